This design comes from an exercise in tuning for small area on the open sky130 flow, not from production work. The RTL was checked by simulation tests, not by an equivalence proof against the original design. The runs stand in the order in which they began. Some may have run side by side, so a run need not build on the results above it, and the first need not be the original design. Not every run is shown, and edits may drop behaviour that the tests do not exercise. In runs 8 to 15 the design's own scripts or RTL, not TritonCTS, make the clock network. No driver is modelled on the clock port, so clock power and skew are understated where the tree is cut down; a real chip needs a root buffer or a tree. Power figures rest on the tool's default switching activity, not on a simulated workload.

[design/flow/config.mk]
export PLATFORM = sky130hd
export DESIGN_NAME = dmqh
export DESIGN_NICKNAME = dmqh
export VERILOG_FILES = /design/flow/design.v
export SDC_FILE = /design/flow/constraint.sdc
export NUM_CORES = 4
export LEC_CHECK = 0
export CAP_MARGIN = 20
export CORE_MARGIN = 2
export CORE_UTILIZATION = 40
export PLACE_DENSITY = 0.6
export SLEW_MARGIN = 20
[design/flow/constraint.sdc]
create_clock -name core_clock -period 10.0 [get_ports {clk}]
set_input_delay 2.0000 -clock core_clock [delete_from_list [all_inputs] [get_ports {clk}]]
set_output_delay 2.0000 -clock core_clock [all_outputs]
set_load 0.01 [all_outputs]
[design/flow/design.v]
module dmqh_segenc (
    input  wire [7:0] code,
    input  wire       dp,
    input  wire       e,
    output reg  [7:0] seg
);
    reg [6:0] glyph;    
    always @* begin
        case (code)
            8'h20: glyph = 7'h00;   
            8'h2D: glyph = 7'h01;   
            8'h30: glyph = 7'h7E;   
            8'h31: glyph = 7'h30;   
            8'h32: glyph = 7'h6D;   
            8'h33: glyph = 7'h79;   
            8'h34: glyph = 7'h33;   
            8'h35: glyph = 7'h5B;   
            8'h36: glyph = 7'h5F;   
            8'h37: glyph = 7'h70;   
            8'h38: glyph = 7'h7F;   
            8'h39: glyph = 7'h7B;   
            8'h41: glyph = 7'h77;   
            8'h42: glyph = 7'h1F;   
            8'h43: glyph = 7'h4E;   
            8'h44: glyph = 7'h3D;   
            8'h45: glyph = 7'h4F;   
            8'h46: glyph = 7'h47;   
            8'h47: glyph = 7'h5E;   
            8'h48: glyph = 7'h37;   
            8'h49: glyph = 7'h06;   
            8'h4A: glyph = 7'h3C;   
            8'h4B: glyph = 7'h57;   
            8'h4C: glyph = 7'h0E;   
            8'h4D: glyph = 7'h54;   
            8'h4E: glyph = 7'h15;   
            8'h4F: glyph = 7'h7E;   
            8'h50: glyph = 7'h67;   
            8'h51: glyph = 7'h73;   
            8'h52: glyph = 7'h05;   
            8'h53: glyph = 7'h5B;   
            8'h54: glyph = 7'h0F;   
            8'h55: glyph = 7'h3E;   
            8'h56: glyph = 7'h1C;   
            8'h57: glyph = 7'h2A;   
            8'h58: glyph = 7'h37;   
            8'h59: glyph = 7'h3B;   
            8'h5A: glyph = 7'h6D;   
            default: glyph = 7'h00;  
        endcase
        if (e)
            glyph = 7'h7F;           
        seg = {glyph, dp};
    end
endmodule
module dmqh (
    input  wire        clk,
    input  wire        rst,              
    input  wire        tick_valid,
    input  wire [31:0] tick_cmd,
    output reg         tick_resp_valid,
    output wire [31:0] tick_resp,
    input  wire        host_valid,
    input  wire [31:0] host_cmd,
    output reg         host_resp_valid,
    output wire [31:0] host_resp,
    output wire [11:0] digit_en,
    output wire [7:0]  seg,
    output wire        relay,
    output wire        evt_pending
);
    reg [3:0]  idx;           
    reg [7:0]  buf_r [0:11];
    reg [7:0]  segout;
    reg [1:0]  lastph;
    reg        lastbtn;
    reg [1:0]  mbox;
    reg        relay_r;
    reg [15:0] tlow;
    reg [15:0] thigh;
    reg        t_err;         
    reg [1:0]  t_code;        
    reg [2:0]  h_kind;        
    reg [3:0]  h_arg;         
    localparam [2:0] K_SMALL = 3'd0;    
    localparam [2:0] K_ERR   = 3'd1;    
    localparam [2:0] K_RDDIG = 3'd2;    
    localparam [2:0] K_WRCHR = 3'd3;    
    localparam [2:0] K_RDREG = 3'd4;    
    wire [11:0] en;
    genvar gi;
    generate
        for (gi = 0; gi < 12; gi = gi + 1) begin : g_en
            assign en[gi] = (idx == gi);
        end
    endgenerate
    wire [3:0] idx_rd = {idx[3] & ~idx[2], idx[2:0]};
    assign digit_en    = en;
    assign seg         = segout;
    assign relay       = relay_r;
    assign evt_pending = mbox[1] | mbox[0];
    wire [3:0] t_op = tick_cmd[31:28];
    wire       t_opc  = t_op[3] & (t_op[2] | t_op[1]);
    wire       t_port = (t_op != 4'h1);
    wire       t_fld  = |tick_cmd[27:3];
    wire [1:0] t_status = t_opc ? 2'd1 : t_port ? 2'd2 : t_fld ? 2'd3 : 2'd0;
    wire       t_ok  = (t_status == 2'd0);
    wire       t_do  = tick_valid & t_ok;
    reg [3:0] idx_next;
    always @* begin
        case (idx)
            4'd0:  idx_next = 4'd5;
            4'd1:  idx_next = 4'd6;
            4'd2:  idx_next = 4'd7;
            4'd3:  idx_next = 4'd8;
            4'd4:  idx_next = 4'd9;
            4'd5:  idx_next = 4'd10;
            4'd6:  idx_next = 4'd11;
            4'd7:  idx_next = 4'd0;
            4'd8:  idx_next = 4'd1;
            4'd9:  idx_next = 4'd2;
            4'd10: idx_next = 4'd3;
            4'd11: idx_next = 4'd4;
            default: idx_next = 4'd0;
        endcase
    end
    wire       idx_7 = idx[2] & idx[1] & idx[0];    
    reg  [7:0] tick_byte;
    always @* begin
        tick_byte = ({8{en[0]}}  & buf_r[5])
                  | ({8{en[1]}}  & buf_r[6])
                  | ({8{en[2]}}  & buf_r[7])
                  | ({8{en[3]}}  & buf_r[8])
                  | ({8{en[4]}}  & buf_r[9])
                  | ({8{en[5]}}  & buf_r[10])
                  | ({8{en[6]}}  & buf_r[11])
                  | ({8{idx_7}}  & buf_r[0])
                  | ({8{en[8]}}  & buf_r[1])
                  | ({8{en[9]}}  & buf_r[2])
                  | ({8{en[10]}} & buf_r[3])
                  | ({8{en[11]}} & buf_r[4]);
    end
    wire [1:0] ph  = tick_cmd[1:0];
    wire       btn = tick_cmd[2];
    wire       press = lastbtn & ~btn;
    wire       ph11  = lastph[1] & lastph[0];
    wire [1:0] evt;
    assign evt[0] = press | (ph11 & ~ph[1] & ph[0]);
    assign evt[1] = press | (ph11 & ph[1] & ~ph[0]);
    wire [1:0] mbox_t = (t_do && evt != 2'd0) ? evt : mbox;
    wire [3:0]  h_op   = host_cmd[31:28];
    wire [3:0]  h_sel  = host_cmd[27:24];
    wire        h_f1   = host_cmd[17];
    wire        h_f0   = host_cmd[16];
    wire [15:0] h_data = host_cmd[15:0];
    wire z_sel = |host_cmd[27:24];
    wire z_mid = |host_cmd[23:18];
    wire z_hi8 = |host_cmd[15:8];
    wire z_lo5 = |host_cmd[7:3];
    wire z_lo3 = |host_cmd[2:0];
    reg mbz_bad;
    always @* begin
        case (h_op)
            4'h0, 4'h5: mbz_bad = z_sel | z_mid | h_f1 | h_f0 | z_hi8 | z_lo5 | z_lo3;
            4'h2:       mbz_bad = z_mid | h_f1 | h_f0 | z_hi8;
            4'h3, 4'h9: mbz_bad = z_mid | h_f1 | h_f0 | z_hi8 | z_lo5 | z_lo3;
            4'h4:       mbz_bad = z_mid | z_hi8;
            4'h6, 4'h7: mbz_bad = z_sel | z_mid | h_f1 | h_f0;
            4'h8:       mbz_bad = z_sel | z_mid | h_f1;
            default:    mbz_bad = 1'b0;
        endcase
    end
    wire sel_ge12 = h_sel[3] & h_sel[2];
    wire sel_ge10 = h_sel[3] & (h_sel[2] | h_sel[1]);
    wire is_wrdig = (h_op == 4'h2);
    wire is_rddig = (h_op == 4'h3);
    wire is_wrchr = (h_op == 4'h4);
    wire is_getev = (h_op == 4'h5);
    wire is_setlo = (h_op == 4'h6);
    wire is_sethi = (h_op == 4'h7);
    wire is_heval = (h_op == 4'h8);
    wire is_rdreg = (h_op == 4'h9);
    reg [2:0] h_status;
    always @* begin
        if (h_op[3] & (h_op[2] | h_op[1]))
            h_status = 3'd1;
        else if (h_op == 4'h1)
            h_status = 3'd2;
        else if (mbz_bad || (is_rdreg && sel_ge10))
            h_status = 3'd3;
        else if ((is_wrdig || is_rddig || is_wrchr) && sel_ge12)
            h_status = 3'd4;
        else
            h_status = 3'd0;
    end
    wire h_ok = (h_status == 3'd0);
    wire h_do = host_valid & h_ok;
    wire [7:0] enc_byte;
    dmqh_segenc u_enc (
        .code (h_data[7:0]),
        .dp   (h_f0),
        .e    (h_f1),
        .seg  (enc_byte)
    );
    wire [7:0] chr_byte = {enc_byte[4:2], enc_byte[7:5], enc_byte[1:0]};
    wire [3:0] chr_pos  = 4'd11 - h_sel;
    wire signed [15:0] temp_s  = h_data;
    wire signed [15:0] tlow_s  = tlow;
    wire signed [15:0] thigh_s = thigh;
    wire relay_new = ~h_f0 & ~(temp_s >= thigh_s) & ((temp_s <= tlow_s) | relay_r);
    wire [3:0] w_addr = is_wrchr ? chr_pos : h_sel;
    wire       w_any  = h_do & (is_wrdig | is_wrchr);
    wire [7:0] w_data = rst ? 8'd0 : (is_wrchr ? chr_byte : h_data[7:0]);
    wire [15:0] th_data = rst ? 16'h8000 : h_data;
    integer i;
    always @(posedge clk) begin
        for (i = 0; i < 12; i = i + 1)
            if (rst | (w_any & (w_addr == i)))
                buf_r[i] <= w_data;
        if (rst | (h_do & is_setlo))
            tlow <= th_data;
        if (rst | (h_do & is_sethi))
            thigh <= th_data;
        if (rst | t_do)
            segout <= rst ? 8'd0 : tick_byte;
        if (rst | t_do)
            idx <= rst ? 4'd15 : idx_next;
    end
    always @(posedge clk) begin
        if (rst) begin
            lastph  <= 2'b00;
            lastbtn <= 1'b0;
            mbox    <= 2'd0;
            relay_r <= 1'b0;
        end else begin
            if (t_do) begin
                lastph  <= ph;
                lastbtn <= btn;
            end
            if (h_do && is_getev)
                mbox <= 2'd0;
            else
                mbox <= mbox_t;
            if (h_do && is_heval)
                relay_r <= relay_new;
        end
    end
    always @(posedge clk) begin
        tick_resp_valid <= tick_valid & ~rst;
        host_resp_valid <= host_valid & ~rst;
        t_err  <= ~t_ok;
        t_code <= t_ok ? evt : t_status;
        if (!h_ok) begin
            h_kind <= K_ERR;
            h_arg  <= {1'b0, h_status};
        end else if (is_rddig) begin
            h_kind <= K_RDDIG;
            h_arg  <= h_sel;
        end else if (is_wrchr) begin
            h_kind <= K_WRCHR;
            h_arg  <= chr_pos;
        end else if (is_rdreg) begin
            h_kind <= K_RDREG;
            h_arg  <= h_sel;
        end else if (is_getev) begin
            h_kind <= K_SMALL;
            h_arg  <= {2'b00, mbox_t};
        end else if (is_heval) begin
            h_kind <= K_SMALL;
            h_arg  <= {2'b00, relay_new ^ relay_r, relay_new};
        end else begin
            h_kind <= K_SMALL;
            h_arg  <= 4'd0;
        end
    end
    assign tick_resp = {2'b00, t_err ? t_code : 2'b00, 22'd0,
                        t_err ? 2'b00 : t_code, t_err ? 4'd0 : idx};
    wire [7:0] rd_lo = h_arg[1] ? (h_arg[0] ? buf_r[3]  : buf_r[2])
                                : (h_arg[0] ? buf_r[1]  : buf_r[0]);
    wire [7:0] rd_md = h_arg[1] ? (h_arg[0] ? buf_r[7]  : buf_r[6])
                                : (h_arg[0] ? buf_r[5]  : buf_r[4]);
    wire [7:0] rd_hi = h_arg[1] ? (h_arg[0] ? buf_r[11] : buf_r[10])
                                : (h_arg[0] ? buf_r[9]  : buf_r[8]);
    wire [7:0] rd_byte = h_arg[3] ? rd_hi : (h_arg[2] ? rd_md : rd_lo);
    reg [15:0] reg_val;
    always @* begin
        case (h_arg)
            4'd0:    reg_val = {12'd0, idx_rd};
            4'd1:    reg_val = {4'd0, en};
            4'd2:    reg_val = {8'd0, segout};
            4'd3:    reg_val = {13'd0, lastbtn, lastph};
            4'd4:    reg_val = {14'd0, mbox};
            4'd5:    reg_val = {15'd0, relay_r};
            4'd6:    reg_val = tlow;
            4'd7:    reg_val = thigh;
            4'd8:    reg_val = 16'h050C;
            4'd9:    reg_val = 16'h0001;
            default: reg_val = 16'd0;
        endcase
    end
    reg [15:0] h_value;
    reg [2:0]  h_stat_out;
    always @* begin
        h_stat_out = 3'd0;
        case (h_kind)
            K_SMALL: h_value = {14'd0, h_arg[1:0]};
            K_ERR:   begin h_value = 16'd0; h_stat_out = h_arg[2:0]; end
            K_RDDIG: h_value = {8'd0, rd_byte};
            K_WRCHR: h_value = {4'd0, h_arg, rd_byte};
            K_RDREG: h_value = reg_val;
            default: h_value = 16'd0;
        endcase
    end
    assign host_resp = {1'b0, h_stat_out, 12'd0, h_value};
endmodule
[design/flow/run.sh]
#!/bin/bash
# synth_recipe.tcl (not shown) runs the flow's synth.tcl, then flattens the netlist and writes it again
# the make line also repeats each setting of config.mk as NAME=value (left out here)
make -C /OpenROAD-flow-scripts/flow DESIGN_CONFIG=/design/flow/config.mk WORK_HOME=/design/flow/orfs CLKGATE_MAP_FILE= SYNTH_SCRIPT=/design/flow/synth_recipe.tcl finish
==> reports/qor.csv, run 1 <==
stage,metric,value,unit
status,status,finished clean,
timing,Rel. slew slack,29.5,%
synthesis,largest area contributor in the synthesized netlist,edfxtp_1,
synthesis,Main synth FF type,edfxtp_1,
routing,routed metal-1 wirelength,12.4,mm
floorplanning,Rows,57,
synthesis,"top cells by area, synth","edfxtp_1 (43%), ha_1 (5.6%), mux4_2 (5.5%)",
routing,Vias,7896,
global_route,first-pass GRT wire length,45.0,mm
place,placed cell count,1305,
synthesis,share of the synthesized area in the top cell type,42.7,%
critical_path,Crit path required time,10.06,ns
timing,RSZ-0062 raised after global routing,false,
routing,Max Used Layer,met4,
clocking,total CTS buffers,17,
critical_path,Crit path arrival time,5.50,ns
power,Leak,0.00426,µW
critical_path,Critical Path End Type,flip-flop,
routing,met3 routed WL,2.55,mm
finish,Syn-to-layout area delta,19.3,%
floorplanning,die width,161,µm
synthesis,Mean Syn Cell Area,10.8,µm²
synthesis,"EDFF count, synth",140,
timing,Tmin final,5.44,ns
routing,Post-Route WL,29.7,mm
synthesis,YS warnings,3,
floorplanning,area of the core,24200,µm²
timing,Fin. Hold Viols,0,
place,dpl hpwl,21.7,mm
critical_path,kind of critical path,in2reg,
synthesis,Syn Inst Count,911,
timing,Slew @ Worst Pin,1.05,ns
clocking,Clock Sinks,158,
global_route,grt total ovfl,0,
power,worst vdd ir,0.115,mV
synthesis,synth cell count leaders,"edfxtp_1 (140), nor2_1 (62), a21oi_1 (53)",
global_route,GRT Util Overall,22.8,%
finish,Final nets,1112,
routing,vias per inst,5.91,
global_route,vias in the first global route,7394,
synthesis,Seq cells post-synth,158,
timing,f_max,184,MHz
synthesis,post-synthesis sequential area ratio,46.4,%
timing,max-slew violation count,0,
clocking,TritonCTS clock tree,built,
critical_path,CP Max Fanout,20,
finish,Non-Filler Instances,1337,
clocking,PostCTS Resize Cnt,0,
timing,Setup Viol. Count Final,0,
routing,DR WL/cell,22.2,µm
global_route,antenna violations before repair,0,
clocking,Clock Tree Root,clkbuf_16,
place,input/output buffers,118,
routing,DRT antenna net count,0,
floorplanning,initial cell density of the core,40.6,%
worst_hold_path,Hold Path Class,reg2reg,
finish,"Core Util, Final",48.5,%
routing,met2 wire len,14.3,mm
timing,Setup TNS Final,0,ns
timing,period utilisation layout,54.4,%
place,RePlAce Congestion,0.892,
clocking,cts-stage hold buffer count,0,
floorplanning,Die Area,25900,µm²
clocking,CTS max path bufs,2,
synthesis,fraction of registers with async set/reset,0,%
timing,clk_skew,0.00931,ns
flow_run,MaxCap Viol Count,0,
synthesis,synthesized cell area,9850,µm²
floorplanning,I/O Pins,156,
critical_path,Startpoint Class,input pin,
global_route,largest net degree at the start of global routing,60,
routing,# DRC,0,
finish,fraction of layout cells with a size suffix above 1,10.6,%
finish,fill cell count,2202,
routing,iteration-0 DRC count of the detailed router,955,
power,power density over the cells,156,nW/µm²
clocking,"Clk Latency, worst-skew pair",0.44,ns
clocking,Post-CTS Setup Bufs,0,
finish,diodes inserted,0,
synthesis,Cell variety after synth,81,
clocking,CTS H-Tree Depth,4,
routing,first drt pass iteration count,6,
synthesis,most common cell in the netlist,edfxtp_1,
floorplanning,Die Span Y,161,µm
power,Design Power,1830,µW
clocking,"Clk pin slew, worst setup/hold paths",0.07,ns
-- registers in the layout, summed over array words and instances (netlist names) --
name,count
tick_resp_valid,1
tlow,16
t_code,2
h_kind,3
lastbtn,1
host_resp_valid,1
lastph,2
idx,4
thigh,16
segout,8
t_err,1
buf_r,96
mbox,2
h_arg,4
relay_r,1
-- final cells by class --
class	count	area, µm²	share of cell area [%]
clock buffer	17	425	3.62
clock inverter	15	194	1.65
inverter	48	180	1.53
multi-input combinational	645	4710	40.1
sequential	158	4570	38.9
tap	324	405	3.45
timing repair buffer	130	1270	10.8
-- worst max-delay path, stage by stage --
cell and delay [ns]:
clkdlybuf4s50_1 0.48, nor4_1 0.76, nand2_1 0.11, or3_1 0.39
o21ai_0 0.19, nand3_1 0.29, nor3b_2 0.25, buf_4 0.26
a41o_1 0.75
-- worst paths after layout --
kind                   startpoint                   end  slack, ns  depth (start not counted)
max                   host_cmd[8]    thigh[8]$_DFFE_PP_       4.56                          9
min          lastbtn$_SDFFE_PP0P_  lastbtn$_SDFFE_PP0P_       0.55                          2
max reg2reg   thigh[15]$_DFFE_PP_      h_arg[1]$_DFF_P_       7.14                          9
min reg2reg  lastbtn$_SDFFE_PP0P_  lastbtn$_SDFFE_PP0P_       0.55                          2
-- kinds of logic after synthesis --
| logic type | Yosys count | synth area share (%) |
|---|---|---|
| buf+inv | 144 | 7.32 |
| mux | 46 | 7.79 |
| flops | 158 | 46.4 |
| other cells | 1 | 0.0381 |
| simple gates | 259 | 13.9 |
| xor+xnor | 6 | 0.534 |
| fa+ha+maj | 44 | 5.59 |
| compound gates | 253 | 18.5 |
-- metal layers --
metal  GRT usage [%]  up-vias
met5               0        -
met4            5.28        0
met3            4.42       42
met2            37.7      443
met1            31.3     3805
li1                -     3606
-- cell usage in the layout, fill, tap and decap left out, types with 6 or more instances in the layout --
cell type        synthesis  final
nor2b_1                 30     30
nand3_1                 15     15
a22o_1                  28     28
nor3_1                  14     14
a31o_2                  12     12
clkdlybuf4s50_1          0    117
a221oi_1                25     25
mux2i_1                 17     17
conb_1                   1     37
o211ai_1                 9      9
a22oi_1                 10     10
clkbuf_16                0     17
a211oi_1                10      8
o22ai_1                  9      9
edfxtp_1               140    140
a31oi_1                 11     11
nand4_1                  6      6
nand2b_1                14     14
ha_1                    44     44
mux4_2                  24     24
nand2_1                 47     47
a21oi_1                 53     53
dfxtp_1                 18     17
inv_1                   46     46
buf_4                   37     12
o21ai_0                 31     31
and2_1                  22     22
nor2_1                  62     62
nor4_1                  11     11
-- power by group --
group          total [µW]  leakage [µW]  internal (µW)  switching, µW
Combinational         346       0.00246            155            191
Sequential            816       0.00150            780           36.6
Clock                 666      0.000299            361            304
Total                1830       0.00426           1300            532
-- metrics by stage --
step / area (µm²) / hold WS (ns) / worst slack, ns
after global routing: 11700 / 0.576 / 4.30
final: 11700 / 0.548 / 4.56
after CTS: 11700 / 0.558 / 4.57
after floorplan: 9980 / 0.475 / 5.36
after global placement: 11100 / 0.510 / 4.16
after detailed placement: 11100 / 0.524 / 4.15
==> run 2: changes to the inputs <==
--- a/design/flow/design.v
+++ b/design/flow/design.v
@@ -81,11 +81,11 @@
     reg [1:0]  t_code;        
     reg [2:0]  h_kind;        
     reg [3:0]  h_arg;         
-    localparam [2:0] K_SMALL = 3'd0;    
-    localparam [2:0] K_ERR   = 3'd1;    
-    localparam [2:0] K_RDDIG = 3'd2;    
-    localparam [2:0] K_WRCHR = 3'd3;    
-    localparam [2:0] K_RDREG = 3'd4;    
+    localparam [2:0] K_SMALL = 3'b000;   
+    localparam [2:0] K_ERR   = 3'b100;   
+    localparam [2:0] K_RDDIG = 3'b001;   
+    localparam [2:0] K_WRCHR = 3'b101;   
+    localparam [2:0] K_RDREG = 3'b010;   
     wire [11:0] en;
     genvar gi;
     generate
@@ -203,10 +203,22 @@
     );
     wire [7:0] chr_byte = {enc_byte[4:2], enc_byte[7:5], enc_byte[1:0]};
     wire [3:0] chr_pos  = 4'd11 - h_sel;
-    wire signed [15:0] temp_s  = h_data;
-    wire signed [15:0] tlow_s  = tlow;
-    wire signed [15:0] thigh_s = thigh;
-    wire relay_new = ~h_f0 & ~(temp_s >= thigh_s) & ((temp_s <= tlow_s) | relay_r);
+    wire [16:0] c_ge_h, c_le_l;
+    assign c_ge_h[0] = 1'b1;
+    assign c_le_l[0] = 1'b1;
+    genvar gc;
+    generate
+        for (gc = 0; gc < 16; gc = gc + 1) begin : g_cmp
+            wire t_b = (gc == 15) ? ~h_data[gc] : h_data[gc];
+            wire h_b = (gc == 15) ? ~thigh[gc]  : thigh[gc];
+            wire l_b = (gc == 15) ? ~tlow[gc]   : tlow[gc];
+            assign c_ge_h[gc+1] = (t_b & ~h_b) | (t_b & c_ge_h[gc]) | (~h_b & c_ge_h[gc]);
+            assign c_le_l[gc+1] = (l_b & ~t_b) | (l_b & c_le_l[gc]) | (~t_b & c_le_l[gc]);
+        end
+    endgenerate
+    wire t_ge_h = c_ge_h[16];
+    wire t_le_l = c_le_l[16];
+    wire relay_new = ~h_f0 & ~t_ge_h & (t_le_l | relay_r);
     wire [3:0] w_addr = is_wrchr ? chr_pos : h_sel;
     wire       w_any  = h_do & (is_wrdig | is_wrchr);
     wire [7:0] w_data = rst ? 8'd0 : (is_wrchr ? chr_byte : h_data[7:0]);
@@ -274,41 +286,35 @@
     end
     assign tick_resp = {2'b00, t_err ? t_code : 2'b00, 22'd0,
                         t_err ? 2'b00 : t_code, t_err ? 4'd0 : idx};
-    wire [7:0] rd_lo = h_arg[1] ? (h_arg[0] ? buf_r[3]  : buf_r[2])
-                                : (h_arg[0] ? buf_r[1]  : buf_r[0]);
-    wire [7:0] rd_md = h_arg[1] ? (h_arg[0] ? buf_r[7]  : buf_r[6])
-                                : (h_arg[0] ? buf_r[5]  : buf_r[4]);
-    wire [7:0] rd_hi = h_arg[1] ? (h_arg[0] ? buf_r[11] : buf_r[10])
-                                : (h_arg[0] ? buf_r[9]  : buf_r[8]);
-    wire [7:0] rd_byte = h_arg[3] ? rd_hi : (h_arg[2] ? rd_md : rd_lo);
-    reg [15:0] reg_val;
-    always @* begin
-        case (h_arg)
-            4'd0:    reg_val = {12'd0, idx_rd};
-            4'd1:    reg_val = {4'd0, en};
-            4'd2:    reg_val = {8'd0, segout};
-            4'd3:    reg_val = {13'd0, lastbtn, lastph};
-            4'd4:    reg_val = {14'd0, mbox};
-            4'd5:    reg_val = {15'd0, relay_r};
-            4'd6:    reg_val = tlow;
-            4'd7:    reg_val = thigh;
-            4'd8:    reg_val = 16'h050C;
-            4'd9:    reg_val = 16'h0001;
-            default: reg_val = 16'd0;
-        endcase
-    end
+    wire [11:0] a_dec;
+    generate
+        for (gi = 0; gi < 12; gi = gi + 1) begin : g_adec
+            assign a_dec[gi] = (h_arg == gi);
+        end
+    endgenerate
+    wire k_buf = h_kind[0];
+    wire k_reg = h_kind[1];
+    wire k_x   = h_kind[2];
     reg [15:0] h_value;
-    reg [2:0]  h_stat_out;
+    integer k;
     always @* begin
-        h_stat_out = 3'd0;
-        case (h_kind)
-            K_SMALL: h_value = {14'd0, h_arg[1:0]};
-            K_ERR:   begin h_value = 16'd0; h_stat_out = h_arg[2:0]; end
-            K_RDDIG: h_value = {8'd0, rd_byte};
-            K_WRCHR: h_value = {4'd0, h_arg, rd_byte};
-            K_RDREG: h_value = reg_val;
-            default: h_value = 16'd0;
-        endcase
+        h_value = 16'd0;
+        for (k = 0; k < 12; k = k + 1)
+            h_value[7:0] = h_value[7:0] | ({8{k_buf & a_dec[k]}} & buf_r[k]);
+        h_value[11:8] = {4{k_buf & k_x}} & h_arg;
+        h_value[1:0]  = h_value[1:0] | ({2{~k_buf & ~k_reg & ~k_x}} & h_arg[1:0]);
+        h_value = h_value
+                | ({16{k_reg & a_dec[0]}} & {12'd0, idx_rd})
+                | ({16{k_reg & a_dec[1]}} & {4'd0, en})
+                | ({16{k_reg & a_dec[2]}} & {8'd0, segout})
+                | ({16{k_reg & a_dec[3]}} & {13'd0, lastbtn, lastph})
+                | ({16{k_reg & a_dec[4]}} & {14'd0, mbox})
+                | ({16{k_reg & a_dec[5]}} & {15'd0, relay_r})
+                | ({16{k_reg & a_dec[6]}} & tlow)
+                | ({16{k_reg & a_dec[7]}} & thigh)
+                | ({16{k_reg & a_dec[8]}} & 16'h050C)
+                | ({16{k_reg & a_dec[9]}} & 16'h0001);
     end
+    wire [2:0] h_stat_out = {3{~k_buf & ~k_reg & k_x}} & h_arg[2:0];
     assign host_resp = {1'b0, h_stat_out, 12'd0, h_value};
 endmodule
==> design/flow/flow/run.sh (new file) <==
#!/bin/bash
# Standard layout, with the smallest buffer on the ports and a clock tree
# without dummy loads.
set -euo pipefail
export BUFFER_PORTS_ARGS="-buffer_cell sky130_fd_sc_hd__buf_1"
export CTS_ARGS="-sink_clustering_enable -repair_clock_nets -dont_use_dummy_load"
bash standard.sh > flow.log 2>&1
==> design/flow/standard.sh (new file) <==
#!/bin/bash
# synth_recipe.tcl (not shown) runs the flow's synth.tcl, then flattens the netlist and writes it again
# the make line also repeats each setting of config.mk as NAME=value (left out here)
make -C /OpenROAD-flow-scripts/flow DESIGN_CONFIG=/design/flow/config.mk WORK_HOME=/design/flow/orfs CLKGATE_MAP_FILE= SYNTH_SCRIPT=/design/flow/synth_recipe.tcl "${@:-finish}"
removed: design/flow/run.sh
==> run 2 against run 1 <==
  * Still clean
  * Worst setup slack better by 0.46 ns
  * Sequential power up 2%
  * Design area fell by 14%
  * Core utilization fell by 3.3 points
  * Sequential share of layout area grew 6.2 points
  * First-iteration DRC count up 5.2%
  * Final cell count decreased by 6.1%
  * Worst hold slack worse by 0.0053 ns
  * Critical path type unchanged
  * Largest cell class is now sequential cells
  * Highest routed layer unchanged
==> reports/qor.csv, run 2 <==
stage,metric,value,unit
place,dpl hpwl,22.7,mm
routing,first drt pass iteration count,6,
synthesis,largest area contributor in the synthesized netlist,edfxtp_1,
global_route,first-pass GRT wire length,46.1,mm
synthesis,most common cell in the netlist,edfxtp_1,
finish,max FFs per register,96,
synthesis,share of the synthesized area in the top cell type,46.4,%
routing,DRT antenna net count,0,
critical_path,crit-path cells,buf_1 > inv_1 > ha_1 > nor4b_4 > nand4_1 > nor4b_1 > nor4_1 > nor3_4 > nand4_4 > nor2_1 > a21o_1,
worst_hold_path,hold path cells,2,
routing,Post-Route WL,31.2,mm
global_route,GRT Util Overall,25.9,%
synthesis,Main synth FF type,edfxtp_1,
finish,diodes inserted,0,
global_route,antenna violations before repair,0,
place,placed cell count,1237,
timing,Tmin final,4.98,ns
finish,most frequent cells in the layout,"edfxtp_1 (140), buf_1 (117), nor2_1 (84), a221oi_1 (54), a22o_1 (52)",
clocking,cts-stage hold buffer count,0,
critical_path,WP buf/inv,2,
critical_path,R2R setup slack,7.34,ns
clocking,"Clk Latency, worst-skew pair",0.42,ns
critical_path,Crit path required time,10.07,ns
critical_path,CP max stage delay,0.43,ns
routing,DR WL/cell,24.9,µm
synthesis,synthesized cell area,9070,µm²
finish,"commonest non-fill, non-tap cell in the layout",edfxtp_1,
synthesis,post-synthesis sequential area ratio,50.3,%
finish,Non-Filler Instances,1255,
clocking,Clock Sinks,158,
critical_path,Critical Path End Type,flip-flop,
critical_path,Crit path arrival time,5.05,ns
critical_path,CP max stage cell,a21o_1,
finish,"Core Util, Final",45.1,%
finish,fraction of layout cells with a size suffix above 1,6.29,%
critical_path,Startpoint Class,input pin,
synthesis,"EDFF count, synth",140,
clocking,CTS H-Tree Depth,4,
finish,Final nets,1054,
timing,Fin. Hold Viols,0,
clocking,CTS max path bufs,2,
worst_hold_path,Hold Path Class,reg2reg,
timing,Rel. slew slack,28.6,%
timing,f_max,201,MHz
synthesis,synth cell count leaders,"edfxtp_1 (140), nor2_1 (84), a221oi_1 (55)",
clocking,PostCTS Resize Cnt,0,
clocking,Post-CTS Setup Bufs,0,
synthesis,Seq cells post-synth,158,
routing,# DRC,0,
floorplanning,Rows,55,
clocking,total CTS buffers,17,
floorplanning,Die Area,23900,µm²
synthesis,Mean Syn Cell Area,10.5,µm²
clocking,TritonCTS clock tree,built,
flow_run,MaxCap Viol Count,0,
critical_path,CP Max Fanout,9,
timing,RSZ-0062 raised after global routing,false,
timing,Setup Viol. Count Final,0,
synthesis,"top cells by area, synth","edfxtp_1 (46%), a221oi_1 (5.3%), a22o_1 (5.0%)",
clocking,Clock Tree Root,clkbuf_16,
timing,period utilisation layout,49.8,%
synthesis,Cell variety after synth,76,
floorplanning,Die Span Y,155,µm
global_route,grt total ovfl,0,
global_route,largest net degree at the start of global routing,59,
routing,Vias,7994,
timing,Setup TNS Final,0,ns
synthesis,Syn Inst Count,863,
power,power density over the cells,153,nW/µm²
routing,iteration-0 DRC count of the detailed router,1005,
critical_path,path length in cells of the critical path,11,
critical_path,reg2reg path depth,8,
synthesis,fraction of registers with async set/reset,0,%
floorplanning,initial cell density of the core,40.4,%
finish,Syn-to-layout area delta,11.7,%
critical_path,kind of critical path,in2reg,
floorplanning,die width,155,µm
power,Leak,0.00356,µW
global_route,vias in the first global route,7258,
finish,"Most flops, register",buf_r,
floorplanning,area of the core,22400,µm²
place,input/output buffers,118,
timing,clk_skew,0.0177,ns
finish,Final Cell Area,10100,µm²
power,worst vdd ir,0.115,mV
routing,vias per inst,6.37,
clocking,"Clk pin slew, worst setup/hold paths",0.05,ns
synthesis,YS warnings,3,
finish,biggest regs,"buf_r (96), thigh (16), tlow (16)",
place,dpl cell area,9690,µm²
critical_path,Top Family by Delay on Critical Path,simple AND/OR/NAND/NOR gates,
place,RePlAce Congestion,0.981,
timing,max-slew violation count,0,
status,status,finished clean,
timing,Slew @ Worst Pin,1.07,ns
floorplanning,I/O Pins,156,
==> run 2: changes by cell type after synthesis, sizes merged, moves of 21 or more <==
cell and delta:
nor2 +22, a21oi -21, ha -30, a22o +24
mux4 -24, a221oi +30
==> run 2: area by class of cell <==
type                       count  area [µm²]
fill                        2102       12300
tap                          285         357
multi-input combinational    622        4060
inverter                      37         139
timing repair buffer         136         579
sequential                   158        4560
clock buffer                  17         425
==> run 2: layer usage <==
| layer | GRT usage, % | wire, µm | up-vias |
|---|---|---|---|
| li1 | - | - | 3493 |
| met1 | 35.4 | 12700 | 3752 |
| met2 | 38.1 | 13200 | 622 |
| met4 | 12.1 | 1490 | 0 |
| met5 | 0 | 0 | - |
| met3 | 7.26 | 3810 | 127 |
==> run 2: through the flow <==
stage               power [µW]  hold WS (ns)  setup WS [ns]
floorplan                  953         0.485           5.01
global placement          1040         0.543           4.78
detailed placement        1030         0.544           4.65
CTS                       1550         0.554           5.08
global route              1600         0.583           4.79
finish                    1550         0.542           5.02
==> run 2: worst paths after layout <==
check | to | startpoint
worst max-delay path | buf_r[6][0]$_DFFE_PP_ | host_cmd[1]
worst min-delay path | lastbtn$_SDFFE_PP0P_ | lastbtn$_SDFFE_PP0P_
worst max register to register | h_arg[1]$_DFF_P_ | thigh[0]$_DFFE_PP_
worst min register to register | lastbtn$_SDFFE_PP0P_ | lastbtn$_SDFFE_PP0P_
==> run 2: worst register-to-register path, delay by kind of cell, from the launching register on <==
family | cells | cell delay, ns
compound gates | 6 | 1.55
flops | 1 | 0.44
fa+ha+maj | 1 | 0.40
simple gates | 1 | 0.17
==> run 2: where the power goes <==
part	internal [µW]	switching, µW
combinational	64.2	132
sequential	781	51.6
clock	294	227
==> run 2: kinds of logic after synthesis <==
| family | Yosys count | share of synthesized area [%] |
|---|---|---|
| other | 1 | 0.0414 |
| AO/OA/AOI/OAI | 279 | 23.1 |
| flip-flops | 158 | 50.3 |
| multiplexers | 5 | 0.607 |
| buffers and inverters | 119 | 6.47 |
| AND/OR/NAND/NOR | 275 | 16.2 |
| XOR/XNOR | 2 | 0.193 |
| adder cells (fa/ha/maj) | 24 | 3.04 |
==> run 3: changes to the inputs <==
==> design/flow/run.sh (new file) <==
#!/bin/bash
# synth_recipe.tcl (not shown) runs the flow's synth.tcl, then flattens the netlist and writes it again
# the make line also repeats each setting of config.mk as NAME=value (left out here)
make -C /OpenROAD-flow-scripts/flow DESIGN_CONFIG=/design/flow/config.mk WORK_HOME=/design/flow/orfs CLKGATE_MAP_FILE= SYNTH_SCRIPT=/design/flow/synth_recipe.tcl finish
--- a/design/flow/config.mk
+++ b/design/flow/config.mk
@@ -8,5 +8,6 @@
 export CAP_MARGIN = 20
 export CORE_MARGIN = 2
 export CORE_UTILIZATION = 40
+export CTS_BUF_LIST = sky130_fd_sc_hd__clkbuf_4 sky130_fd_sc_hd__clkbuf_8
 export PLACE_DENSITY = 0.6
 export SLEW_MARGIN = 20
removed: design/flow/flow/run.sh
removed: design/flow/standard.sh
==> run 3 against run 2 <==
  * Power grew 1.8%
  * Maximum frequency shrank 9.4%
  * Critical endpoint is now host_resp[0]
  * Largest power group unchanged
  * Register-to-register slack lost 0.03 ns
  * Final cell count grew 0.96%
  * Worst hold slack gained 0.0025 ns
  * Critical path depth shrank 3
  * Routed wire length grew 2.8%
  * Synthesized cell count is the same
  * Largest cell class unchanged
==> reports/qor.csv, run 3 <==
stage,metric,value,unit
finish,Non-Filler Instances,1267,
status,status,finished clean,
clocking,"Clk pin slew, worst setup/hold paths",0.09,ns
routing,DRT antenna net count,0,
routing,DR WL/cell,25.3,µm
floorplanning,Die Span Y,155,µm
power,Leak,0.00385,µW
clocking,total CTS buffers,17,
floorplanning,I/O Pins,156,
critical_path,CP Max Fanout,16,
clocking,Clock Tree Root,clkbuf_8,
clocking,Post-CTS Setup Bufs,0,
finish,Syn-to-layout area delta,19.6,%
synthesis,"EDFF count, synth",140,
timing,RSZ-0062 raised after global routing,false,
finish,Final nets,1051,
timing,f_max,182,MHz
critical_path,kind of critical path,reg2out,
global_route,GRT Util Overall,26.5,%
finish,Multi-input gate area,4060,µm²
power,power density over the cells,146,nW/µm²
synthesis,Mean Syn Cell Area,10.5,µm²
worst_hold_path,Hold Path Class,reg2reg,
synthesis,Syn Inst Count,863,
timing,period utilisation layout,55.0,%
routing,iteration-0 DRC count of the detailed router,1046,
critical_path,Startpoint Class,flip-flop,
finish,diodes inserted,0,
timing,max-slew violation count,0,
clocking,TritonCTS clock tree,built,
synthesis,"top cells by area, synth","edfxtp_1 (46%), a221oi_1 (5.3%), a22o_1 (5.0%)",
critical_path,WP buf/inv,1,
power,worst vdd ir,0.0884,mV
place,RePlAce Congestion,1.02,
synthesis,Cell variety after synth,76,
routing,Max Used Layer,met4,
critical_path,CP max stage delay,0.89,ns
timing,Rel. slew slack,21.0,%
synthesis,largest area contributor in the synthesized netlist,edfxtp_1,
worst_hold_path,Hold Crit Start,lastbtn$_SDFFE_PP0P_,
flow_run,MaxCap Viol Count,0,
floorplanning,Die Area,23900,µm²
place,input/output buffers,118,
synthesis,synthesized cell area,9070,µm²
routing,routed metal-1 wirelength,13.2,mm
finish,"commonest non-fill, non-tap cell in the layout",edfxtp_1,
timing,Slew @ Worst Pin,1.18,ns
finish,Storage cell area,4560,µm²
synthesis,most common cell in the netlist,edfxtp_1,
finish,fraction of layout cells with a size suffix above 1,7.43,%
critical_path,Critical Path End Type,primary output,
floorplanning,Rows,55,
routing,vias per inst,6.30,
timing,Fin. Hold Viols,0,
floorplanning,initial cell density of the core,40.4,%
place,placed cell count,1234,
critical_path,Top Family by Delay on Critical Path,simple AND/OR/NAND/NOR gates,
critical_path,Crit path arrival time,3.50,ns
synthesis,YS warnings,3,
floorplanning,die width,155,µm
synthesis,Main synth FF type,edfxtp_1,
critical_path,crit-path cells,nor2b_1 > nand2_1 > nor2_2 > a222oi_1 > o21ai_0 > nor2_1 > nand3_1 > clkdlybuf4s50_1,
synthesis,share of the synthesized area in the top cell type,46.4,%
synthesis,fraction of registers with async set/reset,0,%
global_route,vias in the first global route,7417,
critical_path,critical path startpoint,h_arg[2]$_DFF_P_,
routing,Vias,7982,
routing,Post-Route WL,32.1,mm
synthesis,synth cell count leaders,"edfxtp_1 (140), nor2_1 (84), a221oi_1 (55)",
clocking,"Clk Latency, worst-skew pair",0.47,ns
critical_path,CP max stage cell,nor2_2,
power,Design Power,1580,µW
place,dpl hpwl,23.2,mm
timing,Setup Viol. Count Final,0,
routing,met2 wire len,14.0,mm
finish,"Most flops, register",buf_r,
timing,clk_skew,0.0151,ns
clocking,CTS max path bufs,2,
global_route,grt total ovfl,0,
finish,most frequent cells in the layout,"edfxtp_1 (140), clkdlybuf4s50_1 (117), nor2_1 (82), a221oi_1 (55), a22o_1 (52)",
timing,Setup TNS Final,0,ns
routing,met3 routed WL,3.61,mm
routing,first drt pass iteration count,6,
finish,max FFs per register,96,
synthesis,Seq cells post-synth,158,
clocking,cts-stage hold buffer count,0,
routing,# DRC,0,
finish,"Core Util, Final",48.3,%
global_route,largest net degree at the start of global routing,59,
floorplanning,area of the core,22400,µm²
finish,biggest regs,"buf_r (96), thigh (16), tlow (16)",
global_route,antenna violations before repair,0,
critical_path,Crit path required time,8.00,ns
clocking,Clock Sinks,158,
clocking,CTS H-Tree Depth,4,
global_route,first-pass GRT wire length,47.3,mm
clocking,PostCTS Resize Cnt,0,
finish,fill cell count,2062,
critical_path,Reg-to-Reg Start,thigh[0]$_DFFE_PP_,
synthesis,post-synthesis sequential area ratio,50.3,%
timing,Tmin final,5.50,ns
[run 3: cell counts after synthesis]
Identical to the previous run, type by type.
[run 3: layout make-up]
| cell class | instances | share of cell area, % |
|---|---|---|
| clock inverters | 15 | 1.81 |
| clock buffers | 17 | 2.16 |
| well taps | 285 | 3.29 |
| inverters | 37 | 1.28 |
| repair buffers | 133 | 11.9 |
| flip-flops and latches | 158 | 42.1 |
| multi-input cells | 622 | 37.5 |
[run 3: kinds of logic (layout without fill, tap and decap cells)]
| group | Yosys count | count (layout) | share of synthesized area (%) |
|---|---|---|---|
| buffers and inverters | 119 | 202 | 6.47 |
| AND/OR/NAND/NOR | 275 | 275 | 16.2 |
| flip-flops | 158 | 158 | 50.3 |
| adder cells (fa/ha/maj) | 24 | 24 | 3.04 |
| multiplexers | 5 | 5 | 0.607 |
| XOR/XNOR | 2 | 2 | 0.193 |
| AO/OA/AOI/OAI | 279 | 279 | 23.1 |
| other | 1 | 37 | 0.0414 |
[run 3: stage by stage]
stage | worst slack [ns] | hold slack [ns] | area (µm²)
after CTS | 4.62 | 0.551 | 10800
final | 4.50 | 0.545 | 10800
after global routing | 4.35 | 0.563 | 10800
after global placement | 4.32 | 0.531 | 10400
after floorplan | 5.01 | 0.485 | 9200
after detailed placement | 4.24 | 0.526 | 10400
[run 3: worst register-to-register path, cell delays in order (launching register included)]
cell and delay [ns]:
edfxtp_1 0.49, nor2b_1 0.18, maj3_1 0.41, o221ai_1 0.22, a21oi_1 0.11, o21ai_0 0.44
a21oi_1 0.25, a311oi_1 0.37, o21bai_1 0.10
[run 3: final timing paths]
path	cells after the start	slack, ns	endpoint
setup / recovery	8	4.50	host_resp[0]
hold / removal	2	0.54	lastbtn$_SDFFE_PP0P_
setup reg to reg	8	7.31	h_arg[1]$_DFF_P_
hold reg to reg	2	0.54	lastbtn$_SDFFE_PP0P_
[run 3: routing by layer]
metal / up-vias / global-route usage [%]
met2: 584 / 40.3
met4: 0 / 10.5
met1: 3785 / 36.1
li1: 3508 / -
met5: - / 0
met3: 105 / 7.09
[run 3: power by group]
group / switching [µW] / internal (µW) / total [µW] / leakage [µW]
sequential: 52.6 / 779 / 832 / 0.00150
combinational: 133 / 92.0 / 225 / 0.00213
clock: 265 / 256 / 522 / 0.000221
total: 450 / 1130 / 1580 / 0.00385
==> run 4: changes to the inputs <==
==> design/flow/flow/run.sh (new file) <==
#!/bin/bash
# The standard layout, with three changes:
#  - synthesis: the standard synthesis script, but with an area-oriented ABC
#    script and without extract_fa (registers are unchanged);
#  - the smallest buffer (buf_1) on the ports;
#  - a clock tree of smaller clock buffers and without dummy loads.
# Each step's output goes to ORFS's own logs under orfs/logs; make's output
# goes to flow.log.
set -euo pipefail
W=$(pwd)
export MY_ABC_SCRIPT=$W/flow/abc_area.script
export BUFFER_PORTS_ARGS="-buffer_cell sky130_fd_sc_hd__buf_1"
export CTS_ARGS="-sink_clustering_enable -repair_clock_nets -dont_use_dummy_load -buf_list {sky130_fd_sc_hd__clkbuf_4 sky130_fd_sc_hd__clkbuf_8} -sink_clustering_size 40 -sink_clustering_max_diameter 100"
sed "s|SYNTH_SCRIPT=[^ ]*|SYNTH_SCRIPT=$W/flow/my_synth.tcl|" standard.sh > my_standard.sh
grep -q "SYNTH_SCRIPT=$W/flow/my_synth.tcl" my_standard.sh
bash my_standard.sh > flow.log 2>&1
==> design/flow/flow/abc_area.script (new file) <==
strash
&get -n
&deepsyn -T 60
&put
&get -n
&dch -f
&nf -a
&put
topo
==> design/flow/flow/my_synth.tcl (new file) <==
proc synth {args} { yosys synth -nofsm -noshare {*}$args }
proc extract_fa {args} { puts "extract_fa skipped" }
proc abc {args} {
  set i [lsearch -exact $args -script]
  if {$i >= 0} { lset args [expr {$i+1}] $::env(MY_ABC_SCRIPT) }
  yosys abc {*}$args
}
source $::env(SCRIPTS_DIR)/synth.tcl
# left out here: clear keep_hierarchy, flatten, clean up, hide names made inside functions, write 1_2_yosys.v
==> design/flow/standard.sh (new file) <==
#!/bin/bash
# synth_recipe.tcl (not shown) runs the flow's synth.tcl, then flattens the netlist and writes it again
# the make line also repeats each setting of config.mk as NAME=value (left out here)
make -C /OpenROAD-flow-scripts/flow DESIGN_CONFIG=/design/flow/config.mk WORK_HOME=/design/flow/orfs CLKGATE_MAP_FILE= SYNTH_SCRIPT=/design/flow/synth_recipe.tcl "${@:-finish}"
==> design/flow/config.mk (replaced) <==
export PLATFORM = sky130hd
export DESIGN_NAME = dmqh
export DESIGN_NICKNAME = dmqh
export VERILOG_FILES = /design/flow/design.v
export SDC_FILE = /design/flow/constraint.sdc
export NUM_CORES = 4
export LEC_CHECK = 0
export CAP_MARGIN = 0
export CORE_MARGIN = 2
export CORE_UTILIZATION = 40
export GPL_TIMING_DRIVEN = 0
export PLACE_DENSITY = 0.6
export SLEW_MARGIN = 0
removed: design/flow/run.sh
==> run 4 against run 3 <==
  * Now fails the layout checks on max-capacitance violations, max-slew violations
  * Die area down 9.5%
  * Worst hold slack worse by 0.030 ns
  * Count of clock-buffer cells in the layout stayed put
  * Combinational power decreased by 19%
  * Flip-flop and latch count is the same
  * Design area fell by 13%
  * Non-clock buffer count is 28 higher
  * Via count shrank 8.6%
  * Critical path type is now in2reg
  * Largest cell class unchanged
  * Highest routed layer unchanged
==> reports/qor.csv, run 4 <==
stage,metric,value,unit
critical_path,Reg-to-Reg Start,thigh[2]$_DFFE_PP_,
routing,Vias,7292,
critical_path,Startpoint Class,input pin,
synthesis,multiplexer share of the synthesized area,0.122,%
power,worst vdd ir,0.0996,mV
critical_path,Critical Path End Type,flip-flop,
finish,diodes inserted,0,
routing,DR WL/cell,24.0,µm
floorplanning,die width,147,µm
clocking,PostCTS Resize Cnt,0,
status,SO Viols,"max-capacitance violations, max-slew violations",
synthesis,Main synth FF type,edfxtp_1,
timing,Setup Viol. Count Final,0,
critical_path,CP max stage cell,a21o_1,
routing,Post-Route WL,28.2,mm
timing,f_max,164,MHz
routing,iteration-0 DRC count of the detailed router,1134,
timing,Slew @ Worst Pin,1.54,ns
flow_run,MaxCap Viol Count,1,
power,sw frac,26.8,%
routing,# DRC,0,
global_route,grt total ovfl,0,
power,power density over the cells,144,nW/µm²
synthesis,adder-cell share of the synthesized area,0,%
timing,RSZ-0062 raised after global routing,false,
global_route,antenna violations before repair,0,
power,Pint,996,µW
synthesis,fraction of registers with async set/reset,0,%
worst_hold_path,Hold Path Class,reg2reg,
synthesis,most common cell in the netlist,edfxtp_1,
finish,fill cell count,1899,
critical_path,R2R setup slack,6.99,ns
synthesis,"top cells by area, synth","edfxtp_1 (51%), a222oi_1 (4.5%), dfxtp_1 (4.4%)",
timing,Tmin final,6.09,ns
timing,period utilisation layout,60.9,%
clocking,Clock Sinks,158,
routing,DRT antenna net count,0,
status,status,"complete, but fails checks",
finish,Syn-to-layout area delta,15.4,%
synthesis,xor-xnor portion of the synthesized cell area,0.749,%
synthesis,largest family of logic cells by synthesized area,compound AO/OA/AOI/OAI gates,
floorplanning,Rows,52,
clocking,Post-CTS Setup Bufs,0,
critical_path,kind of critical path,in2reg,
clocking,CTS max path bufs,2,
clocking,cts-stage hold buffer count,0,
global_route,GRT Util Overall,25.9,%
finish,"Most flops, register",buf_r,
place,input/output buffers,118,
synthesis,Cell variety after synth,59,
critical_path,reg2reg path depth,13,
timing,Fin. Hold Viols,0,
clocking,total CTS buffers,17,
power,Leak,0.00310,µW
timing,max-slew violation count,11,
critical_path,CP max stage delay,0.73,ns
critical_path,Crit path required time,10.07,ns
clocking,Clock Tree Root,clkbuf_8,
clocking,CTS H-Tree Depth,4,
clocking,"Clk pin slew, worst setup/hold paths",0.06,ns
critical_path,r2r endpoint,h_arg[1]$_DFF_P_,
synthesis,YS warnings,3,
finish,Final nets,976,
synthesis,Seq cells post-synth,158,
worst_hold_path,Hold Crit Start,mbox[1]$_SDFF_PP0_,
timing,clk_skew,0.0305,ns
global_route,largest net degree at the start of global routing,39,
floorplanning,Die Area,21600,µm²
synthesis,Compound-Gate Fraction of Synth Area,22.5,%
floorplanning,Die Span Y,147,µm
synthesis,post-synthesis sequential area ratio,55.8,%
power,Flop pwr share,60.6,%
timing,Setup TNS Final,0,ns
power,Logic pwr share,13.4,%
finish,biggest regs,"buf_r (96), thigh (16), tlow (16)",
finish,"commonest non-fill, non-tap cell in the layout",edfxtp_1,
power,Design Power,1360,µW
clocking,"Clk Latency, worst-skew pair",0.47,ns
place,RePlAce Congestion,0.941,
critical_path,WP buf/inv,1,
synthesis,synth cell count leaders,"edfxtp_1 (140), nor2_1 (72), nand2_1 (56)",
synthesis,share of the synthesized area in the top cell type,51.4,%
global_route,first-pass GRT wire length,41.6,mm
floorplanning,I/O Pins,156,
floorplanning,area of the core,20200,µm²
power,P_sw,364,µW
synthesis,synthesized cell area,8180,µm²
place,dpl hpwl,19.6,mm
worst_hold_path,hold path cells,2,
place,placed cell count,1159,
synthesis,"EDFF count, synth",140,
finish,max FFs per register,96,
synthesis,largest area contributor in the synthesized netlist,edfxtp_1,
synthesis,Syn Inst Count,729,
critical_path,Crit path arrival time,6.16,ns
critical_path,Top Family by Delay on Critical Path,compound AO/OA/AOI/OAI gates,
timing,Rel. slew slack,-3.22,%
synthesis,Mean Syn Cell Area,11.2,µm²
finish,fraction of layout cells with a size suffix above 1,7.62,%
finish,Non-Filler Instances,1176,
finish,most frequent cells in the layout,"edfxtp_1 (140), buf_1 (117), nor2_1 (70), nand2_1 (56), buf_4 (38)",
routing,vias per inst,6.20,
clocking,TritonCTS clock tree,built,
power,clock share of power,25.9,%
critical_path,crit-path cells,buf_1 > nor2b_1 > nand3_1 > o2111ai_1 > a211oi_1 > o211ai_1 > a32o_1 > nand3b_1 > nand2b_1 > a21oi_1 > nand2_1 > nor2_1 > a21o_1,
synthesis,Simple-Gate Fraction of Synth Area,16.3,%
finish,"Core Util, Final",46.8,%
critical_path,CP Max Fanout,18,
routing,first drt pass iteration count,8,
floorplanning,initial cell density of the core,40.6,%
worst_hold_path,hold endpoint,mbox[1]$_SDFF_PP0_,
global_route,vias in the first global route,6763,
==> run 4: worst max path at each step <==
| stage | startpoint | endpoint | slack, ns | cells after the start |
|---|---|---|---|---|
| 2_1_floorplan | host_cmd[21] | tlow[0]$_DFFE_PP_ | 4.72 | 11 |
| 3_3_place_gp | host_cmd[0] | tlow[6]$_DFFE_PP_ | 3.53 | 13 |
| 3_5_place_dp | host_cmd[0] | tlow[6]$_DFFE_PP_ | 3.56 | 13 |
| 4_1_cts | host_cmd[0] | tlow[6]$_DFFE_PP_ | 4.02 | 13 |
| 5_1_grt | host_cmd[0] | tlow[1]$_DFFE_PP_ | 3.59 | 13 |
| 6_report | host_cmd[0] | tlow[1]$_DFFE_PP_ | 3.91 | 13 |
==> run 4: cell type report <==
type / count / area, µm² / area share, %
flip-flops and latches: 158 / 4560 / 48.3
multi-input cells: 546 / 3420 / 36.2
repair buffers: 124 / 517 / 5.47
well taps: 270 / 338 / 3.58
plain buffers: 37 / 278 / 2.94
clock buffers: 17 / 234 / 2.48
inverters: 24 / 90.1 / 0.954
==> run 4: logic make-up after synthesis <==
kind of cell / after synthesis
AOI/OAI and AO/OA: 235
xor gates and xnor gates: 7
buffers and inverters: 61
DFF: 158
muxes: 1
other: 1
and+or+nand+nor: 266
==> run 4: per-stage QoR <==
stage,hold WS (ns),setup WS (ns),instance area (µm²)
finish,0.515,3.91,9440
global route,0.564,3.59,9440
CTS,0.515,4.02,9440
detailed placement,0.503,3.56,9210
global placement,0.491,3.53,9100
floorplan,0.463,4.72,8320
==> run 4: layer usage <==
layer / share of wire (%) / global-route usage, % / up-vias
met5: 0 / 0 / -
met4: 4.1 / 11.6 / 0
met3: 12 / 7.80 / 96
met2: 44 / 39.1 / 541
met1: 40 / 34.7 / 3398
li1: - / - / 3257
==> run 4: worst min-delay path, stage by stage, from the launching register on <==
cell and delay (ns):
dfxtp_1 0.33, nand2_1 0.08, a21oi_1 0.06
==> run 4: power groups by stage <==
stage                     clock (µW)  sequential (µW)  combinational (µW)
after CTS                        358              822                 179
after global placement             0              836                 176
after detailed placement           0              837                 178
final                            353              824                 183
after floorplan                    0              821                 108
after global routing             381              829                 199
==> run 5: changes to the inputs <==
--- a/design/flow/flow/run.sh
+++ b/design/flow/flow/run.sh
@@ -10,7 +10,7 @@
 W=$(pwd)
 export MY_ABC_SCRIPT=$W/flow/abc_area.script
 export BUFFER_PORTS_ARGS="-buffer_cell sky130_fd_sc_hd__buf_1"
-export CTS_ARGS="-sink_clustering_enable -repair_clock_nets -dont_use_dummy_load -buf_list {sky130_fd_sc_hd__clkbuf_4 sky130_fd_sc_hd__clkbuf_8} -sink_clustering_size 40 -sink_clustering_max_diameter 100"
+export CTS_ARGS="-sink_clustering_enable -repair_clock_nets -dont_use_dummy_load -buf_list {sky130_fd_sc_hd__clkbuf_4 sky130_fd_sc_hd__clkbuf_8}"
 sed "s|SYNTH_SCRIPT=[^ ]*|SYNTH_SCRIPT=$W/flow/my_synth.tcl|" standard.sh > my_standard.sh
 grep -q "SYNTH_SCRIPT=$W/flow/my_synth.tcl" my_standard.sh
 bash my_standard.sh > flow.log 2>&1
--- a/design/flow/config.mk
+++ b/design/flow/config.mk
@@ -8,6 +8,5 @@
 export CAP_MARGIN = 0
 export CORE_MARGIN = 2
 export CORE_UTILIZATION = 40
-export GPL_TIMING_DRIVEN = 0
 export PLACE_DENSITY = 0.6
 export SLEW_MARGIN = 0
==> run 5 against run 4 <==
  * Now clean on timing, DRC and antenna
  * Routed wire length up 4.4%
  * Power is 0.13% higher
  * Worst setup slack better by 0.23 ns
  * Synthesized cell count stayed put
  * Worst hold slack improved by 0.0056 ns
  * Non-clock buffer count is 28 lower
==> reports/qor.csv, run 5 <==
stage,metric,value,unit
status,status,finished clean,
routing,Post-Route WL,29.4,mm
floorplanning,Rows,52,
clocking,Clock Sinks,158,
floorplanning,area of the core,20200,µm²
synthesis,Cell variety after synth,59,
floorplanning,die width,147,µm
clocking,PostCTS Resize Cnt,0,
critical_path,Crit path required time,10.07,ns
finish,Final nets,948,
timing,Fin. Hold Viols,0,
synthesis,Simple-Gate Fraction of Synth Area,16.3,%
synthesis,Syn Inst Count,729,
place,dpl hpwl,21.6,mm
power,power density over the cells,148,nW/µm²
finish,fraction of layout cells with a size suffix above 1,4.10,%
synthesis,post-synthesis sequential area ratio,55.8,%
routing,Vias,7395,
routing,vias per inst,6.44,
synthesis,adder-cell share of the synthesized area,0,%
critical_path,Critical Path End Type,flip-flop,
power,worst vdd ir,0.0802,mV
synthesis,"EDFF count, synth",140,
synthesis,Main synth FF type,edfxtp_1,
routing,DRT antenna net count,0,
finish,most frequent cells in the layout,"edfxtp_1 (140), buf_1 (117), nor2_1 (70), nand2_1 (56)",
synthesis,YS warnings,3,
power,Leak,0.00294,µW
timing,max-slew violation count,0,
global_route,grt total ovfl,0,
global_route,M2 GR Usage,44.1,%
finish,biggest regs,"buf_r (96), thigh (16), tlow (16)",
synthesis,most common cell in the netlist,edfxtp_1,
routing,iteration-0 DRC count of the detailed router,1462,
critical_path,kind of critical path,in2reg,
timing,Setup Viol. Count Final,0,
finish,Syn-to-layout area delta,12.2,%
synthesis,Mean Syn Cell Area,11.2,µm²
synthesis,share of the synthesized area in the top cell type,51.4,%
critical_path,reg2reg path depth,13,
timing,period utilisation layout,58.6,%
routing,DR WL/cell,25.6,µm
finish,diodes inserted,0,
synthesis,largest family of logic cells by synthesized area,compound AO/OA/AOI/OAI gates,
global_route,GRT Util Overall,27.3,%
critical_path,CP Max Fanout,18,
worst_hold_path,Hold Path Class,reg2reg,
power,Design Power,1360,µW
synthesis,xor-xnor portion of the synthesized cell area,0.749,%
finish,"commonest non-fill, non-tap cell in the layout",edfxtp_1,
clocking,CTS max path bufs,2,
synthesis,Compound-Gate Fraction of Synth Area,22.5,%
place,RePlAce Congestion,0.917,
global_route,first-pass GRT wire length,43.4,mm
critical_path,Startpoint Class,input pin,
timing,Slew @ Worst Pin,1.07,ns
synthesis,fraction of registers with async set/reset,0,%
timing,Tmin final,5.86,ns
flow_run,MaxCap Viol Count,0,
synthesis,largest area contributor in the synthesized netlist,edfxtp_1,
global_route,global route hottest layer,met2,
finish,"Most flops, register",buf_r,
worst_hold_path,hold path cells,2,
synthesis,synth cell count leaders,"edfxtp_1 (140), nor2_1 (72), nand2_1 (56)",
clocking,Post-CTS Setup Bufs,0,
timing,Setup TNS Final,0,ns
routing,first drt pass iteration count,7,
floorplanning,I/O Pins,156,
timing,f_max,171,MHz
clocking,TritonCTS clock tree,built,
synthesis,synthesized cell area,8180,µm²
clocking,total CTS buffers,17,
timing,RSZ-0062 raised after global routing,false,
synthesis,multiplexer share of the synthesized area,0.122,%
floorplanning,Die Span Y,147,µm
floorplanning,initial cell density of the core,40.6,%
global_route,largest net degree at the start of global routing,50,
clocking,cts-stage hold buffer count,0,
clocking,"Clk pin slew, worst setup/hold paths",0.06,ns
synthesis,"top cells by area, synth","edfxtp_1 (51%), a222oi_1 (4.5%), dfxtp_1 (4.4%)",
critical_path,Crit path arrival time,5.92,ns
routing,# DRC,0,
clocking,CTS H-Tree Depth,4,
global_route,GR Util met3,6.15,%
finish,max FFs per register,96,
place,input/output buffers,118,
clocking,Clock Tree Root,clkbuf_8,
timing,Rel. slew slack,28.5,%
synthesis,Seq cells post-synth,158,
global_route,vias in the first global route,6922,
global_route,antenna violations before repair,0,
clocking,"Clk Latency, worst-skew pair",0.46,ns
timing,clk_skew,0.0224,ns
global_route,met1 Usage GRT,36.3,%
floorplanning,Die Area,21600,µm²
## run 5: cell counts after synthesis
Identical to the previous run, type by type.
## run 5: metal layers
layer	up-vias	part of all wire [%]
met4	0	3.4
met2	570	47
met5	-	0
met1	3515	39
li1	3212	-
met3	98	10
## run 5: worst paths after layout
path,startpoint,endpoint,slack (ns)
max,host_cmd[0],tlow[13]$_DFFE_PP_,4.14
min,mbox[1]$_SDFF_PP0_,mbox[1]$_SDFF_PP0_,0.52
max reg2reg,thigh[2]$_DFFE_PP_,h_arg[1]$_DFF_P_,6.78
min reg2reg,mbox[1]$_SDFF_PP0_,mbox[1]$_SDFF_PP0_,0.52
## run 5: cell type report
cell class / count / area, µm²
fillers: 1888 / 11000
inverters: 24 / 90.1
repair buffers: 133 / 557
multi-input cells: 546 / 3390
well taps: 270 / 338
flip-flops and latches: 158 / 4560
clock buffers: 17 / 234
## run 5: cells by family after synthesis
logic type | Yosys count
buffers and inverters | 61
xor gates and xnor gates | 7
DFF | 158
AOI/OAI and AO/OA | 235
and+or+nand+nor | 266
muxes | 1
other | 1
## run 5: through the flow
stage,util [%],setup slack [ns],cells,hold slack [ns],cell area [µm²]
floorplan,-,4.72,765,0.463,8320
global placement,44.3,3.86,1131,0.492,8940
detailed placement,44.3,3.83,1131,0.515,8940
CTS,45.5,4.28,1148,0.524,9180
global route,45.5,3.87,1148,0.564,9180
finish,45.5,4.14,1148,0.521,9180
## run 5: critical path: stages
cell       delay, ns
buf_1           0.58
nor2b_1         0.23
nand3_1         0.17
o2111ai_1       0.22
a211oi_1        0.35
o211ai_1        0.12
a32o_1          0.26
nand3b_1        0.20
nand2b_1        0.20
a21oi_1         0.36
nand2_1         0.17
nor2_1          0.38
a21o_1          0.67
## run 5: power by group
part	switching [µW]	total (µW)	internal (µW)
clock network	206	356	150
logic	116	171	55.0
registers	52.0	834	782
==> run 6: changes to the inputs <==
==> design/flow/flow/abc_area.script (replaced) <==
strash
&get -n
&deepsyn -J 50
&put
&get -n
&dch -f
&nf -a
&put
topo
==> design/flow/flow/my_synth.tcl (replaced) <==
proc synth {args} { yosys synth -nofsm -noshare {*}$args }
proc extract_fa {args} { puts "extract_fa skipped" }
proc abc {args} {
  set i [lsearch -exact $args -script]
  if {$i < 0} { yosys abc {*}$args; return }
  set main $args
  lset main [expr {$i + 1}] $::env(MY_ABC_SCRIPT)
  if {[info exists ::env(MY_MUX_MODULES)]} {
    set mux $args
    lset mux [expr {$i + 1}] $::env(MY_ABC_SCRIPT_MUX)
    yosys abc {*}$mux {*}$::env(MY_MUX_MODULES)
    yosys abc {*}$main $::env(DESIGN_NAME) {*}[expr {[info exists ::env(MY_MAIN_EXTRA)] ? $::env(MY_MAIN_EXTRA) : ""}]
  } else {
    yosys abc {*}$main
  }
}
source $::env(SCRIPTS_DIR)/synth.tcl
# left out here: clear keep_hierarchy, flatten, clean up, hide names made inside functions, write 1_2_yosys.v
==> design/flow/config.mk (replaced) <==
export PLATFORM = sky130hd
export DESIGN_NAME = dmqh
export DESIGN_NICKNAME = dmqh
export VERILOG_FILES = /design/flow/design.v
export SDC_FILE = /design/flow/constraint.sdc
export NUM_CORES = 4
export LEC_CHECK = 0
export CAP_MARGIN = 10
export CORE_MARGIN = 2
export CORE_UTILIZATION = 40
export GPL_TIMING_DRIVEN = 0
export PLACE_DENSITY = 0.6
export SLEW_MARGIN = 10
==> run 6 against run 5 <==
  * Synthesized cell count unchanged
  * Via count fell by 0.55%
  * Worst hold slack worse by 0.021 ns
  * Maximum frequency shrank 2.8%
  * Clock skew rose by 0.0051 ns
  * Count of clock-buffer cells in the layout did not move
  * Area after synthesis is the same
  * Critical endpoint is now buf_r[7][0]$_DFFE_PP_
  * Power barely moved
  * Still clean on timing, DRC and antenna
  * Non-clock buffer count increased by 30
  * Largest power group unchanged
  * Sequential power decreased by 1%
  * Combinational power increased by 7%
==> reports/qor.csv, run 6 <==
stage,metric,value,unit
status,status,finished clean,
finish,Final Cell Area,9460,µm²
synthesis,xor-xnor portion of the synthesized cell area,0.749,%
routing,first drt pass iteration count,7,
critical_path,path length in cells of the critical path,13,
critical_path,WP buf/inv,1,
synthesis,adder-cell share of the synthesized area,0,%
worst_hold_path,hold path cells,2,
timing,Fin. Hold Viols,0,
worst_hold_path,Hold Crit Start,mbox[1]$_SDFF_PP0_,
critical_path,Crit path required time,10.07,ns
routing,# DRC,0,
finish,Syn-to-layout area delta,15.7,%
clocking,Clock Sinks,158,
global_route,first-pass GRT wire length,41.4,mm
global_route,vias in the first global route,6755,
synthesis,largest family of logic cells by synthesized area,compound AO/OA/AOI/OAI gates,
timing,RSZ-0062 raised after global routing,false,
timing,clk_skew,0.0275,ns
timing,max-slew violation count,0,
place,RePlAce Congestion,0.941,
timing,Rel. slew slack,8.02,%
routing,vias per inst,6.24,
critical_path,reg2reg path depth,13,
critical_path,Startpoint Class,input pin,
finish,fraction of layout cells with a size suffix above 1,7.93,%
critical_path,Crit path arrival time,6.09,ns
global_route,GRT Util Overall,25.8,%
place,dpl cell area,9230,µm²
floorplanning,initial cell density of the core,40.6,%
timing,period utilisation layout,60.3,%
finish,fill cell count,1907,
synthesis,synthesized cell area,8180,µm²
routing,Post-Route WL,28.3,mm
finish,Storage cell area,4560,µm²
timing,Min Hold Slack,0.500,ns
finish,most frequent cells in the layout,"edfxtp_1 (140), buf_1 (117), nor2_1 (69), nand2_1 (56), buf_4 (39)",
clocking,cts-stage hold buffer count,0,
power,P_sw,366,µW
timing,Slew @ Worst Pin,1.37,ns
synthesis,multiplexer share of the synthesized area,0.122,%
synthesis,Mean Syn Cell Area,11.2,µm²
synthesis,largest area contributor in the synthesized netlist,edfxtp_1,
synthesis,Simple-Gate Fraction of Synth Area,16.3,%
finish,"Core Util, Final",46.9,%
floorplanning,Die Area,21600,µm²
timing,Setup TNS Final,0,ns
routing,DR WL/cell,24.1,µm
routing,Vias,7354,
global_route,antenna violations before repair,0,
clocking,Post-CTS Setup Bufs,0,
clocking,TritonCTS clock tree,built,
synthesis,Seq cells post-synth,158,
finish,max FFs per register,96,
floorplanning,I/O Pins,156,
timing,f_max,166,MHz
synthesis,Compound-Gate Fraction of Synth Area,22.5,%
power,Flop pwr share,60.6,%
finish,diodes inserted,0,
power,Logic pwr share,13.5,%
synthesis,post-synthesis sequential area ratio,55.8,%
place,dpl hpwl,19.6,mm
critical_path,critical path startpoint,host_cmd[0],
synthesis,Syn Inst Count,729,
synthesis,"EDFF count, synth",140,
routing,iteration-0 DRC count of the detailed router,1139,
synthesis,YS warnings,3,
power,clock share of power,26.0,%
clocking,PostCTS Resize Cnt,0,
clocking,Clock Tree Root,clkbuf_8,
clocking,total CTS buffers,17,
place,input/output buffers,118,
critical_path,CP Max Fanout,18,
floorplanning,area of the core,20200,µm²
floorplanning,Die Span Y,147,µm
power,worst vdd ir,0.111,mV
floorplanning,Rows,52,
synthesis,Cell variety after synth,59,
clocking,"Clk pin slew, worst setup/hold paths",0.06,ns
critical_path,Critical Path End Type,flip-flop,
finish,biggest regs,"buf_r (96), thigh (16), tlow (16)",
power,power density over the cells,144,nW/µm²
clocking,CTS H-Tree Depth,4,
floorplanning,die width,147,µm
finish,"Most flops, register",buf_r,
finish,Final nets,978,
timing,Setup Viol. Count Final,0,
power,Pint,996,µW
critical_path,kind of critical path,in2reg,
worst_hold_path,Hold Path Class,reg2reg,
global_route,largest net degree at the start of global routing,39,
synthesis,"top cells by area, synth","edfxtp_1 (51%), a222oi_1 (4.5%), dfxtp_1 (4.4%)",
finish,Multi-input gate area,3420,µm²
clocking,"Clk Latency, worst-skew pair",0.46,ns
synthesis,Main synth FF type,edfxtp_1,
finish,"commonest non-fill, non-tap cell in the layout",edfxtp_1,
power,Leak,0.00312,µW
synthesis,synth cell count leaders,"edfxtp_1 (140), nor2_1 (72), nand2_1 (56)",
power,sw frac,26.9,%
synthesis,share of the synthesized area in the top cell type,51.4,%
global_route,grt total ovfl,0,
synthesis,fraction of registers with async set/reset,0,%
clocking,CTS max path bufs,2,
critical_path,CP max stage delay,0.68,ns
critical_path,Top Family by Delay on Critical Path,compound AO/OA/AOI/OAI gates,
critical_path,Reg-to-Reg Start,thigh[2]$_DFFE_PP_,
flow_run,MaxCap Viol Count,0,
synthesis,most common cell in the netlist,edfxtp_1,
timing,Tmin final,6.03,ns
routing,DRT antenna net count,0,
critical_path,CP max stage cell,a31o_1,
critical_path,crit-path cells,buf_1 > nor2b_1 > nand3_1 > o2111ai_1 > a211oi_1 > o211ai_1 > a32o_1 > nand3b_1 > nand2b_1 > a21oi_1 > nand2_1 > nor2_1 > a31o_1,
## run 6: power groups by stage
stage / registers [µW] / clock network, µW / logic (µW)
after floorplan: 821 / 0 / 108
after global placement: 836 / 0 / 176
after detailed placement: 837 / 0 / 178
after CTS: 822 / 358 / 179
after global routing: 830 / 380 / 198
final: 825 / 354 / 183
## run 6: kinds of logic after synthesis
logic type / count (synthesis)
muxes: 1
AOI/OAI and AO/OA: 235
other: 1
buffers and inverters: 61
xor gates and xnor gates: 7
DFF: 158
and+or+nand+nor: 266
## run 6: layout make-up
| type | instances | share of cell area, % |
|---|---|---|
| multi-input cells | 546 | 36.2 |
| clock buffers | 17 | 2.47 |
| well taps | 270 | 3.57 |
| flip-flops and latches | 158 | 48.2 |
| repair buffers | 126 | 5.66 |
| inverters | 24 | 0.952 |
| plain buffers | 37 | 2.94 |
## run 6: worst reg2reg max path, cell delays in order, from the launching register on
cell,delay (ns)
edfxtp_1,0.48
clkinv_1,0.10
o221ai_1,0.12
a221oi_1,0.27
o21ai_0,0.14
a22oi_1,0.18
o21ai_0,0.13
a222oi_1,0.37
o21ai_0,0.17
a222oi_1,0.30
a211o_1,0.21
xor2_1,0.15
o21ai_0,0.11
a21o_1,0.19
## run 6: final timing paths
path         slack, ns               endpoint
max reg2reg       6.98       h_arg[1]$_DFF_P_
max               3.97  buf_r[7][0]$_DFFE_PP_
min               0.50     mbox[1]$_SDFF_PP0_
min reg2reg       0.50     mbox[1]$_SDFF_PP0_
## run 6: per-layer routing
layer | part of all wire (%) | wire length, µm | track usage (%)
met1 | 40 | 11300 | 35.1
met2 | 44 | 12400 | 39.5
met3 | 12 | 3480 | 6.89
met4 | 4.1 | 1160 | 10.4
met5 | 0 | 0 | 0
## run 6: stage by stage
| stage | setup WS (ns) | total power, µW | std cells |
|---|---|---|---|
| final | 3.97 | 1360 | 1178 |
| after global routing | 3.56 | 1410 | 1178 |
| after CTS | 4.02 | 1360 | 1178 |
| after detailed placement | 3.55 | 1010 | 1161 |
| after global placement | 3.53 | 1010 | 1153 |
| after floorplan | 4.72 | 929 | 765 |
==> run 7: changes to the inputs <==
==> design/flow/config.mk (replaced) <==
export PLATFORM = sky130hd
export DESIGN_NAME = dmqh
export DESIGN_NICKNAME = dmqh
export VERILOG_FILES = /design/flow/design.v
export SDC_FILE = /design/flow/constraint.sdc
export NUM_CORES = 4
export LEC_CHECK = 0
export CAP_MARGIN = 20
export CORE_MARGIN = 2
export CORE_UTILIZATION = 40
export GPL_TIMING_DRIVEN = 0
export PLACE_DENSITY = 0.6
export SLEW_MARGIN = 20
==> run 7 against run 6 <==
  * Highest routed layer unchanged
  * Final cell count up 0.17%
  * Sequential share of layout area down 0.12 points
  * Worst hold slack better by 0.0024 ns
  * Core utilization up 0.12 points
  * Clock skew down 0.0043 ns
  * First-iteration DRC count up 3.4%
  * Combinational power about the same
==> reports/qor.csv, run 7 <==
stage,metric,value,unit
timing,period utilisation layout,60.7,%
critical_path,Startpoint Class,input pin,
floorplanning,die width,147,µm
timing,max-slew violation count,0,
timing,Tmin final,6.07,ns
timing,Fin. Hold Viols,0,
clocking,Clock Tree Root,clkbuf_8,
power,Logic pwr share,13.4,%
power,Pint,996,µW
routing,Post-Route WL,28.2,mm
power,Leak,0.00313,µW
finish,Syn-to-layout area delta,16.0,%
finish,biggest regs,"buf_r (96), thigh (16), tlow (16)",
critical_path,CP max stage delay,0.71,ns
routing,DRT antenna net count,0,
synthesis,YS warnings,3,
global_route,vias in the first global route,6837,
place,dpl hpwl,19.7,mm
power,Flop pwr share,60.5,%
timing,RSZ-0062 raised after global routing,false,
timing,Slew @ Worst Pin,1.21,ns
floorplanning,initial cell density of the core,40.6,%
critical_path,crit-path cells,buf_1 > nor2b_1 > nand3_1 > o2111ai_1 > a211oi_1 > o211ai_1 > a32o_1 > nand3b_1 > nand2b_1 > a21oi_1 > nand2_1 > nor2_1 > a21o_1,
floorplanning,area of the core,20200,µm²
finish,fraction of layout cells with a size suffix above 1,8.35,%
critical_path,Crit path required time,10.07,ns
power,clock share of power,26.1,%
clocking,"Clk Latency, worst-skew pair",0.46,ns
synthesis,largest area contributor in the synthesized netlist,edfxtp_1,
synthesis,most common cell in the netlist,edfxtp_1,
floorplanning,Rows,52,
finish,Final nets,980,
clocking,"Clk pin slew, worst setup/hold paths",0.05,ns
routing,iteration-0 DRC count of the detailed router,1178,
finish,"Most flops, register",buf_r,
timing,min setup slack post-route,3.93,ns
power,power density over the cells,144,nW/µm²
synthesis,Mean Syn Cell Area,11.2,µm²
floorplanning,Die Span Y,147,µm
place,RePlAce Congestion,0.941,
synthesis,Syn Inst Count,729,
global_route,largest net degree at the start of global routing,39,
synthesis,"top cells by area, synth","edfxtp_1 (51%), a222oi_1 (4.5%), dfxtp_1 (4.4%)",
critical_path,CP max stage cell,a21o_1,
clocking,PostCTS Resize Cnt,0,
power,worst vdd ir,0.0954,mV
timing,Rel. slew slack,19.2,%
timing,f_max,165,MHz
power,sw frac,26.9,%
flow_run,MaxCap Viol Count,0,
synthesis,synth cell count leaders,"edfxtp_1 (140), nor2_1 (72), nand2_1 (56)",
timing,clk_skew,0.0232,ns
routing,vias per inst,6.19,
global_route,first-pass GRT wire length,41.2,mm
status,status,finished clean,
global_route,GRT Util Overall,25.7,%
clocking,CTS max path bufs,2,
synthesis,post-synthesis sequential area ratio,55.8,%
timing,Setup Viol. Count Final,0,
synthesis,Cell variety after synth,59,
critical_path,Top Family by Delay on Critical Path,compound AO/OA/AOI/OAI gates,
critical_path,WP buf/inv,1,
routing,first drt pass iteration count,8,
global_route,grt total ovfl,0,
finish,most frequent cells in the layout,"edfxtp_1 (140), buf_1 (117), nor2_1 (67), nand2_1 (56), buf_4 (40)",
critical_path,Crit path arrival time,6.14,ns
power,P_sw,366,µW
synthesis,fraction of registers with async set/reset,0,%
timing,Setup TNS Final,0,ns
critical_path,kind of critical path,in2reg,
synthesis,Seq cells post-synth,158,
place,pre-CTS setup slack,3.59,ns
place,input/output buffers,118,
floorplanning,Die Area,21600,µm²
clocking,Post-CTS Setup Bufs,0,
clocking,cts-stage hold buffer count,0,
floorplanning,I/O Pins,156,
clocking,CTS H-Tree Depth,4,
routing,Vias,7300,
routing,DR WL/cell,23.9,µm
synthesis,share of the synthesized area in the top cell type,51.4,%
synthesis,synthesized cell area,8180,µm²
finish,"commonest non-fill, non-tap cell in the layout",edfxtp_1,
critical_path,CP Max Fanout,18,
routing,# DRC,0,
synthesis,"EDFF count, synth",140,
clocking,Clock Sinks,158,
global_route,antenna violations before repair,0,
worst_hold_path,Hold Path Class,reg2reg,
clocking,TritonCTS clock tree,built,
finish,diodes inserted,0,
clocking,total CTS buffers,17,
critical_path,Critical Path End Type,flip-flop,
finish,max FFs per register,96,
synthesis,Main synth FF type,edfxtp_1,
## run 7: cell counts after synthesis
No cell type changed its count.
## run 7: final cells by class
cell class | instances | area, µm²
clock buffers | 17 | 234
plain buffers | 37 | 278
multi-input cells | 546 | 3430
fillers | 1880 | 10700
inverters | 24 | 90.1
repair buffers | 128 | 554
flip-flops and latches | 158 | 4560
well taps | 270 | 338
## run 7: tightest hold or removal path, delay by kind of cell, from the launching register on
family,cells,cell delay [ns]
flops,1,0.32
compound gates,1,0.06
simple gates,1,0.08
## run 7: final timing paths
check / start / endpoint / cells past startpoint / slack [ns]
max: host_cmd[0] / tlow[1]$_DFFE_PP_ / 13 / 3.93
min: mbox[1]$_SDFF_PP0_ / mbox[1]$_SDFF_PP0_ / 2 / 0.50
max reg2reg: thigh[1]$_DFFE_PP_ / h_arg[1]$_DFF_P_ / 13 / 7.02
min reg2reg: mbox[1]$_SDFF_PP0_ / mbox[1]$_SDFF_PP0_ / 2 / 0.50
## run 7: layer usage
metal	track usage (%)	vias to the layer above	wire length, µm
met5	0	-	0
met4	11.4	0	1040
met3	8.57	91	3390
met2	39.0	522	12500
met1	33.7	3427	11300
li1	-	3260	-
## run 7: cell families (layout without fill, tap and decap cells)
kind of cell    count (synthesis)  after routing  synth area share [%]
simple gates                  266            266                  16.3
buf+inv                        61            206                  4.50
mux                             1              1                 0.122
compound gates                235            235                  22.5
xor+xnor                        7              7                 0.749
other cells                     1             37                0.0458
flops                         158            158                  55.8
## run 7: power groups by stage
| stage | clock network (µW) | registers [µW] | logic (µW) |
|---|---|---|---|
| after global routing | 382 | 829 | 199 |
| final | 355 | 824 | 183 |
| after floorplan | 0 | 821 | 108 |
| after global placement | 0 | 836 | 176 |
| after CTS | 359 | 822 | 179 |
| after detailed placement | 0 | 837 | 178 |
## run 7: through the flow
stage | area [µm²] | util, % | power [µW] | hold WS, ns | std cells
floorplan | 8320 | - | 929 | 0.463 | 765
global placement | 9100 | 45.1 | 1010 | 0.491 | 1153
detailed placement | 9240 | 45.8 | 1020 | 0.493 | 1162
CTS | 9480 | 47.0 | 1360 | 0.503 | 1179
global route | 9490 | 47.0 | 1410 | 0.548 | 1180
finish | 9490 | 47.0 | 1360 | 0.503 | 1180
==> run 8: changes to the inputs <==
==> design/flow/flow/run.sh (replaced) <==
#!/bin/bash
# The standard layout, with these changes:
#  - synthesis: the standard synthesis script, but with an area-oriented ABC
#    script and without extract_fa (the registers are the same);
#  - the smallest buffer (buf_1) on the ports;
#  - a hand-built two-level clock tree (flow/manual_cts.tcl): one root
#    buffer driving one leaf buffer per k-means cluster of flip-flops.
# make's output goes to flow.log; each step's full log is under orfs/logs.
set -euo pipefail
W=$(pwd)
export MY_ABC_SCRIPT=$W/flow/abc_area.script
export BUFFER_PORTS_ARGS="-buffer_cell sky130_fd_sc_hd__buf_1"
export PRE_CTS_TCL=$W/flow/manual_cts.tcl
export MY_CTS_LEAVES=12
export MY_CTS_LEAF_CELL=sky130_fd_sc_hd__clkbuf_8
export MY_CTS_ROOT_CELL=sky130_fd_sc_hd__clkbuf_8
sed "s|SYNTH_SCRIPT=[^ ]*|SYNTH_SCRIPT=$W/flow/my_synth.tcl|" standard.sh > my_standard.sh
grep -q "SYNTH_SCRIPT=$W/flow/my_synth.tcl" my_standard.sh
bash my_standard.sh > flow.log 2>&1
==> design/flow/flow/manual_cts.tcl (new file) <==
# Clock tree built by hand in place of TritonCTS's H-tree: the flip-flops
# are split into clusters by k-means on their placement, each cluster is
# driven by one leaf clock buffer at its centroid, and one root buffer at
# the centroid of the leaves drives the leaves from the clock port.
proc manual_clock_tree {n_leaves leaf_cell root_cell} {
  set db [ord::get_db]
  set block [ord::get_db_block]
  set clk_net [$block findNet clk]
  set leaf_master [$db findMaster $leaf_cell]
  set root_master [$db findMaster $root_cell]
  set sinks {}
  set xs {}
  set ys {}
  foreach it [$clk_net getITerms] {
    set inst [$it getInst]
    set loc [$inst getLocation]
    set m [$inst getMaster]
    lappend sinks $it
    lappend xs [expr {[lindex $loc 0] + [$m getWidth] / 2}]
    lappend ys [expr {[lindex $loc 1] + [$m getHeight] / 2}]
  }
  set n [llength $sinks]
  # k-means, seeded with sinks spread along the sorted x order
  set order [lsort -integer -indices $xs]
  set cx {}
  set cy {}
  for {set k 0} {$k < $n_leaves} {incr k} {
    set i [lindex $order [expr {int(($k + 0.5) * $n / $n_leaves)}]]
    lappend cx [lindex $xs $i]
    lappend cy [lindex $ys $i]
  }
  for {set iter 0} {$iter < 50} {incr iter} {
    set assign {}
    for {set i 0} {$i < $n} {incr i} {
      set best 0
      set bd 1e30
      for {set k 0} {$k < $n_leaves} {incr k} {
        set d [expr {abs([lindex $xs $i] - [lindex $cx $k]) + abs([lindex $ys $i] - [lindex $cy $k])}]
        if {$d < $bd} { set bd $d; set best $k }
      }
      lappend assign $best
    }
    set ncx {}
    set ncy {}
    for {set k 0} {$k < $n_leaves} {incr k} {
      set sx 0.0; set sy 0.0; set c 0
      for {set i 0} {$i < $n} {incr i} {
        if {[lindex $assign $i] == $k} {
          set sx [expr {$sx + [lindex $xs $i]}]
          set sy [expr {$sy + [lindex $ys $i]}]
          incr c
        }
      }
      if {$c > 0} {
        lappend ncx [expr {int($sx / $c)}]
        lappend ncy [expr {int($sy / $c)}]
      } else {
        lappend ncx [lindex $cx $k]
        lappend ncy [lindex $cy $k]
      }
    }
    set cx $ncx
    set cy $ncy
  }
  # root buffer and its net
  set root_net [odb::dbNet_create $block "clknet_root"]
  $root_net setSigType CLOCK
  set root [odb::dbInst_create $block $root_master "clkbuf_root"]
  [$root findITerm A] connect $clk_net
  [$root findITerm X] connect $root_net
  set rx 0.0; set ry 0.0; set used 0
  for {set k 0} {$k < $n_leaves} {incr k} {
    set members {}
    for {set i 0} {$i < $n} {incr i} {
      if {[lindex $assign $i] == $k} { lappend members [lindex $sinks $i] }
    }
    if {[llength $members] == 0} { continue }
    set net [odb::dbNet_create $block "clknet_leaf_$k"]
    $net setSigType CLOCK
    set buf [odb::dbInst_create $block $leaf_master "clkbuf_leaf_$k"]
    [$buf findITerm A] connect $root_net
    [$buf findITerm X] connect $net
    foreach it $members {
      $it disconnect
      $it connect $net
    }
    $buf setLocation [lindex $cx $k] [lindex $cy $k]
    $buf setPlacementStatus PLACED
    set rx [expr {$rx + [lindex $cx $k]}]
    set ry [expr {$ry + [lindex $cy $k]}]
    incr used
    puts "manual CTS: leaf $k drives [llength $members] sinks"
  }
  $root setLocation [expr {int($rx / $used)}] [expr {int($ry / $used)}]
  $root setPlacementStatus PLACED
  global_connect
  puts "manual CTS: 1 root $root_cell, $used leaves $leaf_cell"
}

# Used as ORFS's PRE_CTS_TCL hook: the CTS step's clock_tree_synthesis call
# builds the tree above instead.
proc clock_tree_synthesis {args} {
  manual_clock_tree $::env(MY_CTS_LEAVES) $::env(MY_CTS_LEAF_CELL) $::env(MY_CTS_ROOT_CELL)
  set_propagated_clock [all_clocks]
}
==> design/flow/config.mk (replaced) <==
export PLATFORM = sky130hd
export DESIGN_NAME = dmqh
export DESIGN_NICKNAME = dmqh
export VERILOG_FILES = /design/flow/design.v
export SDC_FILE = /design/flow/constraint.sdc
export NUM_CORES = 4
export LEC_CHECK = 0
export CAP_MARGIN = 0
export CORE_MARGIN = 2
export CORE_UTILIZATION = 40
export PLACE_DENSITY = 0.6
export SLEW_MARGIN = 0
==> run 8 against run 7 <==
  * Clock power shrank 13%
  * Synthesized cell count stayed put
  * Routed wire length increased by 3.9%
  * Combinational power is 7% lower
  * Power is 3.6% lower
  * Largest power group unchanged
==> reports/qor.csv, run 8 <==
stage,metric,value,unit
timing,Tmin final,5.81,ns
power,Logic pwr share,13.0,%
worst_hold_path,Hold Crit Start,mbox[1]$_SDFF_PP0_,
clocking,Post-CTS Setup Bufs,0,
floorplanning,Die Span Y,147,µm
timing,Setup Viol. Count Final,0,
timing,period utilisation layout,58.1,%
timing,RSZ-0062 raised after global routing,false,
floorplanning,die width,147,µm
critical_path,Startpoint Class,input pin,
floorplanning,Die Area,21600,µm²
floorplanning,Rows,52,
synthesis,fraction of registers with async set/reset,0,%
power,clock share of power,23.4,%
timing,Slew @ Worst Pin,1.13,ns
finish,max FFs per register,96,
place,pre-CTS setup slack,3.83,ns
flow_run,MaxCap Viol Count,0,
floorplanning,I/O Pins,156,
synthesis,Syn Inst Count,729,
clocking,"Clk Latency, worst-skew pair",0.48,ns
synthesis,synth cell count leaders,"edfxtp_1 (140), nor2_1 (72), nand2_1 (56)",
timing,clk_skew,0.0339,ns
power,Design Power,1310,µW
timing,Setup TNS Final,0,ns
synthesis,YS warnings,3,
critical_path,Crit path required time,10.10,ns
finish,fill cell count,1900,
critical_path,Crit path arrival time,5.92,ns
routing,vias per inst,6.40,
clocking,PostCTS Resize Cnt,0,
finish,diodes inserted,0,
timing,Min Hold Slack,0.535,ns
floorplanning,initial cell density of the core,40.6,%
synthesis,Cell variety after synth,59,
floorplanning,area of the core,20200,µm²
finish,fraction of layout cells with a size suffix above 1,3.66,%
finish,"Most flops, register",buf_r,
critical_path,reg2reg path depth,13,
timing,Fin. Hold Viols,0,
power,power density over the cells,144,nW/µm²
finish,Syn-to-layout area delta,11.5,%
critical_path,Critical Path End Type,flip-flop,
critical_path,R2R setup slack,6.84,ns
worst_hold_path,hold endpoint,mbox[1]$_SDFF_PP0_,
routing,# DRC,0,
power,Pint,953,µW
synthesis,Seq cells post-synth,158,
critical_path,kind of critical path,in2reg,
synthesis,Mean Syn Cell Area,11.2,µm²
place,input/output buffers,118,
power,Flop pwr share,63.5,%
global_route,vias in the first global route,6839,
routing,first drt pass iteration count,10,
place,RePlAce Congestion,0.917,
place,dpl hpwl,21.6,mm
synthesis,largest area contributor in the synthesized netlist,edfxtp_1,
routing,iteration-0 DRC count of the detailed router,1201,
routing,Post-Route WL,29.3,mm
finish,most frequent cells in the layout,"edfxtp_1 (140), buf_1 (117), nor2_1 (70), nand2_1 (56)",
global_route,GRT Util Overall,26.2,%
power,P_sw,360,µW
finish,Final nets,944,
routing,DR WL/cell,25.6,µm
worst_hold_path,Hold Path Class,reg2reg,
synthesis,post-synthesis sequential area ratio,55.8,%
finish,Non-Filler Instances,1144,
synthesis,Main synth FF type,edfxtp_1,
status,status,finished clean,
power,worst vdd ir,0.0833,mV
finish,"commonest non-fill, non-tap cell in the layout",edfxtp_1,
routing,Vias,7316,
timing,min setup slack post-route,4.19,ns
global_route,first-pass GRT wire length,43.1,mm
critical_path,CP Max Fanout,18,
worst_hold_path,hold path cells,2,
routing,DRT antenna net count,0,
timing,max-slew violation count,0,
timing,f_max,172,MHz
critical_path,Reg-to-Reg Start,thigh[2]$_DFFE_PP_,
power,sw frac,27.4,%
finish,biggest regs,"buf_r (96), thigh (16), tlow (16)",
global_route,antenna violations before repair,0,
clocking,"Clk pin slew, worst setup/hold paths",0.10,ns
clocking,cts-stage hold buffer count,0,
timing,Rel. slew slack,24.2,%
global_route,largest net degree at the start of global routing,50,
synthesis,share of the synthesized area in the top cell type,51.4,%
critical_path,r2r endpoint,h_arg[1]$_DFF_P_,
global_route,grt total ovfl,0,
place,placed cell count,1131,
synthesis,"top cells by area, synth","edfxtp_1 (51%), a222oi_1 (4.5%), dfxtp_1 (4.4%)",
synthesis,most common cell in the netlist,edfxtp_1,
synthesis,synthesized cell area,8180,µm²
synthesis,"EDFF count, synth",140,
power,Leak,0.00291,µW
==> run 8: worst max-delay path, cell delays in order <==
cell and delay [ns]:
buf_1 0.56, nor2b_1 0.23, nand3_1 0.16, o2111ai_1 0.21, a211oi_1 0.36, o211ai_1 0.12, a32o_1 0.26, nand3b_1 0.20
nand2b_1 0.20, a21oi_1 0.36, nand2_1 0.17, nor3_1 0.61, a21o_1 0.46
==> run 8: worst max-delay path by stage <==
stage / from / end / slack (ns) / cells past startpoint
detailed placement: host_cmd[0] / tlow[8]$_DFFE_PP_ / 3.83 / 13
CTS: host_cmd[0] / buf_r[11][1]$_DFFE_PP_ / 4.29 / 13
global placement: host_cmd[0] / buf_r[10][5]$_DFFE_PP_ / 3.86 / 13
finish: host_cmd[0] / buf_r[11][1]$_DFFE_PP_ / 4.19 / 13
global route: host_cmd[0] / tlow[14]$_DFFE_PP_ / 3.88 / 13
floorplan: host_cmd[21] / tlow[0]$_DFFE_PP_ / 4.72 / 11
==> run 8: layer usage <==
layer	vias up	GRT usage (%)	wire, µm
li1	3198	-	-
met1	3458	36.1	11500
met2	555	43.4	13600
met3	105	3.66	3070
met4	0	8.27	1160
met5	-	0	0
==> run 8: final cells by class <==
class / count / area, µm² / share of cell area [%]
repair buffers: 133 / 557 / 6.10
plain buffers: 13 / 179 / 1.96
flip-flops and latches: 158 / 4560 / 50.0
well taps: 270 / 338 / 3.70
inverters: 24 / 90.1 / 0.988
multi-input cells: 546 / 3390 / 37.2
==> run 8: power by group through the flow <==
stage	sequential (µW)	clock (µW)	combinational [µW]
after floorplan	821	0	108
after global placement	848	0	168
after detailed placement	846	0	167
after CTS	832	312	168
after global routing	837	333	186
final	834	308	171
==> run 8: kinds of logic (layout without fill, tap and decap cells) <==
logic type	count (synthesis)	count (layout)	synth area share, %
AND/OR/NAND/NOR	266	266	16.3
other	1	37	0.0458
buffers and inverters	61	170	4.50
multiplexers	1	1	0.122
XOR/XNOR	7	7	0.749
flip-flops	158	158	55.8
AO/OA/AOI/OAI	235	235	22.5
==> run 8: through the flow <==
step           instance area [µm²]  util (%)
6_report                      9120      45.2
3_3_place_gp                  8940      44.3
4_1_cts                       9120      45.2
2_1_floorplan                 8320         -
3_5_place_dp                  8940      44.3
5_1_grt                       9120      45.2
==> run 9: changes to the inputs <==
--- a/design/flow/config.mk
+++ b/design/flow/config.mk
@@ -7,6 +7,6 @@
 export LEC_CHECK = 0
 export CAP_MARGIN = 0
 export CORE_MARGIN = 2
-export CORE_UTILIZATION = 40
-export PLACE_DENSITY = 0.6
+export CORE_UTILIZATION = 60
+export PLACE_DENSITY = 0.75
 export SLEW_MARGIN = 0
==> run 9 against run 8 <==
  * Combinational power hardly changed
  * Sequential share of layout area is 0.67 points higher
  * Die area is 33% lower
  * Register-to-register slack worse by 0.04 ns
  * Sequential power hardly changed
  * Worst setup slack worse by 0.11 ns
  * Design area is 1.3% lower
  * Largest power group unchanged
==> reports/qor.csv, run 9 <==
stage,metric,value,unit
global_route,largest net degree at the start of global routing,50,
synthesis,Mean Syn Cell Area,11.2,µm²
floorplanning,Die Span Y,121,µm
floorplanning,initial cell density of the core,61.5,%
synthesis,share of the synthesized area in the top cell type,51.4,%
timing,Rel. slew slack,18.4,%
power,Leak,0.00292,µW
finish,"commonest non-fill, non-tap cell in the layout",edfxtp_1,
place,RePlAce Congestion,1.05,
synthesis,Syn Inst Count,729,
critical_path,R2R setup slack,6.80,ns
synthesis,YS warnings,3,
global_route,grt total ovfl,0,
synthesis,Main synth FF type,edfxtp_1,
critical_path,CP max stage cell,a21o_1,
finish,diodes inserted,0,
worst_hold_path,hold endpoint,mbox[1]$_SDFF_PP0_,
timing,clk_skew,0.0407,ns
timing,max-slew violation count,0,
finish,fill cell count,1038,
finish,fraction of layout cells with a size suffix above 1,3.43,%
critical_path,r2r endpoint,h_arg[1]$_DFF_P_,
synthesis,"EDFF count, synth",140,
worst_hold_path,hold path cells,2,
critical_path,reg2reg path depth,13,
flow_run,MaxCap Viol Count,0,
timing,RSZ-0062 raised after global routing,false,
finish,Syn-to-layout area delta,10.0,%
critical_path,crit-path cells,buf_1 > nor2b_1 > nand3_1 > o2111ai_1 > a211oi_1 > o211ai_1 > a32o_1 > nand3b_1 > nand2b_1 > a21oi_1 > nand2_1 > nor2_1 > a21o_1,
timing,period utilisation layout,59.2,%
routing,first drt pass iteration count,7,
global_route,vias in the first global route,7052,
clocking,cts-stage hold buffer count,0,
place,pre-CTS setup slack,3.75,ns
synthesis,largest area contributor in the synthesized netlist,edfxtp_1,
clocking,PostCTS Resize Cnt,0,
floorplanning,Die Area,14600,µm²
critical_path,Startpoint Class,input pin,
floorplanning,Rows,42,
global_route,GRT Util Overall,37.6,%
routing,DRT antenna net count,0,
routing,vias per inst,7.16,
timing,Fin. Hold Viols,0,
critical_path,Crit path arrival time,5.99,ns
finish,most frequent cells in the layout,"edfxtp_1 (140), buf_1 (117), nor2_1 (72), nand2_1 (56)",
status,status,finished clean,
critical_path,Top Family by Delay on Critical Path,compound AO/OA/AOI/OAI gates,
critical_path,WP buf/inv,1,
synthesis,Seq cells post-synth,158,
timing,Tmin final,5.92,ns
timing,Setup Viol. Count Final,0,
worst_hold_path,Hold Crit Start,mbox[1]$_SDFF_PP0_,
finish,biggest regs,"buf_r (96), thigh (16), tlow (16)",
timing,f_max,169,MHz
routing,Vias,7526,
synthesis,most common cell in the netlist,edfxtp_1,
global_route,antenna violations before repair,0,
synthesis,Cell variety after synth,59,
synthesis,fraction of registers with async set/reset,0,%
critical_path,Reg-to-Reg Start,thigh[1]$_DFFE_PP_,
routing,Post-Route WL,28.0,mm
timing,Setup TNS Final,0,ns
floorplanning,I/O Pins,156,
floorplanning,die width,121,µm
clocking,"Clk pin slew, worst setup/hold paths",0.07,ns
critical_path,Critical Path End Type,flip-flop,
synthesis,synthesized cell area,8180,µm²
timing,min setup slack post-route,4.08,ns
clocking,Post-CTS Setup Bufs,0,
critical_path,CP max stage delay,0.67,ns
critical_path,CP Max Fanout,18,
routing,iteration-0 DRC count of the detailed router,1566,
power,power density over the cells,145,nW/µm²
power,worst vdd ir,0.107,mV
finish,Final nets,945,
synthesis,"top cells by area, synth","edfxtp_1 (51%), a222oi_1 (4.5%), dfxtp_1 (4.4%)",
clocking,"Clk Latency, worst-skew pair",0.47,ns
worst_hold_path,Hold Path Class,reg2reg,
finish,"Most flops, register",buf_r,
critical_path,Crit path required time,10.07,ns
floorplanning,area of the core,13300,µm²
place,input/output buffers,118,
synthesis,synth cell count leaders,"edfxtp_1 (140), nor2_1 (72), nand2_1 (56)",
place,dpl hpwl,19.8,mm
routing,DR WL/cell,26.6,µm
critical_path,kind of critical path,in2reg,
routing,# DRC,0,
timing,Slew @ Worst Pin,1.22,ns
synthesis,post-synthesis sequential area ratio,55.8,%
global_route,first-pass GRT wire length,41.2,mm
finish,max FFs per register,96,
## run 9: cell count changes in the layout (fill, tap and decap cells not counted), sizes merged
cell / before / now
buf: 132 / 133
## run 9: how the worst max path moves through the flow
stage / from / to / slack [ns] / depth (start not counted)
after floorplan: host_cmd[21] / tlow[0]$_DFFE_PP_ / 4.72 / 11
after global placement: host_cmd[0] / buf_r[5][4]$_DFFE_PP_ / 4.02 / 13
after detailed placement: host_cmd[0] / tlow[1]$_DFFE_PP_ / 3.75 / 13
after CTS: host_cmd[0] / tlow[8]$_DFFE_PP_ / 4.19 / 13
after global routing: host_cmd[0] / tlow[10]$_DFFE_PP_ / 3.71 / 13
final: host_cmd[0] / tlow[10]$_DFFE_PP_ / 4.08 / 13
## run 9: logic make-up (layout without fill, tap and decap cells)
group	Yosys count	in the layout	share of synthesized area, %
simple gates	266	266	16.3
compound gates	235	235	22.5
flops	158	158	55.8
buf+inv	61	171	4.50
xor+xnor	7	7	0.749
other cells	1	37	0.0458
mux	1	1	0.122
## run 9: per-layer routing
layer  up-vias  global-route usage (%)  wire length [µm]
met1      3454                    48.6              9470
met2       733                    59.2             12600
met4         0                    17.0              1620
met3       144                    10.5              4290
met5         -                       0                 0
li1       3195                       -                 -
## run 9: layout make-up
type	instances	area (µm²)	area share [%]
plain buffers	13	179	1.99
inverters	24	90.1	1.00
multi-input cells	546	3380	37.6
flip-flops and latches	158	4560	50.7
well taps	176	220	2.45
repair buffers	134	564	6.27
## run 9: power by group
group	switching, µW	internal (µW)
Clock	188	116
Sequential	50.9	782
Combinational	115	54.6
Total	353	952
## run 9: per-stage QoR
stage	total power, µW	instance area (µm²)	hold slack (ns)	cells	util (%)
global route	1350	9000	0.543	1051	67.7
CTS	1300	9000	0.520	1051	67.7
finish	1310	9000	0.517	1051	67.7
global placement	1000	8820	0.488	1038	66.4
detailed placement	1010	8820	0.503	1038	66.4
floorplan	929	8320	0.463	765	-
## run 9: worst min-delay path: stages, from the launching register on
cell	delay (ns)
dfxtp_1	0.33
nand2_1	0.08
a21oi_1	0.06
==> run 10: changes to the inputs <==
--- a/design/flow/flow/run.sh
+++ b/design/flow/flow/run.sh
@@ -14,6 +14,6 @@
 export MY_CTS_LEAVES=12
 export MY_CTS_LEAF_CELL=sky130_fd_sc_hd__clkbuf_8
 export MY_CTS_ROOT_CELL=sky130_fd_sc_hd__clkbuf_8
-sed "s|SYNTH_SCRIPT=[^ ]*|SYNTH_SCRIPT=$W/flow/my_synth.tcl|" standard.sh > my_standard.sh
+sed -e "s|SYNTH_SCRIPT=[^ ]*|SYNTH_SCRIPT=$W/flow/my_synth.tcl MATCH_CELL_FOOTPRINT=0|" standard.sh > my_standard.sh
 grep -q "SYNTH_SCRIPT=$W/flow/my_synth.tcl" my_standard.sh
 bash my_standard.sh > flow.log 2>&1
==> design/flow/flow/abc_area.script (replaced) <==
strash
&get -n
&deepsyn -J 50
&put
&get -n
&dch -f
&nf -a -R 1000
&st
&dch -f
&nf -a -R 1000
&put
topo
--- a/design/flow/config.mk
+++ b/design/flow/config.mk
@@ -7,6 +7,6 @@
 export LEC_CHECK = 0
 export CAP_MARGIN = 0
 export CORE_MARGIN = 2
-export CORE_UTILIZATION = 60
-export PLACE_DENSITY = 0.75
+export CORE_UTILIZATION = 40
+export PLACE_DENSITY = 0.6
 export SLEW_MARGIN = 0
==> run 10 against run 9 <==
  * Largest power group unchanged
  * Synthesized cell count shrank 1.4%
  * Still clean on timing, DRC and antenna
  * Design area up 0.65%
  * Sequential power grew 0.7%
  * Core utilization decreased by 22 points
  * Power increased by 1.2%
  * Largest cell class unchanged
  * Final cell count grew 8.4%
  * Sequential share of layout area decreased by 0.33 points
  * Area after synthesis down 1.1%
  * Register-to-register slack improved by 0.06 ns
==> reports/qor.csv, run 10 <==
stage,metric,value,unit
finish,Storage cell area,4560,µm²
synthesis,fraction of registers with async set/reset,0,%
synthesis,most common cell in the netlist,edfxtp_1,
clocking,Post-CTS Setup Bufs,0,
synthesis,Syn Inst Count,719,
synthesis,post-synthesis sequential area ratio,56.4,%
floorplanning,Rows,52,
routing,Vias,7354,
clocking,"Clk pin slew, worst setup/hold paths",0.08,ns
synthesis,Seq cells post-synth,158,
critical_path,CP Max Fanout,11,
routing,DR WL/cell,26.7,µm
flow_run,MaxCap Viol Count,0,
finish,"Most flops, register",buf_r,
finish,diodes inserted,0,
power,power density over the cells,146,nW/µm²
timing,f_max,147,MHz
critical_path,CP max stage delay,0.50,ns
timing,Fin. Hold Viols,0,
synthesis,synth cell count leaders,"edfxtp_1 (140), nor2_1 (77), nand2_1 (51)",
global_route,vias in the first global route,6871,
place,pre-CTS setup slack,2.91,ns
finish,"Core Util, Final",45.2,%
synthesis,largest area contributor in the synthesized netlist,edfxtp_1,
finish,Final nets,939,
critical_path,Crit path arrival time,6.93,ns
synthesis,Main synth FF type,edfxtp_1,
clocking,PostCTS Resize Cnt,0,
power,worst vdd ir,0.0809,mV
synthesis,Mean Syn Cell Area,11.3,µm²
timing,period utilisation layout,68.1,%
clocking,"Clk Latency, worst-skew pair",0.48,ns
critical_path,reg2reg path depth,15,
finish,max FFs per register,96,
critical_path,R2R setup slack,6.86,ns
synthesis,share of the synthesized area in the top cell type,52.0,%
place,input/output buffers,118,
critical_path,"most used cell, CP",nor2_1,
finish,Syn-to-layout area delta,12.0,%
critical_path,crit-path cells,buf_1 > clkinv_1 > nor2_1 > a211oi_1 > o21ai_0 > o211ai_1 > or4_1 > a211oi_1 > o2111ai_1 > o2111a_1 > a21oi_1 > nand4_1 > a21oi_1 > nand2_1 > nor2_1 > clkinv_1 > nor2_1 > a21o_1,
timing,clk_skew,0.0373,ns
global_route,first-pass GRT wire length,44.3,mm
finish,fill cell count,1878,
synthesis,YS warnings,3,
timing,Setup TNS Final,0,ns
critical_path,kind of critical path,in2reg,
floorplanning,Die Area,21400,µm²
worst_hold_path,Hold Crit Start,lastbtn$_SDFFE_PP0P_,
global_route,grt total ovfl,0,
worst_hold_path,Hold Path Class,reg2reg,
synthesis,"top cells by area, synth","edfxtp_1 (52%), a222oi_1 (5.2%), dfxtp_1 (4.5%)",
synthesis,"EDFF count, synth",140,
finish,biggest regs,"buf_r (96), thigh (16), tlow (16)",
clocking,cts-stage hold buffer count,0,
timing,Setup Viol. Count Final,0,
global_route,GRT Util Overall,27.4,%
critical_path,Crit path required time,10.12,ns
timing,max-slew violation count,0,
timing,Rel. slew slack,16.2,%
power,P_sw,370,µW
worst_hold_path,hold endpoint,lastbtn$_SDFFE_PP0P_,
floorplanning,die width,146,µm
power,sw frac,28.0,%
critical_path,Startpoint Class,input pin,
global_route,antenna violations before repair,0,
timing,min setup slack post-route,3.19,ns
floorplanning,area of the core,20000,µm²
finish,"commonest non-fill, non-tap cell in the layout",edfxtp_1,
routing,iteration-0 DRC count of the detailed router,1404,
routing,vias per inst,6.46,
critical_path,CP max stage cell,or4_1,
place,placed cell count,1126,
status,status,finished clean,
floorplanning,Die Span Y,146,µm
critical_path,Reg-to-Reg Start,thigh[1]$_DFFE_PP_,
routing,Post-Route WL,30.5,mm
synthesis,synthesized cell area,8090,µm²
synthesis,Cell variety after synth,56,
critical_path,Top Family by Delay on Critical Path,compound AO/OA/AOI/OAI gates,
power,Logic pwr share,13.2,%
timing,Slew @ Worst Pin,1.25,ns
place,dpl hpwl,22.0,mm
finish,fraction of layout cells with a size suffix above 1,3.91,%
timing,Tmin final,6.81,ns
power,Leak,0.00292,µW
critical_path,r2r endpoint,h_arg[1]$_DFF_P_,
routing,first drt pass iteration count,10,
finish,Final Cell Area,9060,µm²
finish,Non-Filler Instances,1139,
routing,# DRC,0,
place,dpl cell area,8880,µm²
power,Pint,952,µW
finish,most frequent cells in the layout,"edfxtp_1 (140), buf_1 (117), nor2_1 (77), nand2_1 (51), a222oi_1 (42)",
worst_hold_path,hold path cells,1,
routing,DRT antenna net count,0,
place,RePlAce Congestion,0.972,
power,clock share of power,23.4,%
global_route,largest net degree at the start of global routing,50,
critical_path,WP buf/inv,3,
floorplanning,I/O Pins,156,
finish,Multi-input gate area,3280,µm²
critical_path,Critical Path End Type,flip-flop,
floorplanning,initial cell density of the core,40.4,%
power,Flop pwr share,63.5,%
timing,RSZ-0062 raised after global routing,false,
[run 10: cell count changes after synthesis, sizes merged, moves of 4 or more]
| cell | previous run | this run |
|---|---|---|
| nor2b | 20 | 9 |
| and2 | 6 | 2 |
| nor2 | 72 | 77 |
| a22o | 24 | 19 |
| a221oi | 18 | 14 |
| a222oi | 37 | 42 |
| nand2 | 56 | 51 |
| nand3 | 12 | 16 |
| a22oi | 29 | 34 |
| a21oi | 18 | 26 |
| nor4 | 12 | 8 |
[run 10: metrics by stage]
stage	hold slack, ns	total power (µW)
6_report	0.539	1320
5_1_grt	0.585	1360
4_1_cts	0.527	1320
3_5_place_dp	0.495	1020
3_3_place_gp	0.498	1020
2_1_floorplan	0.464	927
[run 10: power by group through the flow]
stage	Clock, µW	Combinational, µW	Sequential, µW
detailed placement	0	169	848
global route	333	188	841
floorplan	0	107	820
CTS	313	169	834
global placement	0	170	851
finish	309	174	839
[run 10: cell families after synthesis]
logic type | synth area share [%]
other cells | 0.0463
mux | 0.247
compound gates | 23.7
buf+inv | 4.69
simple gates | 14.3
xor+xnor | 0.649
flops | 56.4
[run 10: how the worst max path moves through the flow]
stage	from	to	slack, ns	cells after the start
finish	host_cmd[3]	buf_r[0][6]$_DFFE_PP_	3.19	18
CTS	host_cmd[3]	buf_r[2][0]$_DFFE_PP_	3.37	18
global placement	host_cmd[3]	buf_r[2][6]$_DFFE_PP_	3.00	18
detailed placement	host_cmd[3]	buf_r[2][0]$_DFFE_PP_	2.91	18
global route	host_cmd[3]	buf_r[2][6]$_DFFE_PP_	2.86	18
floorplan	host_cmd[3]	tlow[0]$_DFFE_PP_	3.94	16
[run 10: final cells by class]
type,count,share of cell area [%]
multi-input cells,533,36.2
plain buffers,13,1.97
flip-flops and latches,158,50.4
well taps,270,3.73
repair buffers,138,6.56
inverters,27,1.12
[run 10: metal layers]
metal	up-vias	share of wire, %	track usage, %
met2	637	44	43.8
li1	3180	-	-
met5	-	0	0.455
met3	127	14	6.56
met1	3410	38	36.6
met4	0	4.9	9.85
[run 10: worst register-to-register path, stage by stage (launching register included)]
cell and delay (ns):
edfxtp_1 0.52, o211ai_1 0.23, a21oi_1 0.09, a221oi_1 0.24, o21ai_0 0.14, o21ai_0 0.11, a21oi_1 0.10, a221oi_1 0.24
o21ai_0 0.16, a222oi_1 0.37, o21ai_0 0.15, o211ai_1 0.14, nand2b_1 0.21, a21oi_1 0.08, o21ai_0 0.16, nand2b_1 0.08
==> run 11: changes to the inputs <==
--- a/design/flow/flow/run.sh
+++ b/design/flow/flow/run.sh
@@ -14,6 +14,6 @@
 export MY_CTS_LEAVES=12
 export MY_CTS_LEAF_CELL=sky130_fd_sc_hd__clkbuf_8
 export MY_CTS_ROOT_CELL=sky130_fd_sc_hd__clkbuf_8
-sed -e "s|SYNTH_SCRIPT=[^ ]*|SYNTH_SCRIPT=$W/flow/my_synth.tcl MATCH_CELL_FOOTPRINT=0|" standard.sh > my_standard.sh
+sed "s|SYNTH_SCRIPT=[^ ]*|SYNTH_SCRIPT=$W/flow/my_synth.tcl|" standard.sh > my_standard.sh
 grep -q "SYNTH_SCRIPT=$W/flow/my_synth.tcl" my_standard.sh
 bash my_standard.sh > flow.log 2>&1
==> run 11 against run 10 <==
  * Still clean on timing, DRC and antenna
  * Sequential power about the same
  * Register-to-register slack about the same
  * Via count unchanged
  * Worst hold slack unchanged
  * Area after synthesis unchanged
  * First-iteration DRC count unchanged
  * Combinational power about the same
  * Critical path depth unchanged
  * Clock power about the same
  * Flip-flop and latch count unchanged
  * Clock skew unchanged
  * Routed wire length unchanged
  * Critical endpoint unchanged
==> reports/qor.csv, run 11 <==
stage,metric,value,unit
global_route,antenna violations before repair,0,
clocking,"Clk Latency, worst-skew pair",0.48,ns
synthesis,Main synth FF type,edfxtp_1,
finish,diodes inserted,0,
global_route,largest net degree at the start of global routing,50,
place,dpl hpwl,22.0,mm
floorplanning,initial cell density of the core,40.4,%
synthesis,fraction of registers with async set/reset,0,%
flow_run,MaxCap Viol Count,0,
global_route,grt total ovfl,0,
place,RePlAce Congestion,0.972,
timing,Setup TNS Final,0,ns
critical_path,"most used cell, CP",nor2_1,
floorplanning,Die Area,21400,µm²
routing,first drt pass iteration count,10,
power,Flop pwr share,63.5,%
routing,iteration-0 DRC count of the detailed router,1404,
global_route,GRT Util Overall,27.4,%
synthesis,Cell variety after synth,56,
timing,Rel. slew slack,16.2,%
timing,Tmin final,6.81,ns
critical_path,Critical Path End Type,flip-flop,
synthesis,synth cell count leaders,"edfxtp_1 (140), nor2_1 (77), nand2_1 (51)",
critical_path,R2R setup slack,6.86,ns
critical_path,CP max stage delay,0.50,ns
timing,f_max,147,MHz
synthesis,largest area contributor in the synthesized netlist,edfxtp_1,
finish,Syn-to-layout area delta,12.0,%
synthesis,Mean Syn Cell Area,11.3,µm²
power,Pint,952,µW
synthesis,"top cells by area, synth","edfxtp_1 (52%), a222oi_1 (5.2%), dfxtp_1 (4.5%)",
floorplanning,Rows,52,
synthesis,YS warnings,3,
finish,Final nets,939,
clocking,"Clk pin slew, worst setup/hold paths",0.08,ns
synthesis,most common cell in the netlist,edfxtp_1,
power,power density over the cells,146,nW/µm²
routing,DRT antenna net count,0,
critical_path,CP max stage cell,or4_1,
place,input/output buffers,118,
critical_path,r2r endpoint,h_arg[1]$_DFF_P_,
timing,Fin. Hold Viols,0,
critical_path,Crit path required time,10.12,ns
floorplanning,area of the core,20000,µm²
synthesis,Seq cells post-synth,158,
routing,Post-Route WL,30.5,mm
clocking,PostCTS Resize Cnt,0,
timing,Min Hold Slack,0.539,ns
clocking,Post-CTS Setup Bufs,0,
routing,vias per inst,6.46,
floorplanning,Die Span Y,146,µm
status,status,finished clean,
floorplanning,I/O Pins,156,
synthesis,"EDFF count, synth",140,
clocking,cts-stage hold buffer count,0,
critical_path,kind of critical path,in2reg,
power,sw frac,28.0,%
synthesis,share of the synthesized area in the top cell type,52.0,%
critical_path,reg2reg path depth,15,
critical_path,crit-path cells,buf_1 > clkinv_1 > nor2_1 > a211oi_1 > o21ai_0 > o211ai_1 > or4_1 > a211oi_1 > o2111ai_1 > o2111a_1 > a21oi_1 > nand4_1 > a21oi_1 > nand2_1 > nor2_1 > clkinv_1 > nor2_1 > a21o_1,
critical_path,CP Max Fanout,11,
power,clock share of power,23.4,%
synthesis,Syn Inst Count,719,
timing,Setup Viol. Count Final,0,
critical_path,Setup crit end,buf_r[0][6]$_DFFE_PP_,
critical_path,Reg-to-Reg Start,thigh[1]$_DFFE_PP_,
synthesis,post-synthesis sequential area ratio,56.4,%
routing,# DRC,0,
timing,Slew @ Worst Pin,1.25,ns
timing,max-slew violation count,0,
power,Logic pwr share,13.2,%
power,worst vdd ir,0.0809,mV
finish,biggest regs,"buf_r (96), thigh (16), tlow (16)",
finish,max FFs per register,96,
timing,clk_skew,0.0373,ns
finish,fraction of layout cells with a size suffix above 1,3.91,%
synthesis,synthesized cell area,8090,µm²
global_route,first-pass GRT wire length,44.3,mm
global_route,vias in the first global route,6871,
power,P_sw,370,µW
routing,Vias,7354,
finish,"commonest non-fill, non-tap cell in the layout",edfxtp_1,
power,Leak,0.00292,µW
timing,RSZ-0062 raised after global routing,false,
floorplanning,die width,146,µm
routing,DR WL/cell,26.7,µm
critical_path,critical path startpoint,host_cmd[3],
critical_path,Crit path arrival time,6.93,ns
timing,period utilisation layout,68.1,%
finish,most frequent cells in the layout,"edfxtp_1 (140), buf_1 (117), nor2_1 (77), nand2_1 (51), a222oi_1 (42)",
finish,"Most flops, register",buf_r,
worst_hold_path,Hold Path Class,reg2reg,
critical_path,Startpoint Class,input pin,
[run 11: how the worst min path moves through the flow]
stage | start | endpoint | slack [ns] | cells after the start
2_1_floorplan | lastbtn$_SDFFE_PP0P_ | lastbtn$_SDFFE_PP0P_ | 0.46 | 1
3_3_place_gp | lastbtn$_SDFFE_PP0P_ | lastbtn$_SDFFE_PP0P_ | 0.50 | 1
3_5_place_dp | lastbtn$_SDFFE_PP0P_ | lastbtn$_SDFFE_PP0P_ | 0.50 | 1
4_1_cts | lastbtn$_SDFFE_PP0P_ | lastbtn$_SDFFE_PP0P_ | 0.53 | 1
5_1_grt | lastbtn$_SDFFE_PP0P_ | lastbtn$_SDFFE_PP0P_ | 0.58 | 1
6_report | lastbtn$_SDFFE_PP0P_ | lastbtn$_SDFFE_PP0P_ | 0.54 | 1
[run 11: final cells by class]
class                   instances  area (µm²)
fillers                      1878       11000
flip-flops and latches        158        4560
multi-input cells             533        3280
repair buffers                138         594
well taps                     270         338
plain buffers                  13         179
inverters                      27         101
[run 11: per-layer routing]
metal | GRT usage (%) | vias up | share of wire [%]
met1 | 36.6 | 3410 | 38
li1 | - | 3180 | -
met4 | 9.85 | 0 | 4.9
met5 | 0.455 | - | 0
met3 | 6.56 | 127 | 14
met2 | 43.8 | 637 | 44
[run 11: per-stage QoR]
step	cell area (µm²)	utilization (%)	cells	setup WS, ns	total power [µW]
2_1_floorplan	8230	-	755	3.94	927
3_3_place_gp	8880	44.3	1126	3.00	1020
3_5_place_dp	8880	44.3	1126	2.91	1020
4_1_cts	9060	45.2	1139	3.37	1320
5_1_grt	9060	45.2	1139	2.86	1360
6_report	9060	45.2	1139	3.19	1320
[run 11: power by group through the flow]
stage | registers [µW] | logic, µW | clock network [µW]
detailed placement | 848 | 169 | 0
finish | 839 | 174 | 309
floorplan | 820 | 107 | 0
global placement | 851 | 170 | 0
CTS | 834 | 169 | 313
global route | 841 | 188 | 333
[run 11: cell families (layout without fill, tap and decap cells)]
logic type	after synthesis	after routing	synth area share [%]
other cells	1	37	0.0463
mux	2	2	0.247
buf+inv	64	178	4.69
compound gates	249	249	23.7
simple gates	239	239	14.3
flops	158	158	56.4
xor+xnor	6	6	0.649
[run 11: critical path: cells and delay by family]
kind / cells / cell delay [ns]
AND/OR/NAND/NOR: 6 / 1.92
buffers and inverters: 3 / 0.89
AO/OA/AOI/OAI: 9 / 2.10
==> run 12: changes to the inputs <==
--- a/design/flow/flow/run.sh
+++ b/design/flow/flow/run.sh
@@ -14,6 +14,7 @@
 export MY_CTS_LEAVES=12
 export MY_CTS_LEAF_CELL=sky130_fd_sc_hd__clkbuf_8
 export MY_CTS_ROOT_CELL=sky130_fd_sc_hd__clkbuf_8
-sed "s|SYNTH_SCRIPT=[^ ]*|SYNTH_SCRIPT=$W/flow/my_synth.tcl|" standard.sh > my_standard.sh
+export MY_CTS_SLACK=1
+sed "s|SYNTH_SCRIPT=[^ ]*|SYNTH_SCRIPT=$W/flow/my_synth.tcl REMOVE_ABC_BUFFERS=1|" standard.sh > my_standard.sh
 grep -q "SYNTH_SCRIPT=$W/flow/my_synth.tcl" my_standard.sh
 bash my_standard.sh > flow.log 2>&1
--- a/design/flow/flow/manual_cts.tcl
+++ b/design/flow/flow/manual_cts.tcl
@@ -29,16 +29,25 @@
     lappend cx [lindex $xs $i]
     lappend cy [lindex $ys $i]
   }
-  for {set iter 0} {$iter < 50} {incr iter} {
-    set assign {}
+  # k-means with a cap on the sinks per cluster: each round assigns the
+  # (sink, cluster) pairs in order of distance, skipping full clusters
+  set cap [expr {($n + $n_leaves - 1) / $n_leaves + $::env(MY_CTS_SLACK)}]
+  for {set iter 0} {$iter < 30} {incr iter} {
+    set pairs {}
     for {set i 0} {$i < $n} {incr i} {
-      set best 0
-      set bd 1e30
       for {set k 0} {$k < $n_leaves} {incr k} {
-        set d [expr {abs([lindex $xs $i] - [lindex $cx $k]) + abs([lindex $ys $i] - [lindex $cy $k])}]
-        if {$d < $bd} { set bd $d; set best $k }
+        lappend pairs [list [expr {abs([lindex $xs $i] - [lindex $cx $k]) + abs([lindex $ys $i] - [lindex $cy $k])}] $i $k]
       }
-      lappend assign $best
+    }
+    set pairs [lsort -real -index 0 $pairs]
+    set assign [lrepeat $n -1]
+    set count [lrepeat $n_leaves 0]
+    foreach p $pairs {
+      lassign $p d i k
+      if {[lindex $assign $i] >= 0} { continue }
+      if {[lindex $count $k] >= $cap} { continue }
+      lset assign $i $k
+      lset count $k [expr {[lindex $count $k] + 1}]
     }
     set ncx {}
     set ncy {}
==> run 12 against run 11 <==
  * Sequential share of layout area barely moved
  * Maximum frequency increased by 1.8%
  * Design area about the same
  * Largest power group unchanged
  * Still clean on timing, DRC and antenna
  * Clock skew is 0.012 ns lower
  * First-iteration DRC count shrank 8.8%
  * Power rose by 0.68%
==> reports/qor.csv, run 12 <==
stage,metric,value,unit
power,worst vdd ir,0.0815,mV
timing,Setup TNS Final,0,ns
global_route,largest net degree at the start of global routing,50,
power,sw frac,28.4,%
place,RePlAce Congestion,1.00,
finish,"Most flops, register",buf_r,
clocking,cts-stage hold buffer count,0,
finish,Syn-to-layout area delta,11.9,%
global_route,antenna violations before repair,0,
timing,period utilisation layout,66.9,%
synthesis,share of the synthesized area in the top cell type,52.0,%
finish,max FFs per register,96,
timing,Tmin final,6.69,ns
clocking,"Clk Latency, worst-skew pair",0.46,ns
floorplanning,area of the core,20000,µm²
routing,vias per inst,6.52,
finish,diodes inserted,0,
synthesis,Main synth FF type,edfxtp_1,
place,input/output buffers,118,
critical_path,CP Max Fanout,11,
global_route,vias in the first global route,6736,
timing,Slew @ Worst Pin,1.24,ns
timing,max-slew violation count,0,
floorplanning,Die Area,21400,µm²
power,Pint,952,µW
finish,"commonest non-fill, non-tap cell in the layout",edfxtp_1,
power,Logic pwr share,12.8,%
place,dpl hpwl,21.6,mm
synthesis,synth cell count leaders,"edfxtp_1 (140), nor2_1 (77), nand2_1 (51)",
global_route,first-pass GRT wire length,43.6,mm
critical_path,CP max stage delay,0.50,ns
routing,first drt pass iteration count,9,
clocking,"Clk pin slew, worst setup/hold paths",0.11,ns
floorplanning,I/O Pins,156,
synthesis,YS warnings,3,
finish,Final nets,938,
timing,RSZ-0062 raised after global routing,false,
critical_path,"most used cell, CP",nor2_1,
critical_path,Crit path required time,10.13,ns
synthesis,most common cell in the netlist,edfxtp_1,
synthesis,Seq cells post-synth,158,
synthesis,Mean Syn Cell Area,11.3,µm²
critical_path,kind of critical path,in2reg,
critical_path,Critical Path End Type,flip-flop,
synthesis,Syn Inst Count,719,
synthesis,synthesized cell area,8090,µm²
finish,biggest regs,"buf_r (96), thigh (16), tlow (16)",
power,Leak,0.00292,µW
routing,Vias,7418,
floorplanning,die width,146,µm
power,power density over the cells,147,nW/µm²
routing,DR WL/cell,26.3,µm
synthesis,post-synthesis sequential area ratio,56.4,%
clocking,PostCTS Resize Cnt,0,
synthesis,"top cells by area, synth","edfxtp_1 (52%), a222oi_1 (5.2%), dfxtp_1 (4.5%)",
routing,iteration-0 DRC count of the detailed router,1281,
global_route,grt total ovfl,0,
power,clock share of power,24.0,%
timing,Rel. slew slack,17.0,%
routing,Post-Route WL,30.0,mm
synthesis,largest area contributor in the synthesized netlist,edfxtp_1,
routing,# DRC,0,
routing,DRT antenna net count,0,
flow_run,MaxCap Viol Count,0,
power,Design Power,1330,µW
timing,f_max,149,MHz
floorplanning,initial cell density of the core,40.4,%
timing,Fin. Hold Viols,0,
critical_path,crit-path cells,buf_1 > clkinv_1 > nor2_1 > a211oi_1 > o21ai_0 > o211ai_1 > or4_1 > a211oi_1 > o2111ai_1 > o2111a_1 > a21oi_1 > nand4_1 > a21oi_1 > nand2_1 > nor2_1 > clkinv_1 > nor2_1 > a21o_1,
critical_path,CP max stage cell,or4_1,
finish,most frequent cells in the layout,"edfxtp_1 (140), buf_1 (117), nor2_1 (76), nand2_1 (51), a222oi_1 (42)",
synthesis,"EDFF count, synth",140,
critical_path,Startpoint Class,input pin,
critical_path,Crit path arrival time,6.82,ns
floorplanning,Die Span Y,146,µm
status,status,finished clean,
timing,Setup Viol. Count Final,0,
clocking,Post-CTS Setup Bufs,0,
synthesis,Cell variety after synth,56,
finish,fraction of layout cells with a size suffix above 1,3.92,%
global_route,GRT Util Overall,26.7,%
timing,clk_skew,0.0249,ns
worst_hold_path,Hold Path Class,reg2reg,
synthesis,fraction of registers with async set/reset,0,%
floorplanning,Rows,52,
power,P_sw,378,µW
power,Flop pwr share,63.2,%
==> run 12: cell families after synthesis <==
group                     count (synthesis)  synth area share, %
AOI/OAI and AO/OA                       249                 23.7
xor gates and xnor gates                  6                0.649
buffers and inverters                    64                 4.69
DFF                                     158                 56.4
muxes                                     2                0.247
other                                     1               0.0463
and+or+nand+nor                         239                 14.3
==> run 12: area by class of cell <==
class	instances	area (µm²)
Fill cell	1910	11000
Sequential cell	158	4560
Multi-Input combinational cell	533	3290
Timing Repair Buffer	137	587
Tap cell	270	338
Buffer	13	179
Inverter	27	101
==> run 12: metrics by stage <==
stage | cell area (µm²) | cells | worst slack (ns) | util [%] | hold WS, ns
finish | 9050 | 1138 | 3.31 | 45.2 | 0.521
global route | 9050 | 1138 | 2.67 | 45.2 | 0.585
CTS | 9050 | 1138 | 3.37 | 45.2 | 0.528
detailed placement | 8880 | 1125 | 2.89 | 44.3 | 0.492
global placement | 8880 | 1125 | 2.96 | 44.3 | 0.494
floorplan | 7950 | 718 | 3.94 | - | 0.464
==> run 12: path summary, 6_finish.rpt <==
path                                 to            startpoint  slack, ns  cells past startpoint
setup / recovery  buf_r[9][6]$_DFFE_PP_           host_cmd[3]       3.31                     18
hold reg to reg    lastbtn$_SDFFE_PP0P_  lastbtn$_SDFFE_PP0P_       0.52                      1
hold / removal     lastbtn$_SDFFE_PP0P_  lastbtn$_SDFFE_PP0P_       0.52                      1
setup reg to reg       h_arg[1]$_DFF_P_    thigh[2]$_DFFE_PP_       6.91                     15
==> run 12: per-layer routing <==
layer  up-vias  GRT usage [%]  part of all wire [%]
li1       3184              -                     -
met3        95           6.34                    13
met5         -              0                     0
met1      3507           36.7                    39
met2       632           41.9                    44
met4         0           8.88                   4.6
==> run 12: power by group through the flow <==
stage / logic, µW / clock network, µW / registers [µW]
floorplan: 96.0 / 0 / 820
global placement: 168 / 0 / 854
detailed placement: 165 / 0 / 851
CTS: 166 / 317 / 836
global route: 184 / 340 / 843
finish: 170 / 319 / 841
==> run 12: critical path: cells and delay by family <==
kind / cells / cell delay [ns]
compound gates: 9 / 2.11
buf+inv: 3 / 0.92
simple gates: 6 / 1.81
==> run 13: changes to the inputs <==
==> design/flow/config.mk (replaced) <==
export PLATFORM = sky130hd
export DESIGN_NAME = dmqh
export DESIGN_NICKNAME = dmqh
export VERILOG_FILES = /design/flow/design.v
export SDC_FILE = /design/flow/constraint.sdc
export NUM_CORES = 4
export LEC_CHECK = 0
export CAP_MARGIN = 10
export CORE_MARGIN = 2
export CORE_UTILIZATION = 40
export GPL_TIMING_DRIVEN = 0
export PLACE_DENSITY = 0.6
export SLEW_MARGIN = 10
==> run 13 against run 12 <==
  * Worst hold slack improved by 0.0040 ns
  * Routed wire length shrank 7.2%
  * Global-route usage decreased by 1.8 points
  * Critical path type unchanged
  * Core utilization down 0.20 points
  * Sequential power shrank 2%
  * Clock skew shrank 0.0050 ns
  * Clock power about the same
  * Combinational power about the same
  * Critical path depth unchanged
==> reports/qor.csv, run 13 <==
stage,metric,value,unit
place,RePlAce Congestion,0.887,
timing,Slew @ Worst Pin,1.35,ns
power,clock share of power,24.2,%
floorplanning,Rows,52,
finish,most frequent cells in the layout,"edfxtp_1 (140), buf_1 (117), nor2_1 (75), nand2_1 (51), a222oi_1 (42)",
synthesis,"top cells by area, synth","edfxtp_1 (52%), a222oi_1 (5.2%), dfxtp_1 (4.5%)",
synthesis,Mean Syn Cell Area,11.3,µm²
finish,fraction of layout cells with a size suffix above 1,3.27,%
floorplanning,Die Span Y,146,µm
synthesis,"EDFF count, synth",140,
synthesis,synth cell count leaders,"edfxtp_1 (140), nor2_1 (77), nand2_1 (51)",
synthesis,Syn Inst Count,719,
synthesis,largest area contributor in the synthesized netlist,edfxtp_1,
finish,Syn-to-layout area delta,11.4,%
global_route,grt total ovfl,0,
floorplanning,initial cell density of the core,40.4,%
critical_path,Crit path required time,10.09,ns
finish,biggest regs,"buf_r (96), thigh (16), tlow (16)",
clocking,"Clk Latency, worst-skew pair",0.47,ns
synthesis,Seq cells post-synth,158,
synthesis,fraction of registers with async set/reset,0,%
finish,diodes inserted,0,
timing,RSZ-0062 raised after global routing,false,
power,Pint,950,µW
power,worst vdd ir,0.104,mV
routing,iteration-0 DRC count of the detailed router,1273,
place,input/output buffers,118,
worst_hold_path,Hold Path Class,reg2reg,
critical_path,Crit path arrival time,7.28,ns
clocking,"Clk pin slew, worst setup/hold paths",0.10,ns
finish,"commonest non-fill, non-tap cell in the layout",edfxtp_1,
flow_run,MaxCap Viol Count,0,
critical_path,Startpoint Class,input pin,
synthesis,YS warnings,3,
clocking,PostCTS Resize Cnt,0,
timing,max-slew violation count,0,
timing,Rel. slew slack,9.51,%
routing,DRT antenna net count,0,
power,Leak,0.00287,µW
synthesis,synthesized cell area,8090,µm²
timing,Fin. Hold Viols,0,
synthesis,Cell variety after synth,56,
routing,Vias,7273,
finish,"Most flops, register",buf_r,
power,Flop pwr share,63.0,%
synthesis,Main synth FF type,edfxtp_1,
synthesis,post-synthesis sequential area ratio,56.4,%
power,P_sw,359,µW
timing,f_max,139,MHz
global_route,largest net degree at the start of global routing,32,
timing,Setup TNS Final,0,ns
routing,Post-Route WL,27.8,mm
routing,vias per inst,6.46,
clocking,Post-CTS Setup Bufs,0,
power,sw frac,27.4,%
timing,min setup slack post-route,2.80,ns
timing,Setup Viol. Count Final,0,
synthesis,share of the synthesized area in the top cell type,52.0,%
routing,DR WL/cell,24.7,µm
floorplanning,area of the core,20000,µm²
critical_path,Critical Path End Type,flip-flop,
finish,Final nets,926,
timing,period utilisation layout,72.0,%
finish,max FFs per register,96,
global_route,vias in the first global route,6724,
critical_path,kind of critical path,in2reg,
critical_path,CP Max Fanout,11,
timing,clk_skew,0.0199,ns
place,dpl hpwl,19.4,mm
status,status,finished clean,
routing,first drt pass iteration count,7,
power,Logic pwr share,12.9,%
synthesis,most common cell in the netlist,edfxtp_1,
place,pre-CTS setup slack,2.50,ns
global_route,first-pass GRT wire length,41.0,mm
global_route,antenna violations before repair,0,
global_route,GRT Util Overall,24.9,%
floorplanning,Die Area,21400,µm²
routing,# DRC,0,
clocking,cts-stage hold buffer count,0,
floorplanning,I/O Pins,156,
power,power density over the cells,145,nW/µm²
floorplanning,die width,146,µm
timing,Tmin final,7.20,ns
-- run 13: metrics by stage --
| step | total power, µW | std cells | hold WS [ns] | util, % | cell area, µm² |
|---|---|---|---|---|---|
| 2_1_floorplan | 916 | 718 | 0.464 | - | 7950 |
| 3_3_place_gp | 1000 | 1106 | 0.491 | 43.6 | 8730 |
| 3_5_place_dp | 1000 | 1113 | 0.499 | 44.1 | 8840 |
| 4_1_cts | 1310 | 1126 | 0.528 | 45.0 | 9010 |
| 5_1_grt | 1360 | 1126 | 0.553 | 45.0 | 9010 |
| 6_report | 1310 | 1126 | 0.525 | 45.0 | 9010 |
-- run 13: per-layer routing --
| layer | part of all wire, % | vias up | global-route usage, % |
|---|---|---|---|
| met5 | 0 | - | 0 |
| met4 | 4.1 | 0 | 8.88 |
| met3 | 11 | 89 | 3.78 |
| met2 | 46 | 526 | 40.9 |
| met1 | 39 | 3503 | 33.7 |
| li1 | - | 3155 | - |
-- run 13: path summary, 6_finish.rpt --
check,start,depth (start not counted),end,slack (ns)
setup reg to reg,thigh[3]$_DFFE_PP_,15,h_arg[1]$_DFF_P_,7.08
setup / recovery,host_cmd[3],18,buf_r[0][4]$_DFFE_PP_,2.80
hold / removal,lastbtn$_SDFFE_PP0P_,1,lastbtn$_SDFFE_PP0P_,0.53
hold reg to reg,lastbtn$_SDFFE_PP0P_,1,lastbtn$_SDFFE_PP0P_,0.53
-- run 13: power by group through the flow --
stage	clock network (µW)	registers [µW]	logic, µW
CTS	318	822	166
floorplan	0	820	96.0
finish	316	824	168
global route	344	829	183
detailed placement	0	837	165
global placement	0	837	163
-- run 13: critical path, cell delays in order --
cell and delay (ns):
buf_1 0.32, clkinv_1 0.44, nor2_1 0.26, a211oi_1 0.08, o21ai_0 0.23, o211ai_1 0.16, or4_1 0.52, a211oi_1 0.27
o2111ai_1 0.16, o2111a_1 0.28, a21oi_1 0.23, nand4_1 0.19, a21oi_1 0.37, nand2_1 0.18, nor2_1 0.46, clkinv_1 0.23
nor2_1 0.28, a21o_1 0.59
-- run 13: final cells by class --
| cell class | instances | area (µm²) |
|---|---|---|
| plain buffers | 13 | 179 |
| repair buffers | 125 | 520 |
| fillers | 1867 | 11000 |
| well taps | 270 | 338 |
| multi-input cells | 533 | 3310 |
| flip-flops and latches | 158 | 4560 |
| inverters | 27 | 101 |
-- run 13: cells by family after synthesis --
family                 synth area share [%]
multiplexers                          0.247
buffers and inverters                  4.69
XOR/XNOR                              0.649
other                                0.0463
AND/OR/NAND/NOR                        14.3
flip-flops                             56.4
AO/OA/AOI/OAI                          23.7
==> run 14: changes to the inputs <==
--- a/design/flow/flow/run.sh
+++ b/design/flow/flow/run.sh
@@ -13,7 +13,7 @@
 export PRE_CTS_TCL=$W/flow/manual_cts.tcl
 export MY_CTS_LEAVES=12
 export MY_CTS_LEAF_CELL=sky130_fd_sc_hd__clkbuf_8
-export MY_CTS_ROOT_CELL=sky130_fd_sc_hd__clkbuf_8
+export MY_CTS_ROOT_CELL=sky130_fd_sc_hd__clkbuf_4
 export MY_CTS_SLACK=1
 sed "s|SYNTH_SCRIPT=[^ ]*|SYNTH_SCRIPT=$W/flow/my_synth.tcl REMOVE_ABC_BUFFERS=1|" standard.sh > my_standard.sh
 grep -q "SYNTH_SCRIPT=$W/flow/my_synth.tcl" my_standard.sh
==> design/flow/config.mk (replaced) <==
export PLATFORM = sky130hd
export DESIGN_NAME = dmqh
export DESIGN_NICKNAME = dmqh
export VERILOG_FILES = /design/flow/design.v
export SDC_FILE = /design/flow/constraint.sdc
export NUM_CORES = 4
export LEC_CHECK = 0
export CAP_MARGIN = 5
export CORE_MARGIN = 2
export CORE_UTILIZATION = 40
export GPL_TIMING_DRIVEN = 0
export PLACE_DENSITY = 0.6
export SLEW_MARGIN = 5
==> run 14 against run 13 <==
  * Synthesized cell count did not move
  * Worst hold slack got worse by 0.0032 ns
  * Via count barely moved
  * Sequential power barely moved
  * Critical path depth did not move
  * Flip-flop and latch count did not move
  * Sequential share of layout area barely moved
  * First-iteration DRC count fell by 5.9%
  * Die area did not move
  * Largest cell class unchanged
==> reports/qor.csv, run 14 <==
stage,metric,value,unit
synthesis,Seq cells post-synth,158,
flow_run,MaxCap Viol Count,0,
routing,first drt pass iteration count,7,
floorplanning,area of the core,20000,µm²
timing,min setup slack post-route,2.99,ns
routing,Post-Route WL,27.9,mm
place,placed cell count,1113,
place,input/output buffers,118,
timing,Setup Viol. Count Final,0,
synthesis,most common cell in the netlist,edfxtp_1,
critical_path,CP Max Fanout,11,
timing,Tmin final,7.01,ns
clocking,cts-stage hold buffer count,0,
global_route,global route hottest layer,met2,
power,Leak,0.00287,µW
synthesis,synthesized cell area,8090,µm²
synthesis,"EDFF count, synth",140,
global_route,vias in the first global route,6805,
synthesis,YS warnings,3,
floorplanning,initial cell density of the core,40.4,%
timing,f_max,143,MHz
synthesis,Mean Syn Cell Area,11.3,µm²
synthesis,share of the synthesized area in the top cell type,52.0,%
synthesis,Cell variety after synth,56,
finish,Syn-to-layout area delta,11.5,%
critical_path,Crit path arrival time,7.22,ns
finish,Non-Filler Instances,1127,
critical_path,Top Family by Delay on Critical Path,compound AO/OA/AOI/OAI gates,
synthesis,synth cell count leaders,"edfxtp_1 (140), nor2_1 (77), nand2_1 (51)",
place,RePlAce Congestion,0.887,
finish,"Core Util, Final",45.0,%
timing,period utilisation layout,70.1,%
timing,Rel. slew slack,6.79,%
critical_path,CP max stage delay,0.58,ns
floorplanning,Die Area,21400,µm²
power,power density over the cells,144,nW/µm²
floorplanning,Die Span Y,146,µm
routing,DR WL/cell,24.8,µm
synthesis,Main synth FF type,edfxtp_1,
synthesis,fraction of registers with async set/reset,0,%
clocking,"Clk pin slew, worst setup/hold paths",0.09,ns
finish,fraction of layout cells with a size suffix above 1,3.27,%
synthesis,largest area contributor in the synthesized netlist,edfxtp_1,
critical_path,"most used cell, CP",nor2_1,
power,worst vdd ir,0.0736,mV
routing,Vias,7272,
routing,vias per inst,6.45,
critical_path,crit-path cells,buf_1 > clkinv_1 > nor2_1 > a211oi_1 > o21ai_0 > o211ai_1 > or4_1 > a211oi_1 > o2111ai_1 > o2111a_1 > a21oi_1 > nand4_1 > a21oi_1 > nand2_1 > nor2_1 > clkinv_1 > nor2_1 > a21o_1,
clocking,"Clk Latency, worst-skew pair",0.60,ns
synthesis,post-synthesis sequential area ratio,56.4,%
critical_path,Critical Path End Type,flip-flop,
critical_path,CP max stage cell,a21o_1,
critical_path,Startpoint Class,input pin,
clocking,Post-CTS Setup Bufs,0,
critical_path,WP buf/inv,3,
status,status,finished clean,
global_route,met1 Usage GRT,33.6,%
timing,clk_skew,0.0220,ns
place,dpl hpwl,19.4,mm
synthesis,Syn Inst Count,719,
global_route,first-pass GRT wire length,41.1,mm
finish,"Most flops, register",buf_r,
global_route,M2 GR Usage,40.6,%
finish,fill cell count,1945,
global_route,antenna violations before repair,1,
critical_path,kind of critical path,in2reg,
finish,"commonest non-fill, non-tap cell in the layout",edfxtp_1,
timing,Slew @ Worst Pin,1.39,ns
routing,DRT antenna net count,0,
clocking,PostCTS Resize Cnt,0,
global_route,grt total ovfl,0,
finish,biggest regs,"buf_r (96), thigh (16), tlow (16)",
routing,iteration-0 DRC count of the detailed router,1198,
timing,Setup TNS Final,0,ns
finish,max FFs per register,96,
critical_path,Crit path required time,10.22,ns
floorplanning,die width,146,µm
place,pre-CTS setup slack,2.60,ns
worst_hold_path,Hold Path Class,reg2reg,
global_route,GRT Util Overall,25.0,%
timing,Fin. Hold Viols,0,
timing,Min Hold Slack,0.522,ns
finish,most frequent cells in the layout,"edfxtp_1 (140), buf_1 (117), nor2_1 (75), nand2_1 (51), a222oi_1 (42)",
routing,# DRC,0,
floorplanning,I/O Pins,156,
timing,max-slew violation count,0,
finish,Final nets,926,
floorplanning,Rows,52,
global_route,GR Util met3,3.97,%
timing,RSZ-0062 raised after global routing,false,
synthesis,"top cells by area, synth","edfxtp_1 (52%), a222oi_1 (5.2%), dfxtp_1 (4.5%)",
global_route,largest net degree at the start of global routing,32,
-- run 14: cell type report --
type / count / area [µm²] / area share, %
tap: 270 / 338 / 3.75
sequential: 158 / 4560 / 50.6
multi-input combinational: 533 / 3310 / 36.7
buffer: 13 / 173 / 1.91
timing repair buffer: 125 / 528 / 5.85
inverter: 27 / 101 / 1.12
antenna: 1 / 2.50 / 0.0277
-- run 14: final timing paths --
| kind | depth (start not counted) | slack (ns) | end | startpoint |
|---|---|---|---|---|
| worst min register to register | 1 | 0.52 | lastbtn$_SDFFE_PP0P_ | lastbtn$_SDFFE_PP0P_ |
| worst max-delay path | 18 | 2.99 | buf_r[0][4]$_DFFE_PP_ | host_cmd[3] |
| worst min-delay path | 1 | 0.52 | lastbtn$_SDFFE_PP0P_ | lastbtn$_SDFFE_PP0P_ |
| worst max register to register | 15 | 7.08 | h_arg[1]$_DFF_P_ | thigh[3]$_DFFE_PP_ |
-- run 14: per-layer routing --
layer,up-vias,routed length [µm]
li1,3162,-
met1,3472,10800
met2,531,12600
met3,107,3070
met4,0,1410
met5,-,0
-- run 14: cell families (layout without fill, tap and decap cells) --
kind of cell,Yosys count,count (layout),share of synthesized area (%)
flops,158,158,56.4
other cells,1,38,0.0463
mux,2,2,0.247
simple gates,239,239,14.3
buf+inv,64,165,4.69
xor+xnor,6,6,0.649
compound gates,249,249,23.7
-- run 14: power by group --
part	switching [µW]	internal, µW	total (µW)
combinational	115	53.0	168
sequential	43.2	781	824
clock	196	110	306
-- run 14: per-stage QoR --
stage,area [µm²],power (µW)
2_1_floorplan,7950,916
3_3_place_gp,8730,1000
3_5_place_dp,8840,1000
4_1_cts,9020,1300
5_1_grt,9020,1350
6_report,9020,1300
==> run 15: changes to the inputs <==
==> design/flow/flow/run.sh (replaced) <==
#!/bin/bash
# The standard layout, with these changes:
#  - synthesis: the standard synthesis script, but with an area-oriented ABC
#    script and without extract_fa (the registers are the same);
#  - the smallest buffer (buf_1) on the ports;
#  - a hand-built two-level clock tree (flow/manual_cts.tcl): one root
#    buffer driving one leaf buffer per k-means cluster of flip-flops, with
#    the fewest leaves whose estimated clock-pin slew is at most 105 ps.
# make's output goes to flow.log; each step's full log is under orfs/logs.
set -euo pipefail
W=$(pwd)
export MY_ABC_SCRIPT=$W/flow/abc_area.script
export BUFFER_PORTS_ARGS="-buffer_cell sky130_fd_sc_hd__buf_1"
export PRE_CTS_TCL=$W/flow/manual_cts.tcl
export MY_CTS_MIN_LEAVES=9
export MY_CTS_LEAVES=13
export MY_CTS_SLEW_TARGET=0.105
export MY_CTS_LEAF_CELL=sky130_fd_sc_hd__clkbuf_8
export MY_CTS_ROOT_CELL=sky130_fd_sc_hd__clkbuf_4
export MY_CTS_SLACK=0
sed "s|SYNTH_SCRIPT=[^ ]*|SYNTH_SCRIPT=$W/flow/my_synth.tcl REMOVE_ABC_BUFFERS=1|" standard.sh > my_standard.sh
grep -q "SYNTH_SCRIPT=$W/flow/my_synth.tcl" my_standard.sh
bash my_standard.sh > flow.log 2>&1
--- a/design/flow/flow/manual_cts.tcl
+++ b/design/flow/flow/manual_cts.tcl
@@ -75,6 +75,9 @@
   set root_net [odb::dbNet_create $block "clknet_root"]
   $root_net setSigType CLOCK
   set root [odb::dbInst_create $block $root_master "clkbuf_root"]
+  set ::mcts_insts [list $root]
+  set ::mcts_nets [list $root_net]
+  set ::mcts_sinks $sinks
   [$root findITerm A] connect $clk_net
   [$root findITerm X] connect $root_net
   set rx 0.0; set ry 0.0; set used 0
@@ -87,6 +90,8 @@
     set net [odb::dbNet_create $block "clknet_leaf_$k"]
     $net setSigType CLOCK
     set buf [odb::dbInst_create $block $leaf_master "clkbuf_leaf_$k"]
+    lappend ::mcts_insts $buf
+    lappend ::mcts_nets $net
     [$buf findITerm A] connect $root_net
     [$buf findITerm X] connect $net
     foreach it $members {
@@ -106,9 +111,43 @@
   puts "manual CTS: 1 root $root_cell, $used leaves $leaf_cell"
 }
 
+# Undo manual_clock_tree: the sinks go back on the clock net.
+proc undo_manual_clock_tree {} {
+  set block [ord::get_db_block]
+  set clk_net [$block findNet clk]
+  foreach it $::mcts_sinks {
+    $it disconnect
+    $it connect $clk_net
+  }
+  foreach inst $::mcts_insts { odb::dbInst_destroy $inst }
+  foreach net $::mcts_nets { odb::dbNet_destroy $net }
+}
+
+# Worst slew at a flip-flop clock pin, from placement parasitics.
+proc worst_clock_pin_slew {} {
+  estimate_parasitics -placement
+  set worst 0
+  foreach p [get_pins -hierarchical */CLK] {
+    set s [get_property $p slew_max]
+    if {$s > $worst} { set worst $s }
+  }
+  return $worst
+}
+
 # Used as ORFS's PRE_CTS_TCL hook: the CTS step's clock_tree_synthesis call
-# builds the tree above instead.
+# builds the tree above instead, with the fewest leaf buffers (from
+# MY_CTS_MIN_LEAVES up) whose estimated clock-pin slew is at most
+# MY_CTS_SLEW_TARGET (in the library's time unit); MY_CTS_LEAVES is the
+# fallback.
 proc clock_tree_synthesis {args} {
+  set_propagated_clock [all_clocks]
+  for {set n $::env(MY_CTS_MIN_LEAVES)} {$n < $::env(MY_CTS_LEAVES)} {incr n} {
+    manual_clock_tree $n $::env(MY_CTS_LEAF_CELL) $::env(MY_CTS_ROOT_CELL)
+    set w [worst_clock_pin_slew]
+    puts "manual CTS: $n leaves, worst clock-pin slew $w"
+    if {$w <= $::env(MY_CTS_SLEW_TARGET)} { return }
+    undo_manual_clock_tree
+  }
   manual_clock_tree $::env(MY_CTS_LEAVES) $::env(MY_CTS_LEAF_CELL) $::env(MY_CTS_ROOT_CELL)
-  set_propagated_clock [all_clocks]
+  puts "manual CTS: $::env(MY_CTS_LEAVES) leaves, worst clock-pin slew [worst_clock_pin_slew]"
 }
==> design/flow/config.mk (replaced) <==
export PLATFORM = sky130hd
export DESIGN_NAME = dmqh
export DESIGN_NICKNAME = dmqh
export VERILOG_FILES = /design/flow/design.v
export SDC_FILE = /design/flow/constraint.sdc
export NUM_CORES = 4
export LEC_CHECK = 0
export CAP_MARGIN = 10
export CORE_MARGIN = 2
export CORE_UTILIZATION = 40
export GPL_TIMING_DRIVEN = 0
export PLACE_DENSITY = 0.6
export SLEW_MARGIN = 10
==> run 15 against run 14 <==
  * Sequential share of layout area grew 0.13 points
  * Flip-flop and latch count is the same
  * Combinational power is essentially flat
  * Core utilization shrank 0.12 points
  * Design area shrank 0.26%
  * Clock power shrank 2%
  * Critical path type unchanged
  * First-iteration DRC count grew 12%
  * Global-route usage shrank 0.12 points
  * Die area is the same
  * Area after synthesis is the same
  * Largest cell class unchanged
  * Clock skew shrank 0.0065 ns
  * Routed wire length shrank 0.27%
==> reports/qor.csv, run 15 <==
stage,metric,value,unit
timing,Rel. slew slack,11.2,%
timing,RSZ-0062 raised after global routing,false,
synthesis,fraction of registers with async set/reset,0,%
clocking,cts-stage hold buffer count,0,
global_route,antenna violations before repair,0,
synthesis,synthesized cell area,8090,µm²
routing,DRT antenna net count,0,
synthesis,YS warnings,3,
timing,clk_skew,0.0156,ns
power,Leak,0.00286,µW
finish,Final nets,925,
timing,period utilisation layout,70.5,%
timing,f_max,142,MHz
finish,"commonest non-fill, non-tap cell in the layout",edfxtp_1,
critical_path,Top Family by Delay on Critical Path,compound AO/OA/AOI/OAI gates,
critical_path,CP max stage cell,a21o_1,
critical_path,CP Max Fanout,11,
global_route,largest net degree at the start of global routing,32,
floorplanning,Die Span Y,146,µm
critical_path,CP max stage delay,0.58,ns
floorplanning,die width,146,µm
floorplanning,area of the core,20000,µm²
synthesis,Syn Inst Count,719,
clocking,"Clk Latency, worst-skew pair",0.59,ns
finish,Syn-to-layout area delta,11.2,%
critical_path,Critical Path End Type,flip-flop,
finish,fill cell count,1873,
critical_path,"most used cell, CP",nor2_1,
synthesis,Cell variety after synth,56,
synthesis,most common cell in the netlist,edfxtp_1,
synthesis,"top cells by area, synth","edfxtp_1 (52%), a222oi_1 (5.2%), dfxtp_1 (4.5%)",
timing,Tmin final,7.05,ns
finish,most frequent cells in the layout,"edfxtp_1 (140), buf_1 (117), nor2_1 (75), nand2_1 (51), a222oi_1 (42)",
global_route,vias in the first global route,6681,
finish,fraction of layout cells with a size suffix above 1,3.16,%
synthesis,share of the synthesized area in the top cell type,52.0,%
finish,"Most flops, register",buf_r,
place,placed cell count,1113,
critical_path,kind of critical path,in2reg,
finish,Non-Filler Instances,1125,
synthesis,Mean Syn Cell Area,11.3,µm²
synthesis,largest area contributor in the synthesized netlist,edfxtp_1,
critical_path,Crit path required time,10.22,ns
floorplanning,Die Area,21400,µm²
worst_hold_path,Hold Crit Start,lastbtn$_SDFFE_PP0P_,
synthesis,post-synthesis sequential area ratio,56.4,%
critical_path,Reg-to-Reg Start,thigh[3]$_DFFE_PP_,
finish,Final Cell Area,8990,µm²
floorplanning,initial cell density of the core,40.4,%
routing,# DRC,0,
critical_path,reg2reg path depth,15,
clocking,PostCTS Resize Cnt,0,
timing,max-slew violation count,0,
timing,Fin. Hold Viols,0,
synthesis,Main synth FF type,edfxtp_1,
worst_hold_path,hold path cells,1,
routing,Post-Route WL,27.8,mm
finish,max FFs per register,96,
synthesis,"EDFF count, synth",140,
critical_path,WP buf/inv,3,
place,dpl cell area,8840,µm²
timing,min setup slack post-route,2.95,ns
place,input/output buffers,118,
critical_path,r2r endpoint,h_arg[1]$_DFF_P_,
timing,Setup TNS Final,0,ns
finish,diodes inserted,0,
status,status,finished clean,
place,RePlAce Congestion,0.887,
critical_path,Startpoint Class,input pin,
synthesis,synth cell count leaders,"edfxtp_1 (140), nor2_1 (77), nand2_1 (51)",
worst_hold_path,hold endpoint,lastbtn$_SDFFE_PP0P_,
power,power density over the cells,144,nW/µm²
clocking,"Clk pin slew, worst setup/hold paths",0.09,ns
power,worst vdd ir,0.0694,mV
worst_hold_path,Hold Path Class,reg2reg,
global_route,grt total ovfl,0,
critical_path,R2R setup slack,7.07,ns
routing,iteration-0 DRC count of the detailed router,1346,
critical_path,crit-path cells,buf_1 > clkinv_1 > nor2_1 > a211oi_1 > o21ai_0 > o211ai_1 > or4_1 > a211oi_1 > o2111ai_1 > o2111a_1 > a21oi_1 > nand4_1 > a21oi_1 > nand2_1 > nor2_1 > clkinv_1 > nor2_1 > a21o_1,
routing,DR WL/cell,24.7,µm
floorplanning,Rows,52,
routing,vias per inst,6.41,
power,Design Power,1290,µW
global_route,GRT Util Overall,24.9,%
floorplanning,I/O Pins,156,
global_route,first-pass GRT wire length,41.0,mm
synthesis,Seq cells post-synth,158,
place,pre-CTS setup slack,2.50,ns
routing,Vias,7213,
timing,Slew @ Worst Pin,1.33,ns
place,dpl hpwl,19.4,mm
timing,Setup Viol. Count Final,0,
critical_path,Crit path arrival time,7.27,ns
finish,biggest regs,"buf_r (96), thigh (16), tlow (16)",
flow_run,MaxCap Viol Count,0,
clocking,Post-CTS Setup Bufs,0,
routing,first drt pass iteration count,6,
## run 15: cell count changes in the layout (fill, tap and decap cells not counted)
cell and change:
clkbuf_8 -1, buf_4 +2, diode_2 -1, buf_6 -2
## run 15: power breakdown
part | switching (µW) | total, µW | internal [µW]
sequential | 42.9 | 824 | 781
clock | 200 | 301 | 102
combinational | 116 | 168 | 52.9
total | 358 | 1290 | 936
## run 15: how the worst max path moves through the flow
stage	start	endpoint	slack (ns)	depth (start not counted)
final	host_cmd[3]	buf_r[0][5]$_DFFE_PP_	2.95	18
after global routing	host_cmd[3]	buf_r[10][7]$_DFFE_PP_	2.62	18
after CTS	host_cmd[3]	buf_r[10][6]$_DFFE_PP_	3.11	18
after detailed placement	host_cmd[3]	buf_r[10][6]$_DFFE_PP_	2.50	18
after global placement	host_cmd[3]	tlow[7]$_DFFE_PP_	1.96	17
after floorplan	host_cmd[3]	tlow[0]$_DFFE_PP_	3.94	16
## run 15: area by class of cell
type | instances | area, µm² | area share [%]
Inverter | 27 | 101 | 1.13
Sequential cell | 158 | 4560 | 50.7
Timing Repair Buffer | 125 | 520 | 5.79
Buffer | 12 | 159 | 1.77
Multi-Input combinational cell | 533 | 3310 | 36.8
Tap cell | 270 | 338 | 3.76
## run 15: kinds of logic after synthesis
| group | Yosys count | synth area share, % |
|---|---|---|
| AO/OA/AOI/OAI | 249 | 23.7 |
| other | 1 | 0.0463 |
| buffers and inverters | 64 | 4.69 |
| multiplexers | 2 | 0.247 |
| flip-flops | 158 | 56.4 |
| XOR/XNOR | 6 | 0.649 |
| AND/OR/NAND/NOR | 239 | 14.3 |
## run 15: per-layer routing
metal  share of wire [%]  global-route usage (%)  vias to the layer above
met3                  11                    3.69                       91
met4                 4.4                    9.32                        0
met1                  39                    33.7                     3428
met5                   0                       0                        -
met2                  46                    40.7                      533
li1                    -                       -                     3161
## run 15: worst reg2reg max path, stage by stage, from the launching register on
cell      delay [ns]
edfxtp_1        0.50
o22ai_1         0.20
a21oi_1         0.07
a221oi_1        0.21
o21ai_0         0.12
o21ai_0         0.09
a21oi_1         0.10
a221oi_1        0.22
o21ai_0         0.16
a222oi_1        0.35
o21ai_0         0.15
o211ai_1        0.13
nand2b_1        0.18
a21oi_1         0.09
o21ai_0         0.17
nand2b_1        0.08
## run 15: metrics by stage
stage	hold slack, ns	utilization, %
global placement	0.491	43.6
detailed placement	0.499	44.1
finish	0.524	44.9
floorplan	0.464	-
CTS	0.526	44.9
global route	0.548	44.9

-- static timing again, ports no longer ideal --
The flow's constraints put no driver on any port. The routed layouts listed below were extracted and timed again, unchanged, in two steps. Step 1, drivers: a clkbuf_16 drives clk and a buf_2 each remaining input, both assumed. Step 2 times the ports against the registers' clock, not the clock port: input delays grow and output delays shrink by t, the midpoint of the rising clock arrivals with the driver on. a / b / c = no drivers / after step 1 / after step 2; a / b = the first two.
run | t (ns) | slack for setup (ns) | worst setup path after step 2 | clock arrival spread, ns | cell pins on the clock port's net
run 1 | 0.477 | 4.560 / 4.581 / 4.104 | input to register | 0.010 / 0.010 | 1
run 2 | 0.464 | 5.018 / 5.039 / 4.576 | input to register | 0.027 / 0.027 | 1
run 3 | 0.500 | 4.498 / 4.457 / 4.167 | input to register | 0.020 / 0.020 | 1
run 4 | 0.495 | 3.912 / 3.922 / 3.427 | input to register | 0.036 / 0.036 | 1
run 5 | 0.484 | 4.144 / 4.154 / 3.670 | input to register | 0.023 / 0.023 | 1
run 6 | 0.495 | 3.975 / 3.989 / 3.494 | input to register | 0.039 / 0.040 | 1
run 7 | 0.498 | 3.933 / 3.945 / 3.447 | input to register | 0.040 / 0.040 | 1
run 8 | 0.495 | 4.187 / 4.196 / 3.701 | input to register | 0.036 / 0.036 | 1
run 9 | 0.485 | 4.078 / 4.087 / 3.602 | input to register | 0.043 / 0.043 | 1
run 10 | 0.488 | 3.188 / 3.204 / 2.716 | input to register | 0.063 / 0.063 | 1
run 11 | 0.488 | 3.188 / 3.204 / 2.716 | input to register | 0.063 / 0.063 | 1
run 12 | 0.496 | 3.308 / 3.325 / 2.829 | input to register | 0.040 / 0.040 | 1
run 13 | 0.498 | 2.801 / 2.819 / 2.321 | input to register | 0.026 / 0.027 | 1
run 14 | 0.624 | 2.994 / 3.002 / 2.378 | input to register | 0.023 / 0.024 | 1
run 15 | 0.629 | 2.951 / 2.969 / 2.340 | input to register | 0.019 / 0.019 | 1
The setup slack of run 14, which loses most, moves by +0.008 ns with the drivers and by -0.616 ns with both steps.
